What follows belongs to an exercise in optimizing a design on an open flow for small area, a short achievable clock period and few clock cycles; a production flow would make more cautious choices.
Where RTL was checked, it was by simulation tests only, not by an equivalence proof against the original.
Order is by start time. A run may have started before the one above it ended, and the first run may already hold edits.
Some runs may be left out. An edit can pass the tests and still lose a function that they never use.
Only the layout flow was run in runs 10 and 16 to 19; the RTL was not checked for function there.
No activity file was given, so power comes from the tool's default toggle rates.

===== design.v =====
module avchrd (
    input  wire        clk,
    input  wire        rst,
    input  wire        we,
    input  wire [5:0]  waddr,
    input  wire [31:0] wdata,
    input  wire        cmd_valid,
    input  wire [2:0]  cmd,
    input  wire [5:0]  raddr,
    output reg  [31:0] rdata,
    output wire        busy,
    output wire [2:0]  err
);
    localparam [2:0] C_NOP = 3'd0, C_CLR = 3'd1, C_SER = 3'd2, C_DES = 3'd3,
                     C_RND = 3'd4, C_TOTXT = 3'd5, C_FROMTXT = 3'd6;
    localparam [2:0] E_NONE = 3'd0, E_UNDERFLOW = 3'd1, E_MISSING = 3'd2,
                     E_MALFORMED = 3'd3, E_ILLEGAL = 3'd4;
    localparam [1:0] A_ABSENT = 2'd0, A_OK = 2'd1, A_BAD = 2'd2;
    reg        rec_hmv, rec_ffr, rec_tpoc, rec_p2d;
    reg        rec_n_set, rec_k_set, rec_t_set;
    reg [31:0] rec_n, rec_k, rec_t;
    reg [7:0]  ibuf [0:15];
    reg [4:0]  ilen;
    reg [1:0]  ob_form;
    reg        ob_hmv, ob_ffr, ob_tpoc, ob_p2d;
    reg [31:0] ob_a, ob_k, ob_t;
    reg [1:0]  cons;
    reg [2:0]  err_r;
    reg [1:0]  attr_kind [0:6];
    reg        attr_bval [0:6];    
    reg [31:0] attr_ival [1:3];    
    reg        tq_valid;
    reg [4:0]  tq_len;
    reg [7:0]  tq [0:15];
    assign busy = 1'b0;
    assign err  = err_r;
    wire acc = cmd_valid;
    wire hwe = we;
    wire        d_ip = ibuf[0][0];
    wire        d_c  = ibuf[1][7];
    wire [7:0]  d_fb = !d_ip ? ibuf[1] : (d_c ? ibuf[14] : ibuf[6]);
    wire [31:0] d_w2 = {ibuf[2], ibuf[3], ibuf[4], ibuf[5]};
    wire [31:0] d_w6 = {ibuf[6], ibuf[7], ibuf[8], ibuf[9]};
    wire [31:0] d_wa = {ibuf[10], ibuf[11], ibuf[12], ibuf[13]};
    wire        d_ok = !d_ip ? (ilen >= 5'd2) :
                       (d_c ? (ilen >= 5'd15) : (ilen >= 5'd7));
    reg [2:0] ft_err;
    integer s;
    always @* begin
        ft_err = E_NONE;
        for (s = 6; s >= 0; s = s - 1) begin
            if (s == 1 || s == 2 || s == 3) begin
                if (attr_kind[s] == A_BAD) ft_err = E_MALFORMED;
            end else begin
                if (attr_kind[s] == A_ABSENT) ft_err = E_MISSING;
                else if (attr_kind[s] != A_OK) ft_err = E_MALFORMED;
            end
        end
    end
    integer i;
    always @(posedge clk) begin
        if (rst) begin
            rec_hmv <= 1'b0; rec_ffr <= 1'b0; rec_tpoc <= 1'b0; rec_p2d <= 1'b0;
            rec_n_set <= 1'b0; rec_k_set <= 1'b0; rec_t_set <= 1'b0;
            ilen <= 5'd0;
            ob_form <= 2'd0;
            cons <= 2'd0;
            err_r <= E_NONE;
            for (i = 0; i < 7; i = i + 1) attr_kind[i] <= A_ABSENT;
            tq_valid <= 1'b0;
            tq_len <= 5'd0;
        end else begin
            if (hwe) begin
                case (waddr)
                    6'h00: rec_hmv  <= wdata[0];
                    6'h01: rec_ffr  <= wdata[0];
                    6'h02: rec_tpoc <= wdata[0];
                    6'h03: rec_p2d  <= wdata[0];
                    6'h04: begin rec_n <= wdata; rec_n_set <= 1'b1; end
                    6'h05: begin rec_k <= wdata; rec_k_set <= 1'b1; end
                    6'h06: begin rec_t <= wdata; rec_t_set <= 1'b1; end
                    6'h07: begin
                        if (wdata[0]) rec_n_set <= 1'b0;
                        if (wdata[1]) rec_k_set <= 1'b0;
                        if (wdata[2]) rec_t_set <= 1'b0;
                    end
                    6'h08: ilen <= wdata[4:0];
                    6'h10, 6'h11, 6'h12, 6'h13, 6'h14, 6'h15, 6'h16: begin
                        attr_kind[waddr[2:0]] <= wdata[1:0];
                        attr_bval[waddr[2:0]] <= wdata[2];
                    end
                    6'h19: attr_ival[1] <= wdata;
                    6'h1A: attr_ival[2] <= wdata;
                    6'h1B: attr_ival[3] <= wdata;
                    default: begin
                        if (waddr[5:4] == 2'b11) ibuf[waddr[3:0]] <= wdata[7:0];
                    end
                endcase
            end
            if (acc) begin
                case (cmd)
                    C_NOP: err_r <= E_NONE;
                    C_CLR: begin
                        rec_hmv <= 1'b0; rec_ffr <= 1'b0;
                        rec_tpoc <= 1'b0; rec_p2d <= 1'b0;
                        rec_n_set <= 1'b0; rec_k_set <= 1'b0; rec_t_set <= 1'b0;
                        err_r <= E_NONE;
                    end
                    C_SER: begin
                        ob_form <= !rec_t_set ? 2'd1 : ((rec_n_set & rec_k_set) ? 2'd3 : 2'd2);
                        ob_hmv <= rec_hmv; ob_ffr <= rec_ffr;
                        ob_tpoc <= rec_tpoc; ob_p2d <= rec_p2d;
                        ob_a <= (rec_n_set & rec_k_set) ? rec_n : rec_t;
                        ob_k <= rec_k;
                        ob_t <= rec_t;
                        err_r <= E_NONE;
                    end
                    C_DES: begin
                        rec_hmv  <= ibuf[0][7];
                        rec_ffr  <= d_fb[7];
                        rec_tpoc <= d_fb[6];
                        rec_p2d  <= d_fb[5];
                        rec_n_set <= d_ip & d_c;
                        rec_k_set <= d_ip & d_c;
                        rec_t_set <= d_ip;
                        rec_n <= d_w2;
                        rec_k <= d_w6;
                        rec_t <= d_c ? d_wa : d_w2;
                        cons <= !d_ip ? 2'd1 : (d_c ? 2'd3 : 2'd2);
                        err_r <= d_ok ? E_NONE : E_UNDERFLOW;
                    end
                    C_RND: begin
                        tq_valid <= 1'b1;
                        tq_len <= ilen;
                        for (i = 0; i < 16; i = i + 1) tq[i] <= ibuf[i];
                        err_r <= E_NONE;
                    end
                    C_TOTXT: begin
                        attr_kind[0] <= A_OK; attr_bval[0] <= rec_hmv;
                        attr_kind[4] <= A_OK; attr_bval[4] <= rec_ffr;
                        attr_kind[5] <= A_OK; attr_bval[5] <= rec_tpoc;
                        attr_kind[6] <= A_OK; attr_bval[6] <= rec_p2d;
                        attr_kind[1] <= rec_n_set ? A_OK : A_ABSENT;
                        attr_kind[2] <= rec_k_set ? A_OK : A_ABSENT;
                        attr_kind[3] <= rec_t_set ? A_OK : A_ABSENT;
                        attr_ival[1] <= rec_n;
                        attr_ival[2] <= rec_k;
                        attr_ival[3] <= rec_t;
                        err_r <= E_NONE;
                    end
                    C_FROMTXT: begin
                        rec_hmv  <= attr_bval[0];
                        rec_ffr  <= attr_bval[4];
                        rec_tpoc <= attr_bval[5];
                        rec_p2d  <= attr_bval[6];
                        rec_n_set <= (attr_kind[1] == A_OK);
                        rec_k_set <= (attr_kind[2] == A_OK);
                        rec_t_set <= (attr_kind[3] == A_OK);
                        rec_n <= attr_ival[1];
                        rec_k <= attr_ival[2];
                        rec_t <= attr_ival[3];
                        err_r <= ft_err;
                    end
                    default: err_r <= E_ILLEGAL;
                endcase
            end
        end
    end
    wire        ob_w0 = (ob_form == 2'd1);
    wire        ob_w1 = (ob_form == 2'd2);
    wire        ob_w2 = (ob_form == 2'd3);
    wire        ob_ip = ob_form[1];
    wire [7:0]  ob_fb = {ob_ffr, ob_tpoc, ob_p2d, 5'h1F};
    wire [7:0]  ob0 = (ob_form != 2'd0) ? {ob_hmv, 6'h3F, ob_ip} : 8'd0;
    wire [7:0]  ob1 = ob_w0 ? ob_fb : (ob_w1 ? 8'h7F : (ob_w2 ? 8'hFF : 8'd0));
    wire [31:0] ob_word0 = {ob0, ob1, ob_ip ? ob_a[31:16] : 16'd0};
    wire [31:0] ob_word1 = {ob_ip ? ob_a[15:0] : 16'd0,
                            ob_w1 ? ob_fb : (ob_w2 ? ob_k[31:24] : 8'd0),
                            ob_w2 ? ob_k[23:16] : 8'd0};
    wire [31:0] ob_word2 = ob_w2 ? {ob_k[15:0], ob_t[31:16]} : 32'd0;
    wire [31:0] ob_word3 = ob_w2 ? {ob_t[15:0], ob_fb, 8'd0} : 32'd0;
    wire [3:0]  olen = ob_w0 ? 4'd2 : (ob_w1 ? 4'd7 : (ob_w2 ? 4'd15 : 4'd0));
    wire [3:0]  consumed = (cons == 2'd1) ? 4'd2 : ((cons == 2'd2) ? 4'd7 :
                           ((cons == 2'd3) ? 4'd15 : 4'd0));
    wire       t_ip = tq[0][0];
    wire       t_c  = tq[1][7];
    wire       t_h1 = (tq_len >= 5'd1);
    wire       t_clk  = t_ip & t_c & (tq_len >= 5'd10);
    wire       t_tick = t_ip & (t_c ? (tq_len >= 5'd14) : (tq_len >= 5'd6));
    wire       t_flg  = !t_ip ? (tq_len >= 5'd2) :
                        (t_c ? (tq_len >= 5'd15) : (tq_len >= 5'd7));
    wire [7:0] t_fb   = !t_ip ? tq[1] : (t_c ? tq[14] : tq[6]);
    reg  [4:0] t_bp;
    always @* begin
        if (tq_len == 5'd0)      t_bp = 5'd0;
        else if (tq_len == 5'd1) t_bp = 5'd1;
        else if (!t_ip)          t_bp = 5'd2;
        else if (t_c)            t_bp = (tq_len < 5'd10) ? 5'd2 :
                                        (tq_len < 5'd14) ? 5'd10 :
                                        (tq_len == 5'd14) ? 5'd14 : 5'd15;
        else                     t_bp = (tq_len < 5'd6) ? 5'd2 :
                                        (tq_len == 5'd6) ? 5'd6 : 5'd7;
    end
    wire [4:0] t_xlen = tq_len - t_bp;
    wire       x_at7  = (t_bp == 5'd7);
    wire       x_at10 = (t_bp == 5'd10);
    wire       x_at15 = (t_bp == 5'd15);
    reg  [7:0] xb [0:15];
    integer j;
    always @* begin
        for (j = 0; j < 16; j = j + 1) begin
            xb[j] = 8'd0;
            if (j < 14) begin
                if (x_at15) begin
                    if (j == 0) xb[j] = tq[15];
                end else if (x_at10) begin
                    if (j < 6) xb[j] = tq[10 + j];
                end else if (x_at7) begin
                    if (j < 9) xb[j] = tq[7 + j];
                end else begin
                    xb[j] = tq[2 + j];
                end
                if (j >= t_xlen) xb[j] = 8'd0;
            end
        end
    end
    wire [6:0] t_mask = {tq_valid, t_flg, t_flg, t_flg, t_tick, t_clk, t_h1};
    wire [5:0] t_pay  = {t_flg & t_fb[5], t_flg & t_fb[6], t_flg & t_fb[7],
                         2'b00, t_h1 & tq[0][7]};
    wire [31:0] t_n = t_clk ? {tq[2], tq[3], tq[4], tq[5]} : 32'd0;
    wire [31:0] t_k = t_clk ? {tq[6], tq[7], tq[8], tq[9]} : 32'd0;
    wire [31:0] t_t = !t_tick ? 32'd0 :
                      (t_c ? {tq[10], tq[11], tq[12], tq[13]} : {tq[2], tq[3], tq[4], tq[5]});
    always @* begin
        rdata = 32'd0;
        case (raddr)
            6'h00: rdata = {31'd0, rec_hmv};
            6'h01: rdata = {31'd0, rec_ffr};
            6'h02: rdata = {31'd0, rec_tpoc};
            6'h03: rdata = {31'd0, rec_p2d};
            6'h04: rdata = rec_n_set ? rec_n : 32'd0;
            6'h05: rdata = rec_k_set ? rec_k : 32'd0;
            6'h06: rdata = rec_t_set ? rec_t : 32'd0;
            6'h07: rdata = {29'd0, rec_t_set, rec_k_set, rec_n_set};
            6'h08: rdata = {27'd0, ilen};
            6'h09: rdata = {28'd0, olen};
            6'h0A: rdata = {28'd0, consumed};
            6'h0C: rdata = ob_word0;
            6'h0D: rdata = ob_word1;
            6'h0E: rdata = ob_word2;
            6'h0F: rdata = ob_word3;
            6'h10, 6'h11, 6'h12, 6'h13, 6'h14, 6'h15, 6'h16: begin
                rdata[1:0] = attr_kind[raddr[2:0]];
                if (raddr[2:0] == 3'd0 || raddr[2:0] >= 3'd4)
                    rdata[2] = (attr_kind[raddr[2:0]] == A_OK) && attr_bval[raddr[2:0]];
            end
            6'h19: rdata = (attr_kind[1] == A_OK) ? attr_ival[1] : 32'd0;
            6'h1A: rdata = (attr_kind[2] == A_OK) ? attr_ival[2] : 32'd0;
            6'h1B: rdata = (attr_kind[3] == A_OK) ? attr_ival[3] : 32'd0;
            6'h20: rdata = {25'd0, t_mask};
            6'h21: rdata = {26'd0, t_pay};
            6'h22: rdata = t_n;
            6'h23: rdata = t_k;
            6'h24: rdata = t_t;
            6'h25: rdata = {27'd0, t_xlen};
            6'h28: rdata = {xb[0],  xb[1],  xb[2],  xb[3]};
            6'h29: rdata = {xb[4],  xb[5],  xb[6],  xb[7]};
            6'h2A: rdata = {xb[8],  xb[9],  xb[10], xb[11]};
            6'h2B: rdata = {xb[12], xb[13], xb[14], xb[15]};
            default: begin
                if (raddr[5:4] == 2'b11) rdata = {24'd0, ibuf[raddr[3:0]]};
            end
        endcase
    end
endmodule

===== run.sh =====
#!/bin/bash
# synth_recipe.tcl (not shown) runs the flow's synth.tcl, then flattens the netlist and writes it again
# the make line also repeats each setting of config.mk as NAME=value (left out here)
make -C /OpenROAD-flow-scripts/flow DESIGN_CONFIG=/design/flow/config.mk WORK_HOME=/design/flow/orfs CLKGATE_MAP_FILE= SYNTH_SCRIPT=/design/flow/synth_recipe.tcl finish

===== config.mk =====
export PLATFORM = sky130hd
export DESIGN_NAME = avchrd
export DESIGN_NICKNAME = avchrd
export VERILOG_FILES = /design/flow/design.v
export SDC_FILE = /design/flow/constraint.sdc
export NUM_CORES = 4
export LEC_CHECK = 0
export CAP_MARGIN = 40
export CELL_PAD_IN_SITES_DETAIL_PLACEMENT = 1
export CELL_PAD_IN_SITES_GLOBAL_PLACEMENT = 2
export CORE_MARGIN = 2
export CORE_UTILIZATION = 30
export SLEW_MARGIN = 40

===== constraint.sdc =====
create_clock -name core_clock -period 8.0 [get_ports {clk}]
set_input_delay 1.6000 -clock core_clock [delete_from_list [all_inputs] [get_ports {clk}]]
set_output_delay 1.6000 -clock core_clock [all_outputs]
set_load 0.01 [all_outputs]

==> flow_metrics.tcl, run 1 <==
set metrics [dict create \
    grt_max_degree 135 \
    cts_buffers 69 \
    syn_area_mm2 0.0303 \
    intPower_w 0.00533 \
    clockPowerShare 0.429 \
    synth_cells 2514 \
    p_sw_w 0.00175 \
    finish.utilization 0.353 \
    worstPathMaxFanout 12 \
    gp_congestion 0.946 \
    wl_per_cell_um 38.8 \
    worstPathRequired_ns 6.40 \
    start_kind "register" \
    synthSimpleGateAreaFrac 0.0948 \
    grt_overflow 0 \
    postCtsSetupBuffers 0 \
    synth_common_cells "edfxtp_1, nand2_1, mux2i_1" \
    switching_share 0.248 \
    criticalPathCategory "register to output port" \
    cts_resized 0 \
    clock_path_buffers 3 \
    fin_setup_tns_ns 0 \
    hold_viol_final 0 \
    synthTopCellsByArea "edfxtp_1, mux2i_1, nand2_1" \
    crit_path_end_kind "output port" \
    path_clk_slew_ns 0.06 \
    synth_edf_count 557 \
    grt_use_total 0.291 \
    synth_compound_area_frac 0.169 \
    rrSetupSlack_ns 5.04 \
    drive_above_1_share 0.135 \
    dr_total_vias 25200 \
    comb_power_share 0.062 \
    start_util 0.303 \
    ioPinCount 87 \
    grt_pass1_vias 24500 \
    min-delay-path-class "register to register" \
    vdd_drop_max_mv 0.115 \
    max_stage_delay_ns 0.74 \
    slew_headroom 0.351 \
    setup_viol 0 \
    dr.pass1.iters 7 \
    yosysSeqAreaShare 0.569 \
    synth_comb_area_leader "compound AO/OA/AOI/OAI gates" \
    initialDrtViolationCount 3900 \
    num_rows 116 \
    rr_startpoint "ibuf[1][7]$_DFFE_PP_" \
    fmax_mhz 137 \
    fin_crit_sh 0.914 \
    power_density_mw_per_mm2 201 \
    tightest_slew_ns 0.973 \
    synthAdderAreaFrac 0.00232 \
    ys.flop_type "edfxtp_1" \
    synth.most_common_cell "edfxtp_1" \
    seq_power_share 0.509 \
    dieArea_mm2 0.103 \
    dp_hpwl_um 108000 \
    cts_tree "built" \
    antenna_found_initial 5 \
    crit_arrival_ns 5.71 \
    status "complete, no violations" \
    chipWidth_um 322 \
    rsz0062_at_grt "no" \
    cts_hold_buffers 0 \
    portBuffers 85 \
    maxCapViolCount 0 \
    finalNetCount 2651 \
    crit_start "tq[0][0]$_DFFE_PP_" \
    htree_levels 3 \
    p_leak_nw 12.6 \
    die_h_um 322 \
    synth_area_per_cell_um2 12.0 \
    layout_min_cycle_time_ns 7.31 \
    cp_common_cell "nand3_1" \
    ctsRootBufferMaster "clkbuf_16" \
    endpoint "rdata[4]" \
    vias_per_cell 6.41 \
    worstPathCellList "o21a_2, nand2b_1, ha_1, inv_1, fa_1, a211o_1, nand3_1, o211ai_2, nand3_1, a21oi_1, a311oi_1, nand4_1, clkdlybuf4s50_1" \
    yosysWarnings 4 \
    muxShareOfSynthArea 0.135 \
    yosysTopAreaCellShare 0.553 \
    clock-skew-final_ns 0.0294 \
    wirelength_um 153000 \
    synth_async_sr_flop_share 0 \
    areaGrowthSynthToFinish_pct 16.5 \
    power_w 0.00708 \
    cp_slowest_cell "nand3_1" \
    synth.largest_area_cell "edfxtp_1" \
    num_antenna_cells 0 \
    clock_latency_ns 0.64 \
    drc 0 \
    slew_violations 0 \
    largest_register_ffs 128 \
    synth_seq_cells 582 \
    r2r_cells 6 \
    antenna_left 0 \
    cts_sinks 582 \
    fp.coreArea_mm2 0.100 \
    r2r-end "rec_p2d$_SDFF_PP0_" \
    grt_pass1_wl_um 210000 \
    synth.distinct_cells 87 \
    synthXorXnorAreaFrac 0.000868 \
]
-- placed cells by master (no fill, tap or decap), types with 71 or more instances in the layout --
cell type          n
edfxtp_1         557
nand2_1          341
mux2i_1          271
o21ai_0          199
a22oi_1          157
buf_4            101
a21oi_1           94
clkdlybuf4s50_1   81
nor2_1            75
clkbuf_16         71
-- per-stage QoR --
| step | setup WS, ns | hold WS (ns) | instances | cell area [um^2] |
|---|---|---|---|---|
| detailed placement | 0.760 | 0.442 | 3818 | 33100 |
| finish | 0.691 | 0.452 | 3941 | 35300 |
| floorplan | 1.52 | 0.421 | 2516 | 30300 |
| CTS | 0.733 | 0.450 | 3937 | 35200 |
| global placement | 0.758 | 0.429 | 3815 | 33000 |
| global route | 0.575 | 0.476 | 3941 | 35300 |
-- power groups by stage --
stage / Clock (W) / Sequential [W] / Combinational, W
2_1_floorplan: 0 / 0.00358 / 0.000240
3_3_place_gp: 0 / 0.00366 / 0.000418
3_5_place_dp: 0 / 0.00366 / 0.000437
4_1_cts: 0.00307 / 0.00359 / 0.000437
5_1_grt: 0.00318 / 0.00361 / 0.000472
6_report: 0.00304 / 0.00360 / 0.000441
-- worst max-delay path, delay by kind of cell, from the launching register on --
kind,cells,cell delay (ns)
adders and majority gates,2,0.62
buffers and inverters,2,0.64
AOI/OAI and AO/OA,5,1.83
and+or+nand+nor,4,1.30
DFF,1,0.68
-- cells by family (layout without fill, tap and decap cells) --
group                    count (synthesis)  count (layout)
AO/OA/AOI/OAI                          740             740
XOR/XNOR                                 3               3
adder cells (fa/ha/maj)                  5               5
buffers and inverters                  214             341
flip-flops                             582             582
multiplexers                           349             349
other                                    1               3
AND/OR/NAND/NOR                        620             620
-- cell type report --
| class | count | area [um^2] |
|---|---|---|
| sequential | 582 | 17200 |
| multi-input combinational | 1720 | 12400 |
| clock buffer | 90 | 1860 |
| inverter | 18 | 71.3 |
| tap | 1298 | 1620 |
| clock inverter | 29 | 216 |
| timing repair buffer | 204 | 1920 |
| fill | 10600 | 64700 |
-- worst min path at each step --
stage                     slack (ns)                   from                  end  cells past startpoint
final                           0.45  ibuf[14][3]$_DFFE_PP_  tq[14][3]$_DFFE_PP_                      0
after global routing            0.48  ibuf[14][1]$_DFFE_PP_  tq[14][1]$_DFFE_PP_                      0
after CTS                       0.45  ibuf[14][3]$_DFFE_PP_  tq[14][3]$_DFFE_PP_                      0
after detailed placement        0.44  ibuf[14][2]$_DFFE_PP_  tq[14][2]$_DFFE_PP_                      0
after global placement          0.43  ibuf[14][3]$_DFFE_PP_  tq[14][3]$_DFFE_PP_                      0
after floorplan                 0.42  ibuf[14][0]$_DFFE_PP_  tq[14][0]$_DFFE_PP_                      0
-- per-layer routing --
| layer | vias to the layer above | share of wire | track usage |
|---|---|---|---|
| li1 | 10100 | - | - |
| met1 | 13400 | 0.44 | 0.430 |
| met2 | 1487 | 0.43 | 0.429 |
| met4 | 4 | 0.033 | 0.0965 |
| met3 | 207 | 0.091 | 0.0490 |
| met5 | - | 0.00017 | 0 |
Testbench counts, summed over its fixed seeds: cycles 46,172.
==> inputs of run 2 (changes only) <==
--- a/design.v
+++ b/design.v
@@ -29,9 +29,13 @@
     reg [1:0]  attr_kind [0:6];
     reg        attr_bval [0:6];    
     reg [31:0] attr_ival [1:3];    
-    reg        tq_valid;
-    reg [4:0]  tq_len;
-    reg [7:0]  tq [0:15];
+    reg        tq_valid;           
+    reg        tq_h1, tq_clk, tq_tick, tq_flg;    
+    reg [3:0]  tq_pay;             
+    reg        tq_c;               
+    reg [4:0]  tq_xlen;            
+    reg [2:0]  tq_xoff;            
+    reg [7:0]  tq [2:15];
     assign busy = 1'b0;
     assign err  = err_r;
     wire acc = cmd_valid;
@@ -44,6 +48,23 @@
     wire [31:0] d_wa = {ibuf[10], ibuf[11], ibuf[12], ibuf[13]};
     wire        d_ok = !d_ip ? (ilen >= 5'd2) :
                        (d_c ? (ilen >= 5'd15) : (ilen >= 5'd7));
+    wire       r_h1   = (ilen >= 5'd1);
+    wire       r_clk  = d_ip & d_c & (ilen >= 5'd10);
+    wire       r_tick = d_ip & (d_c ? (ilen >= 5'd14) : (ilen >= 5'd6));
+    wire       r_flg  = !d_ip ? (ilen >= 5'd2) :
+                        (d_c ? (ilen >= 5'd15) : (ilen >= 5'd7));
+    wire [7:0] r_fb   = d_fb;
+    reg  [4:0] r_bp;
+    always @* begin
+        if (ilen == 5'd0)      r_bp = 5'd0;
+        else if (ilen == 5'd1) r_bp = 5'd1;
+        else if (!d_ip)        r_bp = 5'd2;
+        else if (d_c)          r_bp = (ilen < 5'd10) ? 5'd2 :
+                                      (ilen < 5'd14) ? 5'd10 :
+                                      (ilen == 5'd14) ? 5'd14 : 5'd15;
+        else                   r_bp = (ilen < 5'd6) ? 5'd2 :
+                                      (ilen == 5'd6) ? 5'd6 : 5'd7;
+    end
     reg [2:0] ft_err;
     integer s;
     always @* begin
@@ -68,7 +89,9 @@
             err_r <= E_NONE;
             for (i = 0; i < 7; i = i + 1) attr_kind[i] <= A_ABSENT;
             tq_valid <= 1'b0;
-            tq_len <= 5'd0;
+            tq_h1 <= 1'b0; tq_clk <= 1'b0; tq_tick <= 1'b0; tq_flg <= 1'b0;
+            tq_pay <= 4'd0;
+            tq_xlen <= 5'd0;
         end else begin
             if (hwe) begin
                 case (waddr)
@@ -131,8 +154,14 @@
                     end
                     C_RND: begin
                         tq_valid <= 1'b1;
-                        tq_len <= ilen;
-                        for (i = 0; i < 16; i = i + 1) tq[i] <= ibuf[i];
+                        tq_h1 <= r_h1; tq_clk <= r_clk;
+                        tq_tick <= r_tick; tq_flg <= r_flg;
+                        tq_pay <= {r_flg & r_fb[5], r_flg & r_fb[6],
+                                   r_flg & r_fb[7], r_h1 & ibuf[0][7]};
+                        tq_c <= d_c;
+                        tq_xlen <= ilen - r_bp;
+                        tq_xoff <= {r_bp == 5'd15, r_bp == 5'd10, r_bp == 5'd7};
+                        for (i = 2; i < 16; i = i + 1) tq[i] <= ibuf[i];
                         err_r <= E_NONE;
                     end
                     C_TOTXT: begin
@@ -182,55 +211,31 @@
     wire [3:0]  olen = ob_w0 ? 4'd2 : (ob_w1 ? 4'd7 : (ob_w2 ? 4'd15 : 4'd0));
     wire [3:0]  consumed = (cons == 2'd1) ? 4'd2 : ((cons == 2'd2) ? 4'd7 :
                            ((cons == 2'd3) ? 4'd15 : 4'd0));
-    wire       t_ip = tq[0][0];
-    wire       t_c  = tq[1][7];
-    wire       t_h1 = (tq_len >= 5'd1);
-    wire       t_clk  = t_ip & t_c & (tq_len >= 5'd10);
-    wire       t_tick = t_ip & (t_c ? (tq_len >= 5'd14) : (tq_len >= 5'd6));
-    wire       t_flg  = !t_ip ? (tq_len >= 5'd2) :
-                        (t_c ? (tq_len >= 5'd15) : (tq_len >= 5'd7));
-    wire [7:0] t_fb   = !t_ip ? tq[1] : (t_c ? tq[14] : tq[6]);
-    reg  [4:0] t_bp;
-    always @* begin
-        if (tq_len == 5'd0)      t_bp = 5'd0;
-        else if (tq_len == 5'd1) t_bp = 5'd1;
-        else if (!t_ip)          t_bp = 5'd2;
-        else if (t_c)            t_bp = (tq_len < 5'd10) ? 5'd2 :
-                                        (tq_len < 5'd14) ? 5'd10 :
-                                        (tq_len == 5'd14) ? 5'd14 : 5'd15;
-        else                     t_bp = (tq_len < 5'd6) ? 5'd2 :
-                                        (tq_len == 5'd6) ? 5'd6 : 5'd7;
-    end
-    wire [4:0] t_xlen = tq_len - t_bp;
-    wire       x_at7  = (t_bp == 5'd7);
-    wire       x_at10 = (t_bp == 5'd10);
-    wire       x_at15 = (t_bp == 5'd15);
     reg  [7:0] xb [0:15];
     integer j;
     always @* begin
         for (j = 0; j < 16; j = j + 1) begin
             xb[j] = 8'd0;
             if (j < 14) begin
-                if (x_at15) begin
+                if (tq_xoff[2]) begin
                     if (j == 0) xb[j] = tq[15];
-                end else if (x_at10) begin
+                end else if (tq_xoff[1]) begin
                     if (j < 6) xb[j] = tq[10 + j];
-                end else if (x_at7) begin
+                end else if (tq_xoff[0]) begin
                     if (j < 9) xb[j] = tq[7 + j];
                 end else begin
                     xb[j] = tq[2 + j];
                 end
-                if (j >= t_xlen) xb[j] = 8'd0;
+                if (j >= tq_xlen) xb[j] = 8'd0;
             end
         end
     end
-    wire [6:0] t_mask = {tq_valid, t_flg, t_flg, t_flg, t_tick, t_clk, t_h1};
-    wire [5:0] t_pay  = {t_flg & t_fb[5], t_flg & t_fb[6], t_flg & t_fb[7],
-                         2'b00, t_h1 & tq[0][7]};
-    wire [31:0] t_n = t_clk ? {tq[2], tq[3], tq[4], tq[5]} : 32'd0;
-    wire [31:0] t_k = t_clk ? {tq[6], tq[7], tq[8], tq[9]} : 32'd0;
-    wire [31:0] t_t = !t_tick ? 32'd0 :
-                      (t_c ? {tq[10], tq[11], tq[12], tq[13]} : {tq[2], tq[3], tq[4], tq[5]});
+    wire [6:0] t_mask = {tq_valid, tq_flg, tq_flg, tq_flg, tq_tick, tq_clk, tq_h1};
+    wire [5:0] t_pay  = {tq_pay[3:1], 2'b00, tq_pay[0]};
+    wire [31:0] t_n = tq_clk ? {tq[2], tq[3], tq[4], tq[5]} : 32'd0;
+    wire [31:0] t_k = tq_clk ? {tq[6], tq[7], tq[8], tq[9]} : 32'd0;
+    wire [31:0] t_t = !tq_tick ? 32'd0 :
+                      (tq_c ? {tq[10], tq[11], tq[12], tq[13]} : {tq[2], tq[3], tq[4], tq[5]});
     always @* begin
         rdata = 32'd0;
         case (raddr)
@@ -262,7 +267,7 @@
             6'h22: rdata = t_n;
             6'h23: rdata = t_k;
             6'h24: rdata = t_t;
-            6'h25: rdata = {27'd0, t_xlen};
+            6'h25: rdata = {27'd0, tq_xlen};
             6'h28: rdata = {xb[0],  xb[1],  xb[2],  xb[3]};
             6'h29: rdata = {xb[4],  xb[5],  xb[6],  xb[7]};
             6'h2A: rdata = {xb[8],  xb[9],  xb[10], xb[11]};
--- a/config.mk
+++ b/config.mk
@@ -5,9 +5,11 @@
 export SDC_FILE = /design/flow/constraint.sdc
 export NUM_CORES = 4
 export LEC_CHECK = 0
+export ABC_CLOCK_PERIOD_IN_PS = 4500
 export CAP_MARGIN = 40
 export CELL_PAD_IN_SITES_DETAIL_PLACEMENT = 1
 export CELL_PAD_IN_SITES_GLOBAL_PLACEMENT = 2
 export CORE_MARGIN = 2
 export CORE_UTILIZATION = 30
+export SETUP_SLACK_MARGIN = 3.5
 export SLEW_MARGIN = 40
==> flow_metrics.tcl, run 2 <==
set metrics [dict create \
    slew_headroom 0.358 \
    tightest_slew_ns 0.961 \
    num_rows 118 \
    clockPowerShare 0.448 \
    r2r-end "tq_xlen[4]$_SDFFE_PP0P_" \
    worstPathCellList "buf_16, buf_12, nor4bb_4, buf_4, buf_4, buf_8, a222oi_1, nor2_2, a211oi_2, nand4_1, buf_2" \
    dp_hpwl_um 113000 \
    cp_slowest_cell "a222oi_1" \
    cts_buffers 75 \
    final_cell_mix "edfxtp_1, mux2i_1, buf_4" \
    setup_viol 0 \
    wl_per_cell_um 40.1 \
    start_kind "input pin" \
    r2r_cells 14 \
    yosysSeqAreaShare 0.554 \
    hold_viol_final 0 \
    min-delay-path-class "register to register" \
    synth_common_cells "edfxtp_1, mux2i_1, nor2_1" \
    grt_pass1_wl_um 231000 \
    synthTopCellsByArea "edfxtp_1, mux2i_1, a22oi_1" \
    switching_share 0.253 \
    clock_path_buffers 3 \
    grt_use_total 0.313 \
    fin_setup_tns_ns 0 \
    layout_min_cycle_time_ns 5.43 \
    grt_overflow 0 \
    clock-skew-final_ns 0.0293 \
    dr_total_vias 26900 \
    path_clk_slew_ns 0.06 \
    ys.flop_type "edfxtp_1" \
    dr.pass1.iters 8 \
    vias_per_cell 6.31 \
    clock_latency_ns 0.67 \
    antenna_left 0 \
    antenna_found_initial 12 \
    grt_max_degree 114 \
    synth_cells 2559 \
    synth_area_per_cell_um2 12.3 \
    synth_seq_cells 590 \
    start_util 0.303 \
    max_stage_delay_ns 0.51 \
    power_density_mw_per_mm2 192 \
    cp_common_cell "buf_4" \
    syn_area_mm2 0.0314 \
    comb_power_share 0.078 \
    slew_violations 0 \
    fmax_mhz 184 \
    fp.coreArea_mm2 0.104 \
    grt_pass1_vias 26300 \
    intPower_w 0.00575 \
    crit_arrival_ns 3.83 \
    areaGrowthSynthToFinish_pct 27.6 \
    portBuffers 85 \
    die_h_um 327 \
    dieArea_mm2 0.107 \
    p_leak_nw 13.6 \
    synth_edf_count 557 \
    yosysWarnings 4 \
    ioPinCount 87 \
    dp_slack_ns 1.33 \
    crit_path_end_kind "output port" \
    layout_setup_ws_ns 2.57 \
    worstPathMaxFanout 9 \
    wirelength_um 171000 \
    fin_crit_sh 0.679 \
    rsz0062_at_grt "yes" \
    cts_sinks 590 \
    min_path_cells 0 \
    holdPathEnd "tq[14][0]$_DFFE_PP_" \
    chipWidth_um 327 \
    synth.largest_area_cell "edfxtp_1" \
    drc 0 \
    ctsRootBufferMaster "clkbuf_16" \
    criticalPathCategory "input pin to output port" \
    finalNetCount 2867 \
    cts_tree "built" \
    drive_above_1_share 0.260 \
    seq_power_share 0.474 \
    status "complete, no violations" \
    initialDrtViolationCount 3702 \
    synth.distinct_cells 90 \
    cts_hold_buffers 0 \
    synth_async_sr_flop_share 0 \
    synth.most_common_cell "edfxtp_1" \
    worstHoldStart "ibuf[14][0]$_DFFE_PP_" \
    final_common_cell "edfxtp_1" \
    worstPathRequired_ns 6.40 \
    rr_startpoint "ibuf[1][7]$_DFFE_PP_" \
    rrSetupSlack_ns 4.55 \
    maxCapViolCount 0 \
    p_sw_w 0.00195 \
    largest_register_ffs 128 \
    gp_congestion 0.976 \
    yosysTopAreaCellShare 0.533 \
    vdd_drop_max_mv 0.131 \
    htree_levels 3 \
]
## run 2: how the worst max path moves through the flow
stage,start,to,slack (ns),cells past startpoint
5_1_grt,raddr[0],rdata[25],2.60,10
2_1_floorplan,rst,ob_a[0]$_DFFE_PP_,1.90,3
3_3_place_gp,raddr[4],rdata[9],0.86,7
6_report,raddr[0],rdata[13],2.57,11
4_1_cts,raddr[0],rdata[3],2.58,7
3_5_place_dp,raddr[5],rdata[25],1.33,7
## run 2: power by group through the flow
stage               logic [W]  clock network, W  registers, W
finish               0.000600           0.00345       0.00365
global route         0.000630           0.00359       0.00366
CTS                  0.000587           0.00348       0.00364
detailed placement   0.000507                 0       0.00370
global placement     0.000490                 0       0.00370
floorplan            0.000301                 0       0.00363
## run 2: metal layers
metal / routed length [um] / part of all wire / GRT usage
met4: 10100 / 0.059 / 0.158
met3: 15800 / 0.093 / 0.0576
met1: 70700 / 0.41 / 0.435
met2: 74000 / 0.43 / 0.466
met5: 7 / 0.000041 / 0
## run 2: cell families (layout without fill, tap and decap cells)
logic type	Yosys count	after routing	synth area share
other	1	10	0.000120
muxes	432	432	0.156
adders and majority gates	5	5	0.00223
and+or+nand+nor	594	602	0.0944
buffers and inverters	234	534	0.0324
DFF	590	590	0.554
AOI/OAI and AO/OA	700	700	0.159
xor gates and xnor gates	3	3	0.000838
## run 2: worst max-delay path: cells and delay by family
kind / cells / cell delay [ns]
compound gates: 2 / 0.68
buf+inv: 6 / 1.00
simple gates: 3 / 0.52
## run 2: final cells by class
class	count	area (um^2)
repair buffers	379	4010
fillers	10900	63600
well taps	1380	1730
clock inverters	35	385
diodes	6	15.0
multi-input cells	1746	14400
clock buffers	101	2030
inverters	19	86.3
flip-flops and latches	590	17400
## run 2: through the flow
step                      cells  total power, W  hold WS, ns   util  cell area [um^2]
after floorplan            2562         0.00393        0.421      -             32100
after global placement     3916         0.00419        0.428  0.332             34400
after detailed placement   3928         0.00421        0.434  0.334             34600
after CTS                  4232         0.00771        0.447  0.383             39700
after global routing       4250         0.00787        0.458  0.386             40000
final                      4256         0.00770        0.443  0.386             40000
## run 2: repair_timing
item                       4_1_cts  5_1_grt
setup buffers                  151       18
setup endpoints to repair       32       71
resized for setup              356       41
cloned                          17        0
pin swaps                       93       40
Testbench counts for the RTL of run 2, summed over its fixed seeds: cycles 46,172.
==> inputs of run 3 (changes only) <==
==> config.mk (replaced) <==
export PLATFORM = sky130hd
export DESIGN_NAME = avchrd
export DESIGN_NICKNAME = avchrd
export VERILOG_FILES = /design/flow/design.v
export SDC_FILE = /design/flow/constraint.sdc
export NUM_CORES = 4
export LEC_CHECK = 0
export ABC_CLOCK_PERIOD_IN_PS = 4000
export CAP_MARGIN = 40
export CELL_PAD_IN_SITES_DETAIL_PLACEMENT = 1
export CELL_PAD_IN_SITES_GLOBAL_PLACEMENT = 2
export CORE_MARGIN = 2
export CORE_UTILIZATION = 30
export SETUP_SLACK_MARGIN = 4.0
export SLEW_MARGIN = 40
==> flow_metrics.tcl, run 3 <==
set metrics [dict create \
    status "complete, no violations" \
    ioPinCount 87 \
    layout_min_cycle_time_ns 5.55 \
    start_util 0.303 \
    fp.coreArea_mm2 0.104 \
    crit_start "raddr[2]" \
    vias_per_cell 6.35 \
    grt_pass1_vias 26900 \
    yosysSeqAreaShare 0.554 \
    r2r-end "tq_xlen[4]$_SDFFE_PP0P_" \
    rrSetupSlack_ns 5.15 \
    initialDrtViolationCount 3634 \
    ctsRootBufferMaster "clkbuf_16" \
    clock_latency_ns 0.66 \
    grt_overflow 0 \
    p_sw_w 0.00191 \
    fin_crit_sh 0.693 \
    clock_path_buffers 3 \
    maxCapViolCount 0 \
    gp_congestion 0.937 \
    path_clk_slew_ns 0.06 \
    synth.largest_area_cell "edfxtp_1" \
    ys.flop_type "edfxtp_1" \
    synthTopCellsByArea "edfxtp_1, mux2i_1, a22oi_1" \
    synth_seq_cells 590 \
    p_leak_nw 14.0 \
    slew_headroom 0.435 \
    min-delay-path-class "register to register" \
    dieArea_mm2 0.107 \
    wl_per_cell_um 39.9 \
    fin_setup_tns_ns 0 \
    criticalPathCategory "input pin to output port" \
    areaGrowthSynthToFinish_pct 30.0 \
    crit_path_end_kind "output port" \
    die_h_um 327 \
    min_path_cells 0 \
    crit_arrival_ns 3.95 \
    start_kind "input pin" \
    synth_common_cells "edfxtp_1, mux2i_1, nor2_1" \
    wirelength_um 172000 \
    synth_edf_count 557 \
    tightest_slew_ns 0.844 \
    clockPowerShare 0.429 \
    comb_power_share 0.085 \
    switching_share 0.254 \
    antenna_left 0 \
    final_common_cell "edfxtp_1" \
    r2r_cells 13 \
    synth_area_per_cell_um2 12.3 \
    grt_pass1_wl_um 232000 \
    power_density_mw_per_mm2 184 \
    endpoint "rdata[6]" \
    dr.pass1.iters 6 \
    yosysWarnings 4 \
    seq_power_share 0.486 \
    yosysTopAreaCellShare 0.533 \
    syn_area_mm2 0.0314 \
    worstPathRequired_ns 6.40 \
    antenna_found_initial 11 \
    placed_cells 3923 \
    fin_cells 4299 \
    clock-skew-final_ns 0.0312 \
    cts_tree "built" \
    grt_max_degree 73 \
    slew_violations 0 \
    htree_levels 3 \
    setup_viol 0 \
    intPower_w 0.00559 \
    chipWidth_um 327 \
    synth_cells 2559 \
    drc 0 \
    worstPathMaxFanout 8 \
    largest_register_ffs 128 \
    rr_startpoint "ibuf[1][7]$_DFFE_PP_" \
    final_cell_mix "edfxtp_1, mux2i_1, buf_4" \
    nFillCells 10800 \
    num_rows 118 \
    grt_use_total 0.313 \
    dp_hpwl_um 109000 \
    dr_total_vias 27300 \
    synth.distinct_cells 90 \
    hold_viol_final 0 \
    cts_buffers 72 \
    portBuffers 85 \
    synth_async_sr_flop_share 0 \
    fmax_mhz 180 \
    vdd_drop_max_mv 0.142 \
    rsz0062_at_grt "yes" \
    cts_sinks 590 \
    finalNetCount 2915 \
    drive_above_1_share 0.279 \
    synth.most_common_cell "edfxtp_1" \
]
-- run 3: changes by cell type in the layout (fill, tap and decap cells not counted), sizes merged, moves of 3 or more --
cell,change
clkdlybuf4s15,-3
clkinvlp,-3
buf,+51
clkdlybuf4s50,-3
bufinv,-3
clkinv,+5
-- run 3: what timing repair did --
action,4_1_cts,5_1_grt
gates cloned,19,3
hold buffers,0,0
pin swaps,113,84
setup endpoints to repair,211,247
resized for setup,384,90
setup buffers,183,35
-- run 3: per-stage QoR --
step	worst slack, ns	cell area (um^2)	total power [W]	hold WS (ns)	util
3_3_place_gp	0.726	34300	0.00418	0.426	0.331
5_1_grt	2.54	40700	0.00768	0.456	0.393
3_5_place_dp	0.981	34500	0.00420	0.433	0.333
6_report	2.45	40800	0.00750	0.445	0.393
2_1_floorplan	1.90	32100	0.00393	0.421	-
4_1_cts	2.52	39900	0.00749	0.446	0.385
-- run 3: worst min path at each step --
stage                               start                   to  slack (ns)
CTS                 ibuf[14][1]$_DFFE_PP_  tq[14][1]$_DFFE_PP_        0.45
detailed placement  ibuf[15][4]$_DFFE_PP_  tq[15][4]$_DFFE_PP_        0.43
finish              ibuf[14][1]$_DFFE_PP_  tq[14][1]$_DFFE_PP_        0.44
global route        ibuf[14][1]$_DFFE_PP_  tq[14][1]$_DFFE_PP_        0.46
global placement    ibuf[14][2]$_DFFE_PP_  tq[14][2]$_DFFE_PP_        0.43
floorplan           ibuf[14][0]$_DFFE_PP_  tq[14][0]$_DFFE_PP_        0.42
-- run 3: power by group through the flow --
| stage | combinational, W | clock (W) | sequential, W |
|---|---|---|---|
| final | 0.000637 | 0.00322 | 0.00364 |
| after global routing | 0.000666 | 0.00336 | 0.00365 |
| after CTS | 0.000609 | 0.00325 | 0.00364 |
| after detailed placement | 0.000503 | 0 | 0.00370 |
| after global placement | 0.000484 | 0 | 0.00369 |
| after floorplan | 0.000302 | 0 | 0.00363 |
-- run 3: logic make-up after synthesis --
group	count (synthesis)	synth area share
AO/OA/AOI/OAI	700	0.159
XOR/XNOR	3	0.000838
adder cells (fa/ha/maj)	5	0.00223
buffers and inverters	234	0.0324
flip-flops	590	0.554
multiplexers	432	0.156
other	1	0.000120
AND/OR/NAND/NOR	594	0.0944
-- run 3: metal layers --
metal | vias to the layer above | share of wire | GRT usage
met5 | - | 0.00017 | 0
met4 | 4 | 0.061 | 0.171
met3 | 415 | 0.086 | 0.0555
met2 | 1635 | 0.45 | 0.484
met1 | 14400 | 0.41 | 0.416
li1 | 10900 | - | -
-- run 3: area by class of cell --
class | count | area (um^2) | share of cell area
antenna | 4 | 10.0 | 0.000246
clock buffer | 98 | 1930 | 0.0474
multi-input combinational | 1748 | 14600 | 0.358
inverter | 19 | 76.3 | 0.00187
timing repair buffer | 428 | 4730 | 0.116
tap | 1380 | 1730 | 0.0424
clock inverter | 32 | 300 | 0.00737
sequential | 590 | 17400 | 0.427
-- run 3: worst max-delay path, stage by stage --
cell and delay, ns:
buf_16 0.13, buf_16 0.15, and3b_2 0.30, and2_4 0.24, a222oi_1 0.48, o2111a_1 0.28, nand4_1 0.42, buf_2 0.32
==> inputs of run 4 (changes only) <==
==> config.mk (replaced) <==
export PLATFORM = sky130hd
export DESIGN_NAME = avchrd
export DESIGN_NICKNAME = avchrd
export VERILOG_FILES = /design/flow/design.v
export SDC_FILE = /design/flow/constraint.sdc
export NUM_CORES = 4
export LEC_CHECK = 0
export ABC_AREA = 1
export CAP_MARGIN = 40
export CELL_PAD_IN_SITES_DETAIL_PLACEMENT = 1
export CELL_PAD_IN_SITES_GLOBAL_PLACEMENT = 2
export CORE_MARGIN = 2
export CORE_UTILIZATION = 60
export SETUP_SLACK_MARGIN = 3.5
export SLEW_MARGIN = 40
==> flow_metrics.tcl, run 4 <==
set metrics [dict create \
    status "stopped before the end" \
    lastStage "global placement without I/O (3_1_place_gp_skip_io)" \
    tool.error "[ERROR GPL-0301] Utilization 113.004 % exceeds 100%." \
    yosysWarnings 4 \
    synthTopCellsByArea "edfxtp_1, nand2_1, o21ai_0" \
    synthXorXnorAreaFrac 0.000817 \
    synth_seq_cells 590 \
    synth_async_sr_flop_share 0 \
    chipWidth_um 236 \
    synth_edf_count 557 \
    synth.distinct_cells 45 \
    synthAdderAreaFrac 0.00218 \
    synth_common_cells "nand2_1, edfxtp_1, o21ai_0" \
    synth_compound_area_frac 0.170 \
    synthSimpleGateAreaFrac 0.204 \
    synth_cells 3758 \
    start_util 0.609 \
    muxShareOfSynthArea 0.00654 \
    synth.largest_area_cell "edfxtp_1" \
    num_rows 84 \
    syn_area_mm2 0.0322 \
    yosysSeqAreaShare 0.541 \
    synth_comb_area_leader "simple AND/OR/NAND/NOR gates" \
    die_h_um 236 \
    synth_area_per_cell_um2 8.56 \
    synth.most_common_cell "nand2_1" \
    ys.flop_type "edfxtp_1" \
    yosysTopAreaCellShare 0.520 \
]
run 4: cell count changes after synthesis, moves of 28 or more:
cell / delta
a21oi_1: +148
a22o_1: -45
a22oi_1: -91
inv_1: +374
mux2_2: -52
mux2i_1: -318
mux4_2: -41
nand2_1: +675
nand3_1: +147
nand4_1: +81
nor2_1: +106
o21ai_0: +391
o221ai_1: +28
run 4: kinds of logic after synthesis:
kind of cell / Yosys count
flops: 590
mux: 21
buf+inv: 617
compound gates: 989
fa+ha+maj: 5
simple gates: 1532
other cells: 1
xor+xnor: 3
==> inputs of run 5 (changes only) <==
--- a/config.mk
+++ b/config.mk
@@ -5,7 +5,6 @@
 export SDC_FILE = /design/flow/constraint.sdc
 export NUM_CORES = 4
 export LEC_CHECK = 0
-export ABC_AREA = 1
 export CAP_MARGIN = 40
 export CELL_PAD_IN_SITES_DETAIL_PLACEMENT = 1
 export CELL_PAD_IN_SITES_GLOBAL_PLACEMENT = 2
==> flow_metrics.tcl, run 5 <==
set metrics [dict create \
    status "stopped before the end" \
    lastStage "global routing (5_1_grt)" \
    tool.error "[ERROR GRT-0232] Routing congestion too high. Check the congestion heatmap in the GUI." \
    cts_hold_buffers 0 \
    num_rows 83 \
    synth_common_cells "edfxtp_1, mux2i_1, nor2_1" \
    portBuffers 85 \
    ioPinCount 87 \
    synth.distinct_cells 90 \
    htree_levels 2 \
    grt_overflow 169 \
    gp_congestion 1.14 \
    yosysTopAreaCellShare 0.533 \
    dp_slack_ns 1.17 \
    chipWidth_um 233 \
    synth.most_common_cell "edfxtp_1" \
    synth_cells 2559 \
    synth_area_per_cell_um2 12.3 \
    synth.largest_area_cell "edfxtp_1" \
    start_util 0.609 \
    ctsRootBufferMaster "clkbuf_16" \
    dp_hpwl_um 96500 \
    synth_seq_cells 590 \
    dpl_cell_area_mm2 0.0334 \
    yosysWarnings 4 \
    yosysSeqAreaShare 0.554 \
    syn_area_mm2 0.0314 \
    cts_sinks 590 \
    ys.flop_type "edfxtp_1" \
    grt_use_total 0.809 \
    cts_buffers 60 \
    grt_max_degree 85 \
    synthTopCellsByArea "edfxtp_1, mux2i_1, a22oi_1" \
    die_h_um 233 \
    clock_path_buffers 3 \
    synth_async_sr_flop_share 0 \
    synth_edf_count 557 \
]
run 5: per-stage QoR:
stage	util	std cells
2_1_floorplan	-	2562
3_3_place_gp	0.645	3189
3_5_place_dp	0.648	3197
4_1_cts	0.740	3484
run 5: cell families after synthesis:
logic type | share of synthesized area
simple gates | 0.0944
buf+inv | 0.0324
compound gates | 0.159
mux | 0.156
flops | 0.554
other cells | 0.000120
fa+ha+maj | 0.00223
xor+xnor | 0.000838
run 5: how the worst min path moves through the flow:
stage,from,endpoint,slack [ns]
after CTS,ibuf[15][2]$_DFFE_PP_,tq[15][2]$_DFFE_PP_,0.47
after detailed placement,ibuf[14][1]$_DFFE_PP_,tq[14][1]$_DFFE_PP_,0.44
after global placement,ibuf[15][1]$_DFFE_PP_,tq[15][1]$_DFFE_PP_,0.42
after floorplan,ibuf[14][0]$_DFFE_PP_,tq[14][0]$_DFFE_PP_,0.42
run 5: layer usage:
metal | overflow | GRT usage
met5 | 1 | 0.409
met1 | 3 | 0.826
met3 | 6 | 0.683
met4 | 77 | 0.784
met2 | 82 | 0.936
run 5: power by group through the flow:
stage / Sequential (W) / Combinational, W / Clock [W]
detailed placement: 0.00370 / 0.000478 / 0
CTS: 0.00364 / 0.000566 / 0.00293
floorplan: 0.00363 / 0.000301 / 0
global placement: 0.00369 / 0.000448 / 0
run 5: what timing repair did:
item | 4_1_cts
gates resized for setup | 378
endpoints found under the setup margin | 78
setup buffers | 156
gates cloned | 19
pin swaps | 115
==> inputs of run 6 (changes only) <==
--- a/config.mk
+++ b/config.mk
@@ -9,6 +9,6 @@
 export CELL_PAD_IN_SITES_DETAIL_PLACEMENT = 1
 export CELL_PAD_IN_SITES_GLOBAL_PLACEMENT = 2
 export CORE_MARGIN = 2
-export CORE_UTILIZATION = 60
+export CORE_UTILIZATION = 45
 export SETUP_SLACK_MARGIN = 3.5
 export SLEW_MARGIN = 40
==> flow_metrics.tcl, run 6 <==
set metrics [dict create \
    slew_headroom 0.399 \
    portBuffers 85 \
    areaGrowthSynthToFinish_pct 27.0 \
    synth_common_cells "edfxtp_1, mux2i_1, nor2_1" \
    htree_levels 3 \
    grt_pass1_vias 27400 \
    fin_crit_sh 0.679 \
    hold_viol_final 0 \
    wirelength_um 165000 \
    fin_setup_tns_ns 0 \
    dr_total_vias 28100 \
    drc 0 \
    yosysSeqAreaShare 0.554 \
    crit_family "simple AND/OR/NAND/NOR gates" \
    synthTopCellsByArea "edfxtp_1, mux2i_1, a22oi_1" \
    start_util 0.456 \
    rsz0062_at_grt "yes" \
    crit_arrival_ns 3.83 \
    largest_register_ffs 128 \
    clock_path_buffers 3 \
    vdd_drop_max_mv 0.146 \
    antenna_left 0 \
    fp.coreArea_mm2 0.0688 \
    path_clk_slew_ns 0.07 \
    layout_min_cycle_time_ns 5.43 \
    worstPathRequired_ns 6.40 \
    dieArea_mm2 0.0718 \
    seq_area_mm2 0.0174 \
    gp_congestion 1.00 \
    chipWidth_um 268 \
    slew_violations 0 \
    synth.most_common_cell "edfxtp_1" \
    final_common_cell "edfxtp_1" \
    p_leak_nw 13.9 \
    cp.buffers_inverters 2 \
    clock-skew-final_ns 0.0289 \
    max_stage_delay_ns 0.54 \
    initialDrtViolationCount 4919 \
    cts_buffers 69 \
    placed_cells 3460 \
    synth.largest_area_cell "edfxtp_1" \
    worstPathCellList "bufbuf_16, nor3_1, nand3_4, o22ai_4, a21oi_1, nand4_1, buf_2" \
    power_density_mw_per_mm2 190 \
    grt_overflow 0 \
    grt_max_degree 109 \
    crit_path_end_kind "output port" \
    grt_pass1_wl_um 224000 \
    die_h_um 268 \
    start_kind "input pin" \
    setup_viol 0 \
    synth_edf_count 557 \
    worstPathMaxFanout 22 \
    syn_area_mm2 0.0314 \
    cp_slowest_cell "nor3_1" \
    num_rows 96 \
    drive_above_1_share 0.270 \
    vias_per_cell 7.35 \
    fin_cells 3826 \
    criticalPathCategory "input pin to output port" \
    status "complete, no violations" \
    yosysWarnings 4 \
    ctsRootBufferMaster "clkbuf_16" \
    nFillCells 6770 \
    ys.flop_type "edfxtp_1" \
    synth_cells 2559 \
    wl_per_cell_um 43.0 \
    min-delay-path-class "register to register" \
    maxCapViolCount 0 \
    synth_async_sr_flop_share 0 \
    synth_seq_cells 590 \
    finalNetCount 2898 \
    final_cell_mix "edfxtp_1, mux2i_1, buf_4" \
    cts_hold_buffers 0 \
    synth_area_per_cell_um2 12.3 \
    cts_tree "built" \
    clock_latency_ns 0.64 \
    dr.pass1.iters 6 \
    tightest_slew_ns 0.901 \
    dp_hpwl_um 104000 \
    fmax_mhz 184 \
    ioPinCount 87 \
    yosysTopAreaCellShare 0.533 \
    cts_sinks 590 \
    antenna_found_initial 6 \
    multi_input_area_mm2 0.0144 \
    grt_use_total 0.454 \
    synth.distinct_cells 90 \
]
## run 6: cell counts after synthesis
No cell type changed its count.
## run 6: power breakdown
part	total, W	switching, W	internal (W)
registers	0.00365	0.000145	0.00350
clock network	0.00329	0.00138	0.00191
logic	0.000621	0.000368	0.000253
total	0.00756	0.00189	0.00566
## run 6: kinds of logic after synthesis
family | count (synthesis) | share of synthesized area
other | 1 | 0.000120
buffers and inverters | 234 | 0.0324
flip-flops | 590 | 0.554
adder cells (fa/ha/maj) | 5 | 0.00223
multiplexers | 432 | 0.156
XOR/XNOR | 3 | 0.000838
AO/OA/AOI/OAI | 700 | 0.159
AND/OR/NAND/NOR | 594 | 0.0944
## run 6: final timing paths
| kind | startpoint | to | slack (ns) | cells past startpoint |
|---|---|---|---|---|
| worst max register to register | ibuf[1][7]$_DFFE_PP_ | tq_xlen[4]$_SDFFE_PP0P_ | 5.01 | 13 |
| worst min-delay path | ibuf[14][0]$_DFFE_PP_ | tq[14][0]$_DFFE_PP_ | 0.45 | 0 |
| worst min register to register | ibuf[14][0]$_DFFE_PP_ | tq[14][0]$_DFFE_PP_ | 0.45 | 0 |
| worst max-delay path | raddr[1] | rdata[4] | 2.57 | 7 |
## run 6: layout make-up
| cell class | count | share of cell area |
|---|---|---|
| Antenna cell | 2 | 0.000126 |
| Clock buffer | 84 | 0.0474 |
| Clock inverter | 38 | 0.00999 |
| Inverter | 19 | 0.00211 |
| Multi-Input combinational cell | 1743 | 0.361 |
| Sequential cell | 590 | 0.437 |
| Tap cell | 931 | 0.0293 |
| Timing Repair Buffer | 419 | 0.114 |
## run 6: what timing repair did
| action | CTS | global route |
|---|---|---|
| endpoints found under the setup margin | 53 | 79 |
| pin swaps | 111 | 72 |
| gates cloned | 14 | 0 |
| hold endpoints to repair | 0 | 0 |
| gates resized for setup | 346 | 81 |
| setup buffers | 191 | 37 |
## run 6: worst reg2reg max path: cells and delay by family, from the launching register on
kind / cells / cell delay, ns
buffers and inverters: 2 / 0.65
and+or+nand+nor: 3 / 0.44
AOI/OAI and AO/OA: 5 / 0.66
DFF: 1 / 0.36
adders and majority gates: 2 / 0.66
xor gates and xnor gates: 1 / 0.13
## run 6: routing by layer
layer  vias to the layer above  part of all wire  routed length, um  global-route usage
met3                       650              0.13              21100               0.124
met2                      2384              0.43              70100               0.664
met4                         6             0.076              12400               0.289
met5                         -           0.00029                 47                   0
li1                      10800                 -                  -                   -
met1                     14300              0.37              60800               0.598
## run 6: through the flow
| stage | util | cell area [um^2] | worst slack [ns] | power, W | hold slack (ns) |
|---|---|---|---|---|---|
| after detailed placement | 0.494 | 34000 | 1.11 | 0.00419 | 0.437 |
| after CTS | 0.568 | 39100 | 2.59 | 0.00751 | 0.451 |
| after floorplan | - | 32100 | 1.90 | 0.00393 | 0.421 |
| after global routing | 0.579 | 39800 | 2.58 | 0.00768 | 0.459 |
| after global placement | 0.488 | 33600 | 0.957 | 0.00416 | 0.430 |
| final | 0.579 | 39800 | 2.57 | 0.00756 | 0.450 |
==> inputs of run 7 (changes only) <==
==> config.mk (replaced) <==
export PLATFORM = sky130hd
export DESIGN_NAME = avchrd
export DESIGN_NICKNAME = avchrd
export VERILOG_FILES = /design/flow/design.v
export SDC_FILE = /design/flow/constraint.sdc
export NUM_CORES = 4
export LEC_CHECK = 0
export CAP_MARGIN = 20
export CELL_PAD_IN_SITES_DETAIL_PLACEMENT = 1
export CELL_PAD_IN_SITES_GLOBAL_PLACEMENT = 2
export CORE_MARGIN = 2
export CORE_UTILIZATION = 45
export SETUP_SLACK_MARGIN = 2.5
export SLEW_MARGIN = 20
==> flow_metrics.tcl, run 7 <==
set metrics [dict create \
    fp.coreArea_mm2 0.0688 \
    ctsRootBufferMaster "clkbuf_16" \
    synth_edf_count 557 \
    p_leak_nw 12.9 \
    dp_hpwl_um 106000 \
    final_common_cell "edfxtp_1" \
    muxShareOfSynthArea 0.156 \
    synth.distinct_cells 90 \
    largest_register_ffs 128 \
    htree_levels 3 \
    cp_slowest_cell "a2111oi_1" \
    hold_viol_final 0 \
    cts_buffers 71 \
    fmax_mhz 178 \
    max_stage_delay_ns 0.50 \
    clock_path_buffers 3 \
    yosysWarnings 4 \
    cp.buffers_inverters 4 \
    clock_latency_ns 0.64 \
    wirelength_um 159000 \
    synth_cells 2559 \
    timing.hold.ws_ns 0.447 \
    dr.pass1.iters 7 \
    crit_path_end_kind "output port" \
    path_clk_slew_ns 0.06 \
    vdd_drop_max_mv 0.164 \
    cts_tree "built" \
    synth_common_cells "edfxtp_1, mux2i_1, nor2_1" \
    synth.most_common_cell "edfxtp_1" \
    drc 0 \
    setup_viol 0 \
    synthTopCellsByArea "edfxtp_1, mux2i_1, a22oi_1" \
    synth_comb_area_leader "compound AO/OA/AOI/OAI gates" \
    power_w 0.00749 \
    areaGrowthSynthToFinish_pct 19.9 \
    synthSimpleGateAreaFrac 0.0944 \
    dieArea_mm2 0.0718 \
    portBuffers 85 \
    layout_min_cycle_time_ns 5.61 \
    vias_per_cell 7.29 \
    grt_overflow 0 \
    synth_seq_cells 590 \
    fin_crit_sh 0.701 \
    synth_compound_area_frac 0.159 \
    final_cell_mix "edfxtp_1, mux2i_1, nor2_1" \
    yosysTopAreaCellShare 0.533 \
    grt_use_total 0.440 \
    syn_area_mm2 0.0314 \
    tightest_slew_ns 1.33 \
    grt_pass1_vias 26100 \
    yosysSeqAreaShare 0.554 \
    synthXorXnorAreaFrac 0.000838 \
    grt_max_degree 193 \
    rsz0062_at_grt "yes" \
    worstPathRequired_ns 6.40 \
    num_rows 96 \
    worstPathCellList "buf_12, nand2b_4, or3_1, buf_4, buf_8, nor2_1, a2111oi_1, nand4_1, dlygate4sd2_1" \
    chipWidth_um 268 \
    antenna_found_initial 12 \
    gp_congestion 1.02 \
    start_util 0.456 \
    slew_violations 0 \
    drive_above_1_share 0.198 \
    min-delay-path-class "register to register" \
    synthAdderAreaFrac 0.00223 \
    finalNetCount 2768 \
    synth_async_sr_flop_share 0 \
    criticalPathCategory "input pin to output port" \
    worstPathMaxFanout 26 \
    slew_headroom 0.115 \
    ioPinCount 87 \
    antenna_left 0 \
    status "complete, no violations" \
    start_kind "input pin" \
    crit_family "buffers and inverters" \
    grt_pass1_wl_um 217000 \
    placed_cells 3473 \
    power_density_mw_per_mm2 199 \
    wl_per_cell_um 42.9 \
    fin_setup_tns_ns 0 \
    synth_area_per_cell_um2 12.3 \
    clock-skew-final_ns 0.0193 \
    initialDrtViolationCount 4440 \
    synth.largest_area_cell "edfxtp_1" \
    fin_cells 3702 \
    die_h_um 268 \
    dr_total_vias 27000 \
    maxCapViolCount 0 \
    ys.flop_type "edfxtp_1" \
    crit_arrival_ns 4.01 \
    cts_sinks 590 \
]
-- run 7: worst paths after layout --
check | cells past startpoint | slack [ns] | start | endpoint
setup reg to reg | 9 | 5.03 | ibuf[1][7]$_DFFE_PP_ | tq_xlen[4]$_SDFFE_PP0P_
setup / recovery | 9 | 2.39 | raddr[2] | rdata[17]
hold / removal | 0 | 0.45 | ibuf[15][3]$_DFFE_PP_ | tq[15][3]$_DFFE_PP_
hold reg to reg | 0 | 0.45 | ibuf[15][3]$_DFFE_PP_ | tq[15][3]$_DFFE_PP_
-- run 7: power breakdown --
group | switching [W] | internal [W]
sequential | 0.000142 | 0.00350
clock | 0.00140 | 0.00189
combinational | 0.000337 | 0.000209
total | 0.00188 | 0.00560
-- run 7: kinds of logic (layout without fill, tap and decap cells) --
| kind of cell | Yosys count | after routing |
|---|---|---|
| adders and majority gates | 5 | 5 |
| xor gates and xnor gates | 3 | 3 |
| AOI/OAI and AO/OA | 700 | 700 |
| buffers and inverters | 234 | 439 |
| and+or+nand+nor | 594 | 595 |
| DFF | 590 | 590 |
| other | 1 | 7 |
| muxes | 432 | 432 |
-- run 7: layer usage --
layer  track usage  routed length [um]
met3         0.116               18700
met5             0                  46
met2         0.640               68200
met1         0.599               61800
met4         0.241                9920
-- run 7: metrics by stage --
stage / utilization / instance area, um^2 / setup slack [ns]
2_1_floorplan: - / 31400 / 1.90
3_3_place_gp: 0.486 / 33500 / 0.874
3_5_place_dp: 0.487 / 33500 / 0.798
4_1_cts: 0.540 / 37100 / 2.33
5_1_grt: 0.546 / 37600 / 2.45
6_report: 0.546 / 37600 / 2.39
-- run 7: layout make-up --
| cell class | instances | area (um^2) |
|---|---|---|
| flip-flops and latches | 590 | 17400 |
| clock inverters | 38 | 399 |
| clock buffers | 91 | 1900 |
| diodes | 3 | 7.51 |
| repair buffers | 291 | 2990 |
| well taps | 931 | 1160 |
| fillers | 6872 | 31200 |
| inverters | 19 | 80.1 |
| multi-input cells | 1739 | 13700 |
-- run 7: repair_timing --
action,CTS,global route
endpoints found under the hold margin,0,0
gates resized for setup,206,54
pin swaps,36,26
cloned,5,2
endpoints found under the setup margin,32,25
setup buffers,62,28
hold buffers,0,0
==> inputs of run 8 (changes only) <==
--- a/config.mk
+++ b/config.mk
@@ -10,5 +10,5 @@
 export CELL_PAD_IN_SITES_GLOBAL_PLACEMENT = 2
 export CORE_MARGIN = 2
 export CORE_UTILIZATION = 45
-export SETUP_SLACK_MARGIN = 2.5
+export SETUP_SLACK_MARGIN = 3.0
 export SLEW_MARGIN = 20
==> flow_metrics.tcl, run 8 <==
set metrics [dict create \
    dr_total_vias 28300 \
    clock_path_buffers 3 \
    cts_tree "built" \
    power_w 0.00759 \
    maxCapViolCount 0 \
    antenna_found_initial 8 \
    wl_per_cell_um 43.0 \
    worstPathCellList "buf_12, buf_6, and3b_2, and2_4, buf_4, buf_12, a222oi_1, o2111a_1, nand4_1, clkbuf_2" \
    syn_area_mm2 0.0314 \
    yosysTopAreaCellShare 0.533 \
    crit_arrival_ns 3.99 \
    synth_async_sr_flop_share 0 \
    fp.coreArea_mm2 0.0688 \
    crit_path_end_kind "output port" \
    grt_overflow 0 \
    tightest_slew_ns 1.33 \
    slew_headroom 0.111 \
    cp_slowest_cell "a222oi_1" \
    start_util 0.456 \
    clock-skew-final_ns 0.0222 \
    multi_input_area_mm2 0.0146 \
    start_kind "input pin" \
    nFillCells 6724 \
    yosysWarnings 4 \
    vias_per_cell 7.37 \
    vdd_drop_max_mv 0.160 \
    grt_max_degree 99 \
    finalNetCount 2915 \
    antenna_left 0 \
    clock_latency_ns 0.62 \
    htree_levels 3 \
    gp_congestion 1.06 \
    synth_seq_cells 590 \
    criticalPathCategory "input pin to output port" \
    cts_hold_buffers 0 \
    synth_common_cells "edfxtp_1, mux2i_1, nor2_1" \
    min-delay-path-class "register to register" \
    synth_area_per_cell_um2 12.3 \
    fin_crit_sh 0.699 \
    ioPinCount 87 \
    synth.distinct_cells 90 \
    cts_sinks 590 \
    path_clk_slew_ns 0.05 \
    areaGrowthSynthToFinish_pct 28.1 \
    yosysSeqAreaShare 0.554 \
    hold_viol_final 0 \
    initialDrtViolationCount 4722 \
    die_h_um 268 \
    final_cell_mix "edfxtp_1, mux2i_1, buf_4" \
    max_stage_delay_ns 0.65 \
    synth_cells 2559 \
    dp_hpwl_um 106000 \
    grt_pass1_vias 27300 \
    worstPathMaxFanout 13 \
    ys.flop_type "edfxtp_1" \
    dr.pass1.iters 6 \
    setup_viol 0 \
    synth.largest_area_cell "edfxtp_1" \
    rsz0062_at_grt "yes" \
    fin_setup_tns_ns 0 \
    grt_pass1_wl_um 224000 \
    drive_above_1_share 0.282 \
    drc 0 \
    p_leak_nw 14.0 \
    ctsRootBufferMaster "clkbuf_16" \
    portBuffers 85 \
    worstPathRequired_ns 6.40 \
    status "complete, no violations" \
    final_common_cell "edfxtp_1" \
    fmax_mhz 179 \
    synthTopCellsByArea "edfxtp_1, mux2i_1, a22oi_1" \
    chipWidth_um 268 \
    synth.most_common_cell "edfxtp_1" \
    num_rows 96 \
    cts_buffers 68 \
    cp_common_cell "buf_12" \
    grt_use_total 0.455 \
    slew_violations 0 \
    power_density_mw_per_mm2 189 \
    wirelength_um 165000 \
    largest_register_ffs 128 \
    dieArea_mm2 0.0718 \
    synth_edf_count 557 \
    layout_min_cycle_time_ns 5.59 \
    seq_area_mm2 0.0174 \
]
==> run 8: cell count changes in the layout (fill, tap and decap cells not counted), moves of 13 or more <==
cell / change
nand3_1: -13
buf_6: +64
a22oi_1: -23
buf_4: +64
buf_2: +16
dlygate4sd2_1: -16
a22oi_2: +23
==> run 8: path summary, 6_finish.rpt <==
path                         startpoint                       to  slack (ns)  depth (start not counted)
hold reg to reg   ibuf[14][2]$_DFFE_PP_      tq[14][2]$_DFFE_PP_        0.44                          0
hold / removal    ibuf[14][2]$_DFFE_PP_      tq[14][2]$_DFFE_PP_        0.44                          0
setup / recovery               raddr[3]                 rdata[6]        2.41                         10
setup reg to reg   ibuf[1][7]$_DFFE_PP_  tq_xlen[4]$_SDFFE_PP0P_        5.05                          9
==> run 8: power breakdown <==
| part | internal, W | leakage (nW) | switching (W) |
|---|---|---|---|
| sequential | 0.00350 | 5.47 | 0.000151 |
| combinational | 0.000262 | 7.38 | 0.000373 |
| clock | 0.00194 | 1.11 | 0.00136 |
==> run 8: repair_timing <==
item / in CTS / in global routing
setup buffers: 165 / 57
pin swaps: 110 / 96
setup endpoints to repair: 34 / 32
cloned: 14 / 0
gates resized for setup: 481 / 103
==> run 8: kinds of logic (layout without fill, tap and decap cells) <==
kind of cell | after synthesis | count (layout) | synth area share
adders and majority gates | 5 | 5 | 0.00223
buffers and inverters | 234 | 577 | 0.0324
DFF | 590 | 590 | 0.554
and+or+nand+nor | 594 | 598 | 0.0944
AOI/OAI and AO/OA | 700 | 700 | 0.159
muxes | 432 | 432 | 0.156
xor gates and xnor gates | 3 | 3 | 0.000838
other | 1 | 8 | 0.000120
==> run 8: through the flow <==
step	hold slack [ns]	area (um^2)	cells	utilization	worst slack, ns
after floorplan	0.421	31500	2562	-	1.90
after global placement	0.425	33600	3478	0.488	1.03
after detailed placement	0.429	33600	3480	0.489	0.991
after CTS	0.441	39100	3779	0.568	2.56
after global routing	0.458	40200	3842	0.584	2.48
final	0.444	40200	3844	0.584	2.41
==> run 8: routing by layer <==
metal	wire, um	up-vias	part of all wire	track usage
li1	-	10800	-	-
met1	62100	14500	0.38	0.616
met2	68600	2419	0.41	0.641
met3	22300	629	0.13	0.132
met4	12300	4	0.075	0.283
met5	28	-	0.00017	0
==> run 8: worst max-delay path: cells and delay by family <==
family | cells | cell delay, ns
AO/OA/AOI/OAI | 2 | 0.95
buffers and inverters | 5 | 0.72
AND/OR/NAND/NOR | 3 | 0.70
==> run 8: layout make-up <==
| cell class | count | share of cell area |
|---|---|---|
| sequential | 590 | 0.433 |
| clock buffer | 79 | 0.0450 |
| multi-input combinational | 1742 | 0.363 |
| antenna | 4 | 0.000249 |
| timing repair buffer | 438 | 0.116 |
| clock inverter | 41 | 0.0116 |
| inverter | 19 | 0.00206 |
| tap | 931 | 0.0290 |
==> inputs of run 9 (changes only) <==
--- a/design.v
+++ b/design.v
@@ -236,45 +236,110 @@
     wire [31:0] t_k = tq_clk ? {tq[6], tq[7], tq[8], tq[9]} : 32'd0;
     wire [31:0] t_t = !tq_tick ? 32'd0 :
                       (tq_c ? {tq[10], tq[11], tq[12], tq[13]} : {tq[2], tq[3], tq[4], tq[5]});
+    wire [63:0] rsel = 64'd1 << raddr;
+    wire [31:0] rv_00 = {31'd0, rec_hmv};
+    wire [31:0] rv_01 = {31'd0, rec_ffr};
+    wire [31:0] rv_02 = {31'd0, rec_tpoc};
+    wire [31:0] rv_03 = {31'd0, rec_p2d};
+    wire [31:0] rv_04 = rec_n_set ? rec_n : 32'd0;
+    wire [31:0] rv_05 = rec_k_set ? rec_k : 32'd0;
+    wire [31:0] rv_06 = rec_t_set ? rec_t : 32'd0;
+    wire [31:0] rv_07 = {29'd0, rec_t_set, rec_k_set, rec_n_set};
+    wire [31:0] rv_08 = {27'd0, ilen};
+    wire [31:0] rv_09 = {28'd0, olen};
+    wire [31:0] rv_0a = {28'd0, consumed};
+    wire [31:0] rv_0c = ob_word0;
+    wire [31:0] rv_0d = ob_word1;
+    wire [31:0] rv_0e = ob_word2;
+    wire [31:0] rv_0f = ob_word3;
+    wire [31:0] rv_10 = {29'd0, (attr_kind[0] == A_OK) & attr_bval[0], attr_kind[0]};
+    wire [31:0] rv_11 = {30'd0, attr_kind[1]};
+    wire [31:0] rv_12 = {30'd0, attr_kind[2]};
+    wire [31:0] rv_13 = {30'd0, attr_kind[3]};
+    wire [31:0] rv_14 = {29'd0, (attr_kind[4] == A_OK) & attr_bval[4], attr_kind[4]};
+    wire [31:0] rv_15 = {29'd0, (attr_kind[5] == A_OK) & attr_bval[5], attr_kind[5]};
+    wire [31:0] rv_16 = {29'd0, (attr_kind[6] == A_OK) & attr_bval[6], attr_kind[6]};
+    wire [31:0] rv_19 = (attr_kind[1] == A_OK) ? attr_ival[1] : 32'd0;
+    wire [31:0] rv_1a = (attr_kind[2] == A_OK) ? attr_ival[2] : 32'd0;
+    wire [31:0] rv_1b = (attr_kind[3] == A_OK) ? attr_ival[3] : 32'd0;
+    wire [31:0] rv_20 = {25'd0, t_mask};
+    wire [31:0] rv_21 = {26'd0, t_pay};
+    wire [31:0] rv_22 = t_n;
+    wire [31:0] rv_23 = t_k;
+    wire [31:0] rv_24 = t_t;
+    wire [31:0] rv_25 = {27'd0, tq_xlen};
+    wire [31:0] rv_28 = {xb[0],  xb[1],  xb[2],  xb[3]};
+    wire [31:0] rv_29 = {xb[4],  xb[5],  xb[6],  xb[7]};
+    wire [31:0] rv_2a = {xb[8],  xb[9],  xb[10], xb[11]};
+    wire [31:0] rv_2b = {xb[12], xb[13], xb[14], xb[15]};
+    wire [31:0] rv_30 = {24'd0, ibuf[0]};
+    wire [31:0] rv_31 = {24'd0, ibuf[1]};
+    wire [31:0] rv_32 = {24'd0, ibuf[2]};
+    wire [31:0] rv_33 = {24'd0, ibuf[3]};
+    wire [31:0] rv_34 = {24'd0, ibuf[4]};
+    wire [31:0] rv_35 = {24'd0, ibuf[5]};
+    wire [31:0] rv_36 = {24'd0, ibuf[6]};
+    wire [31:0] rv_37 = {24'd0, ibuf[7]};
+    wire [31:0] rv_38 = {24'd0, ibuf[8]};
+    wire [31:0] rv_39 = {24'd0, ibuf[9]};
+    wire [31:0] rv_3a = {24'd0, ibuf[10]};
+    wire [31:0] rv_3b = {24'd0, ibuf[11]};
+    wire [31:0] rv_3c = {24'd0, ibuf[12]};
+    wire [31:0] rv_3d = {24'd0, ibuf[13]};
+    wire [31:0] rv_3e = {24'd0, ibuf[14]};
+    wire [31:0] rv_3f = {24'd0, ibuf[15]};
     always @* begin
         rdata = 32'd0;
-        case (raddr)
-            6'h00: rdata = {31'd0, rec_hmv};
-            6'h01: rdata = {31'd0, rec_ffr};
-            6'h02: rdata = {31'd0, rec_tpoc};
-            6'h03: rdata = {31'd0, rec_p2d};
-            6'h04: rdata = rec_n_set ? rec_n : 32'd0;
-            6'h05: rdata = rec_k_set ? rec_k : 32'd0;
-            6'h06: rdata = rec_t_set ? rec_t : 32'd0;
-            6'h07: rdata = {29'd0, rec_t_set, rec_k_set, rec_n_set};
-            6'h08: rdata = {27'd0, ilen};
-            6'h09: rdata = {28'd0, olen};
-            6'h0A: rdata = {28'd0, consumed};
-            6'h0C: rdata = ob_word0;
-            6'h0D: rdata = ob_word1;
-            6'h0E: rdata = ob_word2;
-            6'h0F: rdata = ob_word3;
-            6'h10, 6'h11, 6'h12, 6'h13, 6'h14, 6'h15, 6'h16: begin
-                rdata[1:0] = attr_kind[raddr[2:0]];
-                if (raddr[2:0] == 3'd0 || raddr[2:0] >= 3'd4)
-                    rdata[2] = (attr_kind[raddr[2:0]] == A_OK) && attr_bval[raddr[2:0]];
-            end
-            6'h19: rdata = (attr_kind[1] == A_OK) ? attr_ival[1] : 32'd0;
-            6'h1A: rdata = (attr_kind[2] == A_OK) ? attr_ival[2] : 32'd0;
-            6'h1B: rdata = (attr_kind[3] == A_OK) ? attr_ival[3] : 32'd0;
-            6'h20: rdata = {25'd0, t_mask};
-            6'h21: rdata = {26'd0, t_pay};
-            6'h22: rdata = t_n;
-            6'h23: rdata = t_k;
-            6'h24: rdata = t_t;
-            6'h25: rdata = {27'd0, tq_xlen};
-            6'h28: rdata = {xb[0],  xb[1],  xb[2],  xb[3]};
-            6'h29: rdata = {xb[4],  xb[5],  xb[6],  xb[7]};
-            6'h2A: rdata = {xb[8],  xb[9],  xb[10], xb[11]};
-            6'h2B: rdata = {xb[12], xb[13], xb[14], xb[15]};
-            default: begin
-                if (raddr[5:4] == 2'b11) rdata = {24'd0, ibuf[raddr[3:0]]};
-            end
-        endcase
+        rdata = rdata | ({32{rsel[0]}} & rv_00);
+        rdata = rdata | ({32{rsel[1]}} & rv_01);
+        rdata = rdata | ({32{rsel[2]}} & rv_02);
+        rdata = rdata | ({32{rsel[3]}} & rv_03);
+        rdata = rdata | ({32{rsel[4]}} & rv_04);
+        rdata = rdata | ({32{rsel[5]}} & rv_05);
+        rdata = rdata | ({32{rsel[6]}} & rv_06);
+        rdata = rdata | ({32{rsel[7]}} & rv_07);
+        rdata = rdata | ({32{rsel[8]}} & rv_08);
+        rdata = rdata | ({32{rsel[9]}} & rv_09);
+        rdata = rdata | ({32{rsel[10]}} & rv_0a);
+        rdata = rdata | ({32{rsel[12]}} & rv_0c);
+        rdata = rdata | ({32{rsel[13]}} & rv_0d);
+        rdata = rdata | ({32{rsel[14]}} & rv_0e);
+        rdata = rdata | ({32{rsel[15]}} & rv_0f);
+        rdata = rdata | ({32{rsel[16]}} & rv_10);
+        rdata = rdata | ({32{rsel[17]}} & rv_11);
+        rdata = rdata | ({32{rsel[18]}} & rv_12);
+        rdata = rdata | ({32{rsel[19]}} & rv_13);
+        rdata = rdata | ({32{rsel[20]}} & rv_14);
+        rdata = rdata | ({32{rsel[21]}} & rv_15);
+        rdata = rdata | ({32{rsel[22]}} & rv_16);
+        rdata = rdata | ({32{rsel[25]}} & rv_19);
+        rdata = rdata | ({32{rsel[26]}} & rv_1a);
+        rdata = rdata | ({32{rsel[27]}} & rv_1b);
+        rdata = rdata | ({32{rsel[32]}} & rv_20);
+        rdata = rdata | ({32{rsel[33]}} & rv_21);
+        rdata = rdata | ({32{rsel[34]}} & rv_22);
+        rdata = rdata | ({32{rsel[35]}} & rv_23);
+        rdata = rdata | ({32{rsel[36]}} & rv_24);
+        rdata = rdata | ({32{rsel[37]}} & rv_25);
+        rdata = rdata | ({32{rsel[40]}} & rv_28);
+        rdata = rdata | ({32{rsel[41]}} & rv_29);
+        rdata = rdata | ({32{rsel[42]}} & rv_2a);
+        rdata = rdata | ({32{rsel[43]}} & rv_2b);
+        rdata = rdata | ({32{rsel[48]}} & rv_30);
+        rdata = rdata | ({32{rsel[49]}} & rv_31);
+        rdata = rdata | ({32{rsel[50]}} & rv_32);
+        rdata = rdata | ({32{rsel[51]}} & rv_33);
+        rdata = rdata | ({32{rsel[52]}} & rv_34);
+        rdata = rdata | ({32{rsel[53]}} & rv_35);
+        rdata = rdata | ({32{rsel[54]}} & rv_36);
+        rdata = rdata | ({32{rsel[55]}} & rv_37);
+        rdata = rdata | ({32{rsel[56]}} & rv_38);
+        rdata = rdata | ({32{rsel[57]}} & rv_39);
+        rdata = rdata | ({32{rsel[58]}} & rv_3a);
+        rdata = rdata | ({32{rsel[59]}} & rv_3b);
+        rdata = rdata | ({32{rsel[60]}} & rv_3c);
+        rdata = rdata | ({32{rsel[61]}} & rv_3d);
+        rdata = rdata | ({32{rsel[62]}} & rv_3e);
+        rdata = rdata | ({32{rsel[63]}} & rv_3f);
     end
 endmodule
--- a/config.mk
+++ b/config.mk
@@ -10,5 +10,5 @@
 export CELL_PAD_IN_SITES_GLOBAL_PLACEMENT = 2
 export CORE_MARGIN = 2
 export CORE_UTILIZATION = 45
-export SETUP_SLACK_MARGIN = 3.0
+export SETUP_SLACK_MARGIN = 2.5
 export SLEW_MARGIN = 20
==> flow_metrics.tcl, run 9 <==
set metrics [dict create \
    status "complete, no violations" \
    worstPathCellList "buf_12, buf_12, nor2_2, buf_4, and3_4, buf_4, a222oi_1, and3_1, nand4b_1, clkdlybuf4s50_1" \
    synth_seq_cells 587 \
    cp.buffers_inverters 5 \
    portBuffers 85 \
    setup_viol 0 \
    dr.pass1.iters 20 \
    clock-skew-final_ns 0.0357 \
    synth_compound_area_frac 0.165 \
    clock_latency_ns 0.65 \
    antenna_left 0 \
    htree_levels 3 \
    fp.coreArea_mm2 0.0673 \
    worstPathRequired_ns 6.40 \
    layout_min_cycle_time_ns 5.69 \
    crit_arrival_ns 4.09 \
    hold_viol_final 0 \
    grt_max_degree 143 \
    synth_area_per_cell_um2 11.8 \
    synth_edf_count 554 \
    synth_common_cells "edfxtp_1, mux2i_1, nand2_1" \
    synth.distinct_cells 80 \
    largest_register_ffs 128 \
    vias_per_cell 7.44 \
    wirelength_um 164000 \
    grt_pass1_vias 26400 \
    crit_path_end_kind "output port" \
    gp_congestion 1.06 \
    syn_area_mm2 0.0306 \
    num_rows 95 \
    cp_slowest_cell "clkdlybuf4s50_1" \
    synthTopCellsByArea "edfxtp_1, mux2i_1, a22oi_1" \
    initialDrtViolationCount 5144 \
    synth_async_sr_flop_share 0 \
    dieArea_mm2 0.0702 \
    synth_cells 2608 \
    start_util 0.456 \
    start_kind "input pin" \
    drc 0 \
    tightest_slew_ns 1.21 \
    worstPathMaxFanout 19 \
    fmax_mhz 176 \
    chipWidth_um 265 \
    criticalPathCategory "input pin to output port" \
    crit_family "buffers and inverters" \
    synth_comb_area_leader "compound AO/OA/AOI/OAI gates" \
    final_common_cell "edfxtp_1" \
    max_stage_delay_ns 0.54 \
    grt_use_total 0.459 \
    synthXorXnorAreaFrac 0.000857 \
    finalNetCount 2820 \
    grt_overflow 0 \
    rsz0062_at_grt "yes" \
    muxShareOfSynthArea 0.132 \
    slew_headroom 0.189 \
    maxCapViolCount 0 \
    areaGrowthSynthToFinish_pct 19.8 \
    clock_path_buffers 3 \
    power_density_mw_per_mm2 203 \
    fin_setup_tns_ns 0 \
    final_cell_mix "edfxtp_1, mux2i_1, nand2_1" \
    vdd_drop_max_mv 0.167 \
    fin_crit_sh 0.711 \
    yosysTopAreaCellShare 0.543 \
    synthAdderAreaFrac 0.00261 \
    cts_sinks 587 \
    finish.utilization 0.546 \
    dr_total_vias 27500 \
    grt_pass1_wl_um 222000 \
    yosysSeqAreaShare 0.564 \
    ctsRootBufferMaster "clkbuf_16" \
    wl_per_cell_um 44.3 \
    slew_violations 0 \
    die_h_um 265 \
    ys.flop_type "edfxtp_1" \
    cts_tree "built" \
    nFillCells 6795 \
    synth.most_common_cell "edfxtp_1" \
    min-delay-path-class "register to register" \
    yosysWarnings 4 \
    antenna_found_initial 6 \
    synthSimpleGateAreaFrac 0.105 \
    dp_hpwl_um 114000 \
    cts_buffers 69 \
    rrSetupSlack_ns 5.20 \
    p_leak_nw 12.5 \
    ioPinCount 87 \
    synth.largest_area_cell "edfxtp_1" \
    drive_above_1_share 0.187 \
    path_clk_slew_ns 0.06 \
]
run 9: cell type report:
type	count	area, um^2	area share
Timing Repair Buffer	284	2740	0.0747
Multi-Input combinational cell	1806	13200	0.359
Clock inverter	34	434	0.0118
Sequential cell	587	17300	0.471
Clock buffer	90	1890	0.0514
Antenna cell	2	5.00	0.000136
Tap cell	873	1090	0.0297
Inverter	16	63.8	0.00174
run 9: where the power goes:
part,internal (W),switching (W)
combinational,0.000181,0.000315
sequential,0.00348,0.000152
clock,0.00188,0.00143
run 9: per-stage QoR:
stage | cells | power, W | hold WS, ns | setup WS, ns | cell area (um^2)
2_1_floorplan | 2608 | 0.00385 | 0.424 | 2.22 | 30700
3_5_place_dp | 3484 | 0.00412 | 0.453 | 1.04 | 32800
5_1_grt | 3690 | 0.00757 | 0.484 | 2.36 | 36700
4_1_cts | 3649 | 0.00740 | 0.461 | 2.33 | 36200
3_3_place_gp | 3484 | 0.00410 | 0.440 | 1.06 | 32800
6_report | 3692 | 0.00745 | 0.463 | 2.31 | 36700
run 9: repair_timing:
action                                  4_1_cts  5_1_grt
setup buffers                                38       39
hold buffers                                  0        0
gates cloned                                  3        2
pin swaps                                    36       43
resized for setup                           237       76
endpoints found under the setup margin       32       26
run 9: routing by layer:
layer / vias to the layer above / GRT usage / wire length (um)
li1: 10600 / - / -
met1: 14000 / 0.613 / 61600
met2: 2291 / 0.670 / 69400
met3: 527 / 0.137 / 21700
met4: 2 / 0.250 / 11000
met5: - / 0 / 10
run 9: kinds of logic (layout without fill, tap and decap cells):
group,Yosys count,in the layout
AO/OA/AOI/OAI,732,732
XOR/XNOR,3,3
adder cells (fa/ha/maj),6,6
buffers and inverters,216,424
flip-flops,587,587
multiplexers,397,397
other,1,3
AND/OR/NAND/NOR,666,667
run 9: path summary, 6_finish.rpt:
| path | from | to | cells past startpoint |
|---|---|---|---|
| setup reg to reg | ibuf[1][7]$_DFFE_PP_ | tq_xlen[4]$_SDFFE_PP0P_ | 10 |
| hold / removal | ibuf[14][1]$_DFFE_PP_ | tq[14][1]$_DFFE_PP_ | 0 |
| hold reg to reg | ibuf[14][1]$_DFFE_PP_ | tq[14][1]$_DFFE_PP_ | 0 |
| setup / recovery | raddr[4] | rdata[19] | 10 |
Testbench counts for the RTL of run 9, summed over its fixed seeds: cycles 46,172.
==> inputs of run 10 (changes only) <==
--- a/design.v
+++ b/design.v
@@ -236,7 +236,6 @@
     wire [31:0] t_k = tq_clk ? {tq[6], tq[7], tq[8], tq[9]} : 32'd0;
     wire [31:0] t_t = !tq_tick ? 32'd0 :
                       (tq_c ? {tq[10], tq[11], tq[12], tq[13]} : {tq[2], tq[3], tq[4], tq[5]});
-    wire [63:0] rsel = 64'd1 << raddr;
     wire [31:0] rv_00 = {31'd0, rec_hmv};
     wire [31:0] rv_01 = {31'd0, rec_ffr};
     wire [31:0] rv_02 = {31'd0, rec_tpoc};
@@ -288,58 +287,65 @@
     wire [31:0] rv_3d = {24'd0, ibuf[13]};
     wire [31:0] rv_3e = {24'd0, ibuf[14]};
     wire [31:0] rv_3f = {24'd0, ibuf[15]};
-    always @* begin
-        rdata = 32'd0;
-        rdata = rdata | ({32{rsel[0]}} & rv_00);
-        rdata = rdata | ({32{rsel[1]}} & rv_01);
-        rdata = rdata | ({32{rsel[2]}} & rv_02);
-        rdata = rdata | ({32{rsel[3]}} & rv_03);
-        rdata = rdata | ({32{rsel[4]}} & rv_04);
-        rdata = rdata | ({32{rsel[5]}} & rv_05);
-        rdata = rdata | ({32{rsel[6]}} & rv_06);
-        rdata = rdata | ({32{rsel[7]}} & rv_07);
-        rdata = rdata | ({32{rsel[8]}} & rv_08);
-        rdata = rdata | ({32{rsel[9]}} & rv_09);
-        rdata = rdata | ({32{rsel[10]}} & rv_0a);
-        rdata = rdata | ({32{rsel[12]}} & rv_0c);
-        rdata = rdata | ({32{rsel[13]}} & rv_0d);
-        rdata = rdata | ({32{rsel[14]}} & rv_0e);
-        rdata = rdata | ({32{rsel[15]}} & rv_0f);
-        rdata = rdata | ({32{rsel[16]}} & rv_10);
-        rdata = rdata | ({32{rsel[17]}} & rv_11);
-        rdata = rdata | ({32{rsel[18]}} & rv_12);
-        rdata = rdata | ({32{rsel[19]}} & rv_13);
-        rdata = rdata | ({32{rsel[20]}} & rv_14);
-        rdata = rdata | ({32{rsel[21]}} & rv_15);
-        rdata = rdata | ({32{rsel[22]}} & rv_16);
-        rdata = rdata | ({32{rsel[25]}} & rv_19);
-        rdata = rdata | ({32{rsel[26]}} & rv_1a);
-        rdata = rdata | ({32{rsel[27]}} & rv_1b);
-        rdata = rdata | ({32{rsel[32]}} & rv_20);
-        rdata = rdata | ({32{rsel[33]}} & rv_21);
-        rdata = rdata | ({32{rsel[34]}} & rv_22);
-        rdata = rdata | ({32{rsel[35]}} & rv_23);
-        rdata = rdata | ({32{rsel[36]}} & rv_24);
-        rdata = rdata | ({32{rsel[37]}} & rv_25);
-        rdata = rdata | ({32{rsel[40]}} & rv_28);
-        rdata = rdata | ({32{rsel[41]}} & rv_29);
-        rdata = rdata | ({32{rsel[42]}} & rv_2a);
-        rdata = rdata | ({32{rsel[43]}} & rv_2b);
-        rdata = rdata | ({32{rsel[48]}} & rv_30);
-        rdata = rdata | ({32{rsel[49]}} & rv_31);
-        rdata = rdata | ({32{rsel[50]}} & rv_32);
-        rdata = rdata | ({32{rsel[51]}} & rv_33);
-        rdata = rdata | ({32{rsel[52]}} & rv_34);
-        rdata = rdata | ({32{rsel[53]}} & rv_35);
-        rdata = rdata | ({32{rsel[54]}} & rv_36);
-        rdata = rdata | ({32{rsel[55]}} & rv_37);
-        rdata = rdata | ({32{rsel[56]}} & rv_38);
-        rdata = rdata | ({32{rsel[57]}} & rv_39);
-        rdata = rdata | ({32{rsel[58]}} & rv_3a);
-        rdata = rdata | ({32{rsel[59]}} & rv_3b);
-        rdata = rdata | ({32{rsel[60]}} & rv_3c);
-        rdata = rdata | ({32{rsel[61]}} & rv_3d);
-        rdata = rdata | ({32{rsel[62]}} & rv_3e);
-        rdata = rdata | ({32{rsel[63]}} & rv_3f);
-    end
+    wire [7:0] rhi = 8'd1 << raddr[5:3];
+    wire [7:0] rlo = 8'd1 << raddr[2:0];
+    wire [31:0] rg_0 = ({32{rlo[0]}} & rv_00) |
+                      ({32{rlo[1]}} & rv_01) |
+                      ({32{rlo[2]}} & rv_02) |
+                      ({32{rlo[3]}} & rv_03) |
+                      ({32{rlo[4]}} & rv_04) |
+                      ({32{rlo[5]}} & rv_05) |
+                      ({32{rlo[6]}} & rv_06) |
+                      ({32{rlo[7]}} & rv_07);
+    wire [31:0] rg_1 = ({32{rlo[0]}} & rv_08) |
+                      ({32{rlo[1]}} & rv_09) |
+                      ({32{rlo[2]}} & rv_0a) |
+                      ({32{rlo[4]}} & rv_0c) |
+                      ({32{rlo[5]}} & rv_0d) |
+                      ({32{rlo[6]}} & rv_0e) |
+                      ({32{rlo[7]}} & rv_0f);
+    wire [31:0] rg_2 = ({32{rlo[0]}} & rv_10) |
+                      ({32{rlo[1]}} & rv_11) |
+                      ({32{rlo[2]}} & rv_12) |
+                      ({32{rlo[3]}} & rv_13) |
+                      ({32{rlo[4]}} & rv_14) |
+                      ({32{rlo[5]}} & rv_15) |
+                      ({32{rlo[6]}} & rv_16);
+    wire [31:0] rg_3 = ({32{rlo[1]}} & rv_19) |
+                      ({32{rlo[2]}} & rv_1a) |
+                      ({32{rlo[3]}} & rv_1b);
+    wire [31:0] rg_4 = ({32{rlo[0]}} & rv_20) |
+                      ({32{rlo[1]}} & rv_21) |
+                      ({32{rlo[2]}} & rv_22) |
+                      ({32{rlo[3]}} & rv_23) |
+                      ({32{rlo[4]}} & rv_24) |
+                      ({32{rlo[5]}} & rv_25);
+    wire [31:0] rg_5 = ({32{rlo[0]}} & rv_28) |
+                      ({32{rlo[1]}} & rv_29) |
+                      ({32{rlo[2]}} & rv_2a) |
+                      ({32{rlo[3]}} & rv_2b);
+    wire [31:0] rg_6 = ({32{rlo[0]}} & rv_30) |
+                      ({32{rlo[1]}} & rv_31) |
+                      ({32{rlo[2]}} & rv_32) |
+                      ({32{rlo[3]}} & rv_33) |
+                      ({32{rlo[4]}} & rv_34) |
+                      ({32{rlo[5]}} & rv_35) |
+                      ({32{rlo[6]}} & rv_36) |
+                      ({32{rlo[7]}} & rv_37);
+    wire [31:0] rg_7 = ({32{rlo[0]}} & rv_38) |
+                      ({32{rlo[1]}} & rv_39) |
+                      ({32{rlo[2]}} & rv_3a) |
+                      ({32{rlo[3]}} & rv_3b) |
+                      ({32{rlo[4]}} & rv_3c) |
+                      ({32{rlo[5]}} & rv_3d) |
+                      ({32{rlo[6]}} & rv_3e) |
+                      ({32{rlo[7]}} & rv_3f);
+    always @* rdata = ({32{rhi[0]}} & rg_0) |
+                      ({32{rhi[1]}} & rg_1) |
+                      ({32{rhi[2]}} & rg_2) |
+                      ({32{rhi[3]}} & rg_3) |
+                      ({32{rhi[4]}} & rg_4) |
+                      ({32{rhi[5]}} & rg_5) |
+                      ({32{rhi[6]}} & rg_6) |
+                      ({32{rhi[7]}} & rg_7);
 endmodule
==> flow_metrics.tcl, run 10 <==
set metrics [dict create \
    status "complete, no violations" \
    fmax_mhz 175 \
    synth.most_common_cell "edfxtp_1" \
    fin_cells 3734 \
    dr.pass1.iters 7 \
    ctsRootBufferMaster "clkbuf_16" \
    rsz0062_at_grt "yes" \
    die_h_um 267 \
    intPower_w 0.00548 \
    p_leak_nw 12.5 \
    grt_overflow 0 \
    maxCapViolCount 0 \
    cts_buffers 70 \
    antenna_found_initial 7 \
    fp.coreArea_mm2 0.0686 \
    dr_total_vias 26700 \
    dieArea_mm2 0.0715 \
    timing.hold.ws_ns 0.460 \
    largest_register_ffs 128 \
    wl_per_cell_um 40.5 \
    grt_pass1_vias 25900 \
    tightest_slew_ns 1.12 \
    grt_use_total 0.421 \
    slew_violations 0 \
    comb_power_share 0.075 \
    path_clk_slew_ns 0.06 \
    synth.distinct_cells 86 \
    grt_pass1_wl_um 210000 \
    cts_tree "built" \
    worstPathRequired_ns 6.40 \
    holdPathEnd "tq[15][3]$_DFFE_PP_" \
    worstHoldStart "ibuf[15][3]$_DFFE_PP_" \
    layout_min_cycle_time_ns 5.72 \
    rr_startpoint "ilen[1]$_SDFFE_PP0P_" \
    nFillCells 6964 \
    start_kind "input pin" \
    yosysWarnings 4 \
    p_sw_w 0.00186 \
    chipWidth_um 267 \
    synth_edf_count 554 \
    dp_hpwl_um 103000 \
    initialDrtViolationCount 4556 \
    synth_seq_cells 587 \
    synth.largest_area_cell "edfxtp_1" \
    grt_max_degree 161 \
    wirelength_um 151000 \
    fin_crit_sh 0.715 \
    areaGrowthSynthToFinish_pct 17.2 \
    gp_congestion 1.00 \
    drive_above_1_share 0.159 \
    synth_async_sr_flop_share 0 \
    criticalPathCategory "input pin to output port" \
    yosysSeqAreaShare 0.554 \
    clockPowerShare 0.432 \
    start_util 0.455 \
    synthTopCellsByArea "edfxtp_1, mux2i_1, o21ai_0" \
    syn_area_mm2 0.0312 \
    synth_common_cells "edfxtp_1, mux2i_1, nand2_1" \
    clock-skew-final_ns 0.0235 \
    vias_per_cell 7.16 \
    portBuffers 85 \
    clock_path_buffers 3 \
    ioPinCount 87 \
    fin_setup_tns_ns 0 \
    final_common_cell "edfxtp_1" \
    crit_arrival_ns 4.12 \
    ys.flop_type "edfxtp_1" \
    switching_share 0.253 \
    antenna_left 0 \
    synth_cells 2675 \
    final_cell_mix "edfxtp_1, mux2i_1, nand2_1" \
    seq_power_share 0.493 \
    hold_viol_final 0 \
    vdd_drop_max_mv 0.208 \
    placed_cells 3546 \
    worstPathMaxFanout 19 \
    cts_hold_buffers 0 \
    num_rows 96 \
    rrSetupSlack_ns 5.15 \
    setup_viol 0 \
    r2r_cells 10 \
    cts_sinks 587 \
    htree_levels 3 \
    yosysTopAreaCellShare 0.533 \
    min_path_cells 0 \
    drc 0 \
    r2r-end "tq_xlen[4]$_SDFFE_PP0P_" \
    crit_path_end_kind "output port" \
    synth_area_per_cell_um2 11.7 \
    power_density_mw_per_mm2 201 \
    finalNetCount 2803 \
    clock_latency_ns 0.63 \
    min-delay-path-class "register to register" \
    slew_headroom 0.248 \
]
## run 10: cell count changes in the layout (fill, tap and decap cells not counted), sizes merged, moves of 18 or more
cell    before  now
a22o        24    6
a22oi      181  126
buf        209  141
o22ai       26   72
a21oi       73  135
mux2i      336  392
o21ai      208  238
nand4       35    7
a222oi      27   50
## run 10: metal layers
layer / track usage / wire length (um)
met2: 0.604 / 62900
met5: 0.0256 / 260
met1: 0.579 / 59800
met3: 0.132 / 19900
met4: 0.192 / 8400
## run 10: cell type report
| type | instances | area (um^2) | area share |
|---|---|---|---|
| flip-flops and latches | 587 | 17300 | 0.473 |
| multi-input cells | 1843 | 13500 | 0.368 |
| repair buffers | 225 | 2350 | 0.0643 |
| clock buffers | 87 | 1860 | 0.0508 |
| well taps | 931 | 1160 | 0.0319 |
| clock inverters | 39 | 355 | 0.00972 |
| inverters | 20 | 86.3 | 0.00236 |
| diodes | 2 | 5.00 | 0.000137 |
## run 10: kinds of logic (layout without fill, tap and decap cells)
kind of cell	count (synthesis)	in the layout	share of synthesized area
AOI/OAI and AO/OA	813	813	0.172
and+or+nand+nor	567	569	0.0835
other	1	3	0.000120
xor gates and xnor gates	4	4	0.00112
adders and majority gates	5	5	0.00225
muxes	451	451	0.150
DFF	587	587	0.554
buffers and inverters	247	371	0.0363
## run 10: what timing repair did
| action | 4_1_cts | 5_1_grt |
|---|---|---|
| setup buffers | 37 | 12 |
| pin swaps | 44 | 43 |
| gates cloned | 11 | 0 |
| resized for setup | 193 | 47 |
| endpoints found under the setup margin | 32 | 27 |
## run 10: worst max path at each step
stage	from	to	slack (ns)	depth (start not counted)
floorplan	rst	ob_a[0]$_DFFE_PP_	1.93	3
global placement	raddr[4]	rdata[15]	1.09	6
detailed placement	raddr[0]	rdata[30]	1.03	9
CTS	raddr[0]	rdata[23]	2.30	9
global route	raddr[1]	rdata[30]	2.31	10
finish	raddr[2]	rdata[20]	2.28	9
## run 10: metrics by stage
step	util	total power (W)	instance area [um^2]	setup WS [ns]
floorplan	-	0.00389	31200	1.93
global placement	0.480	0.00413	32900	1.09
detailed placement	0.480	0.00415	32900	1.03
CTS	0.531	0.00731	36400	2.30
global route	0.533	0.00747	36600	2.31
finish	0.533	0.00734	36600	2.28
## run 10: critical path, cell delays in order
cell             delay [ns]
buf_16                 0.15
nor2b_1                0.16
and3_4                 0.27
buf_12                 0.20
a222oi_1               0.52
o22ai_1                0.33
a21oi_1                0.19
nand3_1                0.15
clkdlybuf4s50_1        0.52
## run 10: power groups by stage
stage               clock network [W]  registers [W]  logic [W]
floorplan                           0        0.00361   0.000289
global placement                    0        0.00366   0.000465
detailed placement                  0        0.00367   0.000481
CTS                           0.00318        0.00361   0.000533
global route                  0.00328        0.00362   0.000577
finish                        0.00317        0.00361   0.000553
==> inputs of run 11 (changes only) <==
==> design.v: back to that of run 9 <==
==> flow/run.sh (new file) <==
#!/bin/bash
# Standard layout, with sizing not limited to cells of the same footprint and
# the port buffers made of a plain buffer cell instead of a delay buffer.
set -euo pipefail
bash standard.sh MATCH_CELL_FOOTPRINT=0 \
    "BUFFER_PORTS_ARGS=-buffer_cell sky130_fd_sc_hd__buf_4" \
    finish > standard.log 2>&1
==> standard.sh (new file) <==
#!/bin/bash
# synth_recipe.tcl (not shown) runs the flow's synth.tcl, then flattens the netlist and writes it again
# the make line also repeats each setting of config.mk as NAME=value (left out here)
make -C /OpenROAD-flow-scripts/flow DESIGN_CONFIG=/design/flow/config.mk WORK_HOME=/design/flow/orfs CLKGATE_MAP_FILE= SYNTH_SCRIPT=/design/flow/synth_recipe.tcl "${@:-finish}"
removed: run.sh
==> flow_metrics.tcl, run 11 <==
set metrics [dict create \
    status "complete, no violations" \
    r2r_cells 11 \
    p_sw_w 0.00185 \
    nFillCells 6893 \
    comb_power_share 0.064 \
    syn_area_mm2 0.0306 \
    initialDrtViolationCount 4664 \
    synth_edf_count 554 \
    wirelength_um 162000 \
    synth.distinct_cells 80 \
    antenna_found_initial 8 \
    start_kind "input pin" \
    rsz0062_at_grt "no" \
    clock_latency_ns 0.64 \
    vdd_drop_max_mv 0.160 \
    crit_arrival_ns 3.96 \
    fmax_mhz 180 \
    cp_slowest_cell "nor4bb_1" \
    path_clk_slew_ns 0.06 \
    intPower_w 0.00537 \
    clockPowerShare 0.432 \
    r2r-end "tq_xlen[4]$_SDFFE_PP0P_" \
    synth_cells 2608 \
    final_common_cell "edfxtp_1" \
    yosysWarnings 4 \
    placed_cells 3439 \
    yosysSeqAreaShare 0.564 \
    p_leak_nw 11.8 \
    dp_slack_ns 1.25 \
    num_rows 95 \
    synth_async_sr_flop_share 0 \
    min-delay-path-class "register to register" \
    cts_sinks 587 \
    yosysTopAreaCellShare 0.543 \
    final_cell_mix "edfxtp_1, mux2i_1, nand2_1" \
    criticalPathCategory "input pin to output port" \
    grt_max_degree 91 \
    maxCapViolCount 0 \
    synth_common_cells "edfxtp_1, mux2i_1, nand2_1" \
    wl_per_cell_um 44.6 \
    finalNetCount 2737 \
    synth.most_common_cell "edfxtp_1" \
    cts_hold_buffers 0 \
    switching_share 0.256 \
    grt_overflow 0 \
    crit_path_end_kind "output port" \
    grt_use_total 0.452 \
    layout_setup_ws_ns 2.44 \
    synth_seq_cells 587 \
    drive_above_1_share 0.169 \
    dr.pass1.iters 8 \
    min_path_cells 0 \
    fin_cells 3619 \
    fp.coreArea_mm2 0.0673 \
    start_util 0.456 \
    ctsRootBufferMaster "clkbuf_16" \
    clock-skew-final_ns 0.0218 \
    ys.flop_type "edfxtp_1" \
    tightest_slew_ns 1.28 \
    synth.largest_area_cell "edfxtp_1" \
    power_density_mw_per_mm2 204 \
    layout_min_cycle_time_ns 5.56 \
    clock_path_buffers 3 \
    fin_setup_tns_ns 0 \
    antenna_left 0 \
    synthTopCellsByArea "edfxtp_1, mux2i_1, a22oi_1" \
    setup_viol 0 \
    rrSetupSlack_ns 5.09 \
    worstPathMaxFanout 38 \
    chipWidth_um 265 \
    drc 0 \
    gp_congestion 1.03 \
    areaGrowthSynthToFinish_pct 15.7 \
    cts_tree "built" \
    rr_startpoint "ibuf[1][7]$_DFFE_PP_" \
    slew_violations 0 \
    dp_hpwl_um 109000 \
    cts_buffers 68 \
    grt_pass1_wl_um 219000 \
    worstHoldStart "ibuf[15][7]$_DFFE_PP_" \
    die_h_um 265 \
    hold_viol_final 0 \
    worstPathCellList "buf_12, nor4bb_1, buf_4, nor2b_4, buf_12, a22oi_1, nand4_1, nor3_1, nand4_1, buf_4" \
    fin_crit_sh 0.696 \
    dieArea_mm2 0.0702 \
    vias_per_cell 7.48 \
    largest_register_ffs 128 \
    holdPathEnd "tq[15][7]$_DFFE_PP_" \
    seq_power_share 0.504 \
    ioPinCount 87 \
    max_stage_delay_ns 0.62 \
    slew_headroom 0.144 \
    grt_pass1_vias 26000 \
    htree_levels 3 \
    portBuffers 85 \
    worstPathRequired_ns 6.40 \
    synth_area_per_cell_um2 11.8 \
    dr_total_vias 27100 \
]
[run 11: metal layers]
metal,GRT usage,part of all wire,up-vias
li1,-,-,10500
met1,0.611,0.38,13700
met2,0.648,0.42,2315
met3,0.125,0.14,509
met4,0.268,0.070,6
met5,0,0.00021,-
[run 11: cells by family (layout without fill, tap and decap cells)]
family                     Yosys count  count (layout)  synth area share
AOI/OAI and AO/OA                  732             732             0.165
xor gates and xnor gates             3               3          0.000857
adders and majority gates            6               6           0.00261
buffers and inverters              216             344            0.0300
DFF                                587             587             0.564
muxes                              397             397             0.132
other                                1              10          0.000122
and+or+nand+nor                    666             667             0.105
[run 11: worst max-delay path: cells and delay by family]
kind	cells	cell delay, ns
buffers and inverters	4	0.85
AND/OR/NAND/NOR	5	1.33
AO/OA/AOI/OAI	1	0.13
[run 11: final cells by class]
class | count | area, um^2 | area share
Tap cell | 873 | 1090 | 0.0308
Antenna cell | 9 | 22.5 | 0.000635
Clock inverter | 35 | 314 | 0.00886
Timing Repair Buffer | 202 | 1810 | 0.0509
Sequential cell | 587 | 17300 | 0.488
Multi-Input combinational cell | 1806 | 13000 | 0.367
Clock buffer | 91 | 1830 | 0.0516
Inverter | 16 | 63.8 | 0.00180
[run 11: timing repair]
item / in CTS / in global routing
pin swaps: 10 / 20
endpoints found under the setup margin: 32 / 22
setup buffers: 21 / 18
resized for setup: 99 / 45
cloned: 2 / 3
hold endpoints to repair: 0 / 0
[run 11: worst max path at each step]
stage | start | end | cells past startpoint | slack, ns
floorplan | rst | ob_a[0]$_DFFE_PP_ | 2 | 2.22
global placement | raddr[0] | rdata[28] | 9 | 1.24
detailed placement | raddr[0] | rdata[7] | 9 | 1.25
CTS | raddr[2] | rdata[7] | 8 | 2.49
global route | raddr[0] | rdata[2] | 9 | 2.50
finish | raddr[1] | rdata[7] | 10 | 2.44
[run 11: power by group through the flow]
| stage | registers [W] | clock network (W) | logic [W] |
|---|---|---|---|
| after floorplan | 0.00361 | 0 | 0.000241 |
| after global placement | 0.00369 | 0 | 0.000401 |
| after detailed placement | 0.00369 | 0 | 0.000419 |
| after CTS | 0.00363 | 0.00311 | 0.000437 |
| after global routing | 0.00364 | 0.00321 | 0.000484 |
| final | 0.00364 | 0.00311 | 0.000462 |
[run 11: per-stage QoR]
| step | instance area (um^2) | utilization | power [W] | hold WS, ns |
|---|---|---|---|---|
| floorplan | 30700 | - | 0.00385 | 0.424 |
| global placement | 32200 | 0.479 | 0.00409 | 0.442 |
| detailed placement | 32200 | 0.479 | 0.00411 | 0.446 |
| CTS | 35000 | 0.520 | 0.00717 | 0.460 |
| global route | 35400 | 0.527 | 0.00733 | 0.482 |
| finish | 35400 | 0.527 | 0.00721 | 0.465 |
Testbench counts for the RTL of run 11, summed over its fixed seeds: cycles 46,172.
==> inputs of run 12 (changes only) <==
==> flow/run.sh (replaced) <==
#!/bin/bash
# Standard layout, with sizing not limited to cells of the same footprint,
# the port buffers made of a plain buffer cell instead of a delay buffer, and
# a clock tree with larger sink clusters and no dummy loads.
set -euo pipefail
bash standard.sh MATCH_CELL_FOOTPRINT=0 \
    "BUFFER_PORTS_ARGS=-buffer_cell sky130_fd_sc_hd__buf_4" \
    "CTS_ARGS=-sink_clustering_enable -repair_clock_nets -dont_use_dummy_load -sink_clustering_size 30 -sink_clustering_max_diameter 100" \
    finish > standard.log 2>&1
==> flow_metrics.tcl, run 12 <==
set metrics [dict create \
    worstPathRequired_ns 6.40 \
    synth.distinct_cells 80 \
    die_h_um 265 \
    clockPowerShare 0.291 \
    intPower_w 0.00428 \
    largest_register_ffs 128 \
    yosysTopAreaCellShare 0.543 \
    dieArea_mm2 0.0702 \
    synth_async_sr_flop_share 0 \
    fp.coreArea_mm2 0.0673 \
    drive_above_1_share 0.147 \
    p_sw_w 0.00149 \
    synth_cells 2608 \
    rr_startpoint "ibuf[1][7]$_DFFE_PP_" \
    power_density_mw_per_mm2 170 \
    r2r_cells 11 \
    clock_path_buffers 3 \
    slew_violations 0 \
    hold_viol_final 0 \
    timing.hold.ws_ns 0.428 \
    crit_start "tq_xoff[2]$_DFFE_PP_" \
    yosysSeqAreaShare 0.564 \
    initialDrtViolationCount 4719 \
    start_kind "register" \
    final_common_cell "edfxtp_1" \
    rrSetupSlack_ns 5.11 \
    grt_max_degree 91 \
    synth_edf_count 554 \
    syn_area_mm2 0.0306 \
    ioPinCount 87 \
    min-delay-path-class "register to register" \
    p_leak_nw 11.1 \
    tightest_slew_ns 1.30 \
    setup_viol 0 \
    final_cell_mix "edfxtp_1, mux2i_1, nand2_1" \
    ctsRootBufferMaster "clkbuf_16" \
    maxCapViolCount 0 \
    crit_path_end_kind "output port" \
    status "complete, no violations" \
    slew_headroom 0.133 \
    grt_pass1_wl_um 216000 \
    portBuffers 85 \
    seq_power_share 0.629 \
    final_cell_area_mm2 0.0340 \
    crit_arrival_ns 4.02 \
    areaGrowthSynthToFinish_pct 10.9 \
    synth.largest_area_cell "edfxtp_1" \
    comb_power_share 0.079 \
    dr.pass1.iters 6 \
    gp_congestion 1.03 \
    worstPathMaxFanout 11 \
    synth_seq_cells 587 \
    yosysWarnings 4 \
    grt_use_total 0.445 \
    power_w 0.00577 \
    start_util 0.456 \
    synthTopCellsByArea "edfxtp_1, mux2i_1, a22oi_1" \
    drc 0 \
    clock_latency_ns 0.66 \
    rsz0062_at_grt "yes" \
    synth_common_cells "edfxtp_1, mux2i_1, nand2_1" \
    num_rows 95 \
    synth_area_per_cell_um2 11.8 \
    nFillCells 6945 \
    htree_levels 1 \
    antenna_left 0 \
    min_path_cells 0 \
    wirelength_um 160000 \
    r2r-end "tq_xlen[4]$_SDFFE_PP0P_" \
    dpl_cell_area_mm2 0.0322 \
    fmax_mhz 178 \
    finalNetCount 2692 \
    grt_overflow 0 \
    clock-skew-final_ns 0.0511 \
    synth.most_common_cell "edfxtp_1" \
    cts_sinks 587 \
    path_clk_slew_ns 0.12 \
    grt_pass1_vias 25400 \
    cts_tree "built" \
    switching_share 0.258 \
    antenna_found_initial 13 \
    fin_crit_sh 0.703 \
    wl_per_cell_um 45.4 \
    worstHoldStart "ibuf[14][0]$_DFFE_PP_" \
    dp_hpwl_um 109000 \
    chipWidth_um 265 \
    cts_hold_buffers 0 \
    ys.flop_type "edfxtp_1" \
    dr_total_vias 26500 \
    criticalPathCategory "register to output port" \
    layout_min_cycle_time_ns 5.62 \
    cts_buffers 29 \
    fin_setup_tns_ns 0 \
    vias_per_cell 7.54 \
    holdPathEnd "tq[14][0]$_DFFE_PP_" \
    vdd_drop_max_mv 0.161 \
]
-- run 12: critical path, cell delays in order, from the launching register on --
cell and delay [ns]:
edfxtp_1 1.23, nor3b_2 0.28, nand3_2 0.47, o22ai_1 0.16, a221o_1 0.31, a2111oi_1 0.40, nand4_1 0.28, buf_4 0.23
-- run 12: cell type report --
type,instances,area [um^2],area share
tap,873,1090,0.0321
clock buffer,29,726,0.0214
multi-input combinational,1806,13000,0.383
timing repair buffer,196,1760,0.0519
sequential,587,17300,0.509
antenna,7,17.5,0.000516
inverter,16,63.8,0.00188
-- run 12: per-stage QoR --
stage,setup WS (ns),utilization,cells
floorplan,2.22,-,2608
global placement,1.24,0.479,3439
detailed placement,1.25,0.479,3439
CTS,2.49,0.499,3491
global route,2.44,0.505,3508
finish,2.38,0.505,3514
-- run 12: metal layers --
| layer | share of wire | global-route usage |
|---|---|---|
| met1 | 0.38 | 0.608 |
| met3 | 0.13 | 0.122 |
| met5 | 0.00021 | 0 |
| met4 | 0.070 | 0.242 |
| met2 | 0.41 | 0.644 |
-- run 12: what timing repair did --
item,4_1_cts,5_1_grt
endpoints found under the setup margin,32,20
gates resized for setup,100,42
pin swaps,10,18
gates cloned,2,2
endpoints found under the hold margin,0,0
setup buffers,21,14
-- run 12: power groups by stage --
stage                     clock, W  sequential, W  combinational, W
after floorplan                  0        0.00361          0.000241
after global placement           0        0.00369          0.000401
after detailed placement         0        0.00369          0.000419
after CTS                  0.00166        0.00362          0.000436
after global routing       0.00174        0.00363          0.000480
final                      0.00168        0.00363          0.000458
-- run 12: kinds of logic after synthesis --
family / count (synthesis) / synth area share
DFF: 587 / 0.564
and+or+nand+nor: 666 / 0.105
muxes: 397 / 0.132
xor gates and xnor gates: 3 / 0.000857
adders and majority gates: 6 / 0.00261
other: 1 / 0.000122
AOI/OAI and AO/OA: 732 / 0.165
buffers and inverters: 216 / 0.0300
-- run 12: worst max path at each step --
| stage | endpoint | slack, ns | depth (start not counted) |
|---|---|---|---|
| after floorplan | ob_a[0]$_DFFE_PP_ | 2.22 | 2 |
| after global placement | rdata[28] | 1.24 | 9 |
| after detailed placement | rdata[7] | 1.25 | 9 |
| after CTS | rdata[10] | 2.49 | 9 |
| after global routing | rdata[25] | 2.44 | 9 |
| final | rdata[23] | 2.38 | 7 |
==> inputs of run 13 (changes only) <==
==> flow/run.sh (replaced) <==
#!/bin/bash
# Standard layout, with sizing not limited to cells of the same footprint and
# the port buffers made of a plain buffer cell instead of a delay buffer.
set -euo pipefail
bash standard.sh MATCH_CELL_FOOTPRINT=0 \
    "BUFFER_PORTS_ARGS=-buffer_cell sky130_fd_sc_hd__buf_4" \
    finish > standard.log 2>&1
--- a/config.mk
+++ b/config.mk
@@ -10,5 +10,5 @@
 export CELL_PAD_IN_SITES_GLOBAL_PLACEMENT = 2
 export CORE_MARGIN = 2
 export CORE_UTILIZATION = 45
-export SETUP_SLACK_MARGIN = 2.5
+export SETUP_SLACK_MARGIN = 3.3
 export SLEW_MARGIN = 20
==> flow_metrics.tcl, run 13 <==
set metrics [dict create \
    crit_path_end_kind "output port" \
    wirelength_um 168000 \
    dp_hpwl_um 111000 \
    ctsRootBufferMaster "clkbuf_16" \
    synthXorXnorAreaFrac 0.000857 \
    final_cell_mix "edfxtp_1, mux2i_1, nand2_1" \
    finalNetCount 2882 \
    setup_viol 0 \
    rrSetupSlack_ns 4.65 \
    synthAdderAreaFrac 0.00261 \
    slew_violations 0 \
    synthTopCellsByArea "edfxtp_1, mux2i_1, a22oi_1" \
    fin_setup_tns_ns 0 \
    dr_total_vias 28300 \
    synth_edf_count 554 \
    vdd_drop_max_mv 0.158 \
    ioPinCount 87 \
    cts_tree "built" \
    max_stage_delay_ns 0.74 \
    synth_async_sr_flop_share 0 \
    dr.pass1.iters 9 \
    chipWidth_um 265 \
    yosysWarnings 4 \
    status "complete, no violations" \
    start_kind "input pin" \
    start_util 0.456 \
    final_cell_area_mm2 0.0382 \
    vias_per_cell 7.53 \
    synth_compound_area_frac 0.165 \
    synth_seq_cells 587 \
    cts_buffers 69 \
    fin_crit_sh 0.678 \
    dpl_cell_area_mm2 0.0324 \
    layout_min_cycle_time_ns 5.43 \
    rsz0062_at_grt "yes" \
    nFillCells 6684 \
    synth.distinct_cells 80 \
    largest_register_ffs 128 \
    crit_family "compound AO/OA/AOI/OAI gates" \
    slew_headroom 0.180 \
    synth.largest_area_cell "edfxtp_1" \
    gp_congestion 1.02 \
    synthSimpleGateAreaFrac 0.105 \
    worstPathCellList "buf_16, nor4bb_4, and4_4, buf_12, clkbuf_16, a222oi_1, o2111a_1, nand3_2, buf_4" \
    path_clk_slew_ns 0.06 \
    drive_above_1_share 0.252 \
    layout_setup_ws_ns 2.57 \
    cts_hold_buffers 0 \
    power_w 0.00722 \
    maxCapViolCount 0 \
    muxShareOfSynthArea 0.132 \
    portBuffers 85 \
    synth_common_cells "edfxtp_1, mux2i_1, nand2_1" \
    synth.most_common_cell "edfxtp_1" \
    fp.coreArea_mm2 0.0673 \
    yosysTopAreaCellShare 0.543 \
    htree_levels 3 \
    ys.flop_type "edfxtp_1" \
    synth_area_per_cell_um2 11.8 \
    power_density_mw_per_mm2 189 \
    areaGrowthSynthToFinish_pct 24.6 \
    grt_pass1_vias 27200 \
    min-delay-path-class "register to register" \
    cp_slowest_cell "a222oi_1" \
    initialDrtViolationCount 5009 \
    grt_use_total 0.469 \
    cts_sinks 587 \
    yosysSeqAreaShare 0.564 \
    grt_pass1_wl_um 226000 \
    antenna_left 0 \
    p_leak_nw 13.1 \
    clock_path_buffers 3 \
    criticalPathCategory "input pin to output port" \
    clock_latency_ns 0.64 \
    crit_arrival_ns 3.83 \
    wl_per_cell_um 44.9 \
    worstPathMaxFanout 7 \
    hold_viol_final 0 \
    synth_comb_area_leader "compound AO/OA/AOI/OAI gates" \
    dieArea_mm2 0.0702 \
    drc 0 \
    num_rows 95 \
    synth_cells 2608 \
    syn_area_mm2 0.0306 \
    cp.buffers_inverters 4 \
    clock-skew-final_ns 0.0206 \
    grt_max_degree 131 \
    fmax_mhz 184 \
    antenna_found_initial 15 \
    dp_slack_ns 1.41 \
    die_h_um 265 \
    final_common_cell "edfxtp_1" \
    grt_overflow 0 \
    worstPathRequired_ns 6.40 \
    tightest_slew_ns 1.23 \
]
-- run 13: cell counts after synthesis --
No cell type changed its count.
-- run 13: power breakdown --
group	internal [W]	switching, W	leakage (nW)
registers	0.00348	0.000161	5.45
clock network	0.00167	0.00138	1.01
logic	0.000198	0.000326	6.63
total	0.00535	0.00187	13.1
-- run 13: path summary, 6_finish.rpt --
check / start / endpoint / cells after the start
setup / recovery: raddr[3] / rdata[9] / 9
hold / removal: ibuf[14][2]$_DFFE_PP_ / tq[14][2]$_DFFE_PP_ / 0
setup reg to reg: ibuf[1][7]$_DFFE_PP_ / tq_xlen[4]$_SDFFE_PP0P_ / 12
hold reg to reg: ibuf[14][2]$_DFFE_PP_ / tq[14][2]$_DFFE_PP_ / 0
-- run 13: area by class of cell --
| class | instances | area, um^2 | share of cell area |
|---|---|---|---|
| clock buffers | 86 | 1800 | 0.0472 |
| repair buffers | 345 | 3760 | 0.0985 |
| clock inverters | 33 | 267 | 0.00698 |
| flip-flops and latches | 587 | 17300 | 0.453 |
| inverters | 16 | 63.8 | 0.00167 |
| multi-input cells | 1807 | 13900 | 0.364 |
| diodes | 4 | 10.0 | 0.000262 |
| well taps | 873 | 1090 | 0.0286 |
-- run 13: cell families after synthesis --
kind of cell / count (synthesis)
compound gates: 732
simple gates: 666
flops: 587
mux: 397
buf+inv: 216
fa+ha+maj: 6
xor+xnor: 3
other cells: 1
-- run 13: through the flow --
stage	instances	util	hold WS, ns
global placement	3432	0.482	0.438
floorplan	2608	-	0.424
finish	3751	0.568	0.458
CTS	3698	0.554	0.456
global route	3747	0.567	0.466
detailed placement	3432	0.482	0.442
-- run 13: what timing repair did --
item,CTS,global route
setup buffers,127,45
pin swaps,90,86
gates resized for setup,269,72
setup endpoints to repair,32,32
gates cloned,20,3
-- run 13: per-layer routing --
metal | part of all wire | up-vias | global-route usage
li1 | - | 10800 | -
met1 | 0.37 | 14200 | 0.615
met2 | 0.41 | 2574 | 0.669
met3 | 0.14 | 685 | 0.152
met4 | 0.079 | 24 | 0.298
met5 | 0.0015 | - | 0
==> inputs of run 14 (changes only) <==
==> flow/run.sh (replaced) <==
#!/bin/bash
# Standard layout, with sizing not limited to cells of the same footprint,
# the port buffers made of a plain buffer cell instead of a delay buffer, and
# a clock tree with larger sink clusters and no dummy loads.
set -euo pipefail
bash standard.sh MATCH_CELL_FOOTPRINT=0 \
    "BUFFER_PORTS_ARGS=-buffer_cell sky130_fd_sc_hd__buf_2" \
    "CTS_ARGS=-sink_clustering_enable -repair_clock_nets -dont_use_dummy_load -sink_clustering_size 24 -sink_clustering_max_diameter 60" \
    finish > standard.log 2>&1
--- a/config.mk
+++ b/config.mk
@@ -10,5 +10,5 @@
 export CELL_PAD_IN_SITES_GLOBAL_PLACEMENT = 2
 export CORE_MARGIN = 2
 export CORE_UTILIZATION = 45
-export SETUP_SLACK_MARGIN = 3.3
+export SETUP_SLACK_MARGIN = 2.0
 export SLEW_MARGIN = 20
==> flow_metrics.tcl, run 14 <==
set metrics [dict create \
    final_cell_mix "edfxtp_1, mux2i_1, nand2_1" \
    antenna_left 0 \
    layout_min_cycle_time_ns 6.06 \
    worstPathRequired_ns 6.40 \
    portBuffers 85 \
    synth_edf_count 554 \
    synth_area_per_cell_um2 11.8 \
    dr.pass1.iters 7 \
    vias_per_cell 7.54 \
    drive_above_1_share 0.139 \
    syn_area_mm2 0.0306 \
    hold_viol_final 0 \
    synth_seq_cells 587 \
    min-delay-path-class "register to register" \
    ioPinCount 87 \
    start_kind "input pin" \
    initialDrtViolationCount 4809 \
    vdd_drop_max_mv 0.157 \
    slew_violations 0 \
    fin_setup_tns_ns 0 \
    path_clk_slew_ns 0.07 \
    cts_tree "built" \
    ys.flop_type "edfxtp_1" \
    cts_buffers 51 \
    areaGrowthSynthToFinish_pct 9.71 \
    gp_congestion 1.05 \
    rsz0062_at_grt "yes" \
    fin_cells 3508 \
    synth_cells 2608 \
    synth.most_common_cell "edfxtp_1" \
    worstPathMaxFanout 22 \
    grt_overflow 0 \
    p_leak_nw 11.0 \
    ctsRootBufferMaster "clkbuf_16" \
    yosysWarnings 4 \
    slew_headroom 0.229 \
    grt_use_total 0.444 \
    fp.coreArea_mm2 0.0673 \
    fin_crit_sh 0.758 \
    clock-skew-final_ns 0.0607 \
    start_util 0.456 \
    die_h_um 265 \
    wl_per_cell_um 45.0 \
    dieArea_mm2 0.0702 \
    synth_common_cells "edfxtp_1, mux2i_1, nand2_1" \
    clock_path_buffers 3 \
    antenna_found_initial 19 \
    synthTopCellsByArea "edfxtp_1, mux2i_1, a22oi_1" \
    clockPowerShare 0.357 \
    num_rows 95 \
    status "complete, no violations" \
    drc 0 \
    power_density_mw_per_mm2 188 \
    final_common_cell "edfxtp_1" \
    switching_share 0.251 \
    dp_hpwl_um 113000 \
    maxCapViolCount 0 \
    synth.distinct_cells 80 \
    finalNetCount 2688 \
    largest_register_ffs 128 \
    cts_hold_buffers 0 \
    wirelength_um 158000 \
    tightest_slew_ns 1.16 \
    grt_pass1_wl_um 215000 \
    intPower_w 0.00473 \
    grt_pass1_vias 25400 \
    cts_sinks 587 \
    grt_max_degree 93 \
    criticalPathCategory "input pin to output port" \
    finish.utilization 0.500 \
    crit_arrival_ns 4.46 \
    setup_viol 0 \
    synth_async_sr_flop_share 0 \
    yosysSeqAreaShare 0.564 \
    placed_cells 3448 \
    dr_total_vias 26500 \
    p_sw_w 0.00158 \
    yosysTopAreaCellShare 0.543 \
    crit_path_end_kind "output port" \
    fmax_mhz 165 \
    clock_latency_ns 0.66 \
    comb_power_share 0.067 \
    synth.largest_area_cell "edfxtp_1" \
    htree_levels 2 \
    seq_power_share 0.576 \
    chipWidth_um 265 \
]
run 14: cell counts after synthesis:
Identical to the previous run, type by type.
run 14: layout make-up:
class / instances / area [um^2]
diodes: 5 / 12.5
clock buffers: 51 / 1280
fillers: 6965 / 33700
inverters: 16 / 63.8
multi-input cells: 1805 / 12800
flip-flops and latches: 587 / 17300
well taps: 873 / 1090
repair buffers: 171 / 1130
run 14: worst paths after layout:
check | end | startpoint | slack (ns) | cells after the start
worst max-delay path | rdata[25] | raddr[5] | 1.94 | 8
worst min-delay path | tq_pay[1]$_SDFFE_PP0P_ | tq_pay[1]$_SDFFE_PP0P_ | 0.47 | 2
worst max register to register | tq_xlen[4]$_SDFFE_PP0P_ | ibuf[1][7]$_DFFE_PP_ | 5.18 | 10
worst min register to register | tq_pay[1]$_SDFFE_PP0P_ | tq_pay[1]$_SDFFE_PP0P_ | 0.47 | 2
run 14: cell families after synthesis:
group / after synthesis / synth area share
compound gates: 732 / 0.165
buf+inv: 216 / 0.0300
simple gates: 666 / 0.105
fa+ha+maj: 6 / 0.00261
xor+xnor: 3 / 0.000857
mux: 397 / 0.132
other cells: 1 / 0.000122
flops: 587 / 0.564
run 14: worst max-delay path: stages:
cell and delay, ns:
clkbuf_4 0.33, nand3b_1 0.52, or4b_2 1.05, a2bb2oi_1 0.23
o21ai_0 0.11, a2111oi_0 0.11, nand3_1 0.28, buf_2 0.19
run 14: power by group through the flow:
stage | clock [W] | combinational, W | sequential (W)
floorplan | 0 | 0.000241 | 0.00361
global placement | 0 | 0.000387 | 0.00369
detailed placement | 0 | 0.000407 | 0.00369
CTS | 0.00225 | 0.000411 | 0.00363
global route | 0.00234 | 0.000449 | 0.00364
finish | 0.00225 | 0.000425 | 0.00364
run 14: timing repair:
action,in CTS,in global routing
pin swaps,1,2
resized for setup,39,24
setup endpoints to repair,32,28
setup buffers,0,3
run 14: through the flow:
step | area (um^2) | hold slack (ns) | setup slack [ns] | power [W]
2_1_floorplan | 30700 | 0.424 | 2.21 | 0.00385
3_3_place_gp | 32100 | 0.442 | 1.37 | 0.00408
3_5_place_dp | 32100 | 0.451 | 1.45 | 0.00410
4_1_cts | 33500 | 0.467 | 1.98 | 0.00629
5_1_grt | 33600 | 0.479 | 1.99 | 0.00643
6_report | 33600 | 0.467 | 1.94 | 0.00632
run 14: routing by layer:
metal | vias up | global-route usage | part of all wire
li1 | 10300 | - | -
met4 | 8 | 0.210 | 0.056
met3 | 440 | 0.119 | 0.13
met1 | 13600 | 0.607 | 0.38
met5 | - | 0 | 0.00032
met2 | 2090 | 0.657 | 0.43
==> inputs of run 15 (changes only) <==
--- a/flow/run.sh
+++ b/flow/run.sh
@@ -4,6 +4,6 @@
 # a clock tree with larger sink clusters and no dummy loads.
 set -euo pipefail
 bash standard.sh MATCH_CELL_FOOTPRINT=0 \
-    "BUFFER_PORTS_ARGS=-buffer_cell sky130_fd_sc_hd__buf_2" \
+    "BUFFER_PORTS_ARGS=-buffer_cell sky130_fd_sc_hd__buf_4" \
     "CTS_ARGS=-sink_clustering_enable -repair_clock_nets -dont_use_dummy_load -sink_clustering_size 24 -sink_clustering_max_diameter 60" \
     finish > standard.log 2>&1
--- a/config.mk
+++ b/config.mk
@@ -10,5 +10,5 @@
 export CELL_PAD_IN_SITES_GLOBAL_PLACEMENT = 2
 export CORE_MARGIN = 2
 export CORE_UTILIZATION = 45
-export SETUP_SLACK_MARGIN = 2.0
+export SETUP_SLACK_MARGIN = 2.5
 export SLEW_MARGIN = 20
==> flow_metrics.tcl, run 15 <==
set metrics [dict create \
    status "complete, no violations" \
    synthAdderAreaFrac 0.00261 \
    vias_per_cell 7.58 \
    layout_setup_ws_ns 2.40 \
    fin_setup_tns_ns 0 \
    rsz0062_at_grt "yes" \
    dr.pass1.iters 7 \
    worstPathRequired_ns 6.40 \
    fmax_mhz 179 \
    synth_comb_area_leader "compound AO/OA/AOI/OAI gates" \
    final_common_cell "edfxtp_1" \
    muxShareOfSynthArea 0.132 \
    dp_slack_ns 1.25 \
    r2r_cells 11 \
    vdd_drop_max_mv 0.186 \
    rrSetupSlack_ns 5.12 \
    cts_tree "built" \
    htree_levels 2 \
    min-delay-path-class "register to register" \
    dr_total_vias 26800 \
    dpl_cell_area_mm2 0.0322 \
    grt_max_degree 91 \
    maxCapViolCount 0 \
    synth_edf_count 554 \
    final_cell_area_mm2 0.0345 \
    grt_use_total 0.449 \
    crit_arrival_ns 4.00 \
    clock_latency_ns 0.66 \
    synth_compound_area_frac 0.165 \
    grt_pass1_vias 25700 \
    fin_crit_sh 0.700 \
    rr_startpoint "ibuf[1][7]$_DFFE_PP_" \
    ioPinCount 87 \
    r2r-end "tq_xlen[4]$_SDFFE_PP0P_" \
    portBuffers 85 \
    synthTopCellsByArea "edfxtp_1, mux2i_1, a22oi_1" \
    worstPathMaxFanout 38 \
    synth.distinct_cells 80 \
    ys.flop_type "edfxtp_1" \
    synthSimpleGateAreaFrac 0.105 \
    synthXorXnorAreaFrac 0.000857 \
    min_path_cells 0 \
    layout_min_cycle_time_ns 5.60 \
    cts_buffers 52 \
    yosysTopAreaCellShare 0.543 \
    drc 0 \
    finish.utilization 0.513 \
    synth_async_sr_flop_share 0 \
    setup_viol 0 \
    grt_pass1_wl_um 217000 \
    slew_violations 0 \
    antenna_found_initial 9 \
    ctsRootBufferMaster "clkbuf_16" \
    synth_area_per_cell_um2 11.8 \
    start_kind "input pin" \
    grt_overflow 0 \
    slew_headroom 0.151 \
    synth.largest_area_cell "edfxtp_1" \
    clock-skew-final_ns 0.0600 \
    largest_register_ffs 128 \
    syn_area_mm2 0.0306 \
    synth_common_cells "edfxtp_1, mux2i_1, nand2_1" \
    holdPathEnd "tq[15][7]$_DFFE_PP_" \
    hold_viol_final 0 \
    criticalPathCategory "input pin to output port" \
    finalNetCount 2717 \
    final_cell_mix "edfxtp_1, mux2i_1, nand2_1" \
    worstHoldStart "ibuf[15][7]$_DFFE_PP_" \
    crit_path_end_kind "output port" \
    wirelength_um 161000 \
    drive_above_1_share 0.154 \
    chipWidth_um 265 \
    wl_per_cell_um 45.4 \
    yosysSeqAreaShare 0.564 \
    power_density_mw_per_mm2 185 \
    tightest_slew_ns 1.27 \
    synth.most_common_cell "edfxtp_1" \
    cts_sinks 587 \
    gp_congestion 1.03 \
    timing.hold.ws_ns 0.468 \
    p_leak_nw 11.4 \
    start_util 0.456 \
    num_rows 95 \
    synth_cells 2608 \
    path_clk_slew_ns 0.07 \
    dp_hpwl_um 109000 \
    initialDrtViolationCount 4798 \
    clock_path_buffers 3 \
    synth_seq_cells 587 \
    areaGrowthSynthToFinish_pct 12.6 \
    die_h_um 265 \
    fp.coreArea_mm2 0.0673 \
    yosysWarnings 4 \
    antenna_left 0 \
    dieArea_mm2 0.0702 \
]
run 15: kinds of logic (layout without fill, tap and decap cells):
kind of cell | count (synthesis) | in the layout
simple gates | 666 | 667
mux | 397 | 397
compound gates | 732 | 732
flops | 587 | 587
buf+inv | 216 | 266
other cells | 1 | 8
xor+xnor | 3 | 3
fa+ha+maj | 6 | 6
run 15: how the worst max path moves through the flow:
stage | start | endpoint | cells past startpoint
3_3_place_gp | raddr[0] | rdata[28] | 9
3_5_place_dp | raddr[0] | rdata[7] | 9
4_1_cts | raddr[2] | rdata[7] | 8
2_1_floorplan | rst | ob_a[0]$_DFFE_PP_ | 2
5_1_grt | tq_xoff[0]$_DFFE_PP_ | rdata[5] | 8
6_report | raddr[1] | rdata[7] | 10
run 15: where the power goes:
group / leakage [nW] / switching [W] / internal (W)
clock: 0.641 / 0.00114 / 0.00114
sequential: 5.45 / 0.000153 / 0.00348
combinational: 5.29 / 0.000304 / 0.000156
total: 11.4 / 0.00160 / 0.00478
run 15: cell type report:
class / count / area (um^2)
antenna: 7 / 17.5
tap: 873 / 1090
multi-input combinational: 1806 / 13000
timing repair buffer: 198 / 1770
clock buffer: 52 / 1300
sequential: 587 / 17300
fill: 6903 / 32800
inverter: 16 / 63.8
run 15: metrics by stage:
step / total power, W / instances
global route: 0.00649 / 3533
finish: 0.00638 / 3539
floorplan: 0.00385 / 2608
CTS: 0.00634 / 3514
detailed placement: 0.00411 / 3439
global placement: 0.00409 / 3439
run 15: repair_timing:
item                                    in CTS  in global routing
gates resized for setup                     99                 33
pin swaps                                   12                 16
setup buffers                               21                 15
hold buffers                                 0                  0
endpoints found under the setup margin      32                 21
cloned                                       2                  3
run 15: layer usage:
layer,routed length (um),GRT usage,up-vias
li1,-,-,10400
met1,60400,0.605,13600
met2,66900,0.648,2355
met3,22100,0.129,491
met4,11200,0.255,4
met5,23,0,-
run 15: critical path: stages:
cell and delay (ns):
buf_12 0.22, nor4bb_1 0.65, buf_4 0.27, nor2b_4 0.22
buf_12 0.18, a22oi_1 0.13, nand4_1 0.17, nor3_1 0.06
nand4_1 0.27, buf_4 0.19
==> inputs of run 16 (changes only) <==
--- a/design.v
+++ b/design.v
@@ -34,7 +34,7 @@
     reg [3:0]  tq_pay;             
     reg        tq_c;               
     reg [4:0]  tq_xlen;            
-    reg [2:0]  tq_xoff;            
+    reg [3:0]  tq_xoff;            
     reg [7:0]  tq [2:15];
     assign busy = 1'b0;
     assign err  = err_r;
@@ -160,7 +160,8 @@
                                    r_flg & r_fb[7], r_h1 & ibuf[0][7]};
                         tq_c <= d_c;
                         tq_xlen <= ilen - r_bp;
-                        tq_xoff <= {r_bp == 5'd15, r_bp == 5'd10, r_bp == 5'd7};
+                        tq_xoff <= {r_bp == 5'd15, r_bp == 5'd10, r_bp == 5'd7,
+                                    r_bp != 5'd15 && r_bp != 5'd10 && r_bp != 5'd7};
                         for (i = 2; i < 16; i = i + 1) tq[i] <= ibuf[i];
                         err_r <= E_NONE;
                     end
@@ -216,18 +217,11 @@
     always @* begin
         for (j = 0; j < 16; j = j + 1) begin
             xb[j] = 8'd0;
-            if (j < 14) begin
-                if (tq_xoff[2]) begin
-                    if (j == 0) xb[j] = tq[15];
-                end else if (tq_xoff[1]) begin
-                    if (j < 6) xb[j] = tq[10 + j];
-                end else if (tq_xoff[0]) begin
-                    if (j < 9) xb[j] = tq[7 + j];
-                end else begin
-                    xb[j] = tq[2 + j];
-                end
-                if (j >= tq_xlen) xb[j] = 8'd0;
-            end
+            if (j < 14)  xb[j] = xb[j] | ({8{tq_xoff[0]}} & tq[2 + j]);
+            if (j < 9)   xb[j] = xb[j] | ({8{tq_xoff[1]}} & tq[7 + j]);
+            if (j < 3)   xb[j] = xb[j] | ({8{tq_xoff[2]}} & tq[10 + j]);
+            if (j == 0)  xb[j] = xb[j] | ({8{tq_xoff[3]}} & tq[15]);
+            if (j >= tq_xlen) xb[j] = 8'd0;
         end
     end
     wire [6:0] t_mask = {tq_valid, tq_flg, tq_flg, tq_flg, tq_tick, tq_clk, tq_h1};
==> flow_metrics.tcl, run 16 <==
set metrics [dict create \
    slew_headroom 0.199 \
    antenna_found_initial 8 \
    grt_overflow 0 \
    fmax_mhz 178 \
    vias_per_cell 7.59 \
    drive_above_1_share 0.142 \
    min_path_cells 0 \
    dpl_cell_area_mm2 0.0315 \
    p_sw_w 0.00156 \
    syn_area_mm2 0.0299 \
    cp_slowest_cell "nor4bb_1" \
    r2r-end "tq_xlen[4]$_SDFFE_PP0P_" \
    crit_start "raddr[1]" \
    num_rows 94 \
    grt_max_degree 126 \
    worstPathRequired_ns 6.40 \
    status "complete, no violations" \
    nFillCells 6686 \
    min-delay-path-class "register to register" \
    ys.flop_type "edfxtp_1" \
    portBuffers 85 \
    power_density_mw_per_mm2 188 \
    start_util 0.454 \
    clockPowerShare 0.351 \
    fin_setup_tns_ns 0 \
    clock_path_buffers 3 \
    criticalPathCategory "input pin to output port" \
    crit_family "buffers and inverters" \
    vdd_drop_max_mv 0.171 \
    cts_tree "built" \
    crit_path_end_kind "output port" \
    crit_arrival_ns 4.03 \
    max_stage_delay_ns 0.44 \
    synthTopCellsByArea "edfxtp_1, mux2i_1, a22oi_1" \
    grt_use_total 0.451 \
    worstHoldStart "ibuf[14][2]$_DFFE_PP_" \
    grt_pass1_vias 25200 \
    intPower_w 0.00473 \
    dr_total_vias 26000 \
    maxCapViolCount 0 \
    switching_share 0.247 \
    cts_buffers 50 \
    grt.busiest_layer "met2" \
    ctsRootBufferMaster "clkbuf_16" \
    use_met2 0.663 \
    chipWidth_um 262 \
    cp.buffers_inverters 5 \
    drc 0 \
    r2r_cells 11 \
    grtUsageMet1 0.607 \
    start_kind "input pin" \
    synth.distinct_cells 83 \
    rr_startpoint "ibuf[0][0]$_DFFE_PP_" \
    tightest_slew_ns 1.20 \
    seq_power_share 0.579 \
    layout_setup_ws_ns 2.37 \
    yosysWarnings 4 \
    setup_viol 0 \
    ioPinCount 87 \
    finalNetCount 2611 \
    synth_common_cells "edfxtp_1, a22oi_1, mux2i_1" \
    synth_cells 2518 \
    rsz0062_at_grt "yes" \
    yosysTopAreaCellShare 0.558 \
    dr.pass1.iters 7 \
    synth_edf_count 555 \
    hold_viol_final 0 \
    gp_congestion 1.04 \
    path_clk_slew_ns 0.08 \
    synth.largest_area_cell "edfxtp_1" \
    use_met3 0.123 \
    die_h_um 262 \
    placed_cells 3343 \
    grt_pass1_wl_um 211000 \
    fp.coreArea_mm2 0.0657 \
    layout_min_cycle_time_ns 5.63 \
    slew_violations 0 \
    cts_sinks 588 \
    initialDrtViolationCount 4535 \
    p_leak_nw 11.2 \
    synth_seq_cells 588 \
    comb_power_share 0.070 \
    synth.most_common_cell "edfxtp_1" \
    antenna_left 0 \
    final_common_cell "edfxtp_1" \
    synth_async_sr_flop_share 0 \
    largest_register_ffs 128 \
    clock_latency_ns 0.64 \
    power_w 0.00629 \
    dieArea_mm2 0.0684 \
    areaGrowthSynthToFinish_pct 11.8 \
    worstPathMaxFanout 36 \
    dp_slack_ns 1.46 \
    fin_cells 3424 \
    rrSetupSlack_ns 5.10 \
    wl_per_cell_um 45.5 \
    wirelength_um 156000 \
    yosysSeqAreaShare 0.580 \
    htree_levels 2 \
    worstPathCellList "buf_12, clkinvlp_4, buf_4, and4_4, buf_12, a22oi_1, a2bb2oi_1, nor4bb_1, nand4_1, buf_4" \
    holdPathEnd "tq[14][2]$_DFFE_PP_" \
    final_cell_mix "edfxtp_1, a22oi_1, mux2i_1" \
    clock-skew-final_ns 0.0660 \
    final_cell_area_mm2 0.0334 \
    synth_area_per_cell_um2 11.9 \
    fin_crit_sh 0.704 \
    dp_hpwl_um 108000 \
]
==> run 16: cell types whose count changed after synthesis, moves of 10 or more <==
cell	delta
a221oi_1	+21
a22oi_1	+83
nand2_1	-108
mux2_2	-27
nand3_1	+10
and3_1	-10
nor2_1	+86
a32oi_1	-10
mux2i_1	-85
o21ai_0	-100
a21oi_1	+84
==> run 16: worst max path at each step <==
stage | to | slack (ns) | depth (start not counted)
after floorplan | attr_ival[1][0]$_DFFE_PN_ | 2.74 | 2
after global placement | rdata[1] | 1.49 | 9
after detailed placement | rdata[1] | 1.46 | 8
after CTS | rdata[1] | 2.47 | 8
after global routing | rdata[30] | 2.48 | 10
final | rdata[0] | 2.37 | 10
==> run 16: cells by family after synthesis <==
group / after synthesis / synth area share
compound gates: 798 / 0.187
xor+xnor: 4 / 0.00117
fa+ha+maj: 6 / 0.00268
buf+inv: 221 / 0.0320
flops: 588 / 0.580
mux: 286 / 0.0975
other cells: 1 / 0.000126
simple gates: 614 / 0.0994
==> run 16: power by group through the flow <==
stage,Clock [W],Combinational [W],Sequential (W)
final,0.00221,0.000438,0.00364
after global routing,0.00230,0.000464,0.00364
after CTS,0.00220,0.000424,0.00363
after detailed placement,0,0.000410,0.00369
after global placement,0,0.000391,0.00369
after floorplan,0,0.000243,0.00361
==> run 16: worst reg2reg max path, delay by kind of cell, from the launching register on <==
| kind | cells | cell delay, ns |
|---|---|---|
| buffers and inverters | 1 | 0.07 |
| flip-flops | 1 | 0.73 |
| adder cells (fa/ha/maj) | 2 | 0.66 |
| AND/OR/NAND/NOR | 2 | 0.36 |
| XOR/XNOR | 1 | 0.13 |
| AO/OA/AOI/OAI | 5 | 0.89 |
==> run 16: per-layer routing <==
layer  routed length, um  vias to the layer above
met2               67000                     2076
li1                    -                    10100
met3               19000                      439
met4                9930                        2
met5                  11                        -
met1               59700                    13400
==> run 16: what timing repair did <==
item                                    CTS  global route
setup buffers                            14             7
pin swaps                                 6             3
hold buffers                              0             0
gates cloned                              1             0
endpoints found under the setup margin   32            19
hold endpoints to repair                  0             0
resized for setup                        70            27
==> run 16: area by class of cell <==
| class | instances | area [um^2] | share of cell area |
|---|---|---|---|
| sequential | 588 | 17300 | 0.519 |
| antenna | 7 | 17.5 | 0.000524 |
| multi-input combinational | 1709 | 12000 | 0.360 |
| inverter | 25 | 101 | 0.00303 |
| timing repair buffer | 181 | 1580 | 0.0474 |
| tap | 864 | 1080 | 0.0324 |
| clock buffer | 50 | 1250 | 0.0375 |
==> run 16: per-stage QoR <==
step,utilization,hold WS [ns]
3_5_place_dp,0.479,0.441
5_1_grt,0.508,0.423
6_report,0.508,0.417
2_1_floorplan,-,0.424
3_3_place_gp,0.478,0.436
4_1_cts,0.504,0.421
==> inputs of run 17 (changes only) <==
==> flow/run.sh (replaced) <==
#!/bin/bash
# Standard layout, with sizing not limited to cells of the same footprint,
# the port buffers made of a plain buffer cell instead of a delay buffer, and
# a clock tree with larger sink clusters and no dummy loads.
set -euo pipefail
bash standard.sh MATCH_CELL_FOOTPRINT=0 \
    "BUFFER_PORTS_ARGS=-buffer_cell sky130_fd_sc_hd__buf_2" \
    "CTS_ARGS=-sink_clustering_enable -repair_clock_nets -dont_use_dummy_load -sink_clustering_size 30 -sink_clustering_max_diameter 70" \
    finish > standard.log 2>&1
==> flow_metrics.tcl, run 17 <==
set metrics [dict create \
    status "complete, no violations" \
    grt_pass1_wl_um 211000 \
    criticalPathCategory "input pin to output port" \
    finalNetCount 2618 \
    rrSetupSlack_ns 5.06 \
    final_cell_mix "edfxtp_1, a22oi_1, mux2i_1" \
    p_leak_nw 11.2 \
    fin_setup_tns_ns 0 \
    worstPathRequired_ns 6.40 \
    vias_per_cell 7.64 \
    synth.most_common_cell "edfxtp_1" \
    drive_above_1_share 0.147 \
    fmax_mhz 179 \
    final_common_cell "edfxtp_1" \
    yosysWarnings 4 \
    clock_path_buffers 3 \
    dieArea_mm2 0.0684 \
    slew_headroom 0.149 \
    synth.distinct_cells 83 \
    clock-skew-final_ns 0.0694 \
    synth_seq_cells 588 \
    fin_crit_sh 0.699 \
    antenna_left 0 \
    maxCapViolCount 0 \
    crit_path_end_kind "output port" \
    cts_tree "built" \
    cp_slowest_cell "nor2_1" \
    areaGrowthSynthToFinish_pct 11.1 \
    wirelength_um 156000 \
    yosysSeqAreaShare 0.580 \
    initialDrtViolationCount 4736 \
    portBuffers 85 \
    largest_register_ffs 128 \
    dr_total_vias 26200 \
    worstPathMaxFanout 6 \
    num_rows 94 \
    clock_latency_ns 0.63 \
    worstPathCellList "clkbuf_4, nand2b_2, nor2_1, buf_4, a22o_1, a221oi_1, o221ai_1, or3_1, buf_2" \
    min-delay-path-class "register to register" \
    die_h_um 262 \
    yosysTopAreaCellShare 0.558 \
    start_util 0.454 \
    start_kind "input pin" \
    antenna_found_initial 10 \
    synth.largest_area_cell "edfxtp_1" \
    cts_buffers 44 \
    comb_power_share 0.070 \
    crit_arrival_ns 4.00 \
    p_sw_w 0.00154 \
    seq_power_share 0.593 \
    timing.hold.ws_ns 0.468 \
    switching_share 0.251 \
    synth_common_cells "edfxtp_1, a22oi_1, mux2i_1" \
    cts_sinks 588 \
    power_density_mw_per_mm2 185 \
    gp_congestion 1.08 \
    rsz0062_at_grt "yes" \
    wl_per_cell_um 45.5 \
    fp.coreArea_mm2 0.0657 \
    hold_viol_final 0 \
    synthTopCellsByArea "edfxtp_1, mux2i_1, a22oi_1" \
    max_stage_delay_ns 0.66 \
    drc 0 \
    dr.pass1.iters 7 \
    setup_viol 0 \
    intPower_w 0.00460 \
    ys.flop_type "edfxtp_1" \
    synth_area_per_cell_um2 11.9 \
    clockPowerShare 0.338 \
    grt_pass1_vias 24800 \
    grt_max_degree 118 \
    syn_area_mm2 0.0299 \
    grt_use_total 0.450 \
    dp_hpwl_um 108000 \
    layout_min_cycle_time_ns 5.60 \
    vdd_drop_max_mv 0.156 \
    grt_overflow 0 \
    nFillCells 6711 \
    tightest_slew_ns 1.28 \
    path_clk_slew_ns 0.09 \
    synth_async_sr_flop_share 0 \
    slew_violations 0 \
    synth_edf_count 555 \
    htree_levels 2 \
    synth_cells 2518 \
    chipWidth_um 262 \
    ioPinCount 87 \
    ctsRootBufferMaster "clkbuf_16" \
]
-- run 17: cell counts after synthesis --
No cell type changed its count.
-- run 17: stage by stage --
step | power, W | util | cell area [um^2] | setup slack (ns) | instances
6_report | 0.00614 | 0.505 | 33200 | 2.40 | 3425
5_1_grt | 0.00623 | 0.505 | 33200 | 2.40 | 3425
4_1_cts | 0.00611 | 0.502 | 33000 | 2.42 | 3419
3_5_place_dp | 0.00410 | 0.477 | 31400 | 1.39 | 3357
3_3_place_gp | 0.00408 | 0.477 | 31300 | 1.48 | 3357
2_1_floorplan | 0.00385 | - | 29900 | 2.74 | 2518
-- run 17: area by class of cell --
cell class	count	area, um^2	share of cell area
Sequential cell	588	17300	0.522
Multi-Input combinational cell	1709	12100	0.366
Timing Repair Buffer	194	1430	0.0432
Clock buffer	44	1100	0.0332
Tap cell	864	1080	0.0326
Inverter	25	97.6	0.00294
Antenna cell	1	2.50	0.0000754
-- run 17: kinds of logic after synthesis --
kind of cell,Yosys count,share of synthesized area
AO/OA/AOI/OAI,798,0.187
AND/OR/NAND/NOR,614,0.0994
flip-flops,588,0.580
multiplexers,286,0.0975
buffers and inverters,221,0.0320
adder cells (fa/ha/maj),6,0.00268
XOR/XNOR,4,0.00117
other,1,0.000126
-- run 17: power groups by stage --
stage | Sequential, W | Clock (W) | Combinational, W
6_report | 0.00364 | 0.00207 | 0.000427
5_1_grt | 0.00364 | 0.00214 | 0.000451
4_1_cts | 0.00363 | 0.00206 | 0.000416
3_5_place_dp | 0.00370 | 0 | 0.000400
3_3_place_gp | 0.00369 | 0 | 0.000382
2_1_floorplan | 0.00361 | 0 | 0.000243
-- run 17: final timing paths --
kind,startpoint,to,cells after the start
max,raddr[0],rdata[3],9
min,ibuf[15][7]$_DFFE_PP_,tq[15][7]$_DFFE_PP_,0
max reg2reg,ibuf[1][7]$_DFFE_PP_,tq_xlen[4]$_SDFFE_PP0P_,12
min reg2reg,ibuf[15][7]$_DFFE_PP_,tq[15][7]$_DFFE_PP_,0
-- run 17: timing repair --
item	CTS	global route
hold buffers	0	0
resized for setup	102	23
setup endpoints to repair	32	21
setup buffers	17	4
cloned	1	0
pin swaps	12	11
-- run 17: worst max-delay path: cells and delay by family --
| family | cells | cell delay (ns) |
|---|---|---|
| buffers and inverters | 3 | 0.65 |
| AO/OA/AOI/OAI | 3 | 0.57 |
| AND/OR/NAND/NOR | 3 | 1.17 |
-- run 17: per-layer routing --
| layer | part of all wire | global-route usage | vias to the layer above |
|---|---|---|---|
| met2 | 0.42 | 0.653 | 2179 |
| met5 | 0.00024 | 0.00208 | - |
| met4 | 0.073 | 0.265 | 6 |
| li1 | - | - | 10100 |
| met1 | 0.38 | 0.606 | 13400 |
| met3 | 0.13 | 0.121 | 511 |
==> inputs of run 18 (changes only) <==
==> flow/run.sh (replaced) <==
#!/bin/bash
# Standard layout, with sizing not limited to cells of the same footprint,
# the port buffers made of a plain buffer cell instead of a delay buffer, and
# a clock tree with larger sink clusters and no dummy loads.
set -euo pipefail
bash standard.sh MATCH_CELL_FOOTPRINT=0 \
    "BUFFER_PORTS_ARGS=-buffer_cell sky130_fd_sc_hd__buf_4" \
    "CTS_ARGS=-sink_clustering_enable -repair_clock_nets -dont_use_dummy_load -sink_clustering_size 24 -sink_clustering_max_diameter 60" \
    finish > standard.log 2>&1
==> config.mk (replaced) <==
export PLATFORM = sky130hd
export DESIGN_NAME = avchrd
export DESIGN_NICKNAME = avchrd
export VERILOG_FILES = /design/flow/design.v
export SDC_FILE = /design/flow/constraint.sdc
export NUM_CORES = 4
export LEC_CHECK = 0
export CAP_MARGIN = 10
export CELL_PAD_IN_SITES_DETAIL_PLACEMENT = 1
export CELL_PAD_IN_SITES_GLOBAL_PLACEMENT = 2
export CORE_MARGIN = 2
export CORE_UTILIZATION = 50
export SETUP_SLACK_MARGIN = 2.5
export SLEW_MARGIN = 10
==> flow_metrics.tcl, run 18 <==
set metrics [dict create \
    die_h_um 248 \
    dp_slack_ns 1.45 \
    synth.distinct_cells 83 \
    fmax_mhz 177 \
    maxCapViolCount 0 \
    path_clk_slew_ns 0.06 \
    grt_pass1_wl_um 209000 \
    fin_setup_tns_ns 0 \
    synth_async_sr_flop_share 0 \
    gp_congestion 1.08 \
    comb_power_share 0.073 \
    grt.busiest_layer "met2" \
    grt_overflow 0 \
    crit_start "raddr[4]" \
    drc 0 \
    clock-skew-final_ns 0.0610 \
    timing.hold.ws_ns 0.462 \
    worstPathRequired_ns 6.40 \
    cts_tree "built" \
    use_met3 0.178 \
    final_common_cell "edfxtp_1" \
    grt_pass1_vias 25600 \
    p_leak_nw 11.3 \
    cts_buffers 47 \
    grt_max_degree 88 \
    ctsRootBufferMaster "clkbuf_16" \
    antenna_found_initial 15 \
    hold_viol_final 0 \
    layout_min_cycle_time_ns 5.65 \
    clock_path_buffers 3 \
    initialDrtViolationCount 4941 \
    clockPowerShare 0.345 \
    synth_seq_cells 588 \
    rrSetupSlack_ns 5.12 \
    setup_viol 0 \
    syn_area_mm2 0.0299 \
    cts_hold_buffers 0 \
    areaGrowthSynthToFinish_pct 11.8 \
    antenna_left 0 \
    wirelength_um 156000 \
    synth.most_common_cell "edfxtp_1" \
    slew_headroom 0.107 \
    intPower_w 0.00468 \
    htree_levels 2 \
    crit_arrival_ns 4.05 \
    cp_slowest_cell "o21ai_2" \
    final_cell_area_mm2 0.0334 \
    power_w 0.00624 \
    use_met2 0.701 \
    dr_total_vias 26900 \
    synth_edf_count 555 \
    synth_area_per_cell_um2 11.9 \
    crit_cells 7 \
    ys.flop_type "edfxtp_1" \
    yosysTopAreaCellShare 0.558 \
    rsz0062_at_grt "yes" \
    fin_crit_sh 0.707 \
    grt_use_total 0.496 \
    rr_startpoint "ibuf[1][7]$_DFFE_PP_" \
    chipWidth_um 248 \
    grtUsageMet1 0.642 \
    largest_register_ffs 128 \
    vias_per_cell 8.02 \
    portBuffers 85 \
    clock_latency_ns 0.64 \
    dp_hpwl_um 105000 \
    vdd_drop_max_mv 0.178 \
    start_util 0.506 \
    cp.buffers_inverters 2 \
    tightest_slew_ns 1.33 \
    p_sw_w 0.00157 \
    slew_violations 0 \
    seq_power_share 0.583 \
    r2r_cells 12 \
    synth_cells 2518 \
    crit_path_end_kind "output port" \
    min-delay-path-class "register to register" \
    layout_setup_ws_ns 2.35 \
    num_rows 89 \
    nFillCells 5967 \
    finalNetCount 2629 \
    worstPathCellList "buf_12, and3b_2, nand2_1, o21ai_2, a222oi_1, nand3_1, buf_4" \
    yosysSeqAreaShare 0.580 \
    synth_common_cells "edfxtp_1, a22oi_1, mux2i_1" \
    power_density_mw_per_mm2 187 \
    crit_family "compound AO/OA/AOI/OAI gates" \
    dr.pass1.iters 8 \
    switching_share 0.251 \
    start_kind "input pin" \
    fp.coreArea_mm2 0.0590 \
    criticalPathCategory "input pin to output port" \
    drive_above_1_share 0.146 \
    status "complete, no violations" \
    dpl_cell_area_mm2 0.0314 \
    synthTopCellsByArea "edfxtp_1, mux2i_1, a22oi_1" \
    worstPathMaxFanout 20 \
    max_stage_delay_ns 0.78 \
    worstHoldStart "ibuf[14][0]$_DFFE_PP_" \
    dieArea_mm2 0.0617 \
    ioPinCount 87 \
    yosysWarnings 4 \
    wl_per_cell_um 46.5 \
    min_path_cells 0 \
    cts_sinks 588 \
    final_cell_mix "edfxtp_1, a22oi_1, mux2i_1" \
    synth.largest_area_cell "edfxtp_1" \
]
==> run 18: cell types whose count changed in the layout (fill, tap and decap cells not counted), moves of 3 or more <==
cell       delta
clkbuf_16     +8
a22oi_2       -6
buf_4        +87
buf_6         -4
buf_8         -5
buf_16        +4
a22oi_1       +6
diode_2       +9
buf_2        -78
a221oi_2      -3
a221oi_1      +3
==> run 18: metrics by stage <==
stage	utilization	std cells
after detailed placement	0.532	3262
after CTS	0.557	3316
after floorplan	-	2518
after global placement	0.532	3262
after global routing	0.565	3346
final	0.566	3354
==> run 18: power groups by stage <==
| stage | logic [W] | clock network [W] | registers (W) |
|---|---|---|---|
| after floorplan | 0.000243 | 0 | 0.00361 |
| after global placement | 0.000387 | 0 | 0.00368 |
| after detailed placement | 0.000410 | 0 | 0.00369 |
| after CTS | 0.000421 | 0.00213 | 0.00362 |
| after global routing | 0.000472 | 0.00222 | 0.00364 |
| final | 0.000453 | 0.00215 | 0.00364 |
==> run 18: worst register-to-register path, stage by stage (launching register included) <==
cell	delay, ns
edfxtp_1	0.44
buf_4	0.27
nand2_1	0.18
o21bai_1	0.20
nor2_1	0.12
a211o_1	0.29
ha_1	0.21
fa_1	0.44
inv_1	0.08
a21o_1	0.10
a21oi_1	0.08
xnor2_1	0.14
a211oi_1	0.24
==> run 18: logic make-up (layout without fill, tap and decap cells) <==
kind of cell             Yosys count  after routing  synth area share
AO/OA/AOI/OAI                    798            798             0.187
XOR/XNOR                           4              4           0.00117
adder cells (fa/ha/maj)            6              6           0.00268
buffers and inverters            221            274            0.0320
flip-flops                       588            588             0.580
multiplexers                     286            286            0.0975
other                              1             11          0.000126
AND/OR/NAND/NOR                  614            614            0.0994
==> run 18: per-layer routing <==
layer	up-vias	share of wire	wire length, um
met1	13400	0.36	55500
met4	14	0.080	12500
met3	689	0.15	23200
met5	-	0.00059	92
met2	2608	0.42	64700
li1	10100	-	-
==> run 18: path summary, 6_finish.rpt <==
| path | end |
|---|---|
| setup / recovery | rdata[14] |
| hold / removal | tq[14][0]$_DFFE_PP_ |
| setup reg to reg | tq_xlen[4]$_SDFFE_PP0P_ |
| hold reg to reg | tq[14][0]$_DFFE_PP_ |
==> run 18: what timing repair did <==
item                                    4_1_cts  5_1_grt
endpoints found under the setup margin       32       25
pin swaps                                     9        7
resized for setup                            72       30
cloned                                        0        6
hold endpoints to repair                      0        0
setup buffers                                 7       22
==> run 18: cell type report <==
class / instances / area, um^2 / share of cell area
sequential: 588 / 17300 / 0.519
multi-input combinational: 1709 / 12000 / 0.359
timing repair buffer: 202 / 1800 / 0.0540
clock buffer: 47 / 1180 / 0.0352
tap: 773 / 967 / 0.0290
inverter: 25 / 101 / 0.00304
antenna: 10 / 25.0 / 0.000750
==> inputs of run 19 (changes only) <==
==> flow/run.sh (replaced) <==
#!/bin/bash
# Standard layout, with sizing not limited to cells of the same footprint,
# the port buffers made of a plain buffer cell instead of a delay buffer, and
# a clock tree with larger sink clusters and no dummy loads.
set -euo pipefail
bash standard.sh MATCH_CELL_FOOTPRINT=0 \
    "BUFFER_PORTS_ARGS=-buffer_cell sky130_fd_sc_hd__buf_2" \
    "CTS_ARGS=-sink_clustering_enable -repair_clock_nets -dont_use_dummy_load -sink_clustering_size 30 -sink_clustering_max_diameter 70" \
    finish > standard.log 2>&1
==> config.mk (replaced) <==
export PLATFORM = sky130hd
export DESIGN_NAME = avchrd
export DESIGN_NICKNAME = avchrd
export VERILOG_FILES = /design/flow/design.v
export SDC_FILE = /design/flow/constraint.sdc
export NUM_CORES = 4
export LEC_CHECK = 0
export CAP_MARGIN = 20
export CELL_PAD_IN_SITES_DETAIL_PLACEMENT = 0
export CELL_PAD_IN_SITES_GLOBAL_PLACEMENT = 1
export CORE_MARGIN = 2
export CORE_UTILIZATION = 45
export SETUP_SLACK_MARGIN = 2.6
export SLEW_MARGIN = 20
==> flow_metrics.tcl, run 19 <==
set metrics [dict create \
    status "complete, no violations" \
    yosysTopAreaCellShare 0.558 \
    synthSimpleGateAreaFrac 0.0994 \
    path_clk_slew_ns 0.10 \
    rr_startpoint "ibuf[1][7]$_DFFE_PP_" \
    power_density_mw_per_mm2 183 \
    wirelength_um 150000 \
    synth_area_per_cell_um2 11.9 \
    synth_compound_area_frac 0.187 \
    start_util 0.454 \
    areaGrowthSynthToFinish_pct 11.2 \
    fmax_mhz 180 \
    crit_arrival_ns 3.94 \
    initialDrtViolationCount 4952 \
    p_leak_nw 11.2 \
    crit_path_end_kind "output port" \
    htree_levels 2 \
    final_cell_mix "edfxtp_1, a22oi_1, mux2i_1" \
    fp.coreArea_mm2 0.0657 \
    ioPinCount 87 \
    worstHoldStart "ibuf[15][7]$_DFFE_PP_" \
    ys.flop_type "edfxtp_1" \
    tightest_slew_ns 1.20 \
    largest_register_ffs 128 \
    synth.largest_area_cell "edfxtp_1" \
    yosysSeqAreaShare 0.580 \
    clock_latency_ns 0.64 \
    antenna_left 0 \
    worstPathMaxFanout 15 \
    nFillCells 5847 \
    chipWidth_um 262 \
    cts_sinks 588 \
    vias_per_cell 7.56 \
    wl_per_cell_um 43.8 \
    slew_violations 0 \
    dp_hpwl_um 103000 \
    synthXorXnorAreaFrac 0.00117 \
    synth_async_sr_flop_share 0 \
    gp_congestion 1.03 \
    grt_use_total 0.435 \
    syn_area_mm2 0.0299 \
    antenna_found_initial 15 \
    synth_common_cells "edfxtp_1, a22oi_1, mux2i_1" \
    die_h_um 262 \
    synth.distinct_cells 83 \
    min_path_cells 0 \
    hold_viol_final 0 \
    layout_min_cycle_time_ns 5.54 \
    drc 0 \
    dp_slack_ns 1.45 \
    dr.pass1.iters 7 \
    criticalPathCategory "input pin to output port" \
    vdd_drop_max_mv 0.120 \
    grt_overflow 0 \
    worstPathRequired_ns 6.40 \
    synth_edf_count 555 \
    ctsRootBufferMaster "clkbuf_16" \
    cts_tree "built" \
    start_kind "input pin" \
    num_rows 94 \
    portBuffers 85 \
    grt_pass1_wl_um 203000 \
    drive_above_1_share 0.149 \
    synth_seq_cells 588 \
    rsz0062_at_grt "yes" \
    muxShareOfSynthArea 0.0975 \
    maxCapViolCount 0 \
    final_common_cell "edfxtp_1" \
    synthAdderAreaFrac 0.00268 \
    synth_cells 2518 \
    synth_comb_area_leader "compound AO/OA/AOI/OAI gates" \
    min-delay-path-class "register to register" \
    fin_setup_tns_ns 0 \
    grt_pass1_vias 23700 \
    dr_total_vias 26000 \
    grt_max_degree 91 \
    holdPathEnd "tq[15][7]$_DFFE_PP_" \
    r2r_cells 12 \
    dieArea_mm2 0.0684 \
    layout_setup_ws_ns 2.46 \
    clock-skew-final_ns 0.0909 \
    synth.most_common_cell "edfxtp_1" \
    clock_path_buffers 3 \
    yosysWarnings 4 \
    synthTopCellsByArea "edfxtp_1, mux2i_1, a22oi_1" \
    r2r-end "tq_xlen[4]$_SDFFE_PP0P_" \
    fin_crit_sh 0.693 \
    setup_viol 0 \
    finalNetCount 2619 \
    rrSetupSlack_ns 5.16 \
    cts_buffers 43 \
    slew_headroom 0.198 \
]
## run 19: worst max-delay path by stage
stage / cells after the start / to / from / slack [ns]
finish: 9 / rdata[4] / raddr[5] / 2.46
global route: 11 / rdata[18] / raddr[5] / 2.50
CTS: 8 / rdata[4] / raddr[3] / 2.57
detailed placement: 8 / rdata[31] / raddr[0] / 1.45
global placement: 8 / rdata[31] / raddr[0] / 1.49
floorplan: 2 / attr_ival[1][0]$_DFFE_PN_ / rst / 2.74
## run 19: report_power, final
part           leakage [nW]  switching, W  internal (W)
Combinational          5.23      0.000280      0.000143
Sequential             5.45      0.000150       0.00348
Clock                 0.530       0.00108      0.000950
Total                  11.2       0.00151       0.00458
## run 19: through the flow
step,total power [W],hold slack (ns),utilization,instance area (um^2),cells
floorplan,0.00385,0.424,-,29900,2518
global placement,0.00407,0.439,0.476,31300,3350
detailed placement,0.00408,0.438,0.476,31300,3350
CTS,0.00605,0.461,0.501,33000,3418
global route,0.00619,0.492,0.505,33200,3425
finish,0.00609,0.462,0.505,33200,3433
## run 19: logic make-up after synthesis
group / Yosys count
compound gates: 798
xor+xnor: 4
fa+ha+maj: 6
buf+inv: 221
flops: 588
mux: 286
other cells: 1
simple gates: 614
## run 19: critical path: stages
cell and delay (ns):
buf_12 0.13, buf_12 0.16, nor2_2 0.10, and4_4 0.23
buf_8 0.17, a222oi_1 0.67, a21boi_2 0.34, nand4_1 0.26
buf_2 0.23
## run 19: final cells by class
class                           instances  area (um^2)  share of cell area
Antenna cell                            8         20.0            0.000603
Clock buffer                           43         1080              0.0324
Inverter                               25          101             0.00305
Multi-Input combinational cell       1712        12200               0.368
Sequential cell                       588        17300               0.522
Tap cell                              864         1080              0.0326
Timing Repair Buffer                  193         1380              0.0415
## run 19: repair_timing
| item | CTS | global route |
|---|---|---|
| setup buffers | 22 | 7 |
| endpoints found under the setup margin | 32 | 28 |
| gates cloned | 3 | 0 |
| resized for setup | 115 | 31 |
| hold buffers | 0 | 0 |
| hold endpoints to repair | 0 | 0 |
| pin swaps | 16 | 12 |
## run 19: routing by layer
| layer | track usage | vias up | wire (um) |
|---|---|---|---|
| met1 | 0.599 | 13100 | 57700 |
| met5 | 0 | - | 80 |
| met2 | 0.624 | 2254 | 63100 |
| li1 | - | 10100 | - |
| met3 | 0.121 | 467 | 19500 |
| met4 | 0.233 | 12 | 9940 |
==> inputs of run 20 (changes only) <==
--- a/design.v
+++ b/design.v
@@ -23,7 +23,7 @@
     reg [4:0]  ilen;
     reg [1:0]  ob_form;
     reg        ob_hmv, ob_ffr, ob_tpoc, ob_p2d;
-    reg [31:0] ob_a, ob_k, ob_t;
+    reg [31:0] ob_n, ob_k, ob_t;
     reg [1:0]  cons;
     reg [2:0]  err_r;
     reg [1:0]  attr_kind [0:6];
@@ -78,6 +78,35 @@
             end
         end
     end
+    wire wr_n  = hwe & (waddr == 6'h04);
+    wire wr_k  = hwe & (waddr == 6'h05);
+    wire wr_t  = hwe & (waddr == 6'h06);
+    wire c_des = acc & (cmd == C_DES);
+    wire c_ftx = acc & (cmd == C_FROMTXT);
+    wire ld_nkt = !rst & (c_des | c_ftx);
+    always @(posedge clk) begin
+        if (!rst & wr_n | ld_nkt)
+            rec_n <= ({32{wr_n}} & wdata) | ({32{c_des}} & d_w2) |
+                     ({32{c_ftx}} & attr_ival[1]);
+        if (!rst & wr_k | ld_nkt)
+            rec_k <= ({32{wr_k}} & wdata) | ({32{c_des}} & d_w6) |
+                     ({32{c_ftx}} & attr_ival[2]);
+        if (!rst & wr_t | ld_nkt)
+            rec_t <= ({32{wr_t}} & wdata) | ({32{c_des & d_c}} & d_wa) |
+                     ({32{c_des & ~d_c}} & d_w2) | ({32{c_ftx}} & attr_ival[3]);
+    end
+    wire wr_i1 = hwe & (waddr == 6'h19);
+    wire wr_i2 = hwe & (waddr == 6'h1A);
+    wire wr_i3 = hwe & (waddr == 6'h1B);
+    wire c_tot = !rst & acc & (cmd == C_TOTXT);
+    always @(posedge clk) begin
+        if (!rst & wr_i1 | c_tot)
+            attr_ival[1] <= ({32{wr_i1}} & wdata) | ({32{c_tot}} & rec_n);
+        if (!rst & wr_i2 | c_tot)
+            attr_ival[2] <= ({32{wr_i2}} & wdata) | ({32{c_tot}} & rec_k);
+        if (!rst & wr_i3 | c_tot)
+            attr_ival[3] <= ({32{wr_i3}} & wdata) | ({32{c_tot}} & rec_t);
+    end
     integer i;
     always @(posedge clk) begin
         if (rst) begin
@@ -99,9 +128,9 @@
                     6'h01: rec_ffr  <= wdata[0];
                     6'h02: rec_tpoc <= wdata[0];
                     6'h03: rec_p2d  <= wdata[0];
-                    6'h04: begin rec_n <= wdata; rec_n_set <= 1'b1; end
-                    6'h05: begin rec_k <= wdata; rec_k_set <= 1'b1; end
-                    6'h06: begin rec_t <= wdata; rec_t_set <= 1'b1; end
+                    6'h04: rec_n_set <= 1'b1;
+                    6'h05: rec_k_set <= 1'b1;
+                    6'h06: rec_t_set <= 1'b1;
                     6'h07: begin
                         if (wdata[0]) rec_n_set <= 1'b0;
                         if (wdata[1]) rec_k_set <= 1'b0;
@@ -112,9 +141,6 @@
                         attr_kind[waddr[2:0]] <= wdata[1:0];
                         attr_bval[waddr[2:0]] <= wdata[2];
                     end
-                    6'h19: attr_ival[1] <= wdata;
-                    6'h1A: attr_ival[2] <= wdata;
-                    6'h1B: attr_ival[3] <= wdata;
                     default: begin
                         if (waddr[5:4] == 2'b11) ibuf[waddr[3:0]] <= wdata[7:0];
                     end
@@ -133,7 +159,7 @@
                         ob_form <= !rec_t_set ? 2'd1 : ((rec_n_set & rec_k_set) ? 2'd3 : 2'd2);
                         ob_hmv <= rec_hmv; ob_ffr <= rec_ffr;
                         ob_tpoc <= rec_tpoc; ob_p2d <= rec_p2d;
-                        ob_a <= (rec_n_set & rec_k_set) ? rec_n : rec_t;
+                        ob_n <= rec_n;
                         ob_k <= rec_k;
                         ob_t <= rec_t;
                         err_r <= E_NONE;
@@ -146,9 +172,6 @@
                         rec_n_set <= d_ip & d_c;
                         rec_k_set <= d_ip & d_c;
                         rec_t_set <= d_ip;
-                        rec_n <= d_w2;
-                        rec_k <= d_w6;
-                        rec_t <= d_c ? d_wa : d_w2;
                         cons <= !d_ip ? 2'd1 : (d_c ? 2'd3 : 2'd2);
                         err_r <= d_ok ? E_NONE : E_UNDERFLOW;
                     end
@@ -173,9 +196,6 @@
                         attr_kind[1] <= rec_n_set ? A_OK : A_ABSENT;
                         attr_kind[2] <= rec_k_set ? A_OK : A_ABSENT;
                         attr_kind[3] <= rec_t_set ? A_OK : A_ABSENT;
-                        attr_ival[1] <= rec_n;
-                        attr_ival[2] <= rec_k;
-                        attr_ival[3] <= rec_t;
                         err_r <= E_NONE;
                     end
                     C_FROMTXT: begin
@@ -186,9 +206,6 @@
                         rec_n_set <= (attr_kind[1] == A_OK);
                         rec_k_set <= (attr_kind[2] == A_OK);
                         rec_t_set <= (attr_kind[3] == A_OK);
-                        rec_n <= attr_ival[1];
-                        rec_k <= attr_ival[2];
-                        rec_t <= attr_ival[3];
                         err_r <= ft_err;
                     end
                     default: err_r <= E_ILLEGAL;
@@ -203,8 +220,9 @@
     wire [7:0]  ob_fb = {ob_ffr, ob_tpoc, ob_p2d, 5'h1F};
     wire [7:0]  ob0 = (ob_form != 2'd0) ? {ob_hmv, 6'h3F, ob_ip} : 8'd0;
     wire [7:0]  ob1 = ob_w0 ? ob_fb : (ob_w1 ? 8'h7F : (ob_w2 ? 8'hFF : 8'd0));
-    wire [31:0] ob_word0 = {ob0, ob1, ob_ip ? ob_a[31:16] : 16'd0};
-    wire [31:0] ob_word1 = {ob_ip ? ob_a[15:0] : 16'd0,
+    wire [31:0] ob_a = ({32{ob_w2}} & ob_n) | ({32{ob_w1}} & ob_t);
+    wire [31:0] ob_word0 = {ob0, ob1, ob_a[31:16]};
+    wire [31:0] ob_word1 = {ob_a[15:0],
                             ob_w1 ? ob_fb : (ob_w2 ? ob_k[31:24] : 8'd0),
                             ob_w2 ? ob_k[23:16] : 8'd0};
     wire [31:0] ob_word2 = ob_w2 ? {ob_k[15:0], ob_t[31:16]} : 32'd0;
==> config.mk (replaced) <==
export PLATFORM = sky130hd
export DESIGN_NAME = avchrd
export DESIGN_NICKNAME = avchrd
export VERILOG_FILES = /design/flow/design.v
export SDC_FILE = /design/flow/constraint.sdc
export NUM_CORES = 4
export LEC_CHECK = 0
export CAP_MARGIN = 20
export CELL_PAD_IN_SITES_DETAIL_PLACEMENT = 1
export CELL_PAD_IN_SITES_GLOBAL_PLACEMENT = 2
export CORE_MARGIN = 2
export CORE_UTILIZATION = 45
export SETUP_SLACK_MARGIN = 2.5
export SLEW_MARGIN = 20
==> flow_metrics.tcl, run 20 <==
set metrics [dict create \
    status "complete, no violations" \
    synthTopCellsByArea "edfxtp_1, a222oi_1, a22o_1" \
    largest_register_ffs 128 \
    synth.most_common_cell "edfxtp_1" \
    worstPathMaxFanout 28 \
    grt_max_degree 118 \
    tightest_slew_ns 1.23 \
    synth_edf_count 555 \
    grt_pass1_vias 23900 \
    synth_async_sr_flop_share 0 \
    drive_above_1_share 0.151 \
    antenna_left 0 \
    cts_sinks 588 \
    slew_headroom 0.177 \
    die_h_um 256 \
    vias_per_cell 8.01 \
    cts_tree "built" \
    min-delay-path-class "register to register" \
    nFillCells 6365 \
    wl_per_cell_um 49.4 \
    dr_total_vias 25300 \
    worstPathRequired_ns 6.40 \
    setup_viol 0 \
    maxCapViolCount 0 \
    rsz0062_at_grt "yes" \
    portBuffers 85 \
    fin_cells 3162 \
    final_cell_mix "edfxtp_1, nand3_1, a22o_1" \
    gp_congestion 1.02 \
    cts_hold_buffers 0 \
    multi_input_area_mm2 0.0105 \
    synth_cells 2291 \
    synth_area_per_cell_um2 12.5 \
    grt_pass1_wl_um 210000 \
    power_density_mw_per_mm2 183 \
    clock_path_buffers 3 \
    seq_area_mm2 0.0173 \
    htree_levels 2 \
    start_util 0.454 \
    hold_viol_final 0 \
    crit_arrival_ns 4.03 \
    antenna_found_initial 12 \
    timing.hold.ws_ns 0.459 \
    ioPinCount 87 \
    wirelength_um 156000 \
    synth.distinct_cells 88 \
    criticalPathCategory "input pin to output port" \
    yosysWarnings 4 \
    ctsRootBufferMaster "clkbuf_16" \
    final_common_cell "edfxtp_1" \
    ys.flop_type "edfxtp_1" \
    fin_crit_sh 0.704 \
    clock-skew-final_ns 0.0641 \
    areaGrowthSynthToFinish_pct 10.8 \
    dp_hpwl_um 108000 \
    chipWidth_um 256 \
    fp.coreArea_mm2 0.0630 \
    num_rows 92 \
    grt_overflow 0 \
    fin_setup_tns_ns 0 \
    initialDrtViolationCount 5104 \
    dr.pass1.iters 9 \
    final_cell_area_mm2 0.0317 \
    dieArea_mm2 0.0656 \
    yosysTopAreaCellShare 0.583 \
    clock_latency_ns 0.63 \
    layout_min_cycle_time_ns 5.63 \
    p_leak_nw 11.1 \
    vdd_drop_max_mv 0.142 \
    path_clk_slew_ns 0.08 \
    cts_buffers 42 \
    fmax_mhz 178 \
    placed_cells 3108 \
    synth_seq_cells 588 \
    start_kind "input pin" \
    crit_path_end_kind "output port" \
    synth_common_cells "edfxtp_1, nand3_1, clkbuf_1" \
    finalNetCount 2369 \
    slew_violations 0 \
    drc 0 \
    syn_area_mm2 0.0286 \
    dpl_cell_area_mm2 0.0302 \
    grt_use_total 0.466 \
    yosysSeqAreaShare 0.606 \
    synth.largest_area_cell "edfxtp_1" \
]
[run 20: cell count changes after synthesis, moves of 57 or more]
| cell | before | now |
|---|---|---|
| a21oi_1 | 157 | 42 |
| a222oi_1 | 28 | 104 |
| nor2_1 | 225 | 117 |
| nand3_1 | 60 | 165 |
| a22oi_1 | 264 | 101 |
| a22o_1 | 28 | 117 |
| mux2i_1 | 251 | 76 |
| inv_1 | 25 | 89 |
| nand2_1 | 151 | 94 |
| o21ai_0 | 105 | 27 |
[run 20: path summary, 6_finish.rpt]
check / startpoint / end / slack (ns) / cells after the start
setup / recovery: raddr[0] / rdata[12] / 2.37 / 7
hold / removal: ibuf[14][0]$_DFFE_PP_ / tq[14][0]$_DFFE_PP_ / 0.46 / 0
setup reg to reg: ibuf[1][7]$_DFFE_PP_ / tq_xlen[4]$_SDFFE_PP0P_ / 5.13 / 12
hold reg to reg: ibuf[14][0]$_DFFE_PP_ / tq[14][0]$_DFFE_PP_ / 0.46 / 0
[run 20: area by class of cell]
type	count	area share
inverter	89	0.0105
antenna	5	0.000395
sequential	588	0.547
multi-input combinational	1407	0.332
timing repair buffer	185	0.0429
clock buffer	42	0.0332
tap	846	0.0334
[run 20: worst max-delay path: stages]
cell       delay [ns]
buf_12           0.16
or4b_4           0.68
nor4_2           0.92
a221o_1          0.23
a2111oi_1        0.06
nand4b_1         0.17
buf_2            0.16
[run 20: logic make-up (layout without fill, tap and decap cells)]
kind of cell	count (synthesis)	count (layout)	synth area share
fa+ha+maj	6	6	0.00280
flops	588	588	0.606
simple gates	667	668	0.128
xor+xnor	2	2	0.000613
mux	97	97	0.0353
other cells	1	6	0.000131
buf+inv	297	316	0.0431
compound gates	633	633	0.184
[run 20: per-stage QoR]
stage	setup slack [ns]	power, W	utilization
after floorplan	2.76	0.00362	-
after global placement	1.43	0.00380	0.479
after global routing	2.45	0.00586	0.503
final	2.37	0.00578	0.503
after CTS	2.44	0.00574	0.501
after detailed placement	1.44	0.00380	0.480
[run 20: what timing repair did]
item	in CTS	in global routing
setup endpoints to repair	32	17
resized for setup	89	20
setup buffers	4	1
gates cloned	0	1
pin swaps	9	8
[run 20: power by group]
group	internal [W]	total [W]	switching, W
combinational	0.0000909	0.000343	0.000252
clock	0.000930	0.00202	0.00109
sequential	0.00338	0.00342	0.0000465
[run 20: routing by layer]
layer	part of all wire	global-route usage
met1	0.37	0.637
met2	0.41	0.662
met3	0.15	0.151
met4	0.065	0.229
met5	0.0015	0.0234
Testbench counts for the RTL of run 20, summed over its fixed seeds: cycles 46,172.
==> inputs of run 21 (changes only) <==
==> config.mk (replaced) <==
export PLATFORM = sky130hd
export DESIGN_NAME = avchrd
export DESIGN_NICKNAME = avchrd
export VERILOG_FILES = /design/flow/design.v
export SDC_FILE = /design/flow/constraint.sdc
export NUM_CORES = 4
export LEC_CHECK = 0
export CAP_MARGIN = 20
export CELL_PAD_IN_SITES_DETAIL_PLACEMENT = 0
export CELL_PAD_IN_SITES_GLOBAL_PLACEMENT = 1
export CORE_MARGIN = 2
export CORE_UTILIZATION = 45
export SETUP_SLACK_MARGIN = 2.6
export SLEW_MARGIN = 20
==> flow_metrics.tcl, run 21 <==
set metrics [dict create \
    crit_path_end_kind "output port" \
    yosysSeqAreaShare 0.606 \
    grt_overflow 0 \
    ctsRootBufferMaster "clkbuf_16" \
    nFillCells 5573 \
    chipWidth_um 256 \
    cts_tree "built" \
    grt_pass1_vias 23400 \
    tightest_slew_ns 1.26 \
    ys.flop_type "edfxtp_1" \
    syn_area_mm2 0.0286 \
    clock-skew-final_ns 0.0400 \
    fmax_mhz 181 \
    p_leak_nw 11.4 \
    antenna_found_initial 5 \
    final_common_cell "edfxtp_1" \
    grt_pass1_wl_um 207000 \
    grt_max_degree 67 \
    cts_hold_buffers 0 \
    dieArea_mm2 0.0656 \
    num_rows 92 \
    worstPathMaxFanout 14 \
    dp_hpwl_um 105000 \
    worstPathCellList "a2111oi_0, nor4_2, buf_4, a221o_1, a2111oi_1, nand4b_1, buf_2" \
    synth.distinct_cells 88 \
    min-delay-path-class "register to register" \
    maxCapViolCount 0 \
    largest_register_ffs 128 \
    grt_use_total 0.463 \
    start_util 0.454 \
    status "complete, no violations" \
    endpoint "rdata[12]" \
    clock_path_buffers 3 \
    max_stage_delay_ns 1.18 \
    antenna_left 0 \
    dr_total_vias 25500 \
    crit_arrival_ns 3.93 \
    synth.largest_area_cell "edfxtp_1" \
    die_h_um 256 \
    cts_sinks 588 \
    rrSetupSlack_ns 5.04 \
    worstPathRequired_ns 6.40 \
    synth_cells 2291 \
    timing.hold.ws_ns 0.446 \
    crit_family "compound AO/OA/AOI/OAI gates" \
    fin_crit_sh 0.691 \
    cts_buffers 43 \
    hold_viol_final 0 \
    synth_common_cells "edfxtp_1, nand3_1, clkbuf_1" \
    synth_edf_count 555 \
    rsz0062_at_grt "yes" \
    fin_setup_tns_ns 0 \
    cp.buffers_inverters 2 \
    vias_per_cell 7.95 \
    synth_seq_cells 588 \
    portBuffers 85 \
    criticalPathCategory "register to output port" \
    r2r-end "tq_xlen[4]$_SDFFE_PP0P_" \
    crit_cells 7 \
    cp_slowest_cell "a2111oi_0" \
    areaGrowthSynthToFinish_pct 12.8 \
    crit_start "tq_xlen[2]$_SDFFE_PP0P_" \
    path_clk_slew_ns 0.08 \
    dr.pass1.iters 10 \
    layout_min_cycle_time_ns 5.53 \
    vdd_drop_max_mv 0.142 \
    drc 0 \
    synthTopCellsByArea "edfxtp_1, a222oi_1, a22o_1" \
    rr_startpoint "ibuf[0][0]$_DFFE_PP_" \
    yosysWarnings 4 \
    synth_area_per_cell_um2 12.5 \
    power_density_mw_per_mm2 181 \
    finalNetCount 2411 \
    r2r_cells 11 \
    fp.coreArea_mm2 0.0630 \
    wirelength_um 157000 \
    gp_congestion 1.06 \
    final_cell_mix "edfxtp_1, nand3_1, a22o_1, buf_4, a222oi_1" \
    htree_levels 2 \
    slew_headroom 0.140 \
    ioPinCount 87 \
    slew_violations 0 \
    synth.most_common_cell "edfxtp_1" \
    start_kind "register" \
    yosysTopAreaCellShare 0.583 \
    synth_async_sr_flop_share 0 \
    clock_latency_ns 0.62 \
    drive_above_1_share 0.176 \
    wl_per_cell_um 48.9 \
    initialDrtViolationCount 5852 \
    setup_viol 0 \
]
==> run 21: worst min path at each step <==
| stage | from | endpoint | slack (ns) | depth (start not counted) |
|---|---|---|---|---|
| finish | ibuf[14][2]$_DFFE_PP_ | tq[14][2]$_DFFE_PP_ | 0.45 | 0 |
| global route | ibuf[14][2]$_DFFE_PP_ | tq[14][2]$_DFFE_PP_ | 0.47 | 0 |
| CTS | ibuf[14][2]$_DFFE_PP_ | tq[14][2]$_DFFE_PP_ | 0.45 | 0 |
| detailed placement | ibuf[14][2]$_DFFE_PP_ | tq[14][2]$_DFFE_PP_ | 0.43 | 0 |
| global placement | ibuf[14][2]$_DFFE_PP_ | tq[14][2]$_DFFE_PP_ | 0.43 | 0 |
| floorplan | ibuf[14][2]$_DFFE_PP_ | tq[14][2]$_DFFE_PP_ | 0.42 | 0 |
==> run 21: routing by layer <==
| layer | part of all wire | GRT usage |
|---|---|---|
| met2 | 0.40 | 0.646 |
| met5 | 0.00019 | 0 |
| met1 | 0.36 | 0.622 |
| met3 | 0.16 | 0.182 |
| met4 | 0.068 | 0.240 |
==> run 21: timing repair <==
| action | in CTS | in global routing |
|---|---|---|
| gates cloned | 3 | 3 |
| setup endpoints to repair | 32 | 24 |
| gates resized for setup | 118 | 26 |
| setup buffers | 20 | 29 |
| pin swaps | 14 | 10 |
==> run 21: metrics by stage <==
stage          instance area (um^2)  utilization  setup slack [ns]  power, W  cells
2_1_floorplan                 28600            -              2.76   0.00362   2291
3_3_place_gp                  30100        0.479              1.63   0.00380   3101
3_5_place_dp                  30100        0.479              1.57   0.00380   3101
4_1_cts                       31800        0.505              2.56   0.00579   3167
5_1_grt                       32200        0.512              2.57   0.00591   3199
6_report                      32300        0.512              2.47   0.00583   3206
==> run 21: cell families (layout without fill, tap and decap cells) <==
kind of cell,after synthesis,in the layout,synth area share
adder cells (fa/ha/maj),6,6,0.00280
multiplexers,97,97,0.0353
buffers and inverters,297,355,0.0431
flip-flops,588,588,0.606
AND/OR/NAND/NOR,667,671,0.128
AO/OA/AOI/OAI,633,633,0.184
other,1,8,0.000131
XOR/XNOR,2,2,0.000613
==> run 21: final cells by class <==
| cell class | instances | area, um^2 | area share |
|---|---|---|---|
| flip-flops and latches | 588 | 17300 | 0.537 |
| diodes | 7 | 17.5 | 0.000543 |
| inverters | 89 | 334 | 0.0104 |
| multi-input cells | 1410 | 10700 | 0.331 |
| repair buffers | 223 | 1770 | 0.0549 |
| well taps | 846 | 1060 | 0.0328 |
| clock buffers | 43 | 1080 | 0.0334 |
==> run 21: where the power goes <==
group	internal, W	switching [W]
Clock	0.000951	0.00110
Sequential	0.00338	0.0000452
Combinational	0.000102	0.000261
==> inputs of run 22 (changes only) <==
==> config.mk (replaced) <==
export PLATFORM = sky130hd
export DESIGN_NAME = avchrd
export DESIGN_NICKNAME = avchrd
export VERILOG_FILES = /design/flow/design.v
export SDC_FILE = /design/flow/constraint.sdc
export NUM_CORES = 4
export LEC_CHECK = 0
export CAP_MARGIN = 20
export CELL_PAD_IN_SITES_DETAIL_PLACEMENT = 1
export CELL_PAD_IN_SITES_GLOBAL_PLACEMENT = 2
export CORE_MARGIN = 2
export CORE_UTILIZATION = 45
export SETUP_SLACK_MARGIN = 2.8
export SLEW_MARGIN = 20
==> flow_metrics.tcl, run 22 <==
set metrics [dict create \
    synth_seq_cells 588 \
    crit_path_end_kind "output port" \
    setup_viol 0 \
    antenna_found_initial 13 \
    fin_crit_sh 0.675 \
    synth_edf_count 555 \
    synth.distinct_cells 88 \
    clock-skew-final_ns 0.0420 \
    htree_levels 2 \
    hold_viol_final 0 \
    rsz0062_at_grt "yes" \
    fin_cells 3286 \
    worstPathRequired_ns 6.40 \
    die_h_um 256 \
    finalNetCount 2493 \
    criticalPathCategory "input pin to output port" \
    ctsRootBufferMaster "clkbuf_16" \
    start_kind "input pin" \
    ioPinCount 87 \
    dp_hpwl_um 108000 \
    path_clk_slew_ns 0.08 \
    grt_pass1_wl_um 215000 \
    syn_area_mm2 0.0286 \
    wl_per_cell_um 49.3 \
    slew_headroom 0.160 \
    synth_common_cells "edfxtp_1, nand3_1, clkbuf_1" \
    power_density_mw_per_mm2 174 \
    p_leak_nw 12.1 \
    start_util 0.454 \
    vdd_drop_max_mv 0.140 \
    areaGrowthSynthToFinish_pct 18.1 \
    synth_async_sr_flop_share 0 \
    chipWidth_um 256 \
    yosysWarnings 4 \
    nFillCells 6342 \
    initialDrtViolationCount 5607 \
    drc 0 \
    ys.flop_type "edfxtp_1" \
    slew_violations 0 \
    grt_use_total 0.479 \
    cts_tree "built" \
    synth_cells 2291 \
    synth.largest_area_cell "edfxtp_1" \
    cts_sinks 588 \
    grt_max_degree 118 \
    layout_min_cycle_time_ns 5.40 \
    cts_buffers 42 \
    dpl_cell_area_mm2 0.0303 \
    fmax_mhz 185 \
    synthTopCellsByArea "edfxtp_1, a222oi_1, a22o_1" \
    yosysTopAreaCellShare 0.583 \
    max_stage_delay_ns 0.60 \
    gp_congestion 1.01 \
    worstPathMaxFanout 8 \
    synth_area_per_cell_um2 12.5 \
    timing.hold.ws_ns 0.438 \
    final_cell_area_mm2 0.0338 \
    fin_setup_tns_ns 0 \
    final_common_cell "edfxtp_1" \
    grt_overflow 0 \
    tightest_slew_ns 1.26 \
    num_rows 92 \
    multi_input_area_mm2 0.0109 \
    drive_above_1_share 0.219 \
    largest_register_ffs 128 \
    vias_per_cell 7.95 \
    seq_area_mm2 0.0173 \
    fp.coreArea_mm2 0.0630 \
    dr_total_vias 26100 \
    grt_pass1_vias 24600 \
    dr.pass1.iters 8 \
    clock_path_buffers 3 \
    status "complete, no violations" \
    wirelength_um 162000 \
    portBuffers 85 \
    finish.utilization 0.536 \
    dieArea_mm2 0.0656 \
    yosysSeqAreaShare 0.606 \
    final_cell_mix "edfxtp_1, buf_4, nand3_1" \
    placed_cells 3116 \
    antenna_left 0 \
    synth.most_common_cell "edfxtp_1" \
    maxCapViolCount 0 \
    clock_latency_ns 0.63 \
    worstPathCellList "buf_16, buf_12, nand2b_1, nor3_2, a32oi_1, o22ai_1, or4_4, buf_2" \
    min-delay-path-class "register to register" \
    crit_arrival_ns 3.80 \
    cp_slowest_cell "nor3_2" \
]
==> run 22: cell counts after synthesis <==
No cell type changed its count.
==> run 22: power by group <==
| part | switching [W] | total (W) | leakage (nW) | internal [W] |
|---|---|---|---|---|
| registers | 0.0000449 | 0.00342 | 5.37 | 0.00338 |
| logic | 0.000279 | 0.000415 | 6.20 | 0.000137 |
| clock network | 0.00110 | 0.00203 | 0.518 | 0.000929 |
==> run 22: worst max-delay path, delay by kind of cell <==
family	cells	cell delay, ns
AOI/OAI and AO/OA	2	0.65
buffers and inverters	3	0.41
and+or+nand+nor	3	1.11
==> run 22: what timing repair did <==
item                                    CTS  global route
gates resized for setup                 227            48
setup buffers                            60            45
cloned                                   14             4
hold buffers                              0             0
pin swaps                                50            36
endpoints found under the setup margin   32            31
==> run 22: area by class of cell <==
cell class / instances / area share
Clock buffer: 42 / 0.0311
Antenna cell: 5 / 0.000370
Inverter: 89 / 0.00989
Multi-Input combinational cell: 1406 / 0.324
Tap cell: 846 / 0.0313
Sequential cell: 588 / 0.513
Timing Repair Buffer: 310 / 0.0902
==> run 22: per-layer routing <==
metal,GRT usage,up-vias,share of wire
met5,0,-,0.00027
met4,0.264,6,0.070
met3,0.184,596,0.17
met2,0.674,2787,0.41
met1,0.634,13100,0.35
li1,-,9624,-
==> run 22: cell families (layout without fill, tap and decap cells) <==
group | after synthesis | count (layout) | share of synthesized area
XOR/XNOR | 2 | 2 | 0.000613
adder cells (fa/ha/maj) | 6 | 6 | 0.00280
multiplexers | 97 | 97 | 0.0353
flip-flops | 588 | 588 | 0.606
AO/OA/AOI/OAI | 633 | 633 | 0.184
buffers and inverters | 297 | 441 | 0.0431
other | 1 | 6 | 0.000131
AND/OR/NAND/NOR | 667 | 667 | 0.128
==> run 22: final timing paths <==
| check | startpoint | end | slack (ns) | cells past startpoint |
|---|---|---|---|---|
| setup / recovery | raddr[0] | rdata[3] | 2.60 | 8 |
| hold / removal | ibuf[15][0]$_DFFE_PP_ | tq[15][0]$_DFFE_PP_ | 0.44 | 0 |
| setup reg to reg | ibuf[1][7]$_DFFE_PP_ | tq_xlen[4]$_SDFFE_PP0P_ | 4.62 | 13 |
| hold reg to reg | ibuf[15][0]$_DFFE_PP_ | tq[15][0]$_DFFE_PP_ | 0.44 | 0 |
==> run 22: stage by stage <==
stage               setup slack (ns)  total power (W)
global route                    2.66          0.00593
finish                          2.60          0.00586
floorplan                       3.08          0.00361
global placement                1.30          0.00380
detailed placement              1.22          0.00380
CTS                             2.67          0.00579
==> inputs of run 23 (changes only) <==
--- a/config.mk
+++ b/config.mk
@@ -10,5 +10,5 @@
 export CELL_PAD_IN_SITES_GLOBAL_PLACEMENT = 2
 export CORE_MARGIN = 2
 export CORE_UTILIZATION = 45
-export SETUP_SLACK_MARGIN = 2.8
+export SETUP_SLACK_MARGIN = 2.4
 export SLEW_MARGIN = 20
==> flow_metrics.tcl, run 23 <==
set metrics [dict create \
    status "complete, no violations" \
    criticalPathCategory "input pin to output port" \
    setup_viol 0 \
    dp_hpwl_um 108000 \
    finalNetCount 2365 \
    gp_congestion 1.02 \
    worstPathRequired_ns 6.40 \
    yosysTopAreaCellShare 0.583 \
    crit_arrival_ns 4.11 \
    timing.hold.ws_ns 0.466 \
    drc 0 \
    synth.largest_area_cell "edfxtp_1" \
    htree_levels 2 \
    p_leak_nw 11.0 \
    r2r_cells 12 \
    final_common_cell "edfxtp_1" \
    fmax_mhz 175 \
    worstHoldStart "err_r[1]$_SDFFE_PP0P_" \
    synth_cells 2291 \
    synth_common_cells "edfxtp_1, nand3_1, clkbuf_1" \
    ctsRootBufferMaster "clkbuf_16" \
    synth_async_sr_flop_share 0 \
    rr_startpoint "ilen[2]$_SDFFE_PP0P_" \
    final_cell_mix "edfxtp_1, nand3_1, a22o_1" \
    vdd_drop_max_mv 0.140 \
    cts_tree "built" \
    antenna_found_initial 8 \
    start_util 0.454 \
    vias_per_cell 7.99 \
    grt_max_degree 118 \
    yosysWarnings 4 \
    slew_headroom 0.172 \
    hold_viol_final 0 \
    dr_total_vias 25300 \
    die_h_um 256 \
    syn_area_mm2 0.0286 \
    maxCapViolCount 0 \
    min_path_cells 2 \
    wirelength_um 156000 \
    synth.distinct_cells 88 \
    largest_register_ffs 128 \
    clock_path_buffers 3 \
    cts_buffers 42 \
    wl_per_cell_um 49.2 \
    synth_edf_count 555 \
    synth_area_per_cell_um2 12.5 \
    r2r-end "tq_xlen[4]$_SDFFE_PP0P_" \
    grt_pass1_vias 23900 \
    slew_violations 0 \
    ioPinCount 87 \
    synth.most_common_cell "edfxtp_1" \
    cts_hold_buffers 0 \
    fin_setup_tns_ns 0 \
    chipWidth_um 256 \
    path_clk_slew_ns 0.05 \
    drive_above_1_share 0.147 \
    clock-skew-final_ns 0.0585 \
    areaGrowthSynthToFinish_pct 10.4 \
    worstPathMaxFanout 22 \
    ys.flop_type "edfxtp_1" \
    cts_sinks 588 \
    rrSetupSlack_ns 5.12 \
    power_density_mw_per_mm2 183 \
    clock_latency_ns 0.63 \
    layout_min_cycle_time_ns 5.71 \
    fp.coreArea_mm2 0.0630 \
    synthTopCellsByArea "edfxtp_1, a222oi_1, a22o_1" \
    holdPathEnd "err_r[1]$_SDFFE_PP0P_" \
    yosysSeqAreaShare 0.606 \
    initialDrtViolationCount 4971 \
    num_rows 92 \
    fin_crit_sh 0.714 \
    portBuffers 85 \
    antenna_left 0 \
    dr.pass1.iters 10 \
    start_kind "input pin" \
    grt_overflow 0 \
    dieArea_mm2 0.0656 \
    crit_path_end_kind "output port" \
    synth_seq_cells 588 \
    grt_use_total 0.465 \
    rsz0062_at_grt "yes" \
    tightest_slew_ns 1.24 \
    min-delay-path-class "register to register" \
    grt_pass1_wl_um 210000 \
]
## run 23: cell counts after synthesis
Identical to the previous run, type by type.
## run 23: worst max-delay path by stage
stage / start / endpoint / slack (ns) / cells after the start
after global placement: raddr[2] / rdata[5] / 1.43 / 7
after CTS: raddr[2] / rdata[2] / 2.41 / 9
after detailed placement: raddr[2] / rdata[5] / 1.44 / 7
final: raddr[5] / rdata[4] / 2.29 / 7
after floorplan: cmd[1] / ob_ffr$_DFFE_PP_ / 2.76 / 4
after global routing: raddr[5] / rdata[4] / 2.33 / 7
## run 23: power breakdown
group	switching (W)	internal, W	total (W)	leakage, nW
sequential	0.0000461	0.00338	0.00342	5.37
clock	0.00109	0.000930	0.00202	0.518
combinational	0.000250	0.0000881	0.000338	5.15
total	0.00139	0.00439	0.00578	11.0
## run 23: metrics by stage
step | setup slack [ns] | utilization | area [um^2] | power (W) | cells
after floorplan | 2.76 | - | 28600 | 0.00362 | 2291
after global placement | 1.43 | 0.479 | 30200 | 0.00380 | 3108
after detailed placement | 1.44 | 0.480 | 30200 | 0.00380 | 3108
after CTS | 2.41 | 0.499 | 31400 | 0.00574 | 3150
after global routing | 2.33 | 0.501 | 31500 | 0.00586 | 3153
final | 2.29 | 0.501 | 31600 | 0.00578 | 3162
## run 23: critical path, stage by stage
cell     delay, ns
buf_6         0.22
nor2b_2       0.79
nand2_1       0.44
o32a_1        0.44
and3_1        0.21
nand4_1       0.20
buf_2         0.17
## run 23: layer usage
layer	global-route usage	part of all wire	vias to the layer above
met2	0.661	0.41	2447
li1	-	-	9370
met4	0.223	0.061	6
met1	0.633	0.37	13000
met5	0.0234	0.0015	-
met3	0.161	0.15	474
## run 23: area by class of cell
| class | count | area (um^2) |
|---|---|---|
| Antenna cell | 9 | 22.5 |
| Tap cell | 846 | 1060 |
| Multi-Input combinational cell | 1406 | 10500 |
| Sequential cell | 588 | 17300 |
| Inverter | 89 | 334 |
| Clock buffer | 42 | 1050 |
| Fill cell | 6380 | 31400 |
| Timing Repair Buffer | 182 | 1290 |
## run 23: repair_timing
item                                    in CTS  in global routing
setup buffers                                0                  2
cloned                                       0                  0
hold endpoints to repair                     0                  0
gates resized for setup                     62                 21
pin swaps                                    6                  6
endpoints found under the setup margin      32                 19
## run 23: cells by family (layout without fill, tap and decap cells)
family / after synthesis / in the layout / synth area share
simple gates: 667 / 667 / 0.128
compound gates: 633 / 633 / 0.184
flops: 588 / 588 / 0.606
buf+inv: 297 / 313 / 0.0431
mux: 97 / 97 / 0.0353
fa+ha+maj: 6 / 6 / 0.00280
xor+xnor: 2 / 2 / 0.000613
other cells: 1 / 10 / 0.000131

separate check: timing with driven ports:
How much do the figures lean on ideal ports? The routed layouts below were timed once more, with nothing changed but the port constraints.
Step 1 assumes that a clkbuf_16 drives the clock port and a buf_2 every other input.
Step 2 moves the port delays by t, midway between the first and last clock arrival at a register: inputs arrive t later, outputs are due t later. That takes back most of the time a late clock gives input paths.
a / b / c = ideal ports / drivers / drivers and shift; a / b = the first two.
| run | t (ns) | setup slack, ns | worst setup path after step 2 | worst slew at a driven data input, ns | cell pins on the clock port's net |
|---|---|---|---|---|---|
| run 1 | 0.694 | 0.691 / 0.620 / 0.663 | input to output | 0.09 | 1 |
| run 2 | 0.728 | 2.568 / 2.282 / 2.282 | input to output | 0.31 | 1 |
| run 3 | 0.722 | 2.452 / 2.217 / 2.217 | input to output | 0.35 | 1 |
| run 6 | 0.687 | 2.571 / 2.219 / 2.219 | input to output | 0.43 | 1 |
| run 7 | 0.700 | 2.390 / 2.257 / 2.006 | input to register | 0.28 | 1 |
| run 8 | 0.686 | 2.411 / 2.232 / 2.232 | input to output | 0.43 | 1 |
| run 9 | 0.704 | 2.312 / 2.248 / 2.248 | input to output | 0.11 | 1 |
| run 10 | 0.693 | 2.278 / 2.143 / 2.143 | input to output | 0.18 | 1 |
| run 11 | 0.700 | 2.436 / 2.187 / 2.187 | input to output | 0.37 | 1 |
| run 12 | 0.703 | 2.377 / 2.163 / 2.163 | input to output | 0.28 | 1 |
| run 13 | 0.698 | 2.572 / 2.270 / 2.270 | input to output | 0.37 | 1 |
| run 14 | 0.697 | 1.936 / 1.907 / 1.907 | input to output | 0.23 | 1 |
| run 15 | 0.700 | 2.400 / 2.163 / 2.163 | input to output | 0.35 | 1 |
| run 16 | 0.675 | 2.369 / 2.287 / 2.287 | input to output | 0.22 | 1 |
| run 17 | 0.668 | 2.404 / 2.332 / 2.332 | input to output | 0.14 | 1 |
| run 18 | 0.675 | 2.347 / 2.201 / 2.201 | input to output | 0.20 | 1 |
| run 19 | 0.672 | 2.455 / 2.393 / 2.393 | input to output | 0.30 | 1 |
| run 20 | 0.671 | 2.372 / 2.315 / 2.315 | input to output | 0.09 | 1 |
| run 21 | 0.672 | 2.473 / 2.401 / 2.449 | input to output | 0.17 | 1 |
| run 22 | 0.679 | 2.598 / 2.440 / 2.440 | input to output | 0.26 | 1 |
| run 23 | 0.676 | 2.288 / 2.244 / 2.244 | input to output | 0.09 | 1 |
After both steps every run listed still meets setup and hold. The setup slack of run 7, which loses most, moves by -0.133 ns with the drivers and by -0.384 ns with both steps.
